Context: an optimization exercise on an open-source flow, tuned for small area. The choices shown serve that exercise and are no tape-out recipe. The RTL was checked by simulation tests, not by an equivalence proof against the original design. Order is by start time. A run may have started before the one above it ended, and the first run may already hold edits. Not every run is shown, and edits may drop behaviour that the tests do not exercise. The clock cells of runs 2 and 5 to 17 come from the design's own scripts or RTL, not from TritonCTS. No driver is modelled on the clock port, so clock power and skew are understated where the tree is cut down; a real chip needs a root buffer or a tree. No activity file was given, so power comes from the tool's default toggle rates.

==> flow/config.mk <==
export PLATFORM = sky130hd
export DESIGN_NAME = cpusim_core
export DESIGN_NICKNAME = cpusim_core
export VERILOG_FILES = /design/flow/design.v
export SDC_FILE = /design/flow/constraint.sdc
export NUM_CORES = 4
export LEC_CHECK = 0
export CAP_MARGIN = 20
export CORE_MARGIN = 2
export CORE_UTILIZATION = 40
export SLEW_MARGIN = 20
==> flow/design.v <==
module cpusim_alu (
    input  wire [15:0] x,
    input  wire [15:0] y,
    input  wire        zx,    
    input  wire        nx,    
    input  wire        zy,    
    input  wire        ny,    
    input  wire        f,     
    input  wire        no,    
    output wire [15:0] out,
    output wire        is_neg,
    output wire        is_zero
);
    wire [15:0] x_z = zx ? 16'h0000 : x;
    wire [15:0] x_c = nx ? ~x_z : x_z;
    wire [15:0] y_z = zy ? 16'h0000 : y;
    wire [15:0] y_c = ny ? ~y_z : y_z;
    wire [15:0] sum = x_c + y_c;    
    wire [15:0] con = x_c & y_c;
    wire [15:0] res = f ? sum : con;
    assign out     = no ? ~res : res;
    assign is_neg  = out[15];
    assign is_zero = (out[14:0] == 15'd0);
endmodule
module cpusim_core (
    input  wire        clk,
    input  wire        rst,         
    output wire [15:0] mem_addr,
    output wire        mem_re,
    output wire        mem_we,
    output wire [15:0] mem_wdata,
    input  wire [15:0] mem_rdata
);
    localparam [1:0] PH_FETCH   = 2'd0;    
    localparam [1:0] PH_ADVANCE = 2'd1;    
    localparam [1:0] PH_EXECUTE = 2'd2;    
    localparam [2:0] OP_STORE  = 3'b000;
    localparam [2:0] OP_LOAD   = 3'b001;
    localparam [2:0] OP_SETLOW = 3'b010;   
    localparam [2:0] OP_SETTOP = 3'b011;   
    localparam [2:0] OP_COPY   = 3'b100;
    localparam [2:0] OP_ALU    = 3'b101;
    reg [1:0] phase;
    reg [15:0] r0;    
    reg [15:0] r1;    
    reg [15:0] r2;    
    reg [15:0] r3;    
    reg [15:0] r4;    
    reg [15:0] r5;    
    reg [15:0] r6;    
    reg [15:0] r7;    
    function [15:0] read_reg;
        input [2:0] code;
        begin
            case (code)
                3'd0: read_reg = r0;
                3'd1: read_reg = r1;
                3'd2: read_reg = r2;
                3'd3: read_reg = r3;
                3'd4: read_reg = r4;
                3'd5: read_reg = r5;
                3'd6: read_reg = r6;
                default: read_reg = r7;
            endcase
        end
    endfunction
    wire [2:0] op       = r1[2:0];
    wire [7:0] imm8     = r1[10:3];
    wire [2:0] copy_dst = r1[8:6];
    wire [2:0] copy_src = r1[5:3];
    wire [1:0] cond     = r1[13:12];    
    wire [2:0] jump_reg = r1[5:3];
    wire [15:0] alu_out;
    wire        alu_neg;
    wire        alu_zero;
    cpusim_alu u_alu (
        .x       (r2),
        .y       (r3),
        .zx      (r1[11]),
        .nx      (r1[10]),
        .zy      (r1[9]),
        .ny      (r1[8]),
        .f       (r1[7]),
        .no      (r1[6]),
        .out     (alu_out),
        .is_neg  (alu_neg),
        .is_zero (alu_zero)
    );
    wire        jump_taken  = (jump_reg != 3'd0) && (cond[1] == alu_zero) && (cond[0] == alu_neg);
    wire [15:0] jump_target = (jump_reg == 3'd4) ? alu_out : read_reg(jump_reg);
    wire [15:0] copy_value  = read_reg(copy_src);
    wire executing = (phase == PH_EXECUTE);
    assign mem_re    = (phase == PH_FETCH) || (executing && op == OP_LOAD);
    assign mem_we    = executing && op == OP_STORE;
    assign mem_addr  = executing ? r5 : r0;
    assign mem_wdata = r7;
    always @(posedge clk) begin
        if (rst) begin
            phase <= PH_FETCH;
            r0 <= 16'h0000;
            r1 <= 16'h0000;
            r2 <= 16'h0000;
            r3 <= 16'h0000;
            r4 <= 16'h0000;
            r5 <= 16'h0000;
            r6 <= 16'h0000;
            r7 <= 16'h0000;
        end else begin
            case (phase)
                PH_FETCH: begin
                    r1    <= mem_rdata;
                    phase <= PH_ADVANCE;
                end
                PH_ADVANCE: begin
                    r0    <= r0 + 16'd1;
                    phase <= PH_EXECUTE;
                end
                PH_EXECUTE: begin
                    phase <= PH_FETCH;
                    case (op)
                        OP_LOAD:   r6 <= mem_rdata;
                        OP_SETLOW: r7[15:8] <= imm8;
                        OP_SETTOP: r7[7:0]  <= imm8;
                        OP_COPY: begin
                            case (copy_dst)
                                3'd0: r0 <= copy_value;
                                3'd2: r2 <= copy_value;
                                3'd3: r3 <= copy_value;
                                3'd4: r4 <= copy_value;
                                3'd5: r5 <= copy_value;
                                3'd6: r6 <= copy_value;
                                3'd7: r7 <= copy_value;
                                default: ;
                            endcase
                        end
                        OP_ALU: begin
                            r4 <= alu_out;
                            if (jump_taken)
                                r0 <= jump_target;
                        end
                        default: ;    
                    endcase
                end
                default: phase <= PH_FETCH;
            endcase
        end
    end
endmodule
==> flow/run.sh <==
#!/bin/bash
# synth_recipe.tcl (not shown) runs the flow's synth.tcl, then flattens the netlist and writes it again
# the make line also repeats each setting of config.mk as NAME=value (left out here)
make -C /OpenROAD-flow-scripts/flow DESIGN_CONFIG=/design/flow/config.mk WORK_HOME=/design/flow/orfs CLKGATE_MAP_FILE= SYNTH_SCRIPT=/design/flow/synth_recipe.tcl finish
==> flow/constraint.sdc <==
create_clock -name core_clock -period 10.0 [get_ports {clk}]
set_input_delay 2.0000 -clock core_clock [delete_from_list [all_inputs] [get_ports {clk}]]
set_output_delay 2.0000 -clock core_clock [all_outputs]
set_load 0.01 [all_outputs]
==> key figures, run 1 <==
Outcome
  • Status: timing/DRC/antenna clean

Placement
  • Placer Congestion: roughly 0.97
  • DP Wirelength: ~26,000 um
  • IO Port Bufs: slightly above 50

Clock tree
  • Post_cts resized: 0
  • Number of buffers created by CTS: 17
  • CTS Buffer Depth: 2
  • Root buffer cell: clkbuf_16
  • Hold-fix buffers, CTS: 0
  • CTS tree: built
  • Worst-Skew Late Latency: ~0.44 ns
  • H-tree depth: 4
  • Post-CTS setup buffer count: 0
  • CTS clk-pin slew, worst paths: 0.07 ns
  • Clock sink count: 130

Timing
  • Clk_skew: approximately 0.012 ns
  • Slew Limit Fails: 0
  • Slew headroom: about 28%
  • Final Hold Viols: 0
  • Fin crit share: around 46%
  • Setup violations, final: 0
  • RSZ-0062 raised after global routing: no
  • Final worst path period need: approximately 4.6 ns
  • Achievable frequency: about 220 MHz
  • Worst slew pin tran: around 1.1 ns
  • Setup Total Neg Slack: 0 ns

Synth
  • Largest area contributor in the netlist: dfxtp_1
  • Post-synthesis area per instance: about 7.5 um2
  • Syn_nets: approximately 1,300
  • Seq cells post-synth: between 100 and 150
  • EDFF count, synth: 0
  • Share of the synthesized area in the top cell type: between 20% and 30%
  • Synth Warn #: 1
  • Post-synth cell types: between 70 and 80
  • Synth top area cells: dfxtp_1 (28%), nand2_1 (7.3%), nor2_1 (6.2%)
  • Async set-reset flop share out of synthesis: 0%
  • Post-synth top flop: dfxtp_1
  • Netlist Area Pre-Place: between 9000 and 10,000 um2
  • Sequential fraction of the synthesis area: ~28%
  • Mapped Cells: about 1,200

Power and ir drop
  • Leakage: approximately 3.7 nW
  • Peak supply drop: ~0.12 mV
  • Pwr per Cell Area: ~150 nW/um2
  • Total power: 1.53 mW

Global route
  • Initial antenna violation count: 0
  • Largest net degree at the start of global routing: 71
  • Total track usage: approximately 29%
  • First-pass GRT wire length: about 54,000 um
  • Vias in the first global route: approximately 9,000
  • Grt total ovfl: 0

Floorplan
  • Core area: approximately 23,000 um2
  • Die X: 156 um
  • Die span in y: roughly 160 um
  • Initial Util: between 40% and 50%
  • I/O pins: 52
  • Die area: roughly 24,000 um2
  • Site Rows: 55

Critical path
  • Worst path arrival time: roughly 5 ns
  • FF-to-FF Start: r1[8]$_SDFFE_PP0P_
  • Kind of critical path: flop to flop
  • Data required time of the worst path: 10.33 ns
  • Worst Path Max Fanout: 16
  • Worst setup SP type: flop
  • Reg-to-reg slack, setup: about 5.4 ns
  • Worst setup path start: r1[8]$_SDFFE_PP0P_
  • Worst R2R Path Depth: 14
  • Critical Path End Type: flop

Route
  • Drt first pass iters: 7
  • DRC: 0
  • WL per Instance: roughly 23 um
  • DR iter-0 viols: around 1,300
  • ANT nets after route: 0
  • Vias post-DR: a little under 10,000
  • Vias per inst: approximately 6.3
  • Final wirelength: ~36,000 um

Hold path
  • Min-Delay Startpoint: r2[2]$_SDFFE_PP0P_
  • Min-Delay Path Class: flop to flop
  • Worst Hold Path Cells: 2

Layout
  • Share of cells above drive strength 1: a little under a tenth
  • Multi-input logic area: 6290 um2
  • Fill cells: ~2,300
  • Number of antenna diodes: 0
  • Nets: roughly 1,300
  • Synthesis-to-layout area growth: 13.7%
  • Seq. cell area: ~2600 um2

Flow run
  • Max Cap Viol: 0
==> cells by family (layout without fill, tap and decap cells) <==
family | Yosys count | after routing | share of synthesized area [%]
multiplexers | 79 | 79 | 8.93
AO/OA/AOI/OAI | 342 | 342 | 25.6
adder cells (fa/ha/maj) | 21 | 21 | 2.91
AND/OR/NAND/NOR | 519 | 519 | 26.1
XOR/XNOR | 41 | 41 | 4.02
buffers and inverters | 107 | 113 | 4.41
flip-flops | 130 | 130 | 28.0
==> cells in the mapped netlist, types with 16 or more instances <==
cell type	n
o21ai_0	52
a311oi_1	39
dfxtp_1	130
o211ai_1	16
a31oi_1	22
a21oi_1	106
nor2b_1	21
nand3_1	23
nand2b_1	50
nand2_1	180
ha_1	20
clkbuf_1	79
nor2_1	153
nor3_1	16
xnor2_1	40
mux2i_1	48
mux2_2	31
==> path summary, 6_finish.rpt <==
| kind | to |
|---|---|
| min | r2[2]$_SDFFE_PP0P_ |
| min reg2reg | r2[2]$_SDFFE_PP0P_ |
| max reg2reg | r0[9]$_SDFFE_PP0P_ |
| max | r0[9]$_SDFFE_PP0P_ |
==> worst max-delay path, stage by stage, from the launching register on <==
cell      delay, ns
dfxtp_1        0.59
buf_4          0.34
xnor2_1        0.12
ha_1           0.28
fa_1           0.42
a21o_1         0.24
a221oi_2       0.43
o211ai_1       0.17
and4_4         0.23
or3_4          0.37
and4b_1        0.31
a311oi_2       0.17
o311ai_4       0.43
nand2_4        0.19
a32o_1         0.26
==> placed cells by master (no fill, tap or decap), drive strengths merged, types with 7 or more instances in the layout <==
cell	count
a211oi	7
a21o	12
a21oi	106
a221oi	12
a311oi	40
a31oi	22
and2	11
and3	15
buf	21
clkbuf	18
clkdlybuf4s50	50
dfxtp	130
ha	20
inv	13
mux2	31
mux2i	48
nand2	182
nand2b	50
nand3	23
nor2	153
nor2b	21
nor3	16
o211ai	16
o21ai	52
o221ai	10
or2	10
or3	7
xnor2	40
==> flip-flops by register name, summed over array words and instances (netlist names) <==
name   count
r0        16
r7        16
r1        16
r3        16
phase      2
r5        16
r2        16
r4        16
r6        16
==> power by group <==
| group | leakage [nW] | switching [mW] | internal, mW |
|---|---|---|---|
| clock network | 0.293 | 0.264 | 0.396 |
| logic | 2.37 | 0.207 | 0.113 |
| registers | 1.05 | 0.0220 | 0.529 |
| total | 3.71 | 0.494 | 1.04 |
==> per-stage QoR <==
stage	worst slack [ns]	hold WS [ns]	instance area [um2]	utilization [%]	std cells
2_1_floorplan	5.59	0.443	9290	-	1239
5_1_grt	5.10	0.486	10600	46.5	1530
3_5_place_dp	5.43	0.460	9940	43.8	1498
4_1_cts	5.41	0.468	10600	46.5	1530
6_report	5.36	0.470	10600	46.5	1530
3_3_place_gp	5.50	0.456	9940	43.8	1498
==> routing by layer <==
layer	track usage (%)	up-vias	part of all wire (%)
li1	-	4482	-
met1	40.8	4589	44
met2	43.7	487	43
met3	5.84	82	9.1
met4	13.0	0	4.6
met5	0	-	0
==> layout make-up <==
cell class | count | area share [%]
multi-input combinational | 1002 | 59.6
sequential | 130 | 24.7
timing repair buffer | 71 | 6.24
clock buffer | 18 | 4.07
tap | 285 | 3.38
clock inverter | 14 | 1.70
inverter | 10 | 0.356
==> run 2, diff against run 1 <==
==> flow/design.v (replaced) <==
module cpusim_alu (
    input  wire x,       
    input  wire y,       
    input  wire ci,      
    input  wire zx,      
    input  wire nx,      
    input  wire zy,      
    input  wire ny,      
    input  wire f,       
    input  wire no,      
    output wire out,     
    output wire co       
);
    wire ix = (x & ~zx) ^ nx;
    wire iy = (y & ~zy) ^ ny;
    wire s  = ix ^ iy ^ ci;
    assign co  = (ix & iy) | (ci & (ix ^ iy));
    assign out = (f ? s : (ix & iy)) ^ no;
endmodule
module cpusim_core (
    input  wire        clk,
    input  wire        rst,         
    output wire [15:0] mem_addr,
    output wire        mem_re,
    output wire        mem_we,
    output wire [15:0] mem_wdata,
    input  wire [15:0] mem_rdata
);
    reg  [4:0]  cnt;
    reg         clr;      
    reg  [31:0] a;        
    reg  [15:0] r1, r2, r3, r4, r6, r7;
    reg         c;        
    reg         z;        
    reg         ldf;      
    wire       h1   = cnt[4];
    wire [3:0] b    = cnt[3:0];
    wire       b15  = (b == 4'd15);
    wire [2:0] op   = r1[2:0];
    wire [2:0] t    = r1[8:6];
    wire [2:0] s    = r1[5:3];      
    wire       cp   = (op == 3'b100);
    wire       alu  = (op == 3'b101);
    wire at16  = (cnt == 5'd16) & ~clr;
    wire ldcap = at16 & (op == 3'b001);
    wire [15:0] r1_d = ((cnt == 5'd0) | ldcap) ? mem_rdata : r1;
    wire r1_bit = r1_d[b];
    wire alu_o, alu_co;
    cpusim_alu u_alu (
        .x  (r2[0]),
        .y  (r3[0]),
        .ci (c),
        .zx (r1_d[11]),
        .nx (r1_d[10]),
        .zy (r1_d[9]),
        .ny (r1_d[8]),
        .f  (r1_d[7]),
        .no (r1_d[6]),
        .out(alu_o),
        .co (alu_co)
    );
    wire alu_en = ~h1 & (r1_d[2:0] == 3'b101);
    wire taken  = (s != 3'd0) & (r1[13] == z) & (r1[12] == alu_o);
    wire r0_inc = a[16] ^ c;
    reg src;
    always @(*) begin
        case (s)
            3'd0: src = r0_inc;
            3'd1: src = r1_bit;
            3'd2: src = r2[0];
            3'd3: src = r3[0];
            3'd4: src = r4[0];
            3'd5: src = a[0];
            3'd6: src = r6[0];
            default: src = r7[0];
        endcase
    end
    wire act  = h1 & ~clr & ~ldf;       
    wire cpw  = act & cp;
    wire wr0  = act & ((cp & (t == 3'd0)) | (alu & z));
    wire wr2  = cpw & (t == 3'd2);
    wire wr3  = cpw & (t == 3'd3);
    wire wr4  = cpw & (t == 3'd4);
    wire wr5  = cpw & (t == 3'd5);
    wire wr6  = cpw & (t == 3'd6);
    wire wr7  = cpw & (t == 3'd7);
    wire ld6  = h1 & (ldf | ldcap);
    wire win  = act & (b >= 4'd3) & (b <= 4'd10);
    wire sett = win & (op == 3'b011);   
    wire setl = win & (op == 3'b010);   
    assign mem_addr  = a[15:0];
    assign mem_wdata = r7;
    assign mem_we    = at16 & (op == 3'b000);
    assign mem_re    = ~mem_we;    
    always @(posedge clk) begin
        cnt <= rst ? 5'd0 : {cnt[4] ^ (&cnt[3:0]), cnt[3] ^ (&cnt[2:0]),
                             cnt[2] ^ (&cnt[1:0]), cnt[1] ^ cnt[0], ~cnt[0]};
        clr <= rst | (clr & (cnt != 5'd31));
        ldf <= ldcap | (ldf & ~b15);
        if (h1) c <= b15 ? 1'b0 : (a[16] & c);
        else    c <= b15 ? ~clr : alu_co;
        if (h1) z <= z | b15;
        else    z <= b15 ? taken : (z & ~alu_o);
        r1 <= r1_d;
        a[14:0]  <= a[15:1];
        a[15]    <= h1 ? (wr0 ? src : r0_inc) : a[16];
        a[30:16] <= a[31:17];
        a[31]    <= clr ? 1'b0 : (wr5 ? src : a[0]);
        r2 <= {clr ? 1'b0 : (wr2 ? src : r2[0]), r2[15:1]};
        r3 <= {clr ? 1'b0 : (wr3 ? src : r3[0]), r3[15:1]};
        r4 <= {clr ? 1'b0 : (alu_en ? alu_o : (wr4 ? src : r4[0])), r4[15:1]};
        r6 <= {clr ? 1'b0 : (ld6 ? r1_bit : (wr6 ? src : r6[0])), r6[15:1]};
        r7[15]   <= clr ? 1'b0 : (wr7 ? src : r7[0]);
        r7[14:13] <= r7[15:14];
        r7[12]   <= sett ? r1_bit : r7[13];
        r7[11:5] <= r7[12:6];
        r7[4]    <= setl ? r1_bit : r7[5];
        r7[3:0]  <= r7[4:1];
    end
endmodule
==> flow/flow/run.sh (new file) <==
#!/bin/bash
# Own layout flow: the standard flow (standard.sh) with
#  - synthesis as standard, but ABC maps for area with amap (flow/abc_area.script)
#    and adders are left to ABC (no fa/ha cells)
#  - one buf_1 on every input and output port
#  - a hand-built clock tree (flow/clock_tree.tcl, run as the PRE_CTS hook):
#    14 clkbuf_4 leaves, each driving a cluster of about 10 flip-flops, under
#    one clkbuf_8 root
# Each step's full output stays in orfs/logs; make's output goes to *.log here.
set -euo pipefail
here=$(pwd)
rm -rf "$here/scripts_area"
cp -r "$FLOW_HOME/scripts" "$here/scripts_area"
cp "$here/flow/abc_area.script" "$here/scripts_area/abc_area.script"
SCRIPTS_DIR="$here/scripts_area" bash standard.sh ADDER_MAP_FILE= synth > synth.log 2>&1
export BUFFER_PORTS_ARGS="-buffer_cell sky130_fd_sc_hd__buf_1"
export PRE_CTS_TCL="$here/flow/clock_tree.tcl"
bash standard.sh finish > layout.log 2>&1
==> flow/flow/abc_area.script (new file) <==
strash
ifraig
dc2
dch -f
amap -F 3
topo
stime -c
==> flow/flow/clock_tree.tcl (new file) <==
# Hand-built clock tree, sourced as the PRE_CTS hook: the clock port drives one
# root buffer (CLK_TREE_ROOT), which drives CLK_TREE_N leaf buffers
# (CLK_TREE_CELL), each driving one cluster of flip-flops (capacity-limited
# k-means on their placed locations, so the clusters are about equal in size).
# clock_tree_synthesis is then skipped; the rest of the CTS step
# (legalisation, timing repair) runs as usual.
set ct_n    [expr {[info exists ::env(CLK_TREE_N)] ? $::env(CLK_TREE_N) : 14}]
set ct_cell [expr {[info exists ::env(CLK_TREE_CELL)] ? $::env(CLK_TREE_CELL) : "sky130_fd_sc_hd__clkbuf_4"}]
set block [ord::get_db_block]
set port [$block findBTerm clk]
set clknet [$port getNet]
set sinks {}
foreach it [$clknet getITerms] { lappend sinks $it }
set pts {}
foreach it $sinks {
  set b [[$it getInst] getBBox]
  lappend pts [list [expr {([$b xMin] + [$b xMax]) / 2.0}] [expr {([$b yMin] + [$b yMax]) / 2.0}]]
}
# k-means, seeded with points spread along x
set idx [lsort -integer -indices -increasing [lmap p $pts {expr {int([lindex $p 0])}}]]
set cent {}
for {set k 0} {$k < $ct_n} {incr k} {
  lappend cent [lindex $pts [lindex $idx [expr {int(($k + 0.5) * [llength $pts] / $ct_n)}]]]
}
set cap [expr {int(ceil(double([llength $pts]) / $ct_n))}]
for {set iter 0} {$iter < 30} {incr iter} {
  # capacity-limited assignment: nearest pairs first, at most cap flip-flops a buffer
  set pairs {}
  set i 0
  foreach p $pts {
    for {set k 0} {$k < $ct_n} {incr k} {
      set c [lindex $cent $k]
      lappend pairs [list [expr {abs([lindex $p 0] - [lindex $c 0]) + abs([lindex $p 1] - [lindex $c 1])}] $i $k]
    }
    incr i
  }
  set pairs [lsort -real -index 0 $pairs]
  set asg [lrepeat [llength $pts] -1]
  set fill [lrepeat $ct_n 0]
  foreach pr $pairs {
    lassign $pr d i k
    if {[lindex $asg $i] >= 0 || [lindex $fill $k] >= $cap} continue
    lset asg $i $k
    lset fill $k [expr {[lindex $fill $k] + 1}]
  }
  set new {}
  for {set k 0} {$k < $ct_n} {incr k} {
    set sx 0.0; set sy 0.0; set m 0
    foreach p $pts a $asg { if {$a == $k} { set sx [expr {$sx + [lindex $p 0]}]; set sy [expr {$sy + [lindex $p 1]}]; incr m } }
    if {$m} { lappend new [list [expr {$sx / $m}] [expr {$sy / $m}]] } else { lappend new [lindex $cent $k] }
  }
  set cent $new
}
set ct_root [expr {[info exists ::env(CLK_TREE_ROOT)] ? $::env(CLK_TREE_ROOT) : "sky130_fd_sc_hd__clkbuf_8"}]
set topnet $clknet
if {$ct_root ne ""} {
  # one root buffer between the port and the leaf buffers, at the leaves' centre
  set rinst [odb::dbInst_create $block [[ord::get_db] findMaster $ct_root] "clkbuf_hand_root"]
  set topnet [odb::dbNet_create $block "clknet_hand_root"]
  $topnet setSigType CLOCK
  [$rinst findITerm A] connect $clknet
  [$rinst findITerm X] connect $topnet
  set sx 0.0; set sy 0.0
  foreach c $cent { set sx [expr {$sx + [lindex $c 0]}]; set sy [expr {$sy + [lindex $c 1]}] }
  $rinst setLocation [expr {int($sx / $ct_n)}] [expr {int($sy / $ct_n)}]
  $rinst setPlacementStatus PLACED
}
set master [[ord::get_db] findMaster $ct_cell]
for {set k 0} {$k < $ct_n} {incr k} {
  set inst [odb::dbInst_create $block $master "clkbuf_hand_$k"]
  set net [odb::dbNet_create $block "clknet_hand_$k"]
  $net setSigType CLOCK
  [$inst findITerm A] connect $topnet
  [$inst findITerm X] connect $net
  set m 0
  foreach it $sinks a $asg {
    if {$a == $k} { $it disconnect; $it connect $net; incr m }
  }
  set c [lindex $cent $k]
  $inst setLocation [expr {int([lindex $c 0])}] [expr {int([lindex $c 1])}]
  $inst setPlacementStatus PLACED
  puts "clock tree: $ct_cell clkbuf_hand_$k drives $m flip-flops"
}
# the tree is built; make CTS's own command a no-op
rename clock_tree_synthesis {}
proc clock_tree_synthesis {args} { puts "clock_tree_synthesis skipped: hand-built tree" }
==> flow/standard.sh (new file) <==
#!/bin/bash
# synth_recipe.tcl (not shown) runs the flow's synth.tcl, then flattens the netlist and writes it again
# the make line also repeats each setting of config.mk as NAME=value (left out here)
make -C /OpenROAD-flow-scripts/flow DESIGN_CONFIG=/design/flow/config.mk WORK_HOME=/design/flow/orfs CLKGATE_MAP_FILE= SYNTH_SCRIPT=/design/flow/synth_recipe.tcl "${@:-finish}"
--- a/flow/config.mk
+++ b/flow/config.mk
@@ -7,5 +7,7 @@
 export LEC_CHECK = 0
+export ABC_AREA = 1
 export CAP_MARGIN = 20
 export CORE_MARGIN = 2
-export CORE_UTILIZATION = 40
+export CORE_UTILIZATION = 80
+export PLACE_DENSITY = 0.85
 export SLEW_MARGIN = 20
removed: flow/run.sh
==> run 2 against run 1 <==
Effect of this change:
- still clean on timing, DRC and antenna
- register-to-register slack worse by 0.21 ns
- combinational power is 74% lower
- global-route usage is 1.9 points higher
- worst hold slack worse by 0.14 ns
- critical path type unchanged
- critical endpoint is now z$_DFF_P_
- highest routed layer unchanged
==> key figures, run 2 <==
Power and ir drop
  • Clk pwr share: about 25%
  • Reg power frac: between 60% and 70%
  • Peak supply drop: between 0.15 and 0.2 mV
  • Total power: between 0.8 and 0.9 mW
  • Pwr per Cell Area: between 200 and 250 nW/um2
  • Leakage: 1.46 nW
  • Int Pwr: ~0.66 mW
  • Sw power: between 0.2 and 0.25 mW
  • Comb power frac: a little under a tenth
  • Net Sw Frac: about a quarter

Clock tree
  • Post_cts resized: 0
  • Post-CTS setup buffer count: 0
  • CTS clk-pin slew, worst paths: about 0.10 ns
  • Worst-Skew Late Latency: ~0.4 ns
  • Hold-fix buffers, CTS: 0

Timing
  • Final worst path period need: about 4.8 ns
  • WHS: approximately 0.33 ns
  • Setup Total Neg Slack: 0 ns
  • Achievable frequency: about 210 MHz
  • RSZ-0062 raised after global routing: no
  • Slew headroom: a little over a third
  • Final Hold Viols: 0
  • Clk_skew: ~0.027 ns
  • Setup violations, final: 0
  • Slew Limit Fails: 0
  • Setup ws final: roughly 5.2 ns
  • Worst slew pin tran: roughly 0.95 ns
  • Fin crit share: a little under 50%

Placement
  • Worst slack, placed: roughly 5.3 ns
  • DP Wirelength: around 6000 um
  • IO Port Bufs: 51
  • Placer Congestion: ~1

Critical path
  • Critical Path End Type: flop
  • Worst setup SP type: flop
  • Worst path arrival time: between 5 and 6 ns
  • CP Buf/Inv Count: 1
  • Worst Path Max Fanout: 17
  • Kind of critical path: flop to flop
  • Slowest cell on the critical path: clkinv_1
  • CP top delay family: compound AO/OA/AOI/OAI gates
  • Slowest Stage Delay on Critical Path: between 0.7 and 0.8 ns
  • Worst path cell trace: or4_1, nor3_1, nor2_1, clkinv_1, o22ai_1, a21oi_1, a31oi_1, nand2_1, o21a_1, nand2_1, o21ai_0, o22ai_1, nor2_1, a21oi_1, xnor2_1, o41ai_1, o32a_1
  • Data required time of the worst path: 10.35 ns

Layout
  • Commonest cells after routing, fill and taps aside: dfxtp_1 (137), buf_1 (51), clkinv_1 (38)
  • Commonest non-fill, non-tap cell in the layout: dfxtp_1
  • Max reg flops: 32
  • Fill cells: 180
  • Final core utilization: 90.0%
  • Synthesis-to-layout area growth: 6.87%
  • Nets: 389
  • Number of antenna diodes: 0
  • Most flops, register: a
  • Share of cells above drive strength 1: around 4.1%

Floorplan
  • Site Rows: 24
  • Die X: 72.2 um
  • Core area: ~4400 um2
  • Die span in y: roughly 70 um
  • I/O pins: 52
  • Initial Util: between 80 and 90%
  • Die area: around 5200 um2

Synth
  • Syn_nets: 337
  • Post-synthesis area per instance: between 10 and 15 um2
  • Share of the synthesized area in the top cell type: 73.8%
  • Post-synth top flop: dfxtp_1
  • Seq cells post-synth: approximately 140
  • Top-count cell post-synth: dfxtp_1
  • Synth Warn #: 1
  • Sequential fraction of the synthesis area: 73.8%
  • Largest area contributor in the netlist: dfxtp_1
  • Synth top area cells: dfxtp_1 (74%), clkinv_1 (3.8%), buf_4 (3.2%)
  • Async set-reset flop share out of synthesis: 0%
  • Mapped Cells: between 300 and 400
  • Synth top cells by count: dfxtp_1 (137), clkinv_1 (38), nor2_1 (30), o22ai_1 (18), buf_4 (16)
  • EDFF count, synth: 0
  • Post-synth cell types: 31
  • Netlist Area Pre-Place: 3720 um2

Route
  • DRC: 0
  • WL per Instance: around 19 um
  • Final wirelength: 7890 um
  • Vias per inst: between 6 and 7
  • Vias post-DR: roughly 2,600
  • DR iter-0 viols: ~200
  • ANT nets after route: 0
  • Drt first pass iters: 6

Global route
  • Total track usage: 31.3%
  • Vias in the first global route: about 2,600
  • Largest net degree at the start of global routing: 18
  • Initial antenna violation count: 0
  • Grt total ovfl: 0
  • First-pass GRT wire length: ~13,000 um

Outcome
  • Status: timing/DRC/antenna clean

Flow run
  • Max Cap Viol: 0

Hold path
  • Min-Delay Path Class: flop to flop
==> run 2: cell types whose count changed after synthesis, sizes merged, moves of 31 or more <==
cell	delta
mux2i	-48
a311oi	-40
mux2	-31
clkinv	+37
clkbuf	-79
xnor2	-39
nor2	-123
o21ai	-43
nand2	-174
nand2b	-50
a21oi	-95
==> run 2: routing by layer <==
layer  vias up  global-route usage [%]  part of all wire, %
li1       1172                       -                    -
met1      1169                    35.9                   35
met2       180                    57.4                   51
met3        44                    6.53                  9.2
met4         0                    11.1                  4.8
met5         -                       0                    0
==> run 2: cell type report <==
cell class | instances | area (um2) | area share [%]
Tap cell | 52 | 65.1 | 1.64
Inverter | 38 | 143 | 3.59
Multi-Input combinational cell | 128 | 711 | 17.9
Buffer | 15 | 119 | 2.99
Timing Repair Buffer | 51 | 191 | 4.82
Sequential cell | 137 | 2740 | 69.1
==> run 2: worst paths after layout <==
path / startpoint / endpoint / slack, ns / depth (start not counted)
worst max-delay path: clr$_DFF_P_ / z$_DFF_P_ / 5.16 / 17
worst min-delay path: r6[13]$_DFF_P_ / r6[12]$_DFF_P_ / 0.33 / 0
worst max register to register: clr$_DFF_P_ / z$_DFF_P_ / 5.16 / 17
worst min register to register: r6[13]$_DFF_P_ / r6[12]$_DFF_P_ / 0.33 / 0
==> run 2: stage by stage <==
stage	cell area, um2	cells
floorplan	3720	319
global placement	3850	406
detailed placement	3850	406
CTS	3970	421
global route	3970	421
finish	3970	421
==> run 2: kinds of logic (layout without fill, tap and decap cells) <==
kind of cell,after synthesis,after routing,share of synthesized area [%]
AO/OA/AOI/OAI,64,64,11.3
flip-flops,137,137,73.8
XOR/XNOR,1,1,0.236
AND/OR/NAND/NOR,63,63,7.54
buffers and inverters,54,104,7.07
==> run 2: power by group through the flow <==
stage | logic, mW | registers [mW] | clock network, mW
global placement | 0.0699 | 0.588 | 0
CTS | 0.0808 | 0.590 | 0.169
detailed placement | 0.0804 | 0.589 | 0
global route | 0.0903 | 0.579 | 0.248
finish | 0.0840 | 0.578 | 0.223
floorplan | 0.0572 | 0.584 | 0
==> run 3, diff against run 2 <==
--- a/flow/flow/run.sh
+++ b/flow/flow/run.sh
@@ -6,4 +6,4 @@
 #  - a hand-built clock tree (flow/clock_tree.tcl, run as the PRE_CTS hook):
-#    14 clkbuf_4 leaves, each driving a cluster of about 10 flip-flops, under
-#    one clkbuf_8 root
+#    clkbuf leaves, each driving a cluster of flip-flops, the smallest tree
+#    whose estimated clock-pin slew is at most 105 ps
 # Each step's full output stays in orfs/logs; make's output goes to *.log here.
==> flow/flow/clock_tree.tcl (replaced) <==
set ct_limit 0.105
set cb4  sky130_fd_sc_hd__clkbuf_4
set cb8  sky130_fd_sc_hd__clkbuf_8
set cb16 sky130_fd_sc_hd__clkbuf_16
# {leaves leaf-cell root-cell}, by area
set ct_candidates [list \
  [list 11 $cb4 $cb8] [list 4 $cb16 {}] [list 12 $cb4 $cb8] [list 7 $cb8 $cb8] \
  [list 13 $cb4 $cb8] [list 14 $cb4 $cb8] [list 8 $cb8 $cb8] [list 15 $cb4 $cb8] \
  [list 16 $cb4 $cb8]]
set block [ord::get_db_block]
set clknet [[$block findBTerm clk] getNet]
set sinks {}
foreach it [$clknet getITerms] { lappend sinks $it }
set pts {}
foreach it $sinks {
  set b [[$it getInst] getBBox]
  lappend pts [list [expr {([$b xMin] + [$b xMax]) / 2.0}] [expr {([$b yMin] + [$b yMax]) / 2.0}]]
}

proc ct_clusters {pts n} {
  set idx [lsort -integer -indices -increasing [lmap p $pts {expr {int([lindex $p 0])}}]]
  set cent {}
  for {set k 0} {$k < $n} {incr k} {
    lappend cent [lindex $pts [lindex $idx [expr {int(($k + 0.5) * [llength $pts] / $n)}]]]
  }
  set cap [expr {int(ceil(double([llength $pts]) / $n))}]
  for {set iter 0} {$iter < 30} {incr iter} {
    set pairs {}
    set i 0
    foreach p $pts {
      for {set k 0} {$k < $n} {incr k} {
        set c [lindex $cent $k]
        lappend pairs [list [expr {abs([lindex $p 0] - [lindex $c 0]) + abs([lindex $p 1] - [lindex $c 1])}] $i $k]
      }
      incr i
    }
    set asg [lrepeat [llength $pts] -1]
    set fill [lrepeat $n 0]
    foreach pr [lsort -real -index 0 $pairs] {
      lassign $pr d i k
      if {[lindex $asg $i] >= 0 || [lindex $fill $k] >= $cap} continue
      lset asg $i $k
      lset fill $k [expr {[lindex $fill $k] + 1}]
    }
    set new {}
    for {set k 0} {$k < $n} {incr k} {
      set sx 0.0; set sy 0.0; set m 0
      foreach p $pts a $asg { if {$a == $k} { set sx [expr {$sx + [lindex $p 0]}]; set sy [expr {$sy + [lindex $p 1]}]; incr m } }
      if {$m} { lappend new [list [expr {$sx / $m}] [expr {$sy / $m}]] } else { lappend new [lindex $cent $k] }
    }
    set cent $new
  }
  return [list $cent $asg]
}

proc ct_place {inst xy} {
  $inst setLocation [expr {int([lindex $xy 0])}] [expr {int([lindex $xy 1])}]
  $inst setPlacementStatus PLACED
}

proc ct_build {n ct_leaf ct_root} {
  global block clknet sinks pts
  lassign [ct_clusters $pts $n] cent asg
  set rnet $clknet
  if {$ct_root ne ""} {
    set rinst [odb::dbInst_create $block [[ord::get_db] findMaster $ct_root] clkbuf_hand_root]
    set rnet [odb::dbNet_create $block clknet_hand_root]
    $rnet setSigType CLOCK
    [$rinst findITerm A] connect $clknet
    [$rinst findITerm X] connect $rnet
    set sx 0.0; set sy 0.0
    foreach c $cent { set sx [expr {$sx + [lindex $c 0]}]; set sy [expr {$sy + [lindex $c 1]}] }
    ct_place $rinst [list [expr {$sx / $n}] [expr {$sy / $n}]]
  }
  set master [[ord::get_db] findMaster $ct_leaf]
  for {set k 0} {$k < $n} {incr k} {
    set inst [odb::dbInst_create $block $master "clkbuf_hand_$k"]
    set net [odb::dbNet_create $block "clknet_hand_$k"]
    $net setSigType CLOCK
    [$inst findITerm A] connect $rnet
    [$inst findITerm X] connect $net
    foreach it $sinks a $asg { if {$a == $k} { $it disconnect; $it connect $net } }
    ct_place $inst [lindex $cent $k]
  }
}

proc ct_unbuild {n ct_root} {
  global block clknet sinks
  foreach it $sinks { $it disconnect; $it connect $clknet }
  for {set k 0} {$k < $n} {incr k} {
    odb::dbInst_destroy [$block findInst "clkbuf_hand_$k"]
    odb::dbNet_destroy [$block findNet "clknet_hand_$k"]
  }
  if {$ct_root ne ""} {
    odb::dbInst_destroy [$block findInst clkbuf_hand_root]
    odb::dbNet_destroy [$block findNet clknet_hand_root]
  }
}

proc ct_worst_slew {} {
  set_propagated_clock [all_clocks]
  estimate_parasitics -placement
  set worst 0.0
  foreach pin [all_registers -clock_pins] {
    foreach e {rise fall} {
      set s [get_property $pin slew_max_$e]
      if {$s > $worst} { set worst $s }
    }
  }
  unset_propagated_clock [all_clocks]
  return $worst
}

set last [lindex $ct_candidates end]
foreach cand $ct_candidates {
  lassign $cand n leaf root
  ct_build $n $leaf $root
  set w [ct_worst_slew]
  puts "clock tree: $n $leaf leaves under [expr {$root eq {} ? {the clock port} : $root}], estimated worst clock-pin slew [format %.1f [expr {$w * 1000}]] ps"
  if {$w <= $ct_limit || $cand eq $last} break
  ct_unbuild $n $root
}
puts "clock tree: kept $n $leaf leaves"

# the tree is built; make CTS's own command a no-op
rename clock_tree_synthesis {}
proc clock_tree_synthesis {args} { puts "clock_tree_synthesis skipped: hand-built tree" }
--- a/flow/config.mk
+++ b/flow/config.mk
@@ -10,4 +10,4 @@
 export CORE_MARGIN = 2
-export CORE_UTILIZATION = 80
-export PLACE_DENSITY = 0.85
+export CORE_UTILIZATION = 85
+export PLACE_DENSITY = 0.95
 export SLEW_MARGIN = 20
==> run 3 against run 2 <==
Effect of this change:
- the flow now stops in 4_1_cts
- synthesized area unchanged
- synthesized cell count is the same
==> key figures, run 3 <==
Synth
  • Seq cells post-synth: 137
  • Top-count cell post-synth: dfxtp_1
  • Async set-reset flop share out of synthesis: 0%
  • Post-synth top flop: dfxtp_1
  • Sequential fraction of the synthesis area: approximately three quarters
  • Post-synthesis area per instance: 11.6 um2
  • EDFF count, synth: 0
  • Netlist Area Pre-Place: 3720 um2
  • Synth top area cells: dfxtp_1 (74%), clkinv_1 (3.8%), buf_4 (3.2%)
  • Mapped Cells: 319
  • Post-synth cell types: 31
  • Synth Warn #: 1
  • Syn_nets: about 340
  • Largest area contributor in the netlist: dfxtp_1
  • Share of the synthesized area in the top cell type: approximately three quarters
  • Synth top cells by count: dfxtp_1 (137), clkinv_1 (38), nor2_1 (30), o22ai_1 (18), buf_4 (16)

Placement
  • DP Wirelength: 6040 um
  • Worst slack, placed: 5.43 ns
  • IO Port Bufs: between 50 and 60
  • Dpl cell area: between 3000 and 4000 um2
  • Placer Congestion: around 1.1

Floorplan
  • Die span in y: 70.1 um
  • I/O pins: 52
  • Die X: 70.1 um
  • Initial Util: between 80 and 90%
  • Site Rows: 24

Outcome
  • Stopping stage: 4_1_cts
  • First error: Error: cts.tcl, 6 can't read "pts": no such variable
  • Status: aborted with a tool error
## run 3: cells by family after synthesis
| logic type | Yosys count | synth area share (%) |
|---|---|---|
| flops | 137 | 73.8 |
| buf+inv | 54 | 7.07 |
| xor+xnor | 1 | 0.236 |
| simple gates | 63 | 7.54 |
| compound gates | 64 | 11.3 |
## run 3: power groups by stage
| stage | registers (mW) | logic [mW] | clock network, mW |
|---|---|---|---|
| floorplan | 0.584 | 0.0572 | 0 |
| global placement | 0.587 | 0.0707 | 0 |
| detailed placement | 0.589 | 0.0812 | 0 |
## run 3: worst max path at each step
stage / from / cells after the start / slack (ns) / to
2_1_floorplan: mem_rdata[11] / 13 / 6.14 / z$_DFF_P_
3_3_place_gp: clr$_DFF_P_ / 15 / 5.89 / a[15]$_DFF_P_
3_5_place_dp: cnt[0]$_SDFF_PP0_ / 17 / 5.43 / a[15]$_DFF_P_
## run 3: through the flow
stage | std cells | hold slack (ns) | util [%]
2_1_floorplan | 319 | 0.310 | -
3_3_place_gp | 406 | 0.312 | 89.7
3_5_place_dp | 406 | 0.313 | 89.7
==> run 4, diff against run 3 <==
--- a/flow/config.mk
+++ b/flow/config.mk
@@ -10,4 +10,4 @@
 export CORE_MARGIN = 2
-export CORE_UTILIZATION = 85
-export PLACE_DENSITY = 0.95
+export CORE_UTILIZATION = 80
+export PLACE_DENSITY = 0.85
 export SLEW_MARGIN = 20
==> run 4 against run 3 <==
Effect of this change:
- the run again fails in 4_1_cts
- synthesized cell count is the same
- synthesized area stayed put
==> key figures, run 4 <==
Outcome
  • Status: aborted with a tool error
  • Stopping stage: 4_1_cts
  • First error: Error: cts.tcl, 6 can't read "pts": no such variable

Synth
  • Post-synth cell types: 31
  • Top-count cell post-synth: dfxtp_1
  • EDFF count, synth: 0
  • Largest area contributor in the netlist: dfxtp_1
  • Share of the synthesized area in the top cell type: between 70% and 80%
  • Netlist Area Pre-Place: about 3700 um2
  • Mapped Cells: ~320
  • Async set-reset flop share out of synthesis: 0%
  • Synth top area cells: dfxtp_1 (74%), clkinv_1 (3.8%), buf_4 (3.2%)
  • Synth top cells by count: dfxtp_1 (137), clkinv_1 (38), nor2_1 (30), o22ai_1 (18), buf_4 (16)
  • Sequential fraction of the synthesis area: 73.8%
  • Post-synthesis area per instance: between 10 and 15 um2
  • Seq cells post-synth: roughly 140
  • Synth Warn #: 1
  • Post-synth top flop: dfxtp_1
  • Syn_nets: approximately 340

Floorplan
  • Die X: 72.2 um
  • I/O pins: between 50 and 60
  • Initial Util: ~84%
  • Site Rows: 24
  • Die span in y: about 70 um

Placement
  • DP Wirelength: 5880 um
  • IO Port Bufs: ~50
  • Dpl cell area: 3850 um2
  • Placer Congestion: approximately 1.0
  • Worst slack, placed: 5.31 ns
[run 4: cell counts after synthesis]
Identical to the previous run, type by type.
[run 4: power groups by stage]
stage,Clock (mW),Combinational [mW],Sequential (mW)
detailed placement,0,0.0804,0.589
global placement,0,0.0699,0.588
floorplan,0,0.0572,0.584
[run 4: through the flow]
| step | power, mW | instances |
|---|---|---|
| floorplan | 0.641 | 319 |
| global placement | 0.658 | 406 |
| detailed placement | 0.670 | 406 |
[run 4: worst max-delay path by stage]
stage | end | slack (ns) | cells after the start
3_5_place_dp | z$_DFF_P_ | 5.31 | 17
3_3_place_gp | z$_DFF_P_ | 5.87 | 17
2_1_floorplan | z$_DFF_P_ | 6.14 | 13
[run 4: cells by family after synthesis]
kind of cell | after synthesis | share of synthesized area, %
AO/OA/AOI/OAI | 64 | 11.3
XOR/XNOR | 1 | 0.236
buffers and inverters | 54 | 7.07
flip-flops | 137 | 73.8
AND/OR/NAND/NOR | 63 | 7.54
==> run 5, diff against run 4 <==
--- a/flow/flow/clock_tree.tcl
+++ b/flow/flow/clock_tree.tcl
@@ -1,2 +1,2 @@
-set ct_limit 0.105
+set ::ct_limit 0.105
 set cb4  sky130_fd_sc_hd__clkbuf_4
@@ -5,3 +5,3 @@
 # {leaves leaf-cell root-cell}, by area
-set ct_candidates [list \
+set ::ct_candidates [list \
   [list 11 $cb4 $cb8] [list 4 $cb16 {}] [list 12 $cb4 $cb8] [list 7 $cb8 $cb8] \
@@ -9,10 +9,10 @@
   [list 16 $cb4 $cb8]]
-set block [ord::get_db_block]
-set clknet [[$block findBTerm clk] getNet]
-set sinks {}
-foreach it [$clknet getITerms] { lappend sinks $it }
-set pts {}
-foreach it $sinks {
+set ::block [ord::get_db_block]
+set ::clknet [[$::block findBTerm clk] getNet]
+set ::sinks {}
+foreach it [$::clknet getITerms] { lappend ::sinks $it }
+set ::pts {}
+foreach it $::sinks {
   set b [[$it getInst] getBBox]
-  lappend pts [list [expr {([$b xMin] + [$b xMax]) / 2.0}] [expr {([$b yMin] + [$b yMax]) / 2.0}]]
+  lappend ::pts [list [expr {([$b xMin] + [$b xMax]) / 2.0}] [expr {([$b yMin] + [$b yMax]) / 2.0}]]
 }
@@ -113,15 +113,18 @@
 
-set last [lindex $ct_candidates end]
-foreach cand $ct_candidates {
-  lassign $cand n leaf root
-  ct_build $n $leaf $root
-  set w [ct_worst_slew]
-  puts "clock tree: $n $leaf leaves under [expr {$root eq {} ? {the clock port} : $root}], estimated worst clock-pin slew [format %.1f [expr {$w * 1000}]] ps"
-  if {$w <= $ct_limit || $cand eq $last} break
-  ct_unbuild $n $root
+proc ct_choose {} {
+  set last [lindex $::ct_candidates end]
+  foreach cand $::ct_candidates {
+    lassign $cand n leaf root
+    ct_build $n $leaf $root
+    set w [ct_worst_slew]
+    puts "clock tree: $n $leaf leaves under [expr {$root eq {} ? {the clock port} : $root}], estimated worst clock-pin slew [format %.1f [expr {$w * 1000}]] ps"
+    if {$w <= $::ct_limit || $cand eq $last} break
+    ct_unbuild $n $root
+  }
+  puts "clock tree: kept $n $leaf leaves"
 }
-puts "clock tree: kept $n $leaf leaves"
+ct_choose
 
 # the tree is built; make CTS's own command a no-op
-rename clock_tree_synthesis {}
-proc clock_tree_synthesis {args} { puts "clock_tree_synthesis skipped: hand-built tree" }
+rename ::clock_tree_synthesis {}
+proc ::clock_tree_synthesis {args} { puts "clock_tree_synthesis skipped: hand-built tree" }
--- a/flow/config.mk
+++ b/flow/config.mk
@@ -10,4 +10,4 @@
 export CORE_MARGIN = 2
-export CORE_UTILIZATION = 80
-export PLACE_DENSITY = 0.85
+export CORE_UTILIZATION = 85
+export PLACE_DENSITY = 0.95
 export SLEW_MARGIN = 20
==> run 5 against run 4 <==
Effect of this change:
- now clean on timing, DRC and antenna
- synthesized cell count is the same
- synthesized area is the same
==> key figures, run 5 <==
Floorplan
  • Die span in y: approximately 70 um
  • Core area: 4290 um2
  • I/O pins: between 50 and 60
  • Site Rows: 24
  • Die X: around 70 um
  • Die area: a little under 5000 um2
  • Initial Util: 86.5%

Critical path
  • Worst path cell trace: nor2_1, nand3_1, or4_1, nor3_1, nor2_1, clkinv_1, o22ai_1, a21oi_1, a31oi_1, nand2_1, o21a_1, nand2_1, o21ai_0, o22ai_1, nor2_1, a21oi_1, xnor2_1, o41ai_1, o32a_1
  • Worst R2R Path Depth: 19
  • Data required time of the worst path: ~10 ns
  • CP endpoint: z$_DFF_P_
  • Reg-to-reg slack, setup: between 4 and 5 ns
  • Critical Path End Type: flop
  • Worst path arrival time: about 5.4 ns
  • Worst setup SP type: flop
  • Crit path depth: 19
  • Worst Path Max Fanout: 17
  • Slowest cell on the critical path: nor2_1
  • Critical path's most frequent cell: nor2_1
  • FF-to-FF Start: cnt[0]$_SDFF_PP0_
  • Kind of critical path: flop to flop
  • CP top delay family: compound AO/OA/AOI/OAI gates
  • Reg-to-reg endpoint: z$_DFF_P_
  • CP Buf/Inv Count: 1
  • Worst setup path start: cnt[0]$_SDFF_PP0_
  • Slowest Stage Delay on Critical Path: ~0.72 ns

Placement
  • Placer Congestion: between 1 and 1.5
  • IO Port Bufs: 51
  • DP Wirelength: 6040 um

Synth
  • Netlist Area Pre-Place: 3720 um2
  • Post-synth cell types: 31
  • Synth top area cells: dfxtp_1 (74%), clkinv_1 (3.8%), buf_4 (3.2%)
  • Top-count cell post-synth: dfxtp_1
  • EDFF count, synth: 0
  • Sequential fraction of the synthesis area: about three quarters
  • Synth Warn #: 1
  • Mapped Cells: around 320
  • Largest area contributor in the netlist: dfxtp_1
  • Post-synth top flop: dfxtp_1
  • Seq cells post-synth: between 100 and 150
  • Share of the synthesized area in the top cell type: 73.8%
  • Synth top cells by count: dfxtp_1 (137), clkinv_1 (38), nor2_1 (30), o22ai_1 (18), buf_4 (16)
  • Post-synthesis area per instance: between 10 and 15 um2
  • Syn_nets: about 340
  • Async set-reset flop share out of synthesis: 0%

Route
  • Drt first pass iters: 5
  • DRC: 0
  • DR iter-0 viols: 243
  • ANT nets after route: 0
  • Vias post-DR: about 2,600
  • Vias per inst: approximately 6.4
  • WL per Instance: approximately 22 um
  • Final wirelength: between 9000 and 10,000 um

Power and ir drop
  • Leakage: approximately 1.5 nW
  • Pwr per Cell Area: roughly 230 nW/um2
  • Peak supply drop: approximately 0.19 mV
  • Total power: 0.900 mW

Timing
  • Slew headroom: ~37%
  • Final Hold Viols: 0
  • Fin crit share: about 51%
  • Clk_skew: between 0.01 and 0.015 ns
  • Setup violations, final: 0
  • WHS: between 0.3 and 0.4 ns
  • RSZ-0062 raised after global routing: no
  • Final worst path period need: 5.08 ns
  • Slew Limit Fails: 0
  • Achievable frequency: 197 MHz
  • Setup Total Neg Slack: 0 ns
  • Worst slew pin tran: between 0.9 and 1 ns

Layout
  • Commonest non-fill, non-tap cell in the layout: dfxtp_1
  • Nets: 383
  • Share of cells above drive strength 1: 2.48%
  • Fill cells: 142
  • Number of antenna diodes: 0
  • Max reg flops: 32
  • Synthesis-to-layout area growth: 7.00%
  • Most flops, register: a
  • Commonest cells after routing, fill and taps aside: dfxtp_1 (137), buf_1 (51), clkinv_1 (38)

Outcome
  • Status: timing/DRC/antenna clean

Hold path
  • Min-Delay Path Class: flop to flop
  • Min-Delay Startpoint: r6[14]$_DFF_P_

Global route
  • First-pass GRT wire length: about 14,000 um
  • Initial antenna violation count: 0
  • Grt total ovfl: 0
  • Largest net degree at the start of global routing: 19
  • Total track usage: between 30% and 40%
  • Vias in the first global route: approximately 2,700

Clock tree
  • CTS clk-pin slew, worst paths: 0.10 ns
  • Hold-fix buffers, CTS: 0
  • Worst-Skew Late Latency: around 0.37 ns
  • Post-CTS setup buffer count: 0
  • Post_cts resized: 0

Flow run
  • Max Cap Viol: 0
## run 5: cells by family (layout without fill, tap and decap cells)
family	count (synthesis)	after routing	synth area share, %
compound gates	64	64	11.3
xor+xnor	1	1	0.236
buf+inv	54	98	7.07
flops	137	137	73.8
simple gates	63	63	7.54
## run 5: cell type report
| type | instances | area (um2) | area share (%) |
|---|---|---|---|
| Sequential cell | 137 | 2740 | 69.0 |
| Multi-Input combinational cell | 128 | 711 | 17.9 |
| Inverter | 38 | 143 | 3.59 |
| Buffer | 9 | 124 | 3.12 |
| Timing Repair Buffer | 51 | 191 | 4.81 |
| Tap cell | 52 | 65.1 | 1.64 |
## run 5: stage by stage
step / std cells / area [um2] / util (%) / worst slack (ns)
after floorplan: 319 / 3720 / - / 6.14
after global placement: 406 / 3850 / 89.7 / 5.89
after detailed placement: 406 / 3850 / 89.7 / 5.43
after CTS: 415 / 3980 / 92.6 / 5.23
after global routing: 415 / 3980 / 92.6 / 4.59
final: 415 / 3980 / 92.6 / 4.92
## run 5: power by group
part	total (mW)	switching [mW]	internal [mW]
combinational	0.0896	0.0630	0.0265
clock	0.230	0.149	0.0817
sequential	0.580	0.0196	0.561
## run 5: worst min path at each step
stage                                end  slack [ns]  depth (start not counted)
after CTS                  r2[8]$_DFF_P_        0.31                          0
after global routing       r6[7]$_DFF_P_        0.34                          0
after floorplan            a[16]$_DFF_P_        0.31                          0
final                     r6[13]$_DFF_P_        0.34                          0
after global placement     r3[8]$_DFF_P_        0.31                          0
after detailed placement   r4[1]$_DFF_P_        0.31                          0
## run 5: routing by layer
metal | track usage (%) | share of wire, % | vias to the layer above
li1 | - | - | 1150
met1 | 45.6 | 35 | 1180
met2 | 69.0 | 50 | 236
met3 | 5.77 | 9.1 | 74
met4 | 17.9 | 6.7 | 0
met5 | 0 | 0 | -
## run 5: worst register-to-register path, delay by kind of cell, from the launching register on
family | cells | cell delay, ns
AND/OR/NAND/NOR | 8 | 1.50
buffers and inverters | 1 | 0.68
AO/OA/AOI/OAI | 9 | 2.27
flip-flops | 1 | 0.42
XOR/XNOR | 1 | 0.17
==> run 6, diff against run 5 <==
--- a/flow/config.mk
+++ b/flow/config.mk
@@ -10,4 +10,4 @@
 export CORE_MARGIN = 2
-export CORE_UTILIZATION = 85
-export PLACE_DENSITY = 0.95
+export CORE_UTILIZATION = 80
+export PLACE_DENSITY = 0.85
 export SLEW_MARGIN = 20
==> run 6 against run 5 <==
Effect of this change:
- still clean
- core utilization decreased by 2.6 points
- worst setup slack improved by 0.21 ns
- register-to-register slack better by 0.21 ns
- synthesized cell count stayed put
- maximum frequency grew 4.2%
- clock skew increased by 0.017 ns
- via count down 1.9%
- global-route usage fell by 7.3 points
- combinational power shrank 5.9%
- final area decreased by 0.13%
- power shrank 1.6%
- final cell count grew 1.4%
- critical path type unchanged
- highest routed layer unchanged
==> key figures, run 6 <==
Timing
  • Clk_skew: between 0.02 and 0.03 ns
  • Slew Limit Fails: 0
  • WHS: 0.330 ns
  • RSZ-0062 raised after global routing: no
  • Worst slew pin tran: between 0.9 and 1 ns
  • Setup violations, final: 0
  • Slew headroom: between 30% and 40%
  • Achievable frequency: roughly 200 MHz
  • Setup ws final: roughly 5.1 ns
  • Fin crit share: between 40% and 50%
  • Setup Total Neg Slack: 0 ns
  • Final worst path period need: 4.88 ns
  • Final Hold Viols: 0

Critical path
  • Kind of critical path: flop to flop
  • Slowest Stage Delay on Critical Path: 0.76 ns
  • Worst setup SP type: flop
  • Worst path arrival time: 5.23 ns
  • CP Buf/Inv Count: 1
  • CP top delay family: compound AO/OA/AOI/OAI gates
  • Worst Path Max Fanout: 17
  • Worst path cell trace: or4_1, nor3_1, nor2_1, clkinv_1, o22ai_1, a21oi_1, a31oi_1, nand2_1, o21a_1, nand2_1, o21ai_0, o22ai_1, nor2_1, a21oi_1, xnor2_1, o41ai_1, o32a_1
  • Critical Path End Type: flop
  • Data required time of the worst path: a little over 10 ns
  • Slowest cell on the critical path: nor2_1

Layout
  • Commonest cells after routing, fill and taps aside: dfxtp_1 (137), buf_1 (51), clkinv_1 (38)
  • Final Non-Filler Cells: 421
  • Fill cells: 180
  • Max reg flops: 32
  • Final core utilization: approximately nine tenths
  • Synthesis-to-layout area growth: 6.87%
  • Nets: ~390
  • Commonest non-fill, non-tap cell in the layout: dfxtp_1
  • Number of antenna diodes: 0
  • Most flops, register: a
  • Share of cells above drive strength 1: under 10%
  • Final instance area: about 4000 um2

Power and ir drop
  • Peak supply drop: between 0.15 and 0.2 mV
  • Total power: roughly 0.89 mW
  • Leakage: ~1.5 nW
  • Clk pwr share: 25.2%
  • Net Sw Frac: 25.3%
  • Int Pwr: 0.662 mW
  • Sw power: 0.224 mW
  • Pwr per Cell Area: 223 nW/um2
  • Comb power frac: a little under a tenth
  • Reg power frac: between 60% and 70%

Placement
  • DP Wirelength: slightly below 6000 um
  • Placed cells: 406
  • Placer Congestion: between 1 and 1.5
  • Worst slack, placed: between 5 and 6 ns
  • IO Port Bufs: 51
  • Dpl cell area: slightly below 4000 um2

Synth
  • Netlist Area Pre-Place: approximately 3700 um2
  • Share of the synthesized area in the top cell type: approximately three quarters
  • Top-count cell post-synth: dfxtp_1
  • Syn_nets: 337
  • Async set-reset flop share out of synthesis: 0%
  • Largest area contributor in the netlist: dfxtp_1
  • Sequential fraction of the synthesis area: approximately three quarters
  • Post-synth cell types: 31
  • Post-synth top flop: dfxtp_1
  • EDFF count, synth: 0
  • Post-synthesis area per instance: 11.6 um2
  • Mapped Cells: 319
  • Synth Warn #: 1
  • Seq cells post-synth: approximately 140
  • Synth top cells by count: dfxtp_1 (137), clkinv_1 (38), nor2_1 (30), o22ai_1 (18), buf_4 (16)
  • Synth top area cells: dfxtp_1 (74%), clkinv_1 (3.8%), buf_4 (3.2%)

Clock tree
  • CTS clk-pin slew, worst paths: roughly 0.11 ns
  • Post_cts resized: 0
  • Worst-Skew Late Latency: 0.41 ns
  • Hold-fix buffers, CTS: 0
  • Post-CTS setup buffer count: 0

Hold path
  • Min-Delay Path Class: flop to flop

Floorplan
  • Core area: 4410 um2
  • Die X: just over 70 um
  • Die area: about 5200 um2
  • Site Rows: 24
  • Die span in y: roughly 72 um
  • I/O pins: 52
  • Initial Util: roughly 84%

Route
  • Final wirelength: roughly 7900 um
  • Vias per inst: 6.15
  • DR iter-0 viols: 169
  • ANT nets after route: 0
  • DRC: 0
  • Drt first pass iters: 8
  • Vias post-DR: ~2,600
  • WL per Instance: between 15 and 20 um

Global route
  • Grt total ovfl: 0
  • First-pass GRT wire length: about 13,000 um
  • Total track usage: between 30% and 40%
  • Largest net degree at the start of global routing: 18
  • Vias in the first global route: about 2,600
  • Initial antenna violation count: 0

Outcome
  • Status: timing/DRC/antenna clean

Flow run
  • Max Cap Viol: 0
## run 6: worst paths after layout
check	startpoint	endpoint	slack [ns]	cells after the start
worst max-delay path	clr$_DFF_P_	z$_DFF_P_	5.12	17
worst min-delay path	r4[5]$_DFF_P_	r4[4]$_DFF_P_	0.33	0
worst max register to register	clr$_DFF_P_	z$_DFF_P_	5.12	17
worst min register to register	r4[5]$_DFF_P_	r4[4]$_DFF_P_	0.33	0
## run 6: cells by family after synthesis
family / after synthesis / synth area share (%)
flip-flops: 137 / 73.8
XOR/XNOR: 1 / 0.236
AO/OA/AOI/OAI: 64 / 11.3
buffers and inverters: 54 / 7.07
AND/OR/NAND/NOR: 63 / 7.54
## run 6: metal layers
layer	vias to the layer above	track usage [%]	part of all wire (%)
li1	1173	-	-
met5	-	0	0
met2	212	57.4	50
met3	44	6.53	9.7
met4	0	11.1	4.6
met1	1162	35.9	36
## run 6: area by class of cell
cell class                      count  area, um2  area share (%)
Multi-Input combinational cell    128        711            17.9
Timing Repair Buffer               51        191            4.82
Buffer                             15        119            2.99
Sequential cell                   137       2740            69.1
Inverter                           38        143            3.59
Tap cell                           52       65.1            1.64
## run 6: power by group through the flow
stage | logic [mW] | clock network (mW) | registers [mW]
6_report | 0.0843 | 0.224 | 0.578
5_1_grt | 0.0903 | 0.248 | 0.579
4_1_cts | 0.0808 | 0.169 | 0.590
3_5_place_dp | 0.0804 | 0 | 0.589
3_3_place_gp | 0.0699 | 0 | 0.588
2_1_floorplan | 0.0572 | 0 | 0.584
==> run 7, diff against run 6 <==
==> flow/flow/run.sh (replaced) <==
#!/bin/bash
# Own layout flow: the standard flow (standard.sh) with
#  - synthesis as standard (same registers, same names), except that adders
#    are left to ABC (no fa/ha cells) and ABC maps for area with amap; the
#    synthesis is run once per flow/abc_*.script and the smallest result
#    (Yosys's chip area) is kept (synth_choice.log)
#  - one buf_1 on every input and output port
#  - a hand-built clock tree (flow/clock_tree.tcl, run as the PRE_CTS hook):
#    clkbuf leaves, each driving a cluster of flip-flops, the smallest tree
#    whose estimated clock-pin slew is at most 105 ps
# Each step's full output stays in orfs/logs; make's output goes to *.log here.
set -euo pipefail
here=$(pwd)
best=""
best_area=""
: > synth_choice.log
for s in "$here"/flow/abc_*.script; do
  name=$(basename "$s" .script)
  rm -rf "$here/orfs" "$here/scripts_area"
  cp -r "$FLOW_HOME/scripts" "$here/scripts_area"
  cp "$s" "$here/scripts_area/abc_area.script"
  SCRIPTS_DIR="$here/scripts_area" bash standard.sh ADDER_MAP_FILE= synth > "synth_$name.log" 2>&1
  area=$(sed -n "s/.*Chip area for module.*: *\([0-9.]*\).*/\1/p" "$here/orfs/reports/sky130hd/cpusim_core/base/synth_stat.txt" | head -1)
  echo "$name $area" >> synth_choice.log
  if [[ -z "$best" ]] || awk -v a="$area" -v b="$best_area" 'BEGIN { exit !(a < b) }'; then
    best="$name"
    best_area="$area"
    rm -rf "$here/orfs_best"
    mv "$here/orfs" "$here/orfs_best"
  fi
done
rm -rf "$here/orfs" "$here/scripts_area"
mv "$here/orfs_best" "$here/orfs"
echo "kept $best $best_area" >> synth_choice.log
export BUFFER_PORTS_ARGS="-buffer_cell sky130_fd_sc_hd__buf_1"
export PRE_CTS_TCL="$here/flow/clock_tree.tcl"
bash standard.sh finish > layout.log 2>&1
==> flow/flow/abc_am5.script (new file) <==
strash
ifraig
dc2
dch -f
amap -F 3 -m
topo
stime -c
==> flow/flow/abc_p.script (new file) <==
strash
ifraig
dc2
dch -f
amap -F 3
topo
stime -c
==> flow/flow/abc_s14.script (new file) <==
strash
ifraig
dc2
dch -f
amap -F 3
topo
stime -c
==> flow/flow/abc_s15.script (new file) <==
strash
ifraig
dc2
dch -f
amap -m -F 3
topo
stime -c
==> flow/flow/abc_s3.script (new file) <==
strash
dch -f
amap -m -F 3
topo
stime -c
removed: flow/flow/abc_area.script
==> run 7 against run 6 <==
Effect of this change:
- still clean on timing, DRC and antenna
- power is 1.5% higher
- clock skew is 0.00098 ns lower
- synthesized area fell by 0.30%
- global-route usage increased by 3.0 points
==> key figures, run 7 <==
Outcome
  • Status: timing/DRC/antenna clean

Synth
  • Post-synthesis xor/xnor area fraction: 0%
  • Simple-gate share of the synthesized area: about 8%
  • Netlist Area Pre-Place: 3700 um2
  • Compound-Gate Fraction of Synth Area: a little under an eighth
  • Syn_nets: 332
  • Post-synth cell types: 28
  • Synth top cells by count: dfxtp_1 (137), nor2_1 (29), clkinv_1 (25), a21oi_1 (22), buf_4 (16)
  • Top-count cell post-synth: dfxtp_1
  • Share of the synthesized area in the top cell type: between 70% and 80%
  • Post-synth top flop: dfxtp_1
  • Largest area contributor in the netlist: dfxtp_1
  • Sequential fraction of the synthesis area: between 70% and 80%
  • Mux contribution to synthesized area: less than 1%
  • Post-synthesis area per instance: 11.8 um2
  • Mapped Cells: between 300 and 400
  • Adder-cell share of the synthesized area: 0%
  • EDFF count, synth: 0
  • Synth top area cells: dfxtp_1 (74%), buf_4 (3.2%), a21oi_1 (3.0%)
  • Async set-reset flop share out of synthesis: 0%
  • Seq cells post-synth: between 100 and 150
  • Synth Warn #: 1
  • Largest family of logic cells by synthesized area: compound AO/OA/AOI/OAI gates

Global route
  • Total track usage: 34.3%
  • Initial antenna violation count: 0
  • Grt total ovfl: 0
  • Vias in the first global route: ~2,600
  • First-pass GRT wire length: ~14,000 um
  • Largest net degree at the start of global routing: 24

Route
  • ANT nets after route: 0
  • Final wirelength: 8710 um
  • DRC: 0
  • DR iter-0 viols: 270
  • WL per Instance: about 21 um
  • Drt first pass iters: 6
  • Vias per inst: 6.42
  • Vias post-DR: around 2,700

Critical path
  • Kind of critical path: flop to flop
  • Critical path's most frequent cell: nor2_1
  • Slowest cell on the critical path: a311oi_1
  • Slowest Stage Delay on Critical Path: about 0.71 ns
  • Critical Path End Type: flop
  • Worst setup SP type: flop
  • Worst path arrival time: roughly 5.3 ns
  • Worst R2R Path Depth: 18
  • Worst Path Max Fanout: 23
  • CP Buf/Inv Count: 2
  • CP top delay family: compound AO/OA/AOI/OAI gates
  • Crit path depth: 18
  • Worst path cell trace: nor2_1, nand3_1, or3_1, nor4_1, nor2_1, buf_4, o22ai_1, clkinv_1, a22oi_1, nand3_1, a31oi_1, nor4_1, a31oi_1, o21ai_0, a311oi_1, and2_0, o22a_1, nor2_1
  • Data required time of the worst path: between 10 and 15 ns

Power and ir drop
  • Leakage: about 1.5 nW
  • Peak supply drop: 0.164 mV
  • Pwr per Cell Area: ~230 nW/um2
  • Total power: ~0.9 mW

Placement
  • IO Port Bufs: 51
  • Dpl cell area: 3850 um2
  • DP Wirelength: 5550 um
  • Worst slack, placed: a little over 5 ns
  • Placer Congestion: 0.954

Floorplan
  • Site Rows: 24
  • I/O pins: 52
  • Core area: 4410 um2
  • Die span in y: between 70 and 80 um
  • Die area: 5190 um2
  • Initial Util: ~84%
  • Die X: 72.1 um

Timing
  • RSZ-0062 raised after global routing: no
  • Achievable frequency: a little under 200 MHz
  • Final Hold Viols: 0
  • Clk_skew: approximately 0.028 ns
  • Slew headroom: a little over two fifths
  • Setup Total Neg Slack: 0 ns
  • Setup violations, final: 0
  • Slew Limit Fails: 0
  • Setup ws final: 4.94 ns
  • Worst slew pin tran: 0.868 ns
  • Final worst path period need: 5.06 ns
  • Fin crit share: about half

Layout
  • Most flops, register: a
  • Nets: around 390
  • Final instance area: between 3000 and 4000 um2
  • Share of cells above drive strength 1: under 10%
  • Commonest non-fill, non-tap cell in the layout: dfxtp_1
  • Number of antenna diodes: 0
  • Synthesis-to-layout area growth: 7.29%
  • Max reg flops: 32
  • Commonest cells after routing, fill and taps aside: dfxtp_1 (137), buf_1 (51), nor2_1 (29)

Clock tree
  • Hold-fix buffers, CTS: 0
  • Worst-Skew Late Latency: 0.40 ns
  • CTS clk-pin slew, worst paths: between 0.1 and 0.15 ns
  • Post_cts resized: 0
  • Post-CTS setup buffer count: 0

Hold path
  • Worst Hold Path Cells: 0
  • Min-Delay Path Class: flop to flop

Flow run
  • Max Cap Viol: 0
[run 7: cell types whose count changed after synthesis, sizes merged, moves of 4 or more]
cell | before | now
a21oi | 11 | 22
clkinv | 38 | 25
nor3 | 14 | 7
nor4 | 2 | 8
o21ai | 9 | 13
o221ai | 5 | 0
o22a | 0 | 7
o22ai | 18 | 10
[run 7: cell families (layout without fill, tap and decap cells)]
| kind of cell | count (synthesis) | in the layout |
|---|---|---|
| AND/OR/NAND/NOR | 65 | 65 |
| flip-flops | 137 | 137 |
| multiplexers | 1 | 1 |
| AO/OA/AOI/OAI | 70 | 70 |
| buffers and inverters | 41 | 93 |
[run 7: through the flow]
stage,std cells,hold WS [ns],utilization (%)
floorplan,314,0.310,-
global placement,402,0.309,87.2
detailed placement,402,0.312,87.2
CTS,418,0.312,90.1
global route,418,0.319,90.1
finish,418,0.316,90.1
[run 7: path summary, 6_finish.rpt]
path / from / end / slack [ns]
worst max-delay path: cnt[0]$_SDFF_PP0_ / r4[15]$_SDFF_PP0_ / 4.94
worst min-delay path: a[19]$_DFF_P_ / a[18]$_DFF_P_ / 0.32
worst max register to register: cnt[0]$_SDFF_PP0_ / r4[15]$_SDFF_PP0_ / 4.94
worst min register to register: a[19]$_DFF_P_ / a[18]$_DFF_P_ / 0.32
[run 7: routing by layer]
metal	share of wire, %	vias up	GRT usage [%]
li1	-	1174	-
met1	34	1211	39.5
met2	49	243	62.4
met3	11	57	6.25
met4	6.0	0	14.9
met5	0	-	0
[run 7: layout make-up]
class	instances	area [um2]
Buffer	16	126
Fill cell	180	439
Inverter	25	93.8
Multi-Input combinational cell	136	748
Sequential cell	137	2740
Tap cell	52	65.1
Timing Repair Buffer	52	199
[run 7: report_power, final]
group | switching (mW) | internal, mW | leakage, nW
Combinational | 0.0596 | 0.0266 | 0.296
Sequential | 0.0165 | 0.561 | 1.11
Clock | 0.157 | 0.0790 | 0.0762
Total | 0.233 | 0.666 | 1.48
==> run 8, diff against run 7 <==
--- a/flow/flow/clock_tree.tcl
+++ b/flow/flow/clock_tree.tcl
@@ -19,4 +19,11 @@
 
-proc ct_clusters {pts n} {
-  set idx [lsort -integer -indices -increasing [lmap p $pts {expr {int([lindex $p 0])}}]]
+proc ct_clusters {pts n order} {
+  # initial centres spread along x, y or a diagonal, by order
+  switch $order {
+    0 { set keys [lmap p $pts {expr {int([lindex $p 0])}}] }
+    1 { set keys [lmap p $pts {expr {int([lindex $p 1])}}] }
+    2 { set keys [lmap p $pts {expr {int([lindex $p 0] + [lindex $p 1])}}] }
+    default { set keys [lmap p $pts {expr {int([lindex $p 0] - [lindex $p 1])}}] }
+  }
+  set idx [lsort -integer -indices -increasing $keys]
   set cent {}
@@ -60,5 +67,5 @@
 
-proc ct_build {n ct_leaf ct_root} {
+proc ct_build {n ct_leaf ct_root order} {
   global block clknet sinks pts
-  lassign [ct_clusters $pts $n] cent asg
+  lassign [ct_clusters $pts $n $order] cent asg
   set rnet $clknet
@@ -117,9 +124,16 @@
     lassign $cand n leaf root
-    ct_build $n $leaf $root
-    set w [ct_worst_slew]
-    puts "clock tree: $n $leaf leaves under [expr {$root eq {} ? {the clock port} : $root}], estimated worst clock-pin slew [format %.1f [expr {$w * 1000}]] ps"
-    if {$w <= $::ct_limit || $cand eq $last} break
-    ct_unbuild $n $root
+    # four clusterings, seeded along x, y and the two diagonals; keep the best
+    set best_w 1e9
+    set best_o 0
+    for {set o 0} {$o < 4} {incr o} {
+      ct_build $n $leaf $root $o
+      set w [ct_worst_slew]
+      ct_unbuild $n $root
+      if {$w < $best_w} { set best_w $w; set best_o $o }
+    }
+    puts "clock tree: $n $leaf leaves under [expr {$root eq {} ? {the clock port} : $root}], estimated worst clock-pin slew [format %.1f [expr {$best_w * 1000}]] ps"
+    if {$best_w <= $::ct_limit || $cand eq $last} break
   }
-  puts "clock tree: kept $n $leaf leaves"
+  ct_build $n $leaf $root $best_o
+  puts "clock tree: kept $n $leaf leaves (clustering $best_o)"
 }
==> run 8 against run 7 <==
Effect of this change:
- wire length rose by 0.62%
- power shrank 1.5%
- largest cell class unchanged
- combinational power increased by 2%
- final cell count shrank 0.48%
==> key figures, run 8 <==
Outcome
  • Status: timing/DRC/antenna clean

Critical path
  • Critical path's most frequent cell: nor2_1
  • FF-to-FF Start: cnt[0]$_SDFF_PP0_
  • Slowest Stage Delay on Critical Path: ~0.73 ns
  • Data required time of the worst path: around 10 ns
  • CP top delay family: compound AO/OA/AOI/OAI gates
  • Worst setup SP type: flop
  • Kind of critical path: flop to flop
  • Worst setup path start: cnt[0]$_SDFF_PP0_
  • Worst path cell trace: nor2_1, nand3_1, or3_1, nor4_1, nor2_1, buf_4, o22ai_1, clkinv_1, a22oi_1, nand3_1, a31oi_1, nor4_1, a31oi_1, o21ai_0, a311oi_1, a21oi_1, nor2_1, nor2_1
  • Worst path arrival time: about 5.5 ns
  • Slowest cell on the critical path: a311oi_1
  • Worst Path Max Fanout: 23
  • Critical Path End Type: flop
  • CP Buf/Inv Count: 2

Timing
  • Slew Limit Fails: 0
  • Clk_skew: about 0.024 ns
  • RSZ-0062 raised after global routing: no
  • Final worst path period need: 5.18 ns
  • Setup Total Neg Slack: 0 ns
  • Achievable frequency: 193 MHz
  • Fin crit share: between 50% and 60%
  • Setup ws final: 4.82 ns
  • Worst slew pin tran: between 0.9 and 1 ns
  • Setup violations, final: 0
  • Final Hold Viols: 0
  • Slew headroom: between 30% and 40%

Layout
  • Final instance area: 3960 um2
  • Nets: 384
  • Share of cells above drive strength 1: between 4 and 5%
  • Fill cells: 181
  • Number of antenna diodes: 0
  • Seq. cell area: about 2700 um2
  • Most flops, register: a
  • Multi-input logic area: around 750 um2
  • Max reg flops: 32
  • Commonest non-fill, non-tap cell in the layout: dfxtp_1
  • Commonest cells after routing, fill and taps aside: dfxtp_1 (137), buf_1 (51), nor2_1 (29)
  • Synthesis-to-layout area growth: 6.89%

Global route
  • First-pass GRT wire length: around 13,000 um
  • Total track usage: approximately a third
  • Largest net degree at the start of global routing: 24
  • Grt total ovfl: 0
  • Initial antenna violation count: 0
  • Vias in the first global route: between 2,000 and 3,000

Synth
  • Synth top cells by count: dfxtp_1 (137), nor2_1 (29), clkinv_1 (25), a21oi_1 (22), buf_4 (16)
  • Syn_nets: about 330
  • Async set-reset flop share out of synthesis: 0%
  • Synth top area cells: dfxtp_1 (74%), buf_4 (3.2%), a21oi_1 (3.0%)
  • Synth Warn #: 1
  • Sequential fraction of the synthesis area: between 70 and 80%
  • Mapped Cells: roughly 310
  • Share of the synthesized area in the top cell type: roughly three quarters
  • Post-synthesis area per instance: around 12 um2
  • Netlist Area Pre-Place: 3700 um2
  • EDFF count, synth: 0
  • Top-count cell post-synth: dfxtp_1
  • Post-synth top flop: dfxtp_1
  • Largest area contributor in the netlist: dfxtp_1
  • Post-synth cell types: 28
  • Seq cells post-synth: approximately 140

Floorplan
  • I/O pins: 52
  • Die X: roughly 72 um
  • Die span in y: slightly above 70 um
  • Initial Util: a little over four fifths
  • Site Rows: 24
  • Die area: just over 5000 um2
  • Core area: 4410 um2

Route
  • DR iter-0 viols: about 240
  • Drt first pass iters: 5
  • Final wirelength: between 8000 and 9000 um
  • DRC: 0
  • Vias per inst: approximately 6.4
  • ANT nets after route: 0
  • Vias post-DR: between 2,000 and 3,000
  • WL per Instance: between 20 and 25 um

Flow run
  • Max Cap Viol: 0

Power and ir drop
  • Pwr per Cell Area: 224 nW/um2
  • Leakage: between 1 and 1.5 nW
  • Peak supply drop: between 0.1 and 0.15 mV

Placement
  • Placer Congestion: 0.954
  • IO Port Bufs: between 50 and 60
  • DP Wirelength: between 5000 and 6000 um
  • Dpl cell area: 3850 um2
  • Worst slack, placed: 5.17 ns

Clock tree
  • Hold-fix buffers, CTS: 0
  • Post-CTS setup buffer count: 0
  • Post_cts resized: 0
  • Worst-Skew Late Latency: 0.39 ns
  • CTS clk-pin slew, worst paths: between 0.1 and 0.15 ns

Hold path
  • Min-Delay Path Class: flop to flop
  • Min-Delay Startpoint: a[19]$_DFF_P_
==> run 8: final cells by class <==
| class | instances | share of cell area, % |
|---|---|---|
| multi-input combinational | 136 | 18.9 |
| buffer | 14 | 2.81 |
| tap | 52 | 1.64 |
| inverter | 25 | 2.37 |
| sequential | 137 | 69.3 |
| timing repair buffer | 52 | 5.02 |
==> run 8: worst register-to-register path, cell delays in order, from the launching register on <==
cell and delay, ns:
dfxtp_1 0.34, nor2_1 0.33, nand3_1 0.19, or3_1 0.42, nor4_1 0.48, nor2_1 0.13
buf_4 0.26, o22ai_1 0.36, clkinv_1 0.16, a22oi_1 0.16, nand3_1 0.09, a31oi_1 0.49
nor4_1 0.15, a31oi_1 0.21, o21ai_0 0.15, a311oi_1 0.73, a21oi_1 0.23, nor2_1 0.19
nor2_1 0.06
==> run 8: worst paths after layout <==
path                                           to  slack, ns  depth (start not counted)
worst max-delay path            r6[15]$_SDFF_PP0_       4.82                         18
worst min-delay path                a[18]$_DFF_P_       0.34                          0
worst max register to register  r6[15]$_SDFF_PP0_       4.82                         18
worst min register to register      a[18]$_DFF_P_       0.34                          0
==> run 8: report_power, final <==
group          total (mW)  internal, mW  switching [mW]
Sequential          0.578         0.561          0.0173
Combinational      0.0875        0.0265          0.0609
Clock               0.220        0.0699           0.150
==> run 8: routing by layer <==
layer / up-vias / track usage, % / wire (um)
met5: - / 0 / 0
met4: 0 / 15.3 / 456
met3: 56 / 5.97 / 842
met2: 204 / 61.7 / 4310
met1: 1215 / 40.5 / 3160
li1: 1169 / - / -
==> run 8: logic make-up (layout without fill, tap and decap cells) <==
logic type      Yosys count  after routing  share of synthesized area [%]
mux                       1              1                          0.304
simple gates             65             65                           7.97
flops                   137            137                           74.0
buf+inv                  41             91                           5.78
compound gates           70             70                           11.9
==> run 8: metrics by stage <==
| stage | std cells | power, mW | hold WS [ns] | util (%) |
|---|---|---|---|---|
| floorplan | 314 | 0.639 | 0.310 | - |
| global placement | 402 | 0.658 | 0.309 | 87.2 |
| detailed placement | 402 | 0.666 | 0.312 | 87.2 |
| CTS | 416 | 0.835 | 0.312 | 89.7 |
| global route | 416 | 0.914 | 0.338 | 89.7 |
| finish | 416 | 0.885 | 0.336 | 89.7 |
==> run 9, diff against run 8 <==
==> flow/flow/abc_t2.script (new file) <==
strash
dch -f
amap -m -F 5
topo
stime -c
--- a/flow/flow/clock_tree.tcl
+++ b/flow/flow/clock_tree.tcl
@@ -6,4 +6,5 @@
 set ::ct_candidates [list \
-  [list 11 $cb4 $cb8] [list 4 $cb16 {}] [list 12 $cb4 $cb8] [list 7 $cb8 $cb8] \
-  [list 13 $cb4 $cb8] [list 14 $cb4 $cb8] [list 8 $cb8 $cb8] [list 15 $cb4 $cb8] \
+  [list 11 $cb4 $cb4] [list 11 $cb4 $cb8] [list 4 $cb16 {}] [list 12 $cb4 $cb4] \
+  [list 12 $cb4 $cb8] [list 13 $cb4 $cb4] [list 7 $cb8 $cb8] [list 13 $cb4 $cb8] \
+  [list 14 $cb4 $cb4] [list 14 $cb4 $cb8] [list 8 $cb8 $cb8] [list 15 $cb4 $cb8] \
   [list 16 $cb4 $cb8]]
==> run 9 against run 8 <==
Effect of this change:
- still clean on timing, DRC and antenna
- via count up 2.0%
- die area fell by 0.12%
- first-iteration DRC count shrank 7.4%
- final area hardly changed
- worst hold slack worse by 0.015 ns
- critical path type unchanged
- largest power group unchanged
- highest routed layer unchanged
==> key figures, run 9 <==
Outcome
  • Status: timing/DRC/antenna clean

Floorplan
  • I/O pins: between 50 and 60
  • Die X: a little over 70 um
  • Die area: around 5200 um2
  • Site Rows: 24
  • Core area: 4410 um2
  • Initial Util: 83.8%
  • Die span in y: 72.0 um

Synth
  • Largest area contributor in the netlist: dfxtp_1
  • Post-synth top flop: dfxtp_1
  • Simple-gate share of the synthesized area: 8.01%
  • Post-synthesis area per instance: 11.9 um2
  • Sequential fraction of the synthesis area: 74.1%
  • Seq cells post-synth: around 140
  • EDFF count, synth: 0
  • Post-synth cell types: 29
  • Async set-reset flop share out of synthesis: 0%
  • Compound-Gate Fraction of Synth Area: between 10% and 20%
  • Largest family of logic cells by synthesized area: compound AO/OA/AOI/OAI gates
  • Synth top area cells: dfxtp_1 (74%), buf_4 (3.2%), nor2_1 (3.0%)
  • Mapped Cells: 311
  • Synth Warn #: 1
  • Post-synthesis xor/xnor area fraction: 0%
  • Mux contribution to synthesized area: less than 1%
  • Top-count cell post-synth: dfxtp_1
  • Netlist Area Pre-Place: 3700 um2
  • Synth top cells by count: dfxtp_1 (137), nor2_1 (30), clkinv_1 (27), a21oi_1 (19), buf_4 (16)
  • Share of the synthesized area in the top cell type: about three quarters
  • Syn_nets: about 330
  • Adder-cell share of the synthesized area: 0%

Route
  • DR iter-0 viols: approximately 220
  • Final wirelength: 8950 um
  • Vias post-DR: ~2,700
  • Met3 Wirelength: about 840 um
  • DR top layer: met4
  • Met1 WL: between 3000 and 4000 um
  • DRC: 0
  • ANT nets after route: 0
  • WL per Instance: around 22 um
  • Met2 WL post-DR: between 4000 and 5000 um
  • Vias per inst: 6.51
  • Drt first pass iters: 5

Hold path
  • Hold endpoint: a[21]$_DFF_P_
  • Min-Delay Path Class: flop to flop
  • Worst Hold Path Cells: 0
  • Min-Delay Startpoint: a[22]$_DFF_P_

Placement
  • DP Wirelength: 6030 um
  • IO Port Bufs: 51
  • Placed cells: between 300 and 400
  • Placer Congestion: around 0.9

Timing
  • Slew headroom: 53.1%
  • Final worst path period need: between 5 and 6 ns
  • Setup violations, final: 0
  • Worst slew pin tran: between 0.6 and 0.7 ns
  • Slew Limit Fails: 0
  • Final Hold Viols: 0
  • RSZ-0062 raised after global routing: no
  • Fin crit share: ~50%
  • Clk_skew: ~0.022 ns
  • Achievable frequency: roughly 200 MHz
  • Setup Total Neg Slack: 0 ns

Layout
  • Nets: around 380
  • Most flops, register: a
  • Max reg flops: 32
  • Fill cells: 174
  • Number of antenna diodes: 0
  • Final Non-Filler Cells: 414
  • Share of cells above drive strength 1: around 4.7%
  • Synthesis-to-layout area growth: 7.10%
  • Commonest cells after routing, fill and taps aside: dfxtp_1 (137), buf_1 (51), nor2_1 (30)
  • Commonest non-fill, non-tap cell in the layout: dfxtp_1

Power and ir drop
  • Net Sw Frac: between 20% and 30%
  • Peak supply drop: 0.182 mV
  • Pwr per Cell Area: 225 nW/um2
  • Int Pwr: about 0.66 mW
  • Clk pwr share: between 20% and 30%
  • Comb power frac: between 10% and 20%
  • Sw power: between 0.2 and 0.25 mW
  • Reg power frac: between 60% and 70%
  • Leakage: 1.48 nW

Critical path
  • Worst Path Max Fanout: 23
  • Slowest Stage Delay on Critical Path: approximately 0.57 ns
  • Worst path arrival time: approximately 5.4 ns
  • Data required time of the worst path: between 10 and 15 ns
  • Worst setup SP type: flop
  • Reg-to-reg endpoint: r6[15]$_SDFF_PP0_
  • FF-to-FF Start: cnt[0]$_SDFF_PP0_
  • Critical path's most frequent cell: nor2_1
  • Kind of critical path: flop to flop
  • Reg-to-reg slack, setup: 4.99 ns
  • CP top delay family: compound AO/OA/AOI/OAI gates
  • Slowest cell on the critical path: a311oi_2
  • Worst R2R Path Depth: 18
  • CP Buf/Inv Count: 2
  • Critical Path End Type: flop
  • Worst path cell trace: nor2_1, nand3_1, or3_1, nor4_1, nor2_1, buf_4, o22ai_1, clkinv_1, a222oi_1, a32oi_1, o22ai_1, nor4_1, a31oi_1, o21ai_0, a311oi_2, a21oi_1, nor2_1, nor2_1

Global route
  • Grt total ovfl: 0
  • Largest net degree at the start of global routing: 24
  • Initial antenna violation count: 0
  • Total track usage: around 34%
  • Vias in the first global route: ~2,700
  • First-pass GRT wire length: around 13,000 um

Clock tree
  • Worst-Skew Late Latency: 0.51 ns
  • CTS clk-pin slew, worst paths: ~0.1 ns
  • Post_cts resized: 0
  • Hold-fix buffers, CTS: 0
  • Post-CTS setup buffer count: 0

Flow run
  • Max Cap Viol: 0
==> run 9: layer usage <==
metal,vias to the layer above,global-route usage [%]
met3,89,6.94
met4,0,21.2
met1,1231,36.8
li1,1159,-
met2,217,61.3
met5,-,0
==> run 9: layout make-up <==
cell class | count | area (um2) | area share, %
repair buffers | 52 | 199 | 5.02
multi-input cells | 131 | 742 | 18.7
flip-flops and latches | 137 | 2740 | 69.2
plain buffers | 15 | 113 | 2.84
well taps | 52 | 65.1 | 1.64
inverters | 27 | 101 | 2.56
==> run 9: cell families after synthesis <==
kind of cell,after synthesis
flip-flops,137
AO/OA/AOI/OAI,65
AND/OR/NAND/NOR,65
buffers and inverters,43
multiplexers,1
==> run 9: metrics by stage <==
stage,area [um2],utilization (%),setup slack (ns),power (mW),hold WS (ns)
final,3960,89.8,4.99,0.893,0.321
after global placement,3840,87.1,5.44,0.659,0.311
after detailed placement,3840,87.1,4.90,0.671,0.312
after global routing,3960,89.8,4.75,0.919,0.337
after floorplan,3700,-,5.84,0.640,0.310
after CTS,3960,89.6,4.84,0.840,0.312
==> run 9: worst max-delay path by stage <==
stage                                  from                 to  cells past startpoint
after floorplan           cnt[2]$_SDFF_PP0_  r4[15]$_SDFF_PP0_                     18
after global placement         mem_rdata[1]  r4[15]$_SDFF_PP0_                     13
after detailed placement       mem_rdata[1]      a[15]$_DFF_P_                     12
after CTS                      mem_rdata[1]  r6[15]$_SDFF_PP0_                     13
after global routing      cnt[0]$_SDFF_PP0_  r6[15]$_SDFF_PP0_                     18
final                     cnt[0]$_SDFF_PP0_  r6[15]$_SDFF_PP0_                     18
==> run 9: power by group through the flow <==
stage                     clock network (mW)  logic, mW  registers [mW]
after floorplan                            0     0.0563           0.584
after global placement                     0     0.0713           0.588
after detailed placement                   0     0.0824           0.589
after CTS                              0.165     0.0846           0.590
after global routing                   0.243     0.0955           0.580
final                                  0.224     0.0894           0.579
==> run 10, diff against run 9 <==
--- a/flow/design.v
+++ b/flow/design.v
@@ -62,3 +62,3 @@
     wire alu_en = ~h1 & (r1_d[2:0] == 3'b101);
-    wire taken  = (s != 3'd0) & (r1[13] == z) & (r1[12] == alu_o);
+    wire taken  = (r1[13] == z) & (r1[12] == alu_o);
     wire r0_inc = a[16] ^ c;
--- a/flow/flow/clock_tree.tcl
+++ b/flow/flow/clock_tree.tcl
@@ -6,5 +6,4 @@
 set ::ct_candidates [list \
-  [list 11 $cb4 $cb4] [list 11 $cb4 $cb8] [list 4 $cb16 {}] [list 12 $cb4 $cb4] \
-  [list 12 $cb4 $cb8] [list 13 $cb4 $cb4] [list 7 $cb8 $cb8] [list 13 $cb4 $cb8] \
-  [list 14 $cb4 $cb4] [list 14 $cb4 $cb8] [list 8 $cb8 $cb8] [list 15 $cb4 $cb8] \
+  [list 11 $cb4 $cb8] [list 4 $cb16 {}] [list 12 $cb4 $cb8] [list 7 $cb8 $cb8] \
+  [list 13 $cb4 $cb8] [list 14 $cb4 $cb8] [list 8 $cb8 $cb8] [list 15 $cb4 $cb8] \
   [list 16 $cb4 $cb8]]
==> run 10 against run 9 <==
Effect of this change:
- final cell count increased by 0.24%
- sequential power about the same
- clock power increased by 3%
- flip-flop and latch count unchanged
- critical endpoint is now r4[15]$_SDFF_PP0_
- largest cell class unchanged
- highest routed layer unchanged
==> key figures, run 10 <==
Route
  • Final wirelength: around 9000 um
  • Vias post-DR: about 2,600
  • ANT nets after route: 0
  • WL per Instance: 21.6 um
  • Vias per inst: approximately 6.3
  • DR iter-0 viols: 234
  • Drt first pass iters: 7
  • DRC: 0

Synth
  • Share of the synthesized area in the top cell type: between 70% and 80%
  • Synth Warn #: 1
  • Netlist Area Pre-Place: ~3700 um2
  • Async set-reset flop share out of synthesis: 0%
  • Top-count cell post-synth: dfxtp_1
  • Synth top cells by count: dfxtp_1 (137), nor2_1 (32), clkinv_1 (26), a21oi_1 (21), buf_4 (16)
  • EDFF count, synth: 0
  • Synth top area cells: dfxtp_1 (74%), buf_4 (3.3%), nor2_1 (3.3%)
  • Post-synth cell types: 24
  • Mapped Cells: 312
  • Seq cells post-synth: between 100 and 150
  • Post-synthesis area per instance: ~12 um2
  • Sequential fraction of the synthesis area: between 70% and 80%
  • Largest area contributor in the netlist: dfxtp_1
  • Syn_nets: 330
  • Post-synth top flop: dfxtp_1

Clock tree
  • Post-CTS setup buffer count: 0
  • Worst-Skew Late Latency: 0.40 ns
  • Hold-fix buffers, CTS: 0
  • CTS clk-pin slew, worst paths: between 0.1 and 0.15 ns
  • Post_cts resized: 0

Placement
  • IO Port Bufs: just over 50
  • Placed cells: 400
  • Dpl cell area: approximately 3800 um2
  • Placer Congestion: approximately 0.88
  • DP Wirelength: ~5600 um

Layout
  • Commonest non-fill, non-tap cell in the layout: dfxtp_1
  • Multi-input logic area: around 730 um2
  • Number of antenna diodes: 0
  • Share of cells above drive strength 1: under 10%
  • Synthesis-to-layout area growth: 7.12%
  • Final Non-Filler Cells: slightly above 400
  • Max reg flops: 32
  • Final instance area: a little under 4000 um2
  • Most flops, register: a
  • Seq. cell area: roughly 2700 um2
  • Nets: 383
  • Commonest cells after routing, fill and taps aside: dfxtp_1 (137), buf_1 (51), nor2_1 (32)
  • Fill cells: 187

Power and ir drop
  • Pwr per Cell Area: ~230 nW/um2
  • Reg power frac: about 65%
  • Clk pwr share: between 20% and 30%
  • Net Sw Frac: about a quarter
  • Leakage: ~1.5 nW
  • Peak supply drop: approximately 0.15 mV
  • Sw power: roughly 0.23 mW
  • Int Pwr: roughly 0.66 mW
  • Comb power frac: under 10%
  • Total power: approximately 0.90 mW

Global route
  • Initial antenna violation count: 0
  • First-pass GRT wire length: 13,700 um
  • Vias in the first global route: 2,649
  • Largest net degree at the start of global routing: 22
  • Met3 usage in global routing: approximately 5.6%
  • GR Layer Usage met2: roughly 66%
  • Gr busiest metal: met2
  • Total track usage: between 30% and 40%
  • Grt total ovfl: 0
  • Met1 GRT Util: 39.4%

Floorplan
  • Site Rows: 24
  • Die span in y: 71.9 um
  • Core area: between 4000 and 5000 um2
  • I/O pins: 52
  • Die X: ~72 um
  • Initial Util: a little over four fifths
  • Die area: approximately 5200 um2

Hold path
  • Worst Hold Path Cells: 0
  • Min-Delay Path Class: flop to flop

Timing
  • Slew headroom: a little over a third
  • Slew Limit Fails: 0
  • Clk_skew: between 0.02 and 0.025 ns
  • Fin crit share: ~51%
  • Final Hold Viols: 0
  • Achievable frequency: between 150 and 200 MHz
  • Final worst path period need: about 5.1 ns
  • RSZ-0062 raised after global routing: no
  • Setup violations, final: 0
  • Worst slew pin tran: 0.962 ns
  • Setup Total Neg Slack: 0 ns

Critical path
  • Worst path arrival time: around 5.4 ns
  • Kind of critical path: flop to flop
  • Data required time of the worst path: between 10 and 15 ns
  • Slowest Stage Delay on Critical Path: between 0.7 and 0.8 ns
  • Worst setup SP type: flop
  • Worst R2R Path Depth: 18
  • Worst Path Max Fanout: 21
  • Critical path's most frequent cell: nor2_1
  • Worst path cell trace: nor2_1, nand3_1, or3_1, nor4_1, nor2_1, buf_4, o22ai_1, clkinv_1, a222oi_1, a32oi_1, a21oi_1, nor3_1, a311oi_1, nor2_1, a221oi_1, a21oi_1, nor2_1, nor2_1
  • Slowest cell on the critical path: a221oi_1
  • Critical Path End Type: flop

Flow run
  • Max Cap Viol: 0

Outcome
  • Status: timing/DRC/antenna clean
==> run 10: cell families after synthesis <==
kind of cell | count (synthesis) | synth area share, %
AND/OR/NAND/NOR | 66 | 8.10
AO/OA/AOI/OAI | 66 | 11.4
buffers and inverters | 42 | 5.90
multiplexers | 1 | 0.305
flip-flops | 137 | 74.3
==> run 10: routing by layer <==
metal / vias to the layer above / part of all wire, %
met3: 52 / 8.6
met4: 0 / 5.9
met2: 215 / 51
met5: - / 0
met1: 1194 / 34
li1: 1162 / -
==> run 10: worst paths after layout <==
kind         slack, ns               from                end
max               4.86  cnt[0]$_SDFF_PP0_  r4[15]$_SDFF_PP0_
min               0.32     r3[12]$_DFF_P_     r3[11]$_DFF_P_
max reg2reg       4.86  cnt[0]$_SDFF_PP0_  r4[15]$_SDFF_PP0_
min reg2reg       0.32     r3[12]$_DFF_P_     r3[11]$_DFF_P_
==> run 10: metrics by stage <==
step | hold slack (ns) | utilization [%] | worst slack, ns
2_1_floorplan | 0.310 | - | 5.82
3_3_place_gp | 0.311 | 86.9 | 5.47
3_5_place_dp | 0.312 | 86.9 | 5.15
4_1_cts | 0.313 | 89.6 | 4.95
5_1_grt | 0.338 | 89.6 | 4.61
6_report | 0.324 | 89.6 | 4.86
==> run 10: worst max-delay path: cells and delay by family, from the launching register on <==
family / cells / cell delay (ns)
AO/OA/AOI/OAI: 7 / 2.40
AND/OR/NAND/NOR: 9 / 1.89
flip-flops: 1 / 0.35
buffers and inverters: 2 / 0.43
==> run 10: area by class of cell <==
type                    count  area share [%]
plain buffers              15            3.01
multi-input cells         133            18.5
well taps                  52            1.65
repair buffers             52            5.03
inverters                  26            2.47
flip-flops and latches    137            69.3
==> run 10: power by group through the flow <==
stage | logic, mW | registers (mW) | clock network [mW]
floorplan | 0.0564 | 0.584 | 0
global placement | 0.0741 | 0.587 | 0
detailed placement | 0.0790 | 0.588 | 0
CTS | 0.0839 | 0.589 | 0.169
global route | 0.0927 | 0.579 | 0.248
finish | 0.0871 | 0.578 | 0.231
==> run 11, diff against run 10 <==
--- a/flow/design.v
+++ b/flow/design.v
@@ -43,3 +43,3 @@
     wire       alu  = (op == 3'b101);
-    wire at16  = (cnt == 5'd16) & ~clr;
+    wire at16  = (cnt == 5'd16);
     wire ldcap = at16 & (op == 3'b001);
@@ -62,3 +62,3 @@
     wire alu_en = ~h1 & (r1_d[2:0] == 3'b101);
-    wire taken  = (r1[13] == z) & (r1[12] == alu_o);
+    wire taken  = alu & (r1[13] == z) & (r1[12] == alu_o);
     wire r0_inc = a[16] ^ c;
@@ -79,3 +79,3 @@
     wire cpw  = act & cp;
-    wire wr0  = act & ((cp & (t == 3'd0)) | (alu & z));
+    wire wr0  = act & ((cp & (t == 3'd0)) | z);    
     wire wr2  = cpw & (t == 3'd2);
@@ -86,3 +86,3 @@
     wire wr7  = cpw & (t == 3'd7);
-    wire ld6  = h1 & (ldf | ldcap);
+    wire ld6  = ldf | ldcap;           
     wire win  = act & (b >= 4'd3) & (b <= 4'd10);
@@ -92,3 +92,3 @@
     assign mem_wdata = r7;
-    assign mem_we    = at16 & (op == 3'b000);
+    assign mem_we    = at16 & ~clr & (op == 3'b000);
     assign mem_re    = ~mem_we;    
==> run 11 against run 10 <==
Effect of this change:
- still clean on timing, DRC and antenna
- synthesized cell count is 1.3% lower
- final area shrank 0.28%
- clock power shrank 4%
- via count down 3.6%
- flip-flop and latch count unchanged
- die area decreased by 0.29%
- register-to-register slack improved by 0.67 ns
- global-route usage down 5.6 points
- worst hold slack gained 0.0061 ns
- worst setup slack better by 0.60 ns
- maximum frequency rose by 13%
- final cell count decreased by 0.96%
- critical endpoint is now r6[15]$_SDFF_PP0_
==> key figures, run 11 <==
Floorplan
  • I/O pins: 52
  • Core area: around 4400 um2
  • Initial Util: between 80% and 90%
  • Die span in y: 71.8 um
  • Die X: around 70 um
  • Die area: a little over 5000 um2
  • Site Rows: 24

Power and ir drop
  • Pwr per Cell Area: between 200 and 250 nW/um2
  • Net Sw Frac: around a quarter
  • Sw power: about 0.22 mW
  • Peak supply drop: approximately 0.16 mV
  • Total power: ~0.88 mW
  • Reg power frac: 65.6%
  • Int Pwr: 0.662 mW
  • Leakage: between 1 and 1.5 nW
  • Clk pwr share: roughly 25%
  • Comb power frac: a little under a tenth

Synth
  • Post-synthesis area per instance: between 10 and 15 um2
  • Synth Warn #: 1
  • EDFF count, synth: 0
  • Largest area contributor in the netlist: dfxtp_1
  • Post-synth cell types: 28
  • Post-synth top flop: dfxtp_1
  • Syn_nets: 326
  • Seq cells post-synth: 137
  • Mapped Cells: ~300
  • Async set-reset flop share out of synthesis: 0%
  • Netlist Area Pre-Place: around 3700 um2
  • Top-count cell post-synth: dfxtp_1
  • Share of the synthesized area in the top cell type: about 75%
  • Synth top area cells: dfxtp_1 (75%), buf_4 (3.3%), nor2_1 (2.8%)
  • Synth top cells by count: dfxtp_1 (137), nor2_1 (27), clkinv_1 (26), a21oi_1 (17), buf_4 (16)
  • Sequential fraction of the synthesis area: roughly three quarters

Timing
  • Final worst path period need: ~4.5 ns
  • Fin crit share: between 40% and 50%
  • Setup Total Neg Slack: 0 ns
  • RSZ-0062 raised after global routing: no
  • Setup violations, final: 0
  • Achievable frequency: 221 MHz
  • WHS: between 0.3 and 0.4 ns
  • Slew headroom: 53.9%
  • Final Hold Viols: 0
  • Clk_skew: ~0.019 ns
  • Worst slew pin tran: 0.683 ns
  • Slew Limit Fails: 0
  • Setup ws final: ~5.5 ns

Placement
  • Placer Congestion: about 0.9
  • Dpl cell area: around 3800 um2
  • Worst slack, placed: 5.17 ns
  • DP Wirelength: ~5400 um
  • IO Port Bufs: between 50 and 60

Clock tree
  • Worst-Skew Late Latency: roughly 0.40 ns
  • Hold-fix buffers, CTS: 0
  • Post-CTS setup buffer count: 0
  • CTS clk-pin slew, worst paths: roughly 0.10 ns
  • Post_cts resized: 0

Layout
  • Fill cells: approximately 180
  • Max reg flops: 32
  • Most flops, register: a
  • Number of antenna diodes: 0
  • Final instance area: roughly 4000 um2
  • Nets: around 380
  • Share of cells above drive strength 1: approximately 4.5%
  • Seq. cell area: around 2700 um2
  • Multi-input logic area: a little over 700 um2
  • Commonest non-fill, non-tap cell in the layout: dfxtp_1
  • Synthesis-to-layout area growth: 7.14%
  • Commonest cells after routing, fill and taps aside: dfxtp_1 (137), buf_1 (51), nor2_1 (27)

Critical path
  • Data required time of the worst path: approximately 10 ns
  • CP top delay family: compound AO/OA/AOI/OAI gates
  • Reg-to-reg endpoint: r6[15]$_SDFF_PP0_
  • Worst path cell trace: buf_1, o22ai_1, clkinv_1, a222oi_1, nand3_1, a31oi_1, clkinv_1, a21oi_1, o22ai_1, a41oi_1, nand2_1, a21oi_1, nor2_1
  • Slowest cell on the critical path: a41oi_1
  • CP Buf/Inv Count: 3
  • Kind of critical path: primary input to flop
  • Critical Path End Type: flop
  • Worst Path Max Fanout: 7
  • Worst setup SP type: primary input
  • Worst path arrival time: between 4 and 5 ns
  • Slowest Stage Delay on Critical Path: between 0.5 and 0.6 ns
  • Reg-to-reg slack, setup: 5.53 ns
  • FF-to-FF Start: cnt[2]$_SDFF_PP0_
  • Worst R2R Path Depth: 17

Hold path
  • Min-Delay Startpoint: r4[2]$_DFF_P_
  • Hold endpoint: r4[1]$_DFF_P_
  • Min-Delay Path Class: flop to flop
  • Worst Hold Path Cells: 0

Route
  • Drt first pass iters: 5
  • ANT nets after route: 0
  • DR iter-0 viols: a little under 300
  • DRC: 0
  • Final wirelength: between 7000 and 8000 um
  • Vias post-DR: between 2,000 and 3,000
  • Vias per inst: just over 6
  • WL per Instance: approximately 18 um

Flow run
  • Max Cap Viol: 0

Global route
  • Grt total ovfl: 0
  • Largest net degree at the start of global routing: 20
  • First-pass GRT wire length: between 10,000 and 15,000 um
  • Initial antenna violation count: 0
  • Vias in the first global route: around 2,400
  • Total track usage: between 20% and 30%

Outcome
  • Status: timing/DRC/antenna clean
## run 11: how the worst max path moves through the flow
stage                           start  cells past startpoint           endpoint  slack, ns
floorplan           cnt[4]$_SDFF_PP0_                     15  r4[15]$_SDFF_PP0_       5.43
global placement         mem_rdata[8]                     13  r4[15]$_SDFF_PP0_       5.61
detailed placement       mem_rdata[7]                     13  r4[15]$_SDFF_PP0_       5.17
CTS                      mem_rdata[7]                     13  r6[15]$_SDFF_PP0_       5.12
global route        cnt[4]$_SDFF_PP0_                     15  r6[15]$_SDFF_PP0_       5.26
finish                   mem_rdata[7]                     13  r6[15]$_SDFF_PP0_       5.47
## run 11: cells by family (layout without fill, tap and decap cells)
| group | count (synthesis) | count (layout) | synth area share (%) |
|---|---|---|---|
| AO/OA/AOI/OAI | 68 | 68 | 12.2 |
| AND/OR/NAND/NOR | 60 | 60 | 7.04 |
| multiplexers | 1 | 1 | 0.306 |
| buffers and inverters | 42 | 93 | 5.91 |
| flip-flops | 137 | 137 | 74.5 |
## run 11: final cells by class
class / instances / share of cell area (%)
inverter: 26 / 2.47
sequential: 137 / 69.5
multi-input combinational: 129 / 18.3
tap: 52 / 1.65
timing repair buffer: 52 / 5.04
buffer: 15 / 3.01
## run 11: stage by stage
stage | utilization (%) | cells
finish | 90.0 | 411
global route | 90.0 | 411
CTS | 90.0 | 411
detailed placement | 87.2 | 396
global placement | 87.2 | 396
floorplan | - | 308
## run 11: per-layer routing
metal	routed length, um	part of all wire [%]	global-route usage [%]
met3	670	8.9	5.20
met1	2880	38	37.5
met2	3630	48	52.0
met4	325	4.3	10.5
met5	0	0	0
## run 11: power groups by stage
stage	Clock [mW]	Combinational (mW)	Sequential [mW]
floorplan	0	0.0545	0.583
global placement	0	0.0691	0.586
detailed placement	0	0.0773	0.587
CTS	0.169	0.0785	0.588
global route	0.244	0.0867	0.578
finish	0.221	0.0813	0.576
## run 11: worst reg2reg max path, delay by kind of cell, from the launching register on
kind / cells / cell delay [ns]
compound gates: 9 / 2.56
buf+inv: 4 / 0.90
simple gates: 4 / 0.44
flops: 1 / 0.47
==> run 12, diff against run 11 <==
--- a/flow/flow/run.sh
+++ b/flow/flow/run.sh
@@ -9,3 +9,3 @@
 #    clkbuf leaves, each driving a cluster of flip-flops, the smallest tree
-#    whose estimated clock-pin slew is at most 105 ps
+#    whose estimated clock-pin slew is at most 110 ps
 # Each step's full output stays in orfs/logs; make's output goes to *.log here.
--- a/flow/flow/clock_tree.tcl
+++ b/flow/flow/clock_tree.tcl
@@ -1,2 +1,2 @@
-set ::ct_limit 0.105
+set ::ct_limit 0.110
 set cb4  sky130_fd_sc_hd__clkbuf_4
==> run 12 against run 11 <==
Effect of this change:
- still clean
- combinational power increased by 4.8%
- register-to-register slack better by 0.05 ns
- worst hold slack better by 0.0032 ns
- clock power about the same
- final cell count decreased by 1.7%
- worst setup slack gained 0.023 ns
- synthesized area did not move
- core utilization fell by 0.20 points
- critical path type unchanged
- highest routed layer unchanged
==> key figures, run 12 <==
Synth
  • Post-synth cell types: 28
  • Synth top area cells: dfxtp_1 (75%), buf_4 (3.3%), nor2_1 (2.8%)
  • Synth Warn #: 1
  • Sequential fraction of the synthesis area: 74.5%
  • Largest area contributor in the netlist: dfxtp_1
  • EDFF count, synth: 0
  • Mapped Cells: 308
  • Syn_nets: between 300 and 400
  • Async set-reset flop share out of synthesis: 0%
  • Post-synth top flop: dfxtp_1
  • Synth top cells by count: dfxtp_1 (137), nor2_1 (27), clkinv_1 (26), a21oi_1 (17), buf_4 (16)
  • Seq cells post-synth: between 100 and 150
  • Netlist Area Pre-Place: approximately 3700 um2
  • Share of the synthesized area in the top cell type: between 70% and 80%
  • Top-count cell post-synth: dfxtp_1
  • Post-synthesis area per instance: ~12 um2

Layout
  • Commonest cells after routing, fill and taps aside: dfxtp_1 (137), buf_1 (51), nor2_1 (27)
  • Final core utilization: approximately nine tenths
  • Final Non-Filler Cells: 404
  • Final instance area: between 3000 and 4000 um2
  • Synthesis-to-layout area growth: 6.90%
  • Seq. cell area: 2740 um2
  • Nets: roughly 370
  • Multi-input logic area: 721 um2
  • Commonest non-fill, non-tap cell in the layout: dfxtp_1
  • Share of cells above drive strength 1: around 2.6%
  • Max reg flops: 32
  • Most flops, register: a
  • Number of antenna diodes: 0
  • Fill cells: between 150 and 200

Critical path
  • Kind of critical path: primary input to flop
  • Slowest Stage Delay on Critical Path: roughly 0.54 ns
  • Worst Path Max Fanout: 7
  • Worst path arrival time: between 4 and 5 ns
  • Critical Path End Type: flop
  • Data required time of the worst path: 10.26 ns
  • Worst path cell trace: buf_1, o22ai_1, clkinv_1, a222oi_1, nand3_1, a31oi_1, clkinv_1, a21oi_1, o22ai_1, a41oi_1, nand2_1, a21oi_1, nor2_1
  • Slowest cell on the critical path: a41oi_1
  • CP Buf/Inv Count: 3
  • CP top delay family: compound AO/OA/AOI/OAI gates
  • Reg-to-reg slack, setup: approximately 5.6 ns
  • Worst setup SP type: primary input

Floorplan
  • Die X: approximately 72 um
  • Initial Util: 84.0%
  • Site Rows: 24
  • Die span in y: between 70 and 80 um
  • I/O pins: 52
  • Core area: 4380 um2
  • Die area: 5160 um2

Timing
  • Final Hold Viols: 0
  • RSZ-0062 raised after global routing: no
  • Slew headroom: between 50 and 60%
  • Setup Total Neg Slack: 0 ns
  • Final worst path period need: ~4.5 ns
  • Achievable frequency: 222 MHz
  • Fin crit share: a little under half
  • Clk_skew: just over 0.01 ns
  • Setup violations, final: 0
  • Worst slew pin tran: ~0.68 ns
  • WHS: 0.333 ns
  • Slew Limit Fails: 0
  • Setup ws final: 5.49 ns

Global route
  • Vias in the first global route: about 2,600
  • Grt total ovfl: 0
  • Largest net degree at the start of global routing: 21
  • Initial antenna violation count: 0
  • Total track usage: 35.2%
  • First-pass GRT wire length: roughly 14,000 um

Power and ir drop
  • Total power: about 0.9 mW
  • Leakage: 1.46 nW
  • Pwr per Cell Area: 225 nW/um2
  • Peak supply drop: 0.156 mV

Clock tree
  • Worst-Skew Late Latency: about 0.37 ns
  • Post_cts resized: 0
  • Post-CTS setup buffer count: 0
  • CTS clk-pin slew, worst paths: around 0.12 ns
  • Hold-fix buffers, CTS: 0

Route
  • ANT nets after route: 0
  • Drt first pass iters: 5
  • Vias post-DR: approximately 2,600
  • DRC: 0
  • WL per Instance: about 22 um
  • Final wirelength: approximately 8900 um
  • DR iter-0 viols: between 300 and 400
  • Vias per inst: 6.34

Placement
  • Worst slack, placed: 5.17 ns
  • IO Port Bufs: between 50 and 60
  • Dpl cell area: 3820 um2
  • Placer Congestion: approximately 0.9
  • Placed cells: around 400
  • DP Wirelength: 5400 um

Outcome
  • Status: timing/DRC/antenna clean

Hold path
  • Min-Delay Path Class: flop to flop

Flow run
  • Max Cap Viol: 0
## run 12: where the power goes
| group | internal (mW) | switching, mW | total (mW) |
|---|---|---|---|
| clock | 0.0733 | 0.147 | 0.221 |
| combinational | 0.0264 | 0.0588 | 0.0852 |
| sequential | 0.561 | 0.0173 | 0.578 |
## run 12: area by class of cell
| cell class | instances | share of cell area [%] |
|---|---|---|
| Sequential cell | 137 | 69.7 |
| Buffer | 8 | 2.80 |
| Inverter | 26 | 2.48 |
| Timing Repair Buffer | 52 | 5.06 |
| Multi-Input combinational cell | 129 | 18.3 |
| Tap cell | 52 | 1.65 |
## run 12: final timing paths
kind / start / depth (start not counted) / end
max: mem_rdata[7] / 13 / r6[15]$_SDFF_PP0_
min: r6[5]$_DFF_P_ / 0 / r6[4]$_DFF_P_
max reg2reg: cnt[4]$_SDFF_PP0_ / 15 / r6[15]$_SDFF_PP0_
min reg2reg: r6[5]$_DFF_P_ / 0 / r6[4]$_DFF_P_
## run 12: kinds of logic after synthesis
logic type	count (synthesis)	synth area share, %
and+or+nand+nor	60	7.04
buffers and inverters	42	5.91
muxes	1	0.306
AOI/OAI and AO/OA	68	12.2
DFF	137	74.5
## run 12: routing by layer
layer | part of all wire, % | GRT usage, % | up-vias
met4 | 6.9 | 19.3 | 0
met1 | 36 | 41.2 | 1196
met5 | 0 | 0 | -
met2 | 49 | 62.6 | 178
met3 | 8.1 | 4.36 | 57
li1 | - | - | 1130
## run 12: worst reg2reg max path: stages, from the launching register on
cell and delay (ns):
dfxtp_1 0.47, clkinv_1 0.29, o21ai_1 0.27, clkinv_1 0.41, o22ai_1 0.43, clkinv_1 0.13, a222oi_1 0.34, a221oi_1 0.14
a31oi_1 0.45, clkinv_1 0.18, a21oi_1 0.17, o22ai_1 0.09, a41oi_1 0.54, nand2_1 0.16, a21oi_1 0.18, nor2_1 0.05
==> run 13, diff against run 12 <==
--- a/flow/design.v
+++ b/flow/design.v
@@ -34,3 +34,2 @@
     reg         z;        
-    reg         ldf;      
     wire       h1   = cnt[4];
@@ -45,2 +44,3 @@
     wire ldcap = at16 & (op == 3'b001);
+    wire ldf   = h1 & z & ~r1[0];      
     wire [15:0] r1_d = ((cnt == 5'd0) | ldcap) ? mem_rdata : r1;
@@ -86,3 +86,3 @@
     wire wr7  = cpw & (t == 3'd7);
-    wire ld6  = ldf | ldcap;           
+    wire ld6  = ldf | ldcap;
     wire win  = act & (b >= 4'd3) & (b <= 4'd10);
@@ -98,8 +98,7 @@
         clr <= rst | (clr & (cnt != 5'd31));
-        ldf <= ldcap | (ldf & ~b15);
         if (h1) c <= b15 ? 1'b0 : (a[16] & c);
         else    c <= b15 ? ~clr : alu_co;
-        if (h1) z <= z | b15;
+        if (h1) z <= z | b15 | ldcap;
         else    z <= b15 ? taken : (z & ~alu_o);
-        r1 <= r1_d;
+        r1 <= {r1_d[15:1], r1_d[0] & ~ldcap};
         a[14:0]  <= a[15:1];
==> run 13 against run 12 <==
Effect of this change:
- still clean
- power down 1.5%
- clock skew increased by 0.0079 ns
- flip-flop and latch count down 1
- final cell count grew 0.50%
- first-iteration DRC count is 25% lower
- highest routed layer unchanged
==> key figures, run 13 <==
Power and ir drop
  • Total power: 0.871 mW
  • Leakage: between 1 and 1.5 nW
  • Net Sw Frac: 24.7%
  • Pwr per Cell Area: ~220 nW/um2
  • Clk pwr share: ~25%
  • Sw power: 0.215 mW
  • Reg power frac: between 60% and 70%
  • Int Pwr: between 0.6 and 0.7 mW
  • Comb power frac: under 10%
  • Peak supply drop: between 0.1 and 0.15 mV

Synth
  • Mapped Cells: between 300 and 400
  • Synth top area cells: dfxtp_1 (74%), buf_4 (3.3%), nor2_1 (3.0%)
  • Post-synth top flop: dfxtp_1
  • Syn_nets: approximately 330
  • Post-synth cell types: 27
  • Largest area contributor in the netlist: dfxtp_1
  • Top-count cell post-synth: dfxtp_1
  • Synth Warn #: 1
  • EDFF count, synth: 0
  • Share of the synthesized area in the top cell type: ~74%
  • Async set-reset flop share out of synthesis: 0%
  • Netlist Area Pre-Place: 3670 um2
  • Seq cells post-synth: 136
  • Post-synthesis area per instance: 11.8 um2
  • Synth top cells by count: dfxtp_1 (136), nor2_1 (29), clkinv_1 (27), a21oi_1 (19), buf_4 (16)
  • Sequential fraction of the synthesis area: between 70% and 80%

Placement
  • IO Port Bufs: a little over 50
  • DP Wirelength: about 5000 um
  • Placed cells: just under 400
  • Placer Congestion: 1.01

Layout
  • Fill cells: 179
  • Synthesis-to-layout area growth: 6.91%
  • Commonest non-fill, non-tap cell in the layout: dfxtp_1
  • Commonest cells after routing, fill and taps aside: dfxtp_1 (136), buf_1 (51), nor2_1 (29)
  • Final Non-Filler Cells: between 400 and 500
  • Nets: 374
  • Most flops, register: a
  • Number of antenna diodes: 0
  • Share of cells above drive strength 1: ~2.5%
  • Final core utilization: 89.6%
  • Max reg flops: 32

Timing
  • Clk_skew: between 0.015 and 0.02 ns
  • Achievable frequency: ~190 MHz
  • Worst slew pin tran: around 0.94 ns
  • Final Hold Viols: 0
  • RSZ-0062 raised after global routing: no
  • Setup Total Neg Slack: 0 ns
  • Setup violations, final: 0
  • Final worst path period need: around 5.2 ns
  • Slew headroom: 37.3%
  • Fin crit share: between 50% and 60%
  • Slew Limit Fails: 0

Critical path
  • Worst path arrival time: roughly 5.5 ns
  • CP Buf/Inv Count: 3
  • Worst setup SP type: flop
  • Kind of critical path: flop to flop
  • Worst Path Max Fanout: 21
  • CP top delay family: compound AO/OA/AOI/OAI gates
  • Critical path's most frequent cell: clkinv_1
  • Data required time of the worst path: between 10 and 15 ns
  • Slowest cell on the critical path: a41oi_2
  • Slowest Stage Delay on Critical Path: roughly 0.77 ns
  • Reg-to-reg slack, setup: between 4 and 5 ns
  • Worst path cell trace: clkinv_1, nand4_1, nor4_1, a41oi_2, clkinv_1, o22ai_1, clkinv_1, a222oi_1, a32oi_1, a21oi_1, nor4_1, a311oi_1, a21oi_1, nor2_1, nor2_1
  • Critical Path End Type: flop

Route
  • DR iter-0 viols: 250
  • ANT nets after route: 0
  • Vias per inst: between 6 and 7
  • Vias post-DR: 2,448
  • Drt first pass iters: 7
  • Final wirelength: between 7000 and 8000 um
  • WL per Instance: between 15 and 20 um
  • DRC: 0

Clock tree
  • Hold-fix buffers, CTS: 0
  • Post_cts resized: 0
  • CTS clk-pin slew, worst paths: about 0.12 ns
  • Worst-Skew Late Latency: approximately 0.38 ns
  • Post-CTS setup buffer count: 0

Global route
  • Initial antenna violation count: 0
  • First-pass GRT wire length: around 13,000 um
  • Vias in the first global route: between 2,000 and 2,500
  • Total track usage: between 30% and 40%
  • Grt total ovfl: 0
  • Largest net degree at the start of global routing: 22

Floorplan
  • Die area: between 5000 and 6000 um2
  • Initial Util: 83.8%
  • Die span in y: around 72 um
  • Die X: around 72 um
  • Site Rows: 24
  • Core area: approximately 4400 um2
  • I/O pins: 52

Flow run
  • Max Cap Viol: 0

Outcome
  • Status: timing/DRC/antenna clean

Hold path
  • Min-Delay Path Class: flop to flop
[run 13: kinds of logic (layout without fill, tap and decap cells)]
logic type / Yosys count / in the layout / synth area share [%]
DFF: 136 / 136 / 74.1
and+or+nand+nor: 67 / 67 / 8.34
AOI/OAI and AO/OA: 64 / 64 / 11.2
buffers and inverters: 43 / 86 / 6.03
muxes: 1 / 1 / 0.306
[run 13: cell type report]
cell class                      instances  area [um2]  area share (%)
Sequential cell                       136        2720            69.3
Multi-Input combinational cell        132         738            18.8
Timing Repair Buffer                   51         191            4.87
Buffer                                  8         110            2.80
Inverter                               27         101            2.58
Tap cell                               52        65.1            1.66
[run 13: routing by layer]
metal / global-route usage, % / routed length [um] / part of all wire [%] / vias up
met5: 0 / 0 / 0 / -
met4: 10.7 / 316 / 4.0 / 0
met3: 4.78 / 638 / 8.0 / 35
met2: 56.8 / 4050 / 51 / 151
met1: 39.4 / 2970 / 37 / 1124
li1: - / - / - / 1138
[run 13: final timing paths]
| path | from | endpoint | depth (start not counted) |
|---|---|---|---|
| max | cnt[2]$_SDFF_PP0_ | r6[15]$_SDFF_PP0_ | 15 |
| min | a[19]$_DFF_P_ | a[18]$_DFF_P_ | 0 |
| max reg2reg | cnt[2]$_SDFF_PP0_ | r6[15]$_SDFF_PP0_ | 15 |
| min reg2reg | a[19]$_DFF_P_ | a[18]$_DFF_P_ | 0 |
[run 13: power by group through the flow]
stage,clock [mW],sequential [mW],combinational (mW)
2_1_floorplan,0,0.578,0.0548
3_3_place_gp,0,0.581,0.0708
3_5_place_dp,0,0.583,0.0747
4_1_cts,0.165,0.584,0.0766
5_1_grt,0.239,0.573,0.0869
6_report,0.220,0.572,0.0793
[run 13: worst reg2reg max path, cell delays in order (launching register included)]
cell      delay, ns
dfxtp_1        0.43
clkinv_1       0.22
nand4_1        0.17
nor4_1         0.11
a41oi_2        0.78
clkinv_1       0.57
o22ai_1        0.42
clkinv_1       0.18
a222oi_1       0.41
a32oi_1        0.12
a21oi_1        0.47
nor4_1         0.11
a311oi_1       0.77
a21oi_1        0.16
nor2_1         0.19
nor2_1         0.05
[run 13: per-stage QoR]
stage	hold slack [ns]	instance area (um2)	setup slack, ns
3_5_place_dp	0.312	3820	4.96
4_1_cts	0.312	3930	4.97
6_report	0.331	3930	4.78
2_1_floorplan	0.310	3670	5.74
5_1_grt	0.337	3930	4.30
3_3_place_gp	0.310	3820	5.19
==> run 14, diff against run 13 <==
--- a/flow/flow/run.sh
+++ b/flow/flow/run.sh
@@ -9,3 +9,3 @@
 #    clkbuf leaves, each driving a cluster of flip-flops, the smallest tree
-#    whose estimated clock-pin slew is at most 110 ps
+#    whose estimated clock-pin slew is at most 105 ps
 # Each step's full output stays in orfs/logs; make's output goes to *.log here.
--- a/flow/flow/clock_tree.tcl
+++ b/flow/flow/clock_tree.tcl
@@ -1,2 +1,2 @@
-set ::ct_limit 0.110
+set ::ct_limit 0.105
 set cb4  sky130_fd_sc_hd__clkbuf_4
==> run 14 against run 13 <==
Effect of this change:
- worst setup slack worse by 0.055 ns
- clock power about the same
- worst hold slack got worse by 0.0058 ns
- die area unchanged
- largest cell class unchanged
- wire length is 8.7% lower
- highest routed layer unchanged
==> key figures, run 14 <==
Outcome
  • Status: timing/DRC/antenna clean

Timing
  • Setup Total Neg Slack: 0 ns
  • Final worst path period need: about 5.3 ns
  • Setup violations, final: 0
  • Clk_skew: about 0.02 ns
  • Setup ws final: around 4.7 ns
  • Worst slew pin tran: approximately 1.1 ns
  • RSZ-0062 raised after global routing: no
  • Achievable frequency: 190 MHz
  • Fin crit share: a little over half
  • Slew headroom: between 20% and 30%
  • Final Hold Viols: 0
  • Slew Limit Fails: 0

Synth
  • Async set-reset flop share out of synthesis: 0%
  • Post-synth cell types: 27
  • Netlist Area Pre-Place: 3670 um2
  • Synth top cells by count: dfxtp_1 (136), nor2_1 (29), clkinv_1 (27), a21oi_1 (19), buf_4 (16)
  • Share of the synthesized area in the top cell type: between 70% and 80%
  • Top-count cell post-synth: dfxtp_1
  • Synth top area cells: dfxtp_1 (74%), buf_4 (3.3%), nor2_1 (3.0%)
  • Seq cells post-synth: approximately 140
  • Mapped Cells: slightly above 300
  • Syn_nets: between 300 and 400
  • Largest area contributor in the netlist: dfxtp_1
  • Post-synth top flop: dfxtp_1
  • Synth Warn #: 1
  • Post-synthesis area per instance: 11.8 um2
  • EDFF count, synth: 0
  • Sequential fraction of the synthesis area: 74.1%

Power and ir drop
  • Pwr per Cell Area: around 220 nW/um2
  • Net Sw Frac: roughly a quarter
  • Peak supply drop: approximately 0.17 mV
  • Sw power: roughly 0.21 mW
  • Leakage: 1.47 nW
  • Clk pwr share: between 20% and 30%
  • Int Pwr: ~0.66 mW
  • Comb power frac: around 8.9%
  • Reg power frac: about two thirds

Critical path
  • Reg-to-reg slack, setup: 4.73 ns
  • Slowest Stage Delay on Critical Path: between 0.8 and 0.9 ns
  • Worst R2R Path Depth: 15
  • Crit path depth: 15
  • Reg-to-reg endpoint: r6[15]$_SDFF_PP0_
  • Slowest cell on the critical path: a311oi_1
  • Data required time of the worst path: between 10 and 15 ns
  • FF-to-FF Start: cnt[2]$_SDFF_PP0_
  • Critical Path End Type: flop
  • CP endpoint: r6[15]$_SDFF_PP0_
  • CP top delay family: compound AO/OA/AOI/OAI gates
  • Critical path's most frequent cell: clkinv_1
  • Worst path cell trace: clkinv_1, nand4_1, nor4_1, a41oi_2, clkinv_1, o22ai_1, clkinv_1, a222oi_1, a32oi_1, a21oi_1, nor4_1, a311oi_1, a21oi_1, nor2_1, nor2_1
  • Worst path arrival time: about 5.6 ns
  • Kind of critical path: flop to flop
  • Worst Path Max Fanout: 21
  • Worst setup path start: cnt[2]$_SDFF_PP0_
  • Worst setup SP type: flop
  • CP Buf/Inv Count: 3

Clock tree
  • Post_cts resized: 0
  • CTS clk-pin slew, worst paths: approximately 0.1 ns
  • Hold-fix buffers, CTS: 0
  • Post-CTS setup buffer count: 0
  • Worst-Skew Late Latency: about 0.39 ns

Floorplan
  • Die X: just over 70 um
  • I/O pins: 52
  • Die area: between 5000 and 6000 um2
  • Core area: 4380 um2
  • Die span in y: between 70 and 80 um
  • Initial Util: 83.8%
  • Site Rows: 24

Route
  • Vias per inst: around 6
  • WL per Instance: 17.6 um
  • DRC: 0
  • DR iter-0 viols: 205
  • ANT nets after route: 0
  • Final wirelength: approximately 7300 um
  • Vias post-DR: around 2,400
  • Drt first pass iters: 7

Global route
  • Grt total ovfl: 0
  • Initial antenna violation count: 0
  • Largest net degree at the start of global routing: 22
  • First-pass GRT wire length: around 11,000 um
  • Total track usage: 28.8%
  • Vias in the first global route: 2,378

Layout
  • Multi-input logic area: 738 um2
  • Synthesis-to-layout area growth: 7.15%
  • Share of cells above drive strength 1: under 10%
  • Fill cells: around 180
  • Max reg flops: 32
  • Commonest cells after routing, fill and taps aside: dfxtp_1 (136), buf_1 (51), nor2_1 (29)
  • Commonest non-fill, non-tap cell in the layout: dfxtp_1
  • Number of antenna diodes: 0
  • Seq. cell area: around 2700 um2
  • Nets: 381
  • Most flops, register: a

Placement
  • Worst slack, placed: 4.96 ns
  • Placer Congestion: 1.01
  • DP Wirelength: between 5000 and 6000 um
  • IO Port Bufs: 51

Flow run
  • Max Cap Viol: 0

Hold path
  • Min-Delay Path Class: flop to flop
run 14: routing by layer:
| metal | GRT usage (%) | up-vias | part of all wire, % | wire length, um |
|---|---|---|---|---|
| li1 | - | 1158 | - | - |
| met1 | 36.7 | 1120 | 38 | 2780 |
| met2 | 51.3 | 126 | 51 | 3730 |
| met3 | 4.64 | 21 | 7.8 | 567 |
| met4 | 7.55 | 0 | 2.8 | 203 |
| met5 | 0 | - | 0 | 0 |
run 14: worst min-delay path by stage:
stage	end	slack, ns	startpoint	cells after the start
final	a[27]$_DFF_P_	0.33	a[28]$_DFF_P_	0
after CTS	r3[14]$_DFF_P_	0.31	r3[15]$_SDFF_PP0_	0
after global placement	r4[3]$_DFF_P_	0.31	r4[4]$_DFF_P_	0
after global routing	r3[8]$_DFF_P_	0.33	r3[9]$_DFF_P_	0
after floorplan	a[16]$_DFF_P_	0.31	a[17]$_DFF_P_	0
after detailed placement	r3[14]$_DFF_P_	0.31	r3[15]$_SDFF_PP0_	0
run 14: kinds of logic (layout without fill, tap and decap cells):
| kind of cell | after synthesis | in the layout | share of synthesized area, % |
|---|---|---|---|
| compound gates | 64 | 64 | 11.2 |
| simple gates | 67 | 67 | 8.34 |
| flops | 136 | 136 | 74.1 |
| mux | 1 | 1 | 0.306 |
| buf+inv | 43 | 93 | 6.03 |
run 14: area by class of cell:
type,instances,area share (%)
repair buffers,51,4.86
well taps,52,1.65
flip-flops and latches,136,69.1
multi-input cells,132,18.7
plain buffers,15,3.02
inverters,27,2.57
run 14: power by group through the flow:
stage	registers, mW	logic (mW)	clock network [mW]
after detailed placement	0.583	0.0747	0
after global placement	0.581	0.0708	0
final	0.571	0.0773	0.220
after CTS	0.583	0.0753	0.169
after global routing	0.572	0.0852	0.246
after floorplan	0.578	0.0548	0
run 14: per-stage QoR:
step / power, mW / hold WS [ns] / instance area, um2 / std cells / utilization, %
after floorplan: 0.633 / 0.310 / 3670 / 311 / -
after global placement: 0.652 / 0.310 / 3820 / 398 / 87.1
after detailed placement: 0.657 / 0.312 / 3820 / 398 / 87.1
after CTS: 0.827 / 0.312 / 3940 / 413 / 89.8
after global routing: 0.903 / 0.333 / 3940 / 413 / 89.8
final: 0.868 / 0.326 / 3940 / 413 / 89.8
run 14: worst register-to-register path, delay by kind of cell, from the launching register on:
kind / cells / cell delay (ns)
DFF: 1 / 0.40
and+or+nand+nor: 5 / 0.66
buffers and inverters: 3 / 0.90
AOI/OAI and AO/OA: 7 / 3.20
==> run 15, diff against run 14 <==
--- a/flow/config.mk
+++ b/flow/config.mk
@@ -11,3 +11,3 @@
 export CORE_UTILIZATION = 80
-export PLACE_DENSITY = 0.85
+export PLACE_DENSITY = 0.92
 export SLEW_MARGIN = 20
==> run 15 against run 14 <==
Effect of this change:
- worst hold slack improved by 0.011 ns
- first-iteration DRC count increased by 67%
- die area unchanged
- critical endpoint is now r4[15]$_SDFF_PP0_
- largest power group unchanged
- highest routed layer unchanged
==> key figures, run 15 <==
Placement
  • Worst slack, placed: ~5.3 ns
  • IO Port Bufs: 51
  • Placer Congestion: a little under 0.9
  • DP Wirelength: ~5300 um

Global route
  • GR Layer Usage met2: 62.6%
  • Gr busiest metal: met2
  • First-pass GRT wire length: approximately 14,000 um
  • Total track usage: between 30% and 40%
  • Largest net degree at the start of global routing: 18
  • Met3 usage in global routing: about 4.1%
  • Grt total ovfl: 0
  • Met1 GRT Util: 44.4%
  • Vias in the first global route: 2,580
  • Initial antenna violation count: 0

Timing
  • Setup Total Neg Slack: 0 ns
  • Final worst path period need: 5.18 ns
  • Slew headroom: between 20 and 30%
  • Final Hold Viols: 0
  • Achievable frequency: between 150 and 200 MHz
  • RSZ-0062 raised after global routing: no
  • Worst slew pin tran: between 1 and 1.5 ns
  • Setup violations, final: 0
  • Slew Limit Fails: 0
  • Setup ws final: a little under 5 ns
  • Clk_skew: about 0.028 ns
  • Fin crit share: 51.8%

Synth
  • Netlist Area Pre-Place: about 3700 um2
  • Mapped Cells: ~310
  • Syn_nets: between 300 and 400
  • Post-synth cell types: 27
  • Seq cells post-synth: roughly 140
  • Async set-reset flop share out of synthesis: 0%
  • Post-synth top flop: dfxtp_1
  • Top-count cell post-synth: dfxtp_1
  • Post-synthesis area per instance: 11.8 um2
  • Synth Warn #: 1
  • Sequential fraction of the synthesis area: between 70 and 80%
  • Share of the synthesized area in the top cell type: 74.1%
  • EDFF count, synth: 0
  • Synth top area cells: dfxtp_1 (74%), buf_4 (3.3%), nor2_1 (3.0%)
  • Synth top cells by count: dfxtp_1 (136), nor2_1 (29), clkinv_1 (27), a21oi_1 (19), buf_4 (16)
  • Largest area contributor in the netlist: dfxtp_1

Layout
  • Number of antenna diodes: 0
  • Synthesis-to-layout area growth: 6.95%
  • Multi-input logic area: ~730 um2
  • Max reg flops: 32
  • Commonest non-fill, non-tap cell in the layout: dfxtp_1
  • Share of cells above drive strength 1: 4.16%
  • Commonest cells after routing, fill and taps aside: dfxtp_1 (136), buf_1 (51), nor2_1 (29)
  • Fill cells: roughly 160
  • Most flops, register: a
  • Nets: 381
  • Seq. cell area: ~2700 um2

Floorplan
  • Die span in y: a little over 70 um
  • I/O pins: 52
  • Die area: 5150 um2
  • Site Rows: 24
  • Core area: 4380 um2
  • Die X: a little over 70 um
  • Initial Util: between 80% and 90%

Route
  • DRC: 0
  • DR iter-0 viols: 342
  • ANT nets after route: 0
  • Vias post-DR: roughly 2,600
  • Drt first pass iters: 7
  • Final wirelength: slightly below 9000 um
  • Vias per inst: about 6.4
  • WL per Instance: 21.5 um

Critical path
  • Reg-to-reg slack, setup: ~4.8 ns
  • Worst Path Max Fanout: 17
  • Slowest Stage Delay on Critical Path: between 0.8 and 0.9 ns
  • Worst R2R Path Depth: 16
  • Worst path cell trace: clkinv_1, nand4_1, nor4_1, a41oi_1, buf_4, clkinv_1, o22ai_1, clkinv_1, a222oi_1, a221oi_1, a21oi_1, nor4_1, a311oi_1, a21oi_1, nor2_1, nor2_1
  • Kind of critical path: flop to flop
  • Slowest cell on the critical path: a311oi_1
  • Worst path arrival time: around 5.5 ns
  • Critical Path End Type: flop
  • Worst setup path start: cnt[2]$_SDFF_PP0_
  • FF-to-FF Start: cnt[2]$_SDFF_PP0_
  • Data required time of the worst path: around 10 ns
  • Critical path's most frequent cell: clkinv_1
  • CP endpoint: r4[15]$_SDFF_PP0_
  • Reg-to-reg endpoint: r4[15]$_SDFF_PP0_
  • Worst setup SP type: flop

Flow run
  • Max Cap Viol: 0

Hold path
  • Min-Delay Path Class: flop to flop

Power and ir drop
  • Clk pwr share: between 20% and 30%
  • Int Pwr: around 0.65 mW
  • Reg power frac: between 60% and 70%
  • Pwr per Cell Area: between 200 and 250 nW/um2
  • Sw power: around 0.23 mW
  • Leakage: around 1.5 nW
  • Peak supply drop: roughly 0.13 mV
  • Net Sw Frac: 26.1%
  • Comb power frac: slightly below 10%

Clock tree
  • Post-CTS setup buffer count: 0
  • Worst-Skew Late Latency: around 0.4 ns
  • CTS clk-pin slew, worst paths: 0.11 ns
  • Hold-fix buffers, CTS: 0
  • Post_cts resized: 0

Outcome
  • Status: timing/DRC/antenna clean
[run 15: cell counts after synthesis]
Identical to the previous run, type by type.
[run 15: worst min-delay path by stage]
stage                               from              to  cells past startpoint
after floorplan            a[17]$_DFF_P_   a[16]$_DFF_P_                      0
after global placement    r6[13]$_DFF_P_  r6[12]$_DFF_P_                      0
after detailed placement   r2[8]$_DFF_P_   r2[7]$_DFF_P_                      0
after CTS                 r3[14]$_DFF_P_  r3[13]$_DFF_P_                      0
after global routing       a[30]$_DFF_P_   a[29]$_DFF_P_                      0
final                      r6[9]$_DFF_P_   r6[8]$_DFF_P_                      0
[run 15: final cells by class]
cell class,instances,area share (%)
tap,52,1.66
buffer,14,2.83
timing repair buffer,52,5.06
inverter,27,2.58
multi-input combinational,132,18.6
sequential,136,69.3
[run 15: per-stage QoR]
step | util, % | hold slack [ns] | std cells | cell area [um2] | total power [mW]
floorplan | - | 0.310 | 311 | 3670 | 0.633
global placement | 87.1 | 0.311 | 399 | 3820 | 0.649
detailed placement | 87.1 | 0.312 | 399 | 3820 | 0.659
CTS | 89.6 | 0.312 | 413 | 3930 | 0.828
global route | 89.6 | 0.340 | 413 | 3930 | 0.908
finish | 89.6 | 0.337 | 413 | 3930 | 0.883
[run 15: power by group through the flow]
stage / Sequential [mW] / Clock (mW) / Combinational, mW
CTS: 0.584 / 0.163 / 0.0816
global route: 0.574 / 0.243 / 0.0915
finish: 0.573 / 0.225 / 0.0854
detailed placement: 0.583 / 0 / 0.0762
floorplan: 0.578 / 0 / 0.0548
global placement: 0.580 / 0 / 0.0691
[run 15: logic make-up after synthesis]
| group | Yosys count | share of synthesized area, % |
|---|---|---|
| buffers and inverters | 43 | 6.03 |
| DFF | 136 | 74.1 |
| AOI/OAI and AO/OA | 64 | 11.2 |
| and+or+nand+nor | 67 | 8.34 |
| muxes | 1 | 0.306 |
[run 15: critical path, delay by kind of cell, from the launching register on]
family / cells / cell delay, ns
AO/OA/AOI/OAI: 7 / 2.83
buffers and inverters: 4 / 1.06
AND/OR/NAND/NOR: 5 / 0.72
flip-flops: 1 / 0.46
[run 15: per-layer routing]
layer,vias up,wire [um]
li1,1154,-
met3,58,854
met4,0,504
met1,1213,3100
met2,215,4420
met5,-,0
==> run 16, diff against run 15 <==
--- a/flow/config.mk
+++ b/flow/config.mk
@@ -10,4 +10,4 @@
 export CORE_MARGIN = 2
-export CORE_UTILIZATION = 80
-export PLACE_DENSITY = 0.92
+export CORE_UTILIZATION = 85
+export PLACE_DENSITY = 0.85
 export SLEW_MARGIN = 20
==> run 16 against run 15 <==
Effect of this change:
- final area hardly changed
- core utilization is 6.6 points higher
- clock power hardly changed
- die area is 5.6% lower
- synthesized cell count stayed put
- register-to-register slack worse by 0.06 ns
- worst setup slack worse by 0.065 ns
- critical path depth stayed put
- maximum frequency is 1.2% lower
- largest power group unchanged
==> key figures, run 16 <==
Critical path
  • Worst Path Max Fanout: 17
  • Slowest cell on the critical path: a311oi_2
  • Reg-to-reg slack, setup: 4.76 ns
  • Data required time of the worst path: between 10 and 15 ns
  • Worst R2R Path Depth: 16
  • Worst path arrival time: between 5 and 6 ns
  • Worst setup path start: cnt[2]$_SDFF_PP0_
  • Slowest Stage Delay on Critical Path: about 0.63 ns
  • Reg-to-reg endpoint: r4[15]$_SDFF_PP0_
  • FF-to-FF Start: cnt[2]$_SDFF_PP0_
  • Worst path cell trace: clkinv_1, nand4_1, nor4_1, a41oi_1, buf_4, clkinv_1, o22ai_1, clkinv_1, a222oi_1, a32oi_1, a21oi_1, nor4_1, a311oi_2, a21oi_1, nor2_1, nor2_1
  • Critical Path End Type: flop
  • Worst setup SP type: flop
  • CP Buf/Inv Count: 4
  • CP top delay family: compound AO/OA/AOI/OAI gates
  • Critical path's most frequent cell: clkinv_1
  • Kind of critical path: flop to flop

Hold path
  • Min-Delay Startpoint: r6[12]$_DFF_P_
  • Worst Hold Path Cells: 0
  • Min-Delay Path Class: flop to flop
  • Hold endpoint: r6[11]$_DFF_P_

Floorplan
  • Site Rows: 23
  • Initial Util: 89.9%
  • Die span in y: around 70 um
  • Core area: 4090 um2
  • Die area: approximately 4900 um2
  • I/O pins: 52
  • Die X: 69.8 um

Timing
  • Fin crit share: roughly 52%
  • Achievable frequency: ~190 MHz
  • Final worst path period need: between 5 and 6 ns
  • WHS: 0.338 ns
  • Slew Limit Fails: 0
  • Slew headroom: a little over half
  • Setup Total Neg Slack: 0 ns
  • Setup violations, final: 0
  • RSZ-0062 raised after global routing: no
  • Final Hold Viols: 0
  • Clk_skew: approximately 0.0095 ns
  • Worst slew pin tran: ~0.70 ns

Layout
  • Number of antenna diodes: 0
  • Commonest non-fill, non-tap cell in the layout: dfxtp_1
  • Commonest cells after routing, fill and taps aside: dfxtp_1 (136), buf_1 (51), nor2_1 (29)
  • Final core utilization: 96.3%
  • Multi-input logic area: about 740 um2
  • Max reg flops: 32
  • Share of cells above drive strength 1: between 4 and 5%
  • Synthesis-to-layout area growth: 7.05%
  • Final instance area: roughly 3900 um2
  • Fill cells: between 70 and 80
  • Most flops, register: a
  • Seq. cell area: between 2000 and 3000 um2
  • Nets: 381

Power and ir drop
  • Leakage: around 1.5 nW
  • Pwr per Cell Area: 226 nW/um2
  • Peak supply drop: roughly 0.16 mV
  • Total power: 0.890 mW

Synth
  • Largest family of logic cells by synthesized area: compound AO/OA/AOI/OAI gates
  • Post-synthesis area per instance: approximately 12 um2
  • Netlist Area Pre-Place: 3670 um2
  • Post-synthesis xor/xnor area fraction: 0%
  • Syn_nets: approximately 330
  • Post-synth cell types: 27
  • Synth top cells by count: dfxtp_1 (136), nor2_1 (29), clkinv_1 (27), a21oi_1 (19), buf_4 (16)
  • Synth top area cells: dfxtp_1 (74%), buf_4 (3.3%), nor2_1 (3.0%)
  • Compound-Gate Fraction of Synth Area: 11.2%
  • Post-synth top flop: dfxtp_1
  • Share of the synthesized area in the top cell type: between 70% and 80%
  • Adder-cell share of the synthesized area: 0%
  • Mux contribution to synthesized area: less than 1%
  • Synth Warn #: 1
  • EDFF count, synth: 0
  • Sequential fraction of the synthesis area: ~74%
  • Seq cells post-synth: 136
  • Simple-gate share of the synthesized area: under 10%
  • Async set-reset flop share out of synthesis: 0%
  • Top-count cell post-synth: dfxtp_1
  • Mapped Cells: slightly above 300
  • Largest area contributor in the netlist: dfxtp_1

Clock tree
  • CTS clk-pin slew, worst paths: between 0.1 and 0.15 ns
  • Hold-fix buffers, CTS: 0
  • Worst-Skew Late Latency: around 0.40 ns
  • Post-CTS setup buffer count: 0
  • Post_cts resized: 0

Route
  • Final wirelength: 10,200 um
  • DRC: 0
  • Vias per inst: a little under 7
  • DR iter-0 viols: 405
  • ANT nets after route: 0
  • WL per Instance: between 20 and 25 um
  • Drt first pass iters: 6
  • Vias post-DR: about 2,800

Global route
  • Initial antenna violation count: 0
  • First-pass GRT wire length: approximately 16,000 um
  • Grt total ovfl: 0
  • Total track usage: a little over two fifths
  • Largest net degree at the start of global routing: 18
  • Vias in the first global route: 2,927

Flow run
  • Max Cap Viol: 0

Placement
  • Placer Congestion: roughly 0.89
  • DP Wirelength: 6210 um
  • IO Port Bufs: 51
  • Dpl cell area: about 3800 um2

Outcome
  • Status: timing/DRC/antenna clean
## run 16: cell types whose count changed in the layout (fill, tap and decap cells not counted)
cell / change
a311oi_1: -1
a311oi_2: +1
## run 16: area by class of cell
class	instances	area share, %
plain buffers	14	2.83
inverters	27	2.58
multi-input cells	132	18.7
flip-flops and latches	136	69.2
well taps	50	1.59
repair buffers	52	5.06
## run 16: cell families after synthesis
logic type      count (synthesis)
compound gates                 64
buf+inv                        43
flops                         136
mux                             1
simple gates                   67
## run 16: worst max-delay path by stage
stage / to / slack [ns] / cells after the start
after global routing: r4[15]$_SDFF_PP0_ / 4.53 / 16
final: r4[15]$_SDFF_PP0_ / 4.76 / 16
after detailed placement: r4[15]$_SDFF_PP0_ / 5.04 / 11
after CTS: r4[15]$_SDFF_PP0_ / 4.89 / 16
after floorplan: r4[15]$_SDFF_PP0_ / 5.74 / 15
after global placement: r4[15]$_SDFF_PP0_ / 5.42 / 11
## run 16: metal layers
metal  vias up  GRT usage, %  wire (um)
li1       1154             -          -
met1      1266          45.8       3110
met2       284          76.3       5090
met3       114          7.27       1060
met4         0          27.6        981
met5         -             0          0
## run 16: through the flow
stage | std cells | setup WS, ns
finish | 411 | 4.76
global route | 411 | 4.53
CTS | 411 | 4.89
detailed placement | 397 | 5.04
global placement | 397 | 5.42
floorplan | 311 | 5.74
## run 16: where the power goes
part	total [mW]	internal, mW	switching [mW]
clock	0.223	0.0699	0.153
sequential	0.573	0.557	0.0161
combinational	0.0944	0.0270	0.0674
total	0.890	0.654	0.237
==> run 17, diff against run 16 <==
--- a/flow/config.mk
+++ b/flow/config.mk
@@ -10,4 +10,4 @@
 export CORE_MARGIN = 2
-export CORE_UTILIZATION = 85
-export PLACE_DENSITY = 0.85
+export CORE_UTILIZATION = 70
+export PLACE_DENSITY = 0.75
 export SLEW_MARGIN = 20
==> run 17 against run 16 <==
Effect of this change:
- still clean on timing, DRC and antenna
- wire length shrank 37%
- via count shrank 18%
- critical path depth shrank 2
- combinational power shrank about 20%
- maximum frequency grew 2.3%
- die area grew 20%
- flip-flop and latch count is the same
- first-iteration DRC count shrank 81%
- synthesized cell count is the same
- worst setup slack gained 0.12 ns
- clock skew grew 0.020 ns
- final area grew 0.67%
- largest power group unchanged
==> key figures, run 17 <==
Synth
  • Post-synthesis xor/xnor area fraction: 0%
  • Post-synth cell types: 27
  • Share of the synthesized area in the top cell type: between 70% and 80%
  • Synth Warn #: 1
  • Post-synthesis area per instance: approximately 12 um2
  • EDFF count, synth: 0
  • Largest family of logic cells by synthesized area: compound AO/OA/AOI/OAI gates
  • Compound-Gate Fraction of Synth Area: ~11%
  • Post-synth top flop: dfxtp_1
  • Mux contribution to synthesized area: less than 1%
  • Syn_nets: 329
  • Largest area contributor in the netlist: dfxtp_1
  • Sequential fraction of the synthesis area: between 70% and 80%
  • Mapped Cells: 311
  • Adder-cell share of the synthesized area: 0%
  • Simple-gate share of the synthesized area: 8.34%
  • Synth top area cells: dfxtp_1 (74%), buf_4 (3.3%), nor2_1 (3.0%)
  • Seq cells post-synth: around 140
  • Async set-reset flop share out of synthesis: 0%
  • Top-count cell post-synth: dfxtp_1
  • Synth top cells by count: dfxtp_1 (136), nor2_1 (29), clkinv_1 (27), a21oi_1 (19), buf_4 (16)
  • Netlist Area Pre-Place: around 3700 um2

Critical path
  • Worst setup SP type: flop
  • Worst path arrival time: ~5.4 ns
  • Reg-to-reg slack, setup: slightly below 5 ns
  • Slowest Stage Delay on Critical Path: about 0.77 ns
  • FF-to-FF Start: cnt[2]$_SDFF_PP0_
  • Kind of critical path: flop to flop
  • Critical Path End Type: flop
  • Worst Path Max Fanout: 21
  • Critical path's most frequent cell: clkinv_1
  • Slowest cell on the critical path: a41oi_2
  • Data required time of the worst path: 10.28 ns
  • Worst setup path start: cnt[2]$_SDFF_PP0_
  • Worst path cell trace: clkinv_1, nand4_1, nor4_1, a41oi_2, clkinv_1, o22ai_1, clkinv_1, a222oi_1, a32oi_1, a21oi_1, nor4_1, a311oi_1, mux2_1, o22ai_1

Global route
  • Vias in the first global route: 2,299
  • First-pass GRT wire length: roughly 11,000 um
  • Initial antenna violation count: 0
  • Largest net degree at the start of global routing: 22
  • Grt total ovfl: 0
  • Total track usage: 22.5%

Placement
  • Placed cells: around 420
  • Placer Congestion: 0.996
  • IO Port Bufs: 51
  • Worst slack, placed: between 5 and 6 ns
  • DP Wirelength: about 4600 um

Route
  • Final wirelength: approximately 6400 um
  • Vias per inst: between 5 and 6
  • Drt first pass iters: 7
  • ANT nets after route: 0
  • Vias post-DR: 2,324
  • DR iter-0 viols: 75
  • WL per Instance: between 10 and 15 um
  • DRC: 0

Timing
  • Achievable frequency: ~200 MHz
  • Slew Limit Fails: 0
  • Clk_skew: between 0.02 and 0.03 ns
  • Worst slew pin tran: 0.932 ns
  • Fin crit share: around half
  • RSZ-0062 raised after global routing: no
  • Final Hold Viols: 0
  • Setup violations, final: 0
  • Setup Total Neg Slack: 0 ns
  • Final worst path period need: slightly above 5 ns
  • Setup ws final: 4.87 ns
  • Slew headroom: a little under two fifths

Outcome
  • Status: timing/DRC/antenna clean

Layout
  • Most flops, register: a
  • Synthesis-to-layout area growth: 7.76%
  • Seq. cell area: between 2000 and 3000 um2
  • Share of cells above drive strength 1: under 10%
  • Nets: 381
  • Fill cells: between 300 and 400
  • Commonest cells after routing, fill and taps aside: dfxtp_1 (136), buf_1 (51), nor2_1 (29)
  • Max reg flops: 32
  • Commonest non-fill, non-tap cell in the layout: dfxtp_1
  • Final Non-Filler Cells: ~430
  • Multi-input logic area: between 700 and 800 um2
  • Final core utilization: between 70% and 80%
  • Number of antenna diodes: 0

Clock tree
  • CTS clk-pin slew, worst paths: approximately 0.11 ns
  • Hold-fix buffers, CTS: 0
  • Worst-Skew Late Latency: a little over 0.4 ns
  • Post_cts resized: 0
  • Post-CTS setup buffer count: 0

Power and ir drop
  • Sw power: slightly above 0.2 mW
  • Peak supply drop: ~0.13 mV
  • Int Pwr: around 0.66 mW
  • Total power: between 0.8 and 0.9 mW
  • Pwr per Cell Area: 218 nW/um2
  • Reg power frac: roughly two thirds
  • Comb power frac: between 8 and 9%
  • Net Sw Frac: approximately a quarter
  • Clk pwr share: between 20% and 30%
  • Leakage: 1.47 nW

Floorplan
  • Core area: 5070 um2
  • I/O pins: 52
  • Die span in y: roughly 76 um
  • Die area: ~5800 um2
  • Site Rows: 26
  • Die X: around 76 um
  • Initial Util: about 72%

Hold path
  • Min-Delay Startpoint: r4[10]$_DFF_P_
  • Min-Delay Path Class: flop to flop

Flow run
  • Max Cap Viol: 0
-- run 17: routing by layer --
metal,routed length [um],share of wire (%),global-route usage [%],up-vias
met4,157,2.4,7.82,0
met3,464,7.2,3.32,16
met1,2800,44,30.6,1055
met2,3000,47,37.2,96
met5,0,0,0,-
li1,-,-,-,1157
-- run 17: area by class of cell --
cell class	instances	area share, %
Multi-Input combinational cell	132	18.6
Timing Repair Buffer	51	4.83
Buffer	15	3.00
Inverter	27	2.56
Tap cell	70	2.21
Sequential cell	136	68.8
-- run 17: worst max-delay path: cells and delay by family (launching register included) --
family          cells  cell delay, ns
compound gates      7            3.04
buf+inv             3            0.93
flops               1            0.41
simple gates        3            0.38
mux                 1            0.25
-- run 17: power by group through the flow --
stage / Clock, mW / Combinational (mW) / Sequential (mW)
after CTS: 0.169 / 0.0741 / 0.582
after detailed placement: 0 / 0.0739 / 0.582
after floorplan: 0 / 0.0548 / 0.578
after global placement: 0 / 0.0710 / 0.581
after global routing: 0.246 / 0.0844 / 0.572
final: 0.218 / 0.0755 / 0.570
-- run 17: cell families (layout without fill, tap and decap cells) --
group                  count (synthesis)  after routing
DFF                                  136            136
and+or+nand+nor                       67             67
AOI/OAI and AO/OA                     64             64
buffers and inverters                 43             93
muxes                                  1              1
-- run 17: worst paths after layout --
path / endpoint / cells past startpoint
hold / removal: r4[9]$_DFF_P_ / 0
hold reg to reg: r4[9]$_DFF_P_ / 0
setup / recovery: a[15]$_DFF_P_ / 14
setup reg to reg: a[15]$_DFF_P_ / 14
-- run 17: per-stage QoR --
step / hold WS, ns / area [um2]
6_report: 0.300 / 3960
5_1_grt: 0.306 / 3960
4_1_cts: 0.312 / 3960
3_5_place_dp: 0.312 / 3840
3_3_place_gp: 0.310 / 3840
2_1_floorplan: 0.310 / 3670
==> run 18, diff against run 17 <==
--- a/flow/config.mk
+++ b/flow/config.mk
@@ -10,4 +10,4 @@
 export CORE_MARGIN = 2
-export CORE_UTILIZATION = 70
-export PLACE_DENSITY = 0.75
+export CORE_UTILIZATION = 88
+export PLACE_DENSITY = 0.95
 export SLEW_MARGIN = 20
==> run 18 against run 17 <==
Effect of this change:
- the flow now stops in 4_1_cts
- synthesized area stayed put
- synthesized cell count unchanged
==> key figures, run 18 <==
Synth
  • Syn_nets: between 300 and 400
  • Post-synth top flop: dfxtp_1
  • Share of the synthesized area in the top cell type: roughly three quarters
  • Post-synth cell types: 27
  • Mapped Cells: 311
  • Seq cells post-synth: ~140
  • Top-count cell post-synth: dfxtp_1
  • Netlist Area Pre-Place: 3670 um2
  • Async set-reset flop share out of synthesis: 0%
  • Synth Warn #: 1
  • EDFF count, synth: 0
  • Post-synthesis area per instance: between 10 and 15 um2
  • Largest area contributor in the netlist: dfxtp_1
  • Sequential fraction of the synthesis area: 74.1%
  • Synth top cells by count: dfxtp_1 (136), nor2_1 (29), clkinv_1 (27), a21oi_1 (19), buf_4 (16)
  • Synth top area cells: dfxtp_1 (74%), buf_4 (3.3%), nor2_1 (3.0%)

Clock tree
  • Hold-fix buffers, CTS: 0
  • Post_cts resized: 0
  • Post-CTS setup buffer count: 0

Floorplan
  • Site Rows: 23
  • Die span in y: about 69 um
  • Die X: slightly below 70 um
  • Initial Util: approximately 92%
  • I/O pins: 52

Outcome
  • First error: [ERROR DPL-0033] detailed placement checks failed during check placement.
  • Status: aborted with a tool error
  • Stopping stage: 4_1_cts

Placement
  • Dpl cell area: around 3800 um2
  • Worst slack, placed: roughly 5 ns
  • Placer Congestion: between 0.9 and 1
  • DP Wirelength: approximately 6700 um
  • IO Port Bufs: between 50 and 60
  • Placed cells: 397
## run 18: power groups by stage
stage	logic, mW	registers, mW	clock network, mW
after floorplan	0.0548	0.578	0
after global placement	0.0690	0.580	0
after detailed placement	0.0819	0.584	0
## run 18: through the flow
step	util, %	hold WS (ns)	power [mW]
3_5_place_dp	95.4	0.312	0.666
3_3_place_gp	95.4	0.311	0.649
2_1_floorplan	-	0.310	0.633
## run 18: worst min path at each step
stage / from / slack [ns] / depth (start not counted) / endpoint
detailed placement: r2[9]$_DFF_P_ / 0.31 / 0 / r2[8]$_DFF_P_
floorplan: a[17]$_DFF_P_ / 0.31 / 0 / a[16]$_DFF_P_
global placement: r2[13]$_DFF_P_ / 0.31 / 0 / r2[12]$_DFF_P_
## run 18: logic make-up after synthesis
group | count (synthesis) | share of synthesized area [%]
flops | 136 | 74.1
mux | 1 | 0.306
compound gates | 64 | 11.2
buf+inv | 43 | 6.03
simple gates | 67 | 8.34

## afterwards: timing with drivers on the ports
Ports are ideal in the flow. The routed layouts listed here were re-timed in OpenROAD. Step 1: set_driving_cell puts a clkbuf_16 on clk and a buf_2 on each other input, an assumption about the parent block. Step 2, shift: input delay + t, output delay - t, t = (earliest + latest rising clock arrival at the registers) / 2. This alone moves slack from input paths to output paths. Slacks: ideal / step 1 / step 2; pairs: ideal / step 1.
run	t, ns	setup slack, ns	latest minus earliest clock arrival (ns)	worst data-port slew with drivers (ns)
run 1	0.480	5.363 / 5.357 / 5.363	0.012 / 0.012	0.04
run 2	0.424	5.155 / 5.155 / 5.155	0.027 / 0.027	0.04
run 5	0.391	4.920 / 4.920 / 4.920	0.012 / 0.012	0.05
run 6	0.420	5.125 / 5.125 / 5.125	0.029 / 0.029	0.04
run 7	0.420	4.945 / 4.945 / 4.945	0.028 / 0.028	0.05
run 8	0.409	4.819 / 4.819 / 4.819	0.024 / 0.025	0.04
run 9	0.524	4.988 / 4.988 / 4.988	0.023 / 0.023	0.04
run 10	0.423	4.864 / 4.864 / 4.765	0.025 / 0.025	0.04
run 11	0.415	5.469 / 5.468 / 5.053	0.020 / 0.020	0.04
run 12	0.391	5.492 / 5.489 / 5.098	0.010 / 0.011	0.04
run 13	0.400	4.781 / 4.781 / 4.781	0.018 / 0.019	0.04
run 14	0.410	4.726 / 4.726 / 4.726	0.020 / 0.021	0.03
run 15	0.424	4.820 / 4.820 / 4.820	0.033 / 0.033	0.04
run 16	0.426	4.755 / 4.755 / 4.755	0.012 / 0.012	0.05
run 17	0.422	4.874 / 4.874 / 4.874	0.029 / 0.029	0.03
After both steps every run listed still meets setup and hold. For run 11, which loses most, drivers alone change the setup slack by -0.001 ns; drivers and shift together by -0.416 ns.
